This design comes from an exercise in tuning for small area and a short achievable clock period on the open sky130 flow, not from production work.
Only simulation tests tie the RTL to the original design; equivalence was not proved.
Runs are listed by start time; runs that overlapped did not see each other's results, and the first one shown may already differ from the original design.
Some runs may be left out. An edit can pass the tests and still lose a function that they never use.

==> flow/design.v <==
module fp_unpack #(
    parameter E  = 8,
    parameter M  = 23,
    parameter XW = 12               
) (
    input  wire [E-1:0]         f,      
    input  wire [M-1:0]         t,      
    output reg  signed [XW-1:0] x,      
    output reg  [M:0]           sig     
);
    integer i;
    reg [5:0] k;                    
    always @* begin
        k = 6'd0;
        for (i = 0; i < M; i = i + 1)
            if (t[i]) k = M - i;    
        if (f != 0) begin
            x   = $signed({{(XW-E){1'b0}}, f});
            sig = {1'b1, t};
        end else begin
            x   = 1 - $signed({{(XW-6){1'b0}}, k});
            sig = {1'b0, t} << k;
        end
    end
endmodule
module fp_finish #(
    parameter E  = 8,
    parameter M  = 23,
    parameter XW = 12
) (
    input  wire                 s,
    input  wire signed [XW-1:0] be,
    input  wire [M:0]           m,
    input  wire                 h,
    input  wire                 st,
    input  wire [1:0]           rm,
    output reg  [E+M:0]         r
);
    localparam integer EMAXF = (1 << E) - 1;
    localparam [1:0] RTZ = 2'd0, RNE = 2'd1, RUP = 2'd2, RDN = 2'd3;
    reg  [E+M:0]         ovf;
    reg  signed [XW-1:0] e1;
    reg  [M:0]           m1;
    reg                  h1, st1;
    reg  [XW-1:0]        sh;
    reg  [2*M+2:0]       ext;
    reg                  inc;
    reg  [M+1:0]         m2;
    always @* begin
        case (rm)
            RTZ:     ovf = {s, {(E-1){1'b1}}, 1'b0, {M{1'b1}}};
            RNE:     ovf = {s, {E{1'b1}}, {M{1'b0}}};
            RUP:     ovf = s ? {1'b1, {(E-1){1'b1}}, 1'b0, {M{1'b1}}}
                             : {1'b0, {E{1'b1}}, {M{1'b0}}};
            default: ovf = s ? {1'b1, {E{1'b1}}, {M{1'b0}}}
                             : {1'b0, {(E-1){1'b1}}, 1'b0, {M{1'b1}}};
        endcase
        e1  = be;
        m1  = m;
        h1  = h;
        st1 = st;
        if (be <= 0) begin
            sh = 1 - be;
            if (sh > M + 2) sh = M + 2;
            ext = {m, {(M+2){1'b0}}} >> sh;
            m1  = ext[2*M+2:M+2];
            h1  = ext[M+1];
            st1 = st | h | (|ext[M:0]);
            e1  = 0;
        end
        case (rm)
            RTZ:     inc = 1'b0;
            RNE:     inc = h1 & (st1 | m1[0]);
            RUP:     inc = ~s & (h1 | st1);
            default: inc =  s & (h1 | st1);
        endcase
        m2 = {1'b0, m1} + inc;
        if (e1 == 0) begin
            if (m2[M]) e1 = 1;
        end else if (m2[M+1]) begin
            e1 = e1 + 1;
        end
        if (be >= EMAXF || e1 >= EMAXF)
            r = ovf;
        else
            r = {s, e1[E-1:0], m2[M-1:0]};
    end
endmodule
module fp_fmt #(
    parameter E = 8,
    parameter M = 23
) (
    input  wire [2:0]   op,
    input  wire [1:0]   rm,
    input  wire [E+M:0] a,
    input  wire [E+M:0] b,
    output reg  [E+M:0] r
);
    localparam integer W     = 1 + E + M;
    localparam integer EMAXF = (1 << E) - 1;
    localparam integer BIAS  = (1 << (E - 1)) - 1;
    localparam integer XW    = E + 4;
    localparam [2:0] OP_MUL = 3'd1, OP_ADD = 3'd2, OP_SUB = 3'd3, OP_DIV = 3'd4;
    localparam [1:0] RDN = 2'd3;
    localparam [E+M:0] QNAN = {1'b0, {E{1'b1}}, {(M-1){1'b1}}, 1'b0};
    wire         sa = a[W-1];
    wire [E-1:0] fa = a[W-2:M];
    wire [M-1:0] ta = a[M-1:0];
    wire         sb = b[W-1] ^ (op == OP_SUB);
    wire [E-1:0] fb = b[W-2:M];
    wire [M-1:0] tb = b[M-1:0];
    wire [E+M:0] bf = {sb, fb, tb};
    wire a_zero = (fa == 0) && (ta == 0);
    wire a_inf  = (fa == EMAXF) && (ta == 0);
    wire a_nan  = (fa == EMAXF) && (ta != 0);
    wire b_zero = (fb == 0) && (tb == 0);
    wire b_inf  = (fb == EMAXF) && (tb == 0);
    wire b_nan  = (fb == EMAXF) && (tb != 0);
    wire signed [XW-1:0] xa, xb;
    wire [M:0]           ma, mb;
    fp_unpack #(.E(E), .M(M), .XW(XW)) u_unpack_a (.f(fa), .t(ta), .x(xa), .sig(ma));
    fp_unpack #(.E(E), .M(M), .XW(XW)) u_unpack_b (.f(fb), .t(tb), .x(xb), .sig(mb));
    wire sx = sa ^ sb;              
    wire [2*M+1:0]       prod   = ma * mb;
    wire signed [XW-1:0] mul_x  = xa + xb - BIAS;
    reg  signed [XW-1:0] mul_be;
    reg  [M:0]           mul_m;
    reg                  mul_h, mul_st;
    always @* begin
        if (prod[2*M+1]) begin
            mul_be = mul_x + 1;
            mul_m  = prod[2*M+1:M+1];
            mul_h  = prod[M];
            mul_st = |prod[M-1:0];
        end else begin
            mul_be = mul_x;
            mul_m  = prod[2*M:M];
            mul_h  = prod[M-1];
            mul_st = |prod[M-2:0];
        end
    end
    wire a_ge = (xa > xb) || ((xa == xb) && (ma >= mb));
    wire                 s_big = a_ge ? sa : sb;
    wire signed [XW-1:0] x_big = a_ge ? xa : xb;
    wire signed [XW-1:0] x_sml = a_ge ? xb : xa;
    wire [M:0]           m_big = a_ge ? ma : mb;
    wire [M:0]           m_sml = a_ge ? mb : ma;
    wire [XW-1:0]        dexp  = x_big - x_sml;       
    wire                 same_mag = (xa == xb) && (ma == mb);
    reg  signed [XW-1:0] add_be;
    reg  [M:0]           add_m;
    reg                  add_h, add_st;
    reg  [XW-1:0]        dsat;
    reg  [2*M+2:0]       aext;
    reg  [M:0]           m_al;
    reg                  h_al, st_al;
    reg  [M+1:0]         sum;
    always @* begin
        dsat = (dexp > M + 2) ? M + 2 : dexp;
        aext  = {m_sml, {(M+2){1'b0}}} >> dsat;
        m_al  = aext[2*M+2:M+2];
        h_al  = aext[M+1];
        st_al = |aext[M:0];
        sum   = m_big + m_al;
        if (sum[M+1]) begin
            add_be = x_big + 1;
            add_m  = sum[M+1:1];
            add_h  = sum[0];
            add_st = h_al | st_al;
        end else begin
            add_be = x_big;
            add_m  = sum[M:0];
            add_h  = h_al;
            add_st = st_al;
        end
    end
    reg  signed [XW-1:0] sub_be;
    reg  [M:0]           sub_m;
    reg                  sub_h, sub_st;
    reg  [XW-1:0]        jsat;
    reg  [2*M+7:0]       sext;
    reg  [M+3:0]         b3;
    reg  [M+3:0]         diff;
    reg  [5:0]           z;
    integer              i;
    always @* begin
        jsat = (dexp > M + 4) ? M + 4 : dexp;
        sext = {m_sml, 3'b000, {(M+4){1'b0}}} >> jsat;
        b3   = sext[2*M+7:M+4] | {{(M+3){1'b0}}, |sext[M+3:0]};
        diff = {m_big, 3'b000} - b3;
        z = 6'd0;
        for (i = 0; i < M + 4; i = i + 1)
            if (diff[i]) z = M + 3 - i;               
        diff   = diff << z;
        sub_be = x_big - $signed({{(XW-6){1'b0}}, z});
        sub_m  = diff[M+3:3];
        sub_h  = diff[2];
        sub_st = |diff[1:0];
    end
    reg  [M+3:0]         q;
    reg  [M+1:0]         rem;
    reg  signed [XW-1:0] div_be;
    reg  [M:0]           div_m;
    reg                  div_h, div_st;
    integer              j;
    always @* begin
        rem = {1'b0, ma};
        for (j = M + 3; j >= 0; j = j - 1) begin
            if (j != M + 3) rem = {rem[M:0], 1'b0};
            if (rem >= {1'b0, mb}) begin
                rem  = rem - {1'b0, mb};
                q[j] = 1'b1;
            end else begin
                q[j] = 1'b0;
            end
        end
        if (q[M+3]) begin
            div_be = xa - xb + BIAS;
            div_m  = q[M+3:3];
            div_h  = q[2];
            div_st = (|q[1:0]) | (|rem);
        end else begin
            div_be = xa - xb + BIAS - 1;
            div_m  = q[M+2:2];
            div_h  = q[1];
            div_st = q[0] | (|rem);
        end
    end
    reg                  k_s;
    reg  signed [XW-1:0] k_be;
    reg  [M:0]           k_m;
    reg                  k_h, k_st;
    wire [E+M:0]         fin;
    always @* begin
        case (op)
            OP_MUL: begin
                k_s = sx; k_be = mul_be; k_m = mul_m; k_h = mul_h; k_st = mul_st;
            end
            OP_DIV: begin
                k_s = sx; k_be = div_be; k_m = div_m; k_h = div_h; k_st = div_st;
            end
            default: begin
                if (sa == sb) begin
                    k_s = sa;    k_be = add_be; k_m = add_m; k_h = add_h; k_st = add_st;
                end else begin
                    k_s = s_big; k_be = sub_be; k_m = sub_m; k_h = sub_h; k_st = sub_st;
                end
            end
        endcase
    end
    fp_finish #(.E(E), .M(M), .XW(XW)) u_finish (
        .s(k_s), .be(k_be), .m(k_m), .h(k_h), .st(k_st), .rm(rm), .r(fin)
    );
    localparam [E+M:0] ZERO = {(E+M+1){1'b0}};
    localparam [E+M:0] INF  = {1'b0, {E{1'b1}}, {M{1'b0}}};
    always @* begin
        case (op)
            OP_MUL: begin
                if (a_nan || b_nan || (a_inf && b_zero) || (a_zero && b_inf))
                    r = QNAN;
                else if (a_inf || b_inf)
                    r = {sx, INF[E+M-1:0]};
                else if (a_zero || b_zero)
                    r = {sx, ZERO[E+M-1:0]};
                else
                    r = fin;
            end
            OP_DIV: begin
                if (a_nan || b_nan || (a_zero && b_zero) || (a_inf && b_inf))
                    r = QNAN;
                else if (b_zero || a_inf)
                    r = {sx, INF[E+M-1:0]};
                else if (a_zero || b_inf)
                    r = {sx, ZERO[E+M-1:0]};
                else
                    r = fin;
            end
            default: begin                
                if (a_nan || b_nan || (a_inf && b_inf && (sa != sb)))
                    r = QNAN;
                else if (a_inf)
                    r = {sa, INF[E+M-1:0]};
                else if (b_inf)
                    r = {sb, INF[E+M-1:0]};
                else if (a_zero && b_zero)
                    r = {(sa == sb) ? sa : (rm == RDN), ZERO[E+M-1:0]};
                else if (a_zero)
                    r = bf;
                else if (b_zero)
                    r = a;
                else if ((sa != sb) && same_mag)
                    r = {(rm == RDN), ZERO[E+M-1:0]};
                else
                    r = fin;
            end
        endcase
    end
endmodule
module fpcore (
    input  wire        clk,
    input  wire [2:0]  op,       
    input  wire        fmt,      
    input  wire [1:0]  rm,       
    input  wire [31:0] a,
    input  wire [31:0] b,
    output reg  [31:0] res,
    output reg         inv
);
    reg [2:0]  op_q;
    reg        fmt_q;
    reg [1:0]  rm_q;
    reg [31:0] a_q, b_q;
    always @(posedge clk) begin
        op_q  <= op;
        fmt_q <= fmt;
        rm_q  <= rm;
        a_q   <= a;
        b_q   <= b;
    end
    wire [15:0] r_half;
    wire [31:0] r_single;
    fp_fmt #(.E(5), .M(10)) u_half (
        .op(op_q), .rm(rm_q), .a(a_q[15:0]), .b(b_q[15:0]), .r(r_half)
    );
    fp_fmt #(.E(8), .M(23)) u_single (
        .op(op_q), .rm(rm_q), .a(a_q), .b(b_q), .r(r_single)
    );
    reg [31:0] res_d;
    reg        inv_d;
    always @* begin
        inv_d = 1'b0;
        case (op_q)
            3'd0:                res_d = fmt_q ? a_q : {16'h0000, a_q[15:0]};
            3'd1, 3'd2, 3'd3, 3'd4:
                                 res_d = fmt_q ? r_single : {16'h0000, r_half};
            default: begin
                res_d = 32'h0000_0000;
                inv_d = 1'b1;
            end
        endcase
    end
    always @(posedge clk) begin
        res <= res_d;
        inv <= inv_d;
    end
endmodule
==> flow/run.sh <==
#!/bin/bash
# synth_recipe.tcl (not shown) runs the flow's synth.tcl, then flattens the netlist and writes it again
# the make line also repeats each setting of config.mk as NAME=value (left out here)
make -C /OpenROAD-flow-scripts/flow DESIGN_CONFIG=/design/flow/config.mk WORK_HOME=/design/flow/orfs CLKGATE_MAP_FILE= SYNTH_SCRIPT=/design/flow/synth_recipe.tcl finish
==> flow/config.mk <==
export PLATFORM = sky130hd
export DESIGN_NAME = fpcore
export DESIGN_NICKNAME = fpcore
export VERILOG_FILES = /design/flow/design.v
export SDC_FILE = /design/flow/constraint.sdc
export NUM_CORES = 4
export LEC_CHECK = 0
export CAP_MARGIN = 20
export CORE_MARGIN = 2
export CORE_UTILIZATION = 40
export SLEW_MARGIN = 20
==> flow/constraint.sdc <==
create_clock -name core_clock -period 100.0 [get_ports {clk}]
set_input_delay 20.0000 -clock core_clock [delete_from_list [all_inputs] [get_ports {clk}]]
set_output_delay 20.0000 -clock core_clock [all_outputs]
set_load 0.01 [all_outputs]
==> results of run 1 <==
-- stage by stage --
stage / TNS, ns / cell area [um^2] / instances / util, % / hold slack [ns]
final: 0 / 116100 / 18640 / 45.20 / 0.5510
after global routing: -14.82 / 116100 / 18630 / 45.19 / 0.5576
after CTS: 0 / 114200 / 18520 / 44.43 / 0.5370
after detailed placement: -44.37 / 113300 / 18480 / 44.10 / 0.5181
after global placement: 0 / 113300 / 18480 / 44.10 / 0.5083
after floorplan: 0 / 103800 / 14770 / - / 0.4659
-- how the worst max path moves through the flow --
stage                      from      end  slack, ns  cells past startpoint
after global placement   b_q[5]  res[25]       0.18                    522
after floorplan         a_q[15]   res[0]       0.02                    574
-- placed cells by master, fill, tap and decap left out, types with 370 or more instances in the layout --
cell     Yosys  final
nor3_1     379    370
fa_1       580    580
xnor2_1    540    537
nor2_1    1356   1325
o21ai_0    900    790
a21oi_1   1123   1070
inv_1     1289   1267
nand3_1    409    402
buf_4       31    960
ha_1      1214   1198
nand2_1   1546   1529
-- kinds of logic (layout without fill, tap and decap cells) --
group	Yosys count	count (layout)
adder cells (fa/ha/maj)	1795	1795
AND/OR/NAND/NOR	5010	5012
buffers and inverters	1986	2436
flip-flops	103	103
other	0	30
AO/OA/AOI/OAI	4522	4523
XOR/XNOR	752	752
multiplexers	604	604
-- repair_timing --
item                                    CTS  global route
resized for setup                        91           410
cloned                                    2             3
setup buffers                            22            85
hold buffers                              0             0
pin swaps                                16           119
endpoints found under the setup margin   31            31
-- sequential cells by signal (all words and copies together), names as in the netlist --
register / flops
a_q: 32
b_q: 32
res: 32
op_q: 3
rm_q: 2
fmt_q: 1
inv: 1
-- layout make-up --
class / count / area share [%]
Antenna cell: 30 / 0.06464
Clock buffer: 9 / 0.1939
Clock inverter: 7 / 0.06572
Inverter: 1325 / 4.305
Multi-Input combinational cell: 12690 / 82.45
Sequential cell: 103 / 1.799
Tap cell: 3384 / 3.646
Timing Repair Buffer: 1095 / 7.480
-- layer usage --
| layer | share of wire, % | track usage, % |
|---|---|---|
| met1 | 41 | 47.29 |
| met2 | 42 | 55.23 |
| met3 | 9.4 | 6.043 |
| met4 | 8.1 | 24.37 |
| met5 | 0.013 | 0 |
==> metrics.md, run 1 <==
| Metric | Value |
|---|---|
| RSZ-0062 raised after global routing | `yes` |
| Clk slew on worst S/H paths | `around 0.1 ns` |
| Residual DRC | `0` |
| CTS H-Tree Depth | `3` |
| Layout area overhead | `12.34%` |
| GR Util All Layers | `36.42%` |
| Critical path buffer and inverter count | `37` |
| Via count | `roughly 120k` |
| Setup violators final | `0` |
| CTS sink count | `a little over 100` |
| PortBufs | `103` |
| EDFF count, synth | `0` |
| WHS Path Cells | `2` |
| CTS tree | `built` |
| Die X | `~510 um` |
| DRT Pass-1 Iters | `9` |
| Top post-synthesis cells by area | `ha_1 15%, fa_1 11%, nand2_1 5.6%` |
| Clk Tree Root Cell | `clkbuf_16` |
| Outcome | `timing/DRC/antenna clean` |
| Top cells by count, synth | `1546 x nand2_1, 1356 x nor2_1, 1289 x inv_1` |
| DRT iter0 DRCs | `13620` |
| Max Clock Freq | `around 0.011 GHz` |
| Worst Setup End Kind | `flip-flop` |
| CP top delay family | `compound AO/OA/AOI/OAI gates` |
| Site row count | `186` |
| Antenna Nets Post-Route | `0` |
| Crit path DAT | `around 95 ns` |
| Yosys top cell by area | `ha_1` |
| XOR/XNOR Fraction of Synth Area | `under 10%` |
| Min Tclk post-route | `94.17 ns` |
| Critical path launch point type | `flip-flop` |
| Sequential area share after synthesis | `around 2%` |
| CP required | `100.38 ns` |
| Rel. slew slack | `approximately 6.6%` |
| Most used flip-flop cell after synthesis | `dfxtp_1` |
| Hold EP | `res[8]` |
| CTS Buf Count | `9` |
| Count leader, synth | `nand2_1` |
| Reg2reg setup slack | `about 5.8 ns` |
| Initial antenna violation count | `29` |
| Slowest cell on the critical path | `or4_4` |
| Post-synthesis adder-cell area fraction | `between 20% and 30%` |
| Crit-path most repeated cell | `o21ai_1` |
| Critical path depth | `approximately 520` |
| GP Congestion | `about 1.1` |
| Final nets | `~17000` |
| Crit path to | `res[26]` |
| CP max stage delay | `roughly 0.56 ns` |
| Synth Warn # | `7` |
| First-pass GRT wire length | `732600 um` |
| WL/cell | `around 27 um` |
| Gr ovfl total | `0` |
| Fillers | `approximately 27000` |
| Dpl ws | `-1.619 ns` |
| Mean post-synth cell area | `between 6 and 7 um^2` |
| Post-synth top area share | `about 15%` |
| Routed WL | `500300 um` |
| Proportion of layout cells with a drive suffix above 1 | `between 10% and 20%` |
| Worst-case reg-to-reg path depth | `521` |
| Mux contribution to synthesized area | `about 6.4%` |
| Simple-Gate Fraction of Synth Area | `22.80%` |
| Hold Vio Cnt, Final | `0` |
| Hold_sp | `a_q[8]` |
| Worst r2r src | `b_q[20]` |
| Vias in the first global route | `around 110k` |
| Skew final | `0.03952 ns` |
| Seq. cell area | `around 2100 um^2` |
| Starting Density | `40.24%` |
| Core area | `256900 um^2` |
| Seq cells post-synth | `between 100 and 150` |
| Clk buf depth | `2` |
| Hold crit path type | `reg -> reg` |
| Main combinational cell family by area after synthesis | `compound AO/OA/AOI/OAI gates` |
| Slew Viols, Final | `0` |
| Final Cycle Share | `94.17%` |
| Ys async rst share | `0%` |
| Detailed placement HPWL | `approximately 400000 um` |
| Die Y | `around 510 um` |
| Largest net degree at the start of global routing | `74` |
| Top Ports | `around 100` |
| Max-cap violations | `0` |
| Die area | `roughly 260000 um^2` |
| Vias per Instance | `between 6 and 7` |
| Area of the multi-input gates | `95750 um^2` |
| Crit path kind | `reg -> reg` |
| Compound-Gate Fraction of Synth Area | `roughly 29%` |
| R2r endpoint | `res[26]` |
| Critical Path Fanout Max | `25` |
| Final WS setup | `about 5.8 ns` |
| Worst-skew pair later-pin latency | `between 0.4 and 0.5 ns` |
| Mapped Area | `103400 um^2` |
| Yosys cell types | `137` |
| Worst-margin pin slew | `1.387 ns` |
| Setup crit start | `b_q[20]` |
| Mapped Cells | `roughly 15000` |
Power of run 1 is not shown: the default activity estimate is doubtful for this run.
==> run 2, diff against run 1 <==
==> flow/design.v (replaced) <==
module fp_unpack (
    input  wire              fmt,     
    input  wire [31:0]       w,
    input  wire              flip,    
    output wire              s,
    output wire              zero,
    output wire              inf,
    output wire              nan,
    output reg  signed [9:0] x,
    output reg  [23:0]       sig
);
    wire [7:0]  f = fmt ? w[30:23] : {3'b000, w[14:10]};
    wire [22:0] t = fmt ? w[22:0]  : {w[9:0], 13'd0};
    wire        fmax  = fmt ? (&w[30:23]) : (&w[14:10]);
    wire        fzero = (f == 8'd0);
    wire        tzero = (t == 23'd0);
    assign s    = (fmt ? w[31] : w[15]) ^ flip;
    assign zero = fzero & tzero;
    assign inf  = fmax & tzero;
    assign nan  = fmax & ~tzero;
    integer i;
    reg [4:0] k;                     
    always @* begin
        k = 5'd0;
        for (i = 0; i < 23; i = i + 1)
            if (t[i]) k = 22 - i;
        if (!fzero) begin
            x   = $signed({2'b00, f});
            sig = {1'b1, t};
        end else begin
            x   = -$signed({5'd0, k});
            sig = {t, 1'b0} << k;
        end
    end
endmodule
module fp_finish (
    input  wire              fmt,
    input  wire              s,
    input  wire signed [9:0] be,
    input  wire [23:0]       m,
    input  wire              h,
    input  wire              st,
    input  wire [1:0]        rm,
    output reg  [31:0]       r
);
    localparam [1:0] RTZ = 2'd0, RNE = 2'd1, RUP = 2'd2, RDN = 2'd3;
    reg  [31:0]       ovf;
    reg  signed [9:0] e1;
    reg  [23:0]       m1;
    reg               h1, st1, lsb, hr, sr;
    reg  [9:0]        sh;
    reg  [48:0]       ext;
    reg               inc;
    reg  [24:0]       m2;
    reg               big;
    always @* begin
        case (rm)
            RTZ:     big = 1'b0;
            RNE:     big = 1'b1;
            RUP:     big = ~s;
            default: big = s;
        endcase
        if (fmt)
            ovf = big ? {s, 8'hFF, 23'd0} : {s, 8'hFE, {23{1'b1}}};
        else
            ovf = big ? {16'd0, s, 5'h1F, 10'd0} : {16'd0, s, 5'h1E, {10{1'b1}}};
        e1  = be;
        m1  = m;
        h1  = h;
        st1 = st;
        if (be <= 0) begin
            sh = 1 - be;
            if (sh > 25) sh = 25;
            ext = {m, 25'd0} >> sh;
            m1  = ext[48:25];
            h1  = ext[24];
            st1 = st | h | (|ext[23:0]);
            e1  = 0;
        end
        if (fmt) begin
            lsb = m1[0];  hr = h1;     sr = st1;
        end else begin
            lsb = m1[13]; hr = m1[12]; sr = st1 | h1 | (|m1[11:0]);
        end
        case (rm)
            RTZ:     inc = 1'b0;
            RNE:     inc = hr & (sr | lsb);
            RUP:     inc = ~s & (hr | sr);
            default: inc =  s & (hr | sr);
        endcase
        m2 = {1'b0, m1[23:13], fmt ? m1[12:0] : 13'h1FFF} + inc;
        if (e1 == 0) begin
            if (m2[23]) e1 = 1;
        end else if (m2[24]) begin
            e1 = e1 + 1;
        end
        if (fmt ? (be >= 255 || e1 >= 255) : (be >= 31 || e1 >= 31))
            r = ovf;
        else if (fmt)
            r = {s, e1[7:0], m2[22:0]};
        else
            r = {16'd0, s, e1[4:0], m2[22:13]};
    end
endmodule
module fp_fmt (
    input  wire [2:0]  op,
    input  wire        fmt,
    input  wire [1:0]  rm,
    input  wire [31:0] a,
    input  wire [31:0] b,
    output reg  [31:0] r
);
    localparam [2:0] OP_MUL = 3'd1, OP_ADD = 3'd2, OP_SUB = 3'd3, OP_DIV = 3'd4;
    localparam [1:0] RDN = 2'd3;
    wire        sa, sb, a_zero, a_inf, a_nan, b_zero, b_inf, b_nan;
    wire signed [9:0] xa, xb;
    wire [23:0] ma, mb;
    fp_unpack u_a (.fmt(fmt), .w(a), .flip(1'b0),         .s(sa), .zero(a_zero),
                   .inf(a_inf), .nan(a_nan), .x(xa), .sig(ma));
    fp_unpack u_b (.fmt(fmt), .w(b), .flip(op == OP_SUB), .s(sb), .zero(b_zero),
                   .inf(b_inf), .nan(b_nan), .x(xb), .sig(mb));
    wire sx = sa ^ sb;
    wire signed [9:0] bias = fmt ? 10'sd127 : 10'sd15;
    wire [47:0]       prod  = ma * mb;
    wire signed [9:0] mul_x = xa + xb - bias;
    wire signed [9:0] mul_be = prod[47] ? mul_x + 10'sd1 : mul_x;
    wire [23:0]       mul_m  = prod[47] ? prod[47:24] : prod[46:23];
    wire              mul_h  = prod[47] ? prod[23] : prod[22];
    wire              mul_st = prod[47] ? (|prod[22:0]) : (|prod[21:0]);
    wire a_ge = (xa > xb) || ((xa == xb) && (ma >= mb));
    wire              s_big = a_ge ? sa : sb;
    wire signed [9:0] x_big = a_ge ? xa : xb;
    wire signed [9:0] x_sml = a_ge ? xb : xa;
    wire [23:0]       m_big = a_ge ? ma : mb;
    wire [23:0]       m_sml = a_ge ? mb : ma;
    wire [9:0]        dexp  = x_big - x_sml;
    wire              same_mag = (xa == xb) && (ma == mb);
    wire              eff_sub  = sa ^ sb;
    reg  [4:0]        dsat;
    reg  [50:0]       ext;
    reg  [26:0]       al;           
    reg  [27:0]       sum;
    reg  [4:0]        z;
    reg  [27:0]       nrm;
    reg  signed [9:0] add_be;
    reg  [23:0]       add_m;
    reg               add_h, add_st;
    integer           i;
    always @* begin
        dsat = (dexp > 10'd26) ? 5'd26 : dexp[4:0];
        ext  = {m_sml, 27'd0} >> dsat;
        al   = {ext[50:25], |ext[24:0]};
        sum  = eff_sub ? ({1'b0, m_big, 3'b000} - {1'b0, al})
                       : ({1'b0, m_big, 3'b000} + {1'b0, al});
        z = 5'd0;
        for (i = 0; i < 27; i = i + 1)
            if (sum[i]) z = 26 - i;
        if (sum[27]) begin
            add_be = x_big + 10'sd1;
            add_m  = sum[27:4];
            add_h  = sum[3];
            add_st = |sum[2:0];
        end else begin
            nrm    = sum << z;
            add_be = x_big - $signed({5'd0, z});
            add_m  = nrm[26:3];
            add_h  = nrm[2];
            add_st = |nrm[1:0];
        end
    end
    wire [25:0] tq;
    wire        dst;
    fp_div u_div (.ma(ma), .mb(mb), .tq(tq), .dst(dst));
    wire signed [9:0] div_x  = xa - xb + bias;
    wire signed [9:0] div_be = tq[25] ? div_x : div_x - 10'sd1;
    wire [23:0]       div_m  = tq[25] ? tq[25:2] : tq[24:1];
    wire              div_h  = tq[25] ? tq[1] : tq[0];
    wire              div_st = tq[25] ? (tq[0] | dst) : dst;
    reg               k_s;
    reg  signed [9:0] k_be;
    reg  [23:0]       k_m;
    reg               k_h, k_st;
    wire [31:0]       fin;
    always @* begin
        case (op)
            OP_MUL: begin
                k_s = sx; k_be = mul_be; k_m = mul_m; k_h = mul_h; k_st = mul_st;
            end
            OP_DIV: begin
                k_s = sx; k_be = div_be; k_m = div_m; k_h = div_h; k_st = div_st;
            end
            default: begin
                k_s = eff_sub ? s_big : sa;
                k_be = add_be; k_m = add_m; k_h = add_h; k_st = add_st;
            end
        endcase
    end
    fp_finish u_finish (
        .fmt(fmt), .s(k_s), .be(k_be), .m(k_m), .h(k_h), .st(k_st), .rm(rm), .r(fin)
    );
    wire [31:0] qnan = fmt ? 32'h7FFF_FFFE : 32'h0000_7FFE;
    wire [31:0] infw = fmt ? 32'h7F80_0000 : 32'h0000_7C00;
    wire [31:0] sgn  = fmt ? 32'h8000_0000 : 32'h0000_8000;
    wire [31:0] aw   = fmt ? a : {16'd0, a[15:0]};
    wire [31:0] bw   = fmt ? {sb, b[30:0]} : {16'd0, sb, b[14:0]};
    always @* begin
        case (op)
            OP_MUL: begin
                if (a_nan || b_nan || (a_inf && b_zero) || (a_zero && b_inf))
                    r = qnan;
                else if (a_inf || b_inf)
                    r = infw | (sx ? sgn : 32'd0);
                else if (a_zero || b_zero)
                    r = sx ? sgn : 32'd0;
                else
                    r = fin;
            end
            OP_DIV: begin
                if (a_nan || b_nan || (a_zero && b_zero) || (a_inf && b_inf))
                    r = qnan;
                else if (b_zero || a_inf)
                    r = infw | (sx ? sgn : 32'd0);
                else if (a_zero || b_inf)
                    r = sx ? sgn : 32'd0;
                else
                    r = fin;
            end
            default: begin
                if (a_nan || b_nan || (a_inf && b_inf && (sa != sb)))
                    r = qnan;
                else if (a_inf)
                    r = infw | (sa ? sgn : 32'd0);
                else if (b_inf)
                    r = infw | (sb ? sgn : 32'd0);
                else if (a_zero && b_zero)
                    r = ((sa == sb) ? sa : (rm == RDN)) ? sgn : 32'd0;
                else if (a_zero)
                    r = bw;
                else if (b_zero)
                    r = aw;
                else if ((sa != sb) && same_mag)
                    r = (rm == RDN) ? sgn : 32'd0;
                else
                    r = fin;
            end
        endcase
    end
endmodule
module fp_div (
    input  wire [23:0] ma,
    input  wire [23:0] mb,
    output wire [25:0] tq,
    output wire        dst
);
    wire [27:0] d2 = {3'b000, mb, 1'b0};
    function [1:0] qsel;
        input [27:0] sp, cp, d;
        input        qp, qn;
        reg   [27:0] s2, c2, ad, ns, nc;
        reg   [3:0]  y;
        begin
            s2 = {sp[26:0], 1'b0};
            c2 = {cp[26:0], 1'b0};
            ad = qp ? ~d : (qn ? d : 28'd0);
            ns = s2 ^ c2 ^ ad;
            nc = {((s2 & c2) | (s2 & ad) | (c2 & ad)), qp};
            y  = ns[26:23] + nc[26:23];
            qsel = {~y[3], y[3] & (y != 4'b1111)};
        end
    endfunction
    reg  [27:0] ws, wc, s2, c2, ad, ps, pc;
    reg  [25:0] qp, qn;
    reg  [1:0]  cpos, czer, cneg, qn2;
    integer     j;
    always @* begin
        ws = {3'b000, ma, 1'b0} ^ ~d2;
        wc = {({3'b000, ma, 1'b0} & ~d2), 1'b1};
        qp = 26'd0;
        qn = 26'd0;
        qp[25] = 1'b1;
        qn2 = qsel({1'b0, ws[27:1]}, {1'b0, wc[27:1]}, 28'd0, 1'b0, 1'b0);
        qp[24] = qn2[1];
        qn[24] = qn2[0];
        for (j = 24; j >= 1; j = j - 1) begin
            cpos = qsel(ws, wc, d2, 1'b1, 1'b0);
            czer = qsel(ws, wc, d2, 1'b0, 1'b0);
            cneg = qsel(ws, wc, d2, 1'b0, 1'b1);
            s2 = {ws[26:0], 1'b0};
            c2 = {wc[26:0], 1'b0};
            ad = qp[j] ? ~d2 : (qn[j] ? d2 : 28'd0);
            ws = s2 ^ c2 ^ ad;
            wc = {((s2 & c2) | (s2 & ad) | (c2 & ad)), qp[j]};
            {qp[j-1], qn[j-1]} = qp[j] ? cpos : (qn[j] ? cneg : czer);
        end
        s2 = {ws[26:0], 1'b0};
        c2 = {wc[26:0], 1'b0};
        ad = qp[0] ? ~d2 : (qn[0] ? d2 : 28'd0);
        ws = s2 ^ c2 ^ ad;
        wc = {((s2 & c2) | (s2 & ad) | (c2 & ad)), qp[0]};
    end
    wire [27:0] wn    = ws + wc;
    wire        wneg  = wn[27];
    wire        wzero = (wn == 28'd0);
    wire        wmd   = ((wn + d2) == 28'd0);
    assign tq  = qp - qn - {25'd0, wneg};
    assign dst = ~wzero & ~wmd;
endmodule
module fpcore (
    input  wire        clk,
    input  wire [2:0]  op,       
    input  wire        fmt,      
    input  wire [1:0]  rm,       
    input  wire [31:0] a,
    input  wire [31:0] b,
    output reg  [31:0] res,
    output reg         inv
);
    reg [2:0]  op_q;
    reg        fmt_q;
    reg [1:0]  rm_q;
    reg [31:0] a_q, b_q;
    always @(posedge clk) begin
        op_q  <= op;
        fmt_q <= fmt;
        rm_q  <= rm;
        a_q   <= a;
        b_q   <= b;
    end
    wire [31:0] r_ar;
    fp_fmt u_ar (
        .op(op_q), .fmt(fmt_q), .rm(rm_q), .a(a_q), .b(b_q), .r(r_ar)
    );
    reg [31:0] res_d;
    reg        inv_d;
    always @* begin
        inv_d = 1'b0;
        case (op_q)
            3'd0:                res_d = fmt_q ? a_q : {16'h0000, a_q[15:0]};
            3'd1, 3'd2, 3'd3, 3'd4:
                                 res_d = r_ar;
            default: begin
                res_d = 32'h0000_0000;
                inv_d = 1'b1;
            end
        endcase
    end
    always @(posedge clk) begin
        res <= res_d;
        inv <= inv_d;
    end
endmodule
==> run 2 against run 1 <==
Cell count shrank 33%. Sequential cell count unchanged. Clock skew is 0.026 ns lower. Critical endpoint is now res[9]. Largest cell class unchanged. Highest routed layer unchanged.
==> metrics.md, run 2 <==
| Metric | Value |
|---|---|
| First-pass GRT wire length | `473000 um (was 732600 um)` |
| Sequential area share after synthesis | `2.618% (was 1.995%)` |
| Most used flip-flop cell after synthesis | `dfxtp_1 (unchanged)` |
| Final nets | `11920 (was 17090)` |
| Critical path launch point type | `flip-flop (unchanged)` |
| Vias in the first global route | `73700 (was 111900)` |
| DRT iter0 DRCs | `8033 (was 13620)` |
| Mux contribution to synthesized area | `3.910% (was 6.365%)` |
| Initial antenna violation count | `10 (was 29)` |
| GP Congestion | `1.003 (was 1.063)` |
| CP max stage delay | `0.96 ns (was 0.56 ns)` |
| CP required | `100.25 ns (was 100.38 ns)` |
| Seq cells post-synth | `103 (unchanged)` |
| Top Ports | `104 (unchanged)` |
| Die area | `200400 um^2 (was 262500 um^2)` |
| Max-cap violations | `0 (unchanged)` |
| Layout area overhead | `5.566% (was 12.34%)` |
| Top cells by count, synth | `1400 x inv_1, 1225 x fa_1, 1064 x nand2_1 (was 1546 x nand2_1, 1356 x nor2_1, 1289 x inv_1)` |
| Mean post-synth cell area | `7.811 um^2 (was 6.998 um^2)` |
| XOR/XNOR Fraction of Synth Area | `5.016% (was 6.371%)` |
| Setup TNS | `0 ns (unchanged)` |
| Vias per Instance | `5.916 (was 6.403)` |
| Routed WL | `313500 um (was 500300 um)` |
| Core area | `195200 um^2 (was 256900 um^2)` |
| Synth Warn # | `5 (was 7)` |
| Clk Tree Root Cell | `clkbuf_16 (unchanged)` |
| Fillers | `19740 (was 26780)` |
| Highest-count cells in the layout ignoring fill and taps | `1398 x inv_1, 1225 x fa_1, 1062 x nand2_1 (was 1529 x nand2_1, 1325 x nor2_1, 1267 x inv_1)` |
| Skew final | `0.01320 ns (was 0.03952 ns)` |
| Slowest cell on the critical path | `and2_1 (was or4_4)` |
| Critical path buffer and inverter count | `40 (was 37)` |
| Main combinational cell family by area after synthesis | `adder cells (was compound AO/OA/AOI/OAI gates)` |
| Crit path kind | `reg -> reg (unchanged)` |
| Die Y | `447.7 um (was 512.4 um)` |
| Slew Viols, Final | `0 (unchanged)` |
| Biggest regs | `a_q (32), b_q (32), res (32) (unchanged)` |
| RSZ-0062 raised after global routing | `no (was yes)` |
| Gr ovfl total | `0 (unchanged)` |
| Antenna Nets Post-Route | `0 (unchanged)` |
| CTS sink count | `103 (unchanged)` |
| Clk slew on worst S/H paths | `0.08 ns (was 0.10 ns)` |
| Residual DRC | `0 (unchanged)` |
| Simple-Gate Fraction of Synth Area | `15.74% (was 22.80%)` |
| Gates resized, CTS repair | `0 (was 91)` |
| Starting Density | `40.34% (was 40.24%)` |
| Count leader, synth | `inv_1 (was nand2_1)` |
| Crit path DAT | `74.64 ns (was 94.55 ns)` |
| Min Tclk post-route | `74.38 ns (was 94.17 ns)` |
| Top post-synthesis cells by area | `fa_1 31%, ha_1 13%, inv_1 6.7% (was ha_1 15%, fa_1 11%, nand2_1 5.6%)` |
| Rel. slew slack | `21.02% (was 6.588%)` |
| Commonest non-fill, non-tap cell in the layout | `inv_1 (was nand2_1)` |
| DRT Pass-1 Iters | `7 (was 9)` |
| CP top delay family | `compound AO/OA/AOI/OAI gates (unchanged)` |
| Worst-skew pair later-pin latency | `0.36 ns (was 0.48 ns)` |
| Via count | `73720 (was 119300)` |
| # hold bufs at CTS | `0 (unchanged)` |
| GR Util All Layers | `30.99% (was 36.42%)` |
| Mapped Area | `78750 um^2 (was 103400 um^2)` |
| Largest net degree at the start of global routing | `81 (was 74)` |
| Post-synthesis adder-cell area fraction | `43.83% (was 25.93%)` |
| Outcome | `timing/DRC/antenna clean (unchanged)` |
| Reg2reg setup slack | `25.62 ns (was 5.83 ns)` |
| Ys async rst share | `0% (unchanged)` |
| Compound-Gate Fraction of Synth Area | `19.12% (was 29.07%)` |
| EDFF count, synth | `0 (unchanged)` |
| Site row count | `162 (was 186)` |
| Clk buf depth | `2 (unchanged)` |
| Setup violators final | `0 (unchanged)` |
| Hold crit path type | `reg -> reg (unchanged)` |
| Critical Path Fanout Max | `69 (was 25)` |
| Crit-path most repeated cell | `a21oi_1 (was o21ai_1)` |
| Final Cycle Share | `74.38% (was 94.17%)` |
| CTS Buf Count | `9 (unchanged)` |
| Mapped Cells | `10080 (was 14770)` |
| Yosys top cell by area | `fa_1 (was ha_1)` |
| Worst-margin pin slew | `1.185 ns (was 1.387 ns)` |
| Proportion of layout cells with a drive suffix above 1 | `4.822% (was 13.13%)` |
| CTS H-Tree Depth | `3 (unchanged)` |
| Yosys cell types | `129 (was 137)` |
| Worst Setup End Kind | `flip-flop (unchanged)` |
| Hold Vio Cnt, Final | `0 (unchanged)` |
| Die X | `447.7 um (was 512.4 um)` |
| Detailed placement HPWL | `248400 um (was 396700 um)` |
| Post-synth top area share | `31.14% (was 14.69%)` |
| PortBufs | `103 (unchanged)` |
| WL/cell | `25.16 um (was 26.84 um)` |
| CTS tree | `built (unchanged)` |
| Post-CTS Setup Repair Bufs | `0 (was 22)` |
| Max Clock Freq | `0.01344 GHz (was 0.01062 GHz)` |
-- run 2: cell types whose count changed in the layout (fill, tap and decap cells not counted), moves of 228 or more --
cell,change
a21oi_1,-291
buf_4,-757
fa_1,+645
ha_1,-401
mux2_2,-290
nand2_1,-467
nand3_1,-255
nor2_1,-389
o21ai_0,-228
xnor2_1,-266
-- run 2: final cells by class --
type / count / area, um^2 / share of cell area, %
multi-input combinational: 7950 / 69410 / 83.50
inverter: 1452 / 5454 / 6.561
tap: 2624 / 3283 / 3.949
timing repair buffer: 308 / 2590 / 3.116
sequential: 103 / 2066 / 2.485
clock buffer: 11 / 252.7 / 0.3040
clock inverter: 5 / 51.30 / 0.06171
antenna: 8 / 20.02 / 0.02408
-- run 2: worst paths after layout --
kind / cells past startpoint / endpoint / start
worst max register to register: 256 / res[9] / fmt_q
worst max-delay path: 256 / res[9] / fmt_q
worst min-delay path: 2 / res[17] / a_q[17]
worst min register to register: 2 / res[17] / a_q[17]
-- run 2: per-layer routing --
| layer | track usage [%] | share of wire, % | up-vias |
|---|---|---|---|
| li1 | - | - | 32950 |
| met1 | 42.86 | 42 | 36610 |
| met2 | 48.72 | 44 | 3536 |
| met3 | 4.614 | 8.6 | 621 |
| met4 | 11.68 | 4.5 | 10 |
| met5 | 0 | 0.024 | - |
-- run 2: stage by stage --
| step | cell area [um^2] | util (%) | setup WS, ns | hold slack [ns] | cells |
|---|---|---|---|---|---|
| global placement | 82780 | 42.41 | 26.55 | 0.5607 | 12440 |
| global route | 83110 | 42.58 | 20.35 | 0.6111 | 12450 |
| finish | 83130 | 42.59 | 25.62 | 0.5903 | 12460 |
| detailed placement | 82790 | 42.41 | 25.76 | 0.5670 | 12440 |
| CTS | 83090 | 42.57 | 25.50 | 0.5747 | 12450 |
| floorplan | 78750 | - | 37.06 | 0.4653 | 10080 |
-- run 2: tightest hold or removal path: cells and delay by family, from the launching register on --
family	cells	cell delay, ns
AO/OA/AOI/OAI	1	0.08
flip-flops	1	0.36
AND/OR/NAND/NOR	1	0.10
-- run 2: cells by family after synthesis --
family	Yosys count
AND/OR/NAND/NOR	2802
multiplexers	295
AO/OA/AOI/OAI	2397
XOR/XNOR	432
buffers and inverters	2029
adder cells (fa/ha/maj)	2024
flip-flops	103
Power of run 2 is left out: the tool's default activity adds up to more than one toggle a clock period on the data nets, which glitch-free logic cannot reach.
==> run 3, diff against run 2 <==
==> flow/design.v (replaced) <==
module fp_unpack (
    input  wire              fmt,     
    input  wire [31:0]       w,
    input  wire              flip,    
    output wire              s,
    output wire              zero,
    output wire              inf,
    output wire              nan,
    output reg  signed [9:0] x,
    output reg  [23:0]       sig
);
    wire [7:0]  f = fmt ? w[30:23] : {3'b000, w[14:10]};
    wire [22:0] t = fmt ? w[22:0]  : {w[9:0], 13'd0};
    wire        fmax  = fmt ? (&w[30:23]) : (&w[14:10]);
    wire        fzero = (f == 8'd0);
    wire        tzero = (t == 23'd0);
    assign s    = (fmt ? w[31] : w[15]) ^ flip;
    assign zero = fzero & tzero;
    assign inf  = fmax & tzero;
    assign nan  = fmax & ~tzero;
    integer i;
    reg [4:0] k;                     
    always @* begin
        k = 5'd0;
        for (i = 0; i < 23; i = i + 1)
            if (t[i]) k = 22 - i;
        if (!fzero) begin
            x   = $signed({2'b00, f});
            sig = {1'b1, t};
        end else begin
            x   = -$signed({5'd0, k});
            sig = {t, 1'b0} << k;
        end
    end
endmodule
module fp_finish (
    input  wire              fmt,
    input  wire              spec,    
    input  wire [1:0]        cls,     
    input  wire              s,
    input  wire signed [9:0] be,
    input  wire [23:0]       m,
    input  wire              h,
    input  wire              st,
    input  wire [1:0]        rm,
    output reg  [31:0]       r
);
    localparam [1:0] RTZ = 2'd0, RNE = 2'd1, RUP = 2'd2, RDN = 2'd3;
    reg  [31:0]       ovf, sw;
    reg  signed [9:0] e1;
    reg  [23:0]       m1;
    reg               h1, st1, lsb, hr, sr;
    reg  [9:0]        sh;
    reg  [48:0]       ext;
    reg               inc;
    reg  [24:0]       m2;
    reg               big;
    always @* begin
        case (cls)
            2'd0:    sw = fmt ? 32'h7FFF_FFFE : 32'h0000_7FFE;
            2'd1:    sw = fmt ? {s, 8'hFF, 23'd0} : {16'd0, s, 5'h1F, 10'd0};
            2'd2:    sw = fmt ? {s, 31'd0} : {16'd0, s, 15'd0};
            default: sw = fmt ? {s, 8'hFF, m[22:0]} : {16'd0, s, 5'h1F, m[22:13]};
        endcase
        case (rm)
            RTZ:     big = 1'b0;
            RNE:     big = 1'b1;
            RUP:     big = ~s;
            default: big = s;
        endcase
        if (fmt)
            ovf = big ? {s, 8'hFF, 23'd0} : {s, 8'hFE, {23{1'b1}}};
        else
            ovf = big ? {16'd0, s, 5'h1F, 10'd0} : {16'd0, s, 5'h1E, {10{1'b1}}};
        e1  = be;
        m1  = m;
        h1  = h;
        st1 = st;
        if (be <= 0) begin
            sh = 1 - be;
            if (sh > 25) sh = 25;
            ext = {m, 25'd0} >> sh;
            m1  = ext[48:25];
            h1  = ext[24];
            st1 = st | h | (|ext[23:0]);
            e1  = 0;
        end
        if (fmt) begin
            lsb = m1[0];  hr = h1;     sr = st1;
        end else begin
            lsb = m1[13]; hr = m1[12]; sr = st1 | h1 | (|m1[11:0]);
        end
        case (rm)
            RTZ:     inc = 1'b0;
            RNE:     inc = hr & (sr | lsb);
            RUP:     inc = ~s & (hr | sr);
            default: inc =  s & (hr | sr);
        endcase
        m2 = {1'b0, m1[23:13], fmt ? m1[12:0] : 13'h1FFF} + inc;
        if (e1 == 0) begin
            if (m2[23]) e1 = 1;
        end else if (m2[24]) begin
            e1 = e1 + 1;
        end
        if (spec)
            r = sw;
        else if (fmt ? (be >= 255 || e1 >= 255) : (be >= 31 || e1 >= 31))
            r = ovf;
        else if (fmt)
            r = {s, e1[7:0], m2[22:0]};
        else
            r = {16'd0, s, e1[4:0], m2[22:13]};
    end
endmodule
module fp_fmt (
    input  wire [2:0]        op,
    input  wire              fmt,
    input  wire [1:0]        rm,
    input  wire              sa, a_zero, a_inf, a_nan,
    input  wire signed [9:0] xa,
    input  wire [23:0]       ma,
    input  wire              sb, b_zero, b_inf, b_nan,
    input  wire signed [9:0] xb,
    input  wire [23:0]       mb,
    input  wire [25:0]       tq,      
    input  wire              dst,     
    output reg               spec,
    output reg  [1:0]        cls,
    output reg               k_s,
    output reg  signed [9:0] k_be,
    output reg  [23:0]       k_m,
    output reg               k_h,
    output reg               k_st,
    output reg               inv
);
    localparam [2:0] OP_PASS = 3'd0, OP_MUL = 3'd1, OP_ADD = 3'd2, OP_SUB = 3'd3, OP_DIV = 3'd4;
    localparam [1:0] RDN = 2'd3;
    localparam [1:0] C_NAN = 2'd0, C_INF = 2'd1, C_ZERO = 2'd2, C_RAW = 2'd3;
    wire sx = sa ^ sb;
    wire signed [9:0] bias = fmt ? 10'sd127 : 10'sd15;
    wire [47:0]       prod  = ma * mb;
    wire signed [9:0] mul_x = xa + xb - bias;
    wire signed [9:0] mul_be = prod[47] ? mul_x + 10'sd1 : mul_x;
    wire [23:0]       mul_m  = prod[47] ? prod[47:24] : prod[46:23];
    wire              mul_h  = prod[47] ? prod[23] : prod[22];
    wire              mul_st = prod[47] ? (|prod[22:0]) : (|prod[21:0]);
    wire a_ge = (xa > xb) || ((xa == xb) && (ma >= mb));
    wire              s_big = a_ge ? sa : sb;
    wire signed [9:0] x_big = a_ge ? xa : xb;
    wire signed [9:0] x_sml = a_ge ? xb : xa;
    wire [23:0]       m_big = a_ge ? ma : mb;
    wire [23:0]       m_sml = a_ge ? mb : ma;
    wire [9:0]        dexp  = x_big - x_sml;
    wire              same_mag = (xa == xb) && (ma == mb);
    wire              eff_sub  = sa ^ sb;
    reg  [4:0]        dsat;
    reg  [50:0]       ext;
    reg  [26:0]       al;           
    reg  [27:0]       sum;
    reg  [4:0]        z;
    reg  [27:0]       nrm;
    reg  signed [9:0] add_be;
    reg  [23:0]       add_m;
    reg               add_h, add_st;
    integer           i;
    always @* begin
        dsat = (dexp > 10'd26) ? 5'd26 : dexp[4:0];
        ext  = {m_sml, 27'd0} >> dsat;
        al   = {ext[50:25], |ext[24:0]};
        sum  = eff_sub ? ({1'b0, m_big, 3'b000} - {1'b0, al})
                       : ({1'b0, m_big, 3'b000} + {1'b0, al});
        z = 5'd0;
        for (i = 0; i < 27; i = i + 1)
            if (sum[i]) z = 26 - i;
        nrm = sum << z;
        if (sum[27]) begin
            add_be = x_big + 10'sd1;
            add_m  = sum[27:4];
            add_h  = sum[3];
            add_st = |sum[2:0];
        end else begin
            add_be = x_big - $signed({5'd0, z});
            add_m  = nrm[26:3];
            add_h  = nrm[2];
            add_st = |nrm[1:0];
        end
    end
    wire signed [9:0] div_x  = xa - xb + bias;
    wire signed [9:0] div_be = tq[25] ? div_x : div_x - 10'sd1;
    wire [23:0]       div_m  = tq[25] ? tq[25:2] : tq[24:1];
    wire              div_h  = tq[25] ? tq[1] : tq[0];
    wire              div_st = tq[25] ? (tq[0] | dst) : dst;
    always @* begin
        spec = 1'b0; cls = C_ZERO; inv = 1'b0;
        k_h = 1'b0; k_st = 1'b0;
        k_s = sx; k_be = mul_be; k_m = mul_m;
        case (op)
            OP_PASS: begin
                k_s = sa; k_be = xa; k_m = ma;
                if (a_zero) begin
                    spec = 1'b1; cls = C_ZERO;
                end else if (a_inf || a_nan) begin
                    spec = 1'b1; cls = C_RAW;
                end
            end
            OP_MUL: begin
                k_h = mul_h; k_st = mul_st;
                if (a_nan || b_nan || (a_inf && b_zero) || (a_zero && b_inf)) begin
                    spec = 1'b1; cls = C_NAN;
                end else if (a_inf || b_inf) begin
                    spec = 1'b1; cls = C_INF;
                end else if (a_zero || b_zero) begin
                    spec = 1'b1; cls = C_ZERO;
                end
            end
            OP_DIV: begin
                k_be = div_be; k_m = div_m; k_h = div_h; k_st = div_st;
                if (a_nan || b_nan || (a_zero && b_zero) || (a_inf && b_inf)) begin
                    spec = 1'b1; cls = C_NAN;
                end else if (b_zero || a_inf) begin
                    spec = 1'b1; cls = C_INF;
                end else if (a_zero || b_inf) begin
                    spec = 1'b1; cls = C_ZERO;
                end
            end
            OP_ADD, OP_SUB: begin
                k_s = eff_sub ? s_big : sa;
                k_be = add_be; k_m = add_m; k_h = add_h; k_st = add_st;
                if (a_nan || b_nan || (a_inf && b_inf && (sa != sb))) begin
                    spec = 1'b1; cls = C_NAN;
                end else if (a_inf) begin
                    spec = 1'b1; cls = C_INF; k_s = sa;
                end else if (b_inf) begin
                    spec = 1'b1; cls = C_INF; k_s = sb;
                end else if (a_zero && b_zero) begin
                    spec = 1'b1; cls = C_ZERO; k_s = (sa == sb) ? sa : (rm == RDN);
                end else if (a_zero) begin
                    k_s = sb; k_be = xb; k_m = mb; k_h = 1'b0; k_st = 1'b0;
                end else if (b_zero) begin
                    k_s = sa; k_be = xa; k_m = ma; k_h = 1'b0; k_st = 1'b0;
                end else if (eff_sub && same_mag) begin
                    spec = 1'b1; cls = C_ZERO; k_s = (rm == RDN);
                end
            end
            default: begin
                spec = 1'b1; cls = C_ZERO; k_s = 1'b0; inv = 1'b1;
            end
        endcase
    end
endmodule
module fp_div_rows #(
    parameter J0 = 0,
    parameter N  = 26
) (
    input  wire [27:0] si,
    input  wire [27:0] ci,
    input  wire [27:0] d2,
    output reg  [27:0] so,
    output reg  [27:0] co,
    output reg  [25:0] qp,
    output reg  [25:0] qn
);
    reg  [27:0] s2, c2, ad;
    reg  [3:0]  p, g;
    reg         c3, y3, pos, neg;
    integer     j;
    always @* begin
        so = si;
        co = ci;
        qp = 26'd0;
        qn = 26'd0;
        for (j = J0; j < J0 + N; j = j + 1) begin
            if (j == 0) begin
                pos = 1'b1;
                neg = 1'b0;
            end else begin
                p   = so[26:23] ^ co[26:23];
                g   = so[26:23] & co[26:23];
                c3  = g[2] | (p[2] & g[1]) | (p[2] & p[1] & g[0]);
                y3  = p[3] ^ c3;
                pos = ~y3;
                neg = y3 & ~(&p);
            end
            qp[25-j] = pos;
            qn[25-j] = neg;
            s2 = {so[26:0], 1'b0};
            c2 = {co[26:0], 1'b0};
            ad = ({28{pos}} & ~d2) | ({28{neg}} & d2);
            so = s2 ^ c2 ^ ad;
            co = {((s2 & c2) | (s2 & ad) | (c2 & ad)), pos};
        end
    end
endmodule
module fp_div_end (
    input  wire [27:0] ws,
    input  wire [27:0] wc,
    input  wire [27:0] d2,
    input  wire [25:0] qp,
    input  wire [25:0] qn,
    output wire [25:0] tq,
    output wire        dst
);
    wire [27:0] wn    = ws + wc;
    wire        wneg  = wn[27];
    wire        wzero = (wn == 28'd0);
    wire        wmd   = ((wn + d2) == 28'd0);
    assign tq  = qp - qn - {25'd0, wneg};
    assign dst = ~wzero & ~wmd;
endmodule
module fpcore (
    input  wire        clk,
    input  wire [2:0]  op,       
    input  wire        fmt,      
    input  wire [1:0]  rm,       
    input  wire [31:0] a,
    input  wire [31:0] b,
    output reg  [31:0] res,
    output reg         inv
);
    wire              sa_d, az_d, ai_d, an_d, sb_d, bz_d, bi_d, bn_d;
    wire signed [9:0] xa_d, xb_d;
    wire [23:0]       ma_d, mb_d;
    fp_unpack u_a (.fmt(fmt), .w(a), .flip(1'b0), .s(sa_d), .zero(az_d),
                   .inf(ai_d), .nan(an_d), .x(xa_d), .sig(ma_d));
    fp_unpack u_b (.fmt(fmt), .w(b), .flip(op == 3'd3), .s(sb_d), .zero(bz_d),
                   .inf(bi_d), .nan(bn_d), .x(xb_d), .sig(mb_d));
    localparam integer K1 = 11;
    wire [27:0]       d2_d = {3'b000, mb_d, 1'b0};
    wire [27:0]       ws_d, wc_d;
    wire [25:0]       qp_d, qn_d;
    fp_div_rows #(.J0(0), .N(K1)) u_div1 (
        .si({4'b0000, ma_d}), .ci(28'd0), .d2(d2_d),
        .so(ws_d), .co(wc_d), .qp(qp_d), .qn(qn_d)
    );
    reg [27:0]        ws_q, wc_q;
    reg [K1-1:0]      qp_q, qn_q;
    always @(posedge clk) begin
        ws_q <= ws_d;
        wc_q <= wc_d;
        qp_q <= qp_d[25:26-K1];
        qn_q <= qn_d[25:26-K1];
    end
    reg [2:0]         op_q;
    reg               fmt_q;
    reg [1:0]         rm_q;
    reg               sa_q, az_q, ai_q, an_q, sb_q, bz_q, bi_q, bn_q;
    reg signed [9:0]  xa_q, xb_q;
    reg [23:0]        ma_q, mb_q;
    always @(posedge clk) begin
        op_q  <= op;
        fmt_q <= fmt;
        rm_q  <= rm;
        sa_q  <= sa_d; az_q <= az_d; ai_q <= ai_d; an_q <= an_d;
        sb_q  <= sb_d; bz_q <= bz_d; bi_q <= bi_d; bn_q <= bn_d;
        xa_q  <= xa_d; xb_q <= xb_d;
        ma_q  <= ma_d; mb_q <= mb_d;
    end
    wire              spec_d, s_d, h_d, st_d, inv_d;
    wire [1:0]        cls_d;
    wire signed [9:0] be_d;
    wire [23:0]       m_d;
    wire [27:0]       d2_q = {3'b000, mb_q, 1'b0};
    wire [27:0]       ws_e, wc_e;
    wire [25:0]       qp_e, qn_e, tq;
    wire              dst;
    fp_div_rows #(.J0(K1), .N(26-K1)) u_div2 (
        .si(ws_q), .ci(wc_q), .d2(d2_q),
        .so(ws_e), .co(wc_e), .qp(qp_e), .qn(qn_e)
    );
    fp_div_end u_dend (
        .ws(ws_e), .wc(wc_e), .d2(d2_q),
        .qp({qp_q, qp_e[25-K1:0]}), .qn({qn_q, qn_e[25-K1:0]}),
        .tq(tq), .dst(dst)
    );
    fp_fmt u_ar (
        .op(op_q), .fmt(fmt_q), .rm(rm_q),
        .sa(sa_q), .a_zero(az_q), .a_inf(ai_q), .a_nan(an_q), .xa(xa_q), .ma(ma_q),
        .sb(sb_q), .b_zero(bz_q), .b_inf(bi_q), .b_nan(bn_q), .xb(xb_q), .mb(mb_q),
        .tq(tq), .dst(dst),
        .spec(spec_d), .cls(cls_d), .k_s(s_d), .k_be(be_d), .k_m(m_d),
        .k_h(h_d), .k_st(st_d), .inv(inv_d)
    );
    reg               fmt_r, spec_r, s_r, h_r, st_r;
    reg [1:0]         rm_r, cls_r;
    reg signed [9:0]  be_r;
    reg [23:0]        m_r;
    always @(posedge clk) begin
        fmt_r  <= fmt_q;
        rm_r   <= rm_q;
        spec_r <= spec_d;
        cls_r  <= cls_d;
        s_r    <= s_d;
        be_r   <= be_d;
        m_r    <= m_d;
        h_r    <= h_d;
        st_r   <= st_d;
        inv    <= inv_d;
    end
    wire [31:0] r_fin;
    fp_finish u_fin (
        .fmt(fmt_r), .spec(spec_r), .cls(cls_r), .s(s_r), .be(be_r), .m(m_r),
        .h(h_r), .st(st_r), .rm(rm_r), .r(r_fin)
    );
    always @* res = r_fin;
endmodule
==> run 3 against run 2 <==
Design area decreased by 11%. Die area decreased by 11%. Still clean. Non-clock buffer count down 32. Critical path depth decreased by 149. Critical endpoint is now ws_q[20]. Sequential share of layout area up 2.9 points. Wire length is 21% lower. Register-to-register slack better by 27 ns. Synthesized cell count decreased by 13%.
==> metrics.md, run 3 <==
| Metric | Value |
|---|---|
| Largest register FFs | `27` |
| Rel. slew slack | `17.42% (was 21.02%)` |
| Most used flip-flop cell after synthesis | `dfxtp_1 (unchanged)` |
| Max Clock Freq | `0.02041 GHz (was 0.01344 GHz)` |
| PortBufs | `103 (unchanged)` |
| Top reg by flops | `ws_q` |
| Clk Tree Root Cell | `clkbuf_16 (unchanged)` |
| Top Ports | `104 (unchanged)` |
| Highest-count cells in the layout ignoring fill and taps | `1116 x nand2_1, 1088 x inv_1, 1045 x fa_1 (was 1398 x inv_1, 1225 x fa_1, 1062 x nand2_1)` |
| Slowest cell on the critical path | `a41oi_2 (was and2_1)` |
| Site row count | `153 (was 162)` |
| Die X | `421.5 um (was 447.7 um)` |
| Critical path launch point type | `input pin (was flip-flop)` |
| Critical Path Fanout Max | `71 (was 69)` |
| DRT Pass-1 Iters | `8 (was 7)` |
| CTS Buf Count | `17 (was 9)` |
| Slew Viols, Final | `0 (unchanged)` |
| Top cells by count, synth | `1116 x nand2_1, 1088 x inv_1, 1045 x fa_1 (was 1400 x inv_1, 1225 x fa_1, 1064 x nand2_1)` |
| Synth Warn # | `6 (was 5)` |
| Final Cycle Share | `49.00% (was 74.38%)` |
| Gates resized, CTS repair | `0 (unchanged)` |
| First-pass GRT wire length | `383900 um (was 473000 um)` |
| EDFF count, synth | `0 (unchanged)` |
| Worst Setup End Kind | `flip-flop (unchanged)` |
| CP required | `100.41 ns (was 100.25 ns)` |
| CP max stage delay | `0.86 ns (was 0.96 ns)` |
| Largest net degree at the start of global routing | `72 (was 81)` |
| Core area | `173600 um^2 (was 195200 um^2)` |
| Clk buf depth | `2 (unchanged)` |
| Clk slew on worst S/H paths | `0.08 ns (about the same)` |
| Hold Vio Cnt, Final | `0 (unchanged)` |
| Detailed placement HPWL | `189400 um (was 248400 um)` |
| GR Util All Layers | `27.67% (was 30.99%)` |
| Setup TNS | `0 ns (unchanged)` |
| Crit-path most repeated cell | `buf_4 (was a21oi_1)` |
| Vias per Instance | `5.790 (was 5.916)` |
| Starting Density | `40.16% (was 40.34%)` |
| Yosys top cell by area | `fa_1 (unchanged)` |
| Crit path kind | `in -> reg (was reg -> reg)` |
| Biggest regs | `ws_q (27), wc_q (25) (was a_q (32), b_q (32), res (32))` |
| Mean post-synth cell area | `7.988 um^2 (was 7.811 um^2)` |
| Count leader, synth | `nand2_1 (was inv_1)` |
| Die Y | `421.5 um (was 447.7 um)` |
| Vias in the first global route | `63170 (was 73700)` |
| Worst-margin pin slew | `1.208 ns (was 1.185 ns)` |
| Commonest non-fill, non-tap cell in the layout | `nand2_1 (was inv_1)` |
| Ys async rst share | `0% (unchanged)` |
| Post-synth top area share | `30.00% (was 31.14%)` |
| Proportion of layout cells with a drive suffix above 1 | `5.562% (was 4.822%)` |
| Initial antenna violation count | `12 (was 10)` |
| Die area | `177700 um^2 (was 200400 um^2)` |
| CTS sink count | `196 (was 103)` |
| Routed WL | `247900 um (was 313500 um)` |
| Max-cap violations | `0 (unchanged)` |
| Mapped Area | `69730 um^2 (was 78750 um^2)` |
| Seq cells post-synth | `196 (was 103)` |
| Sequential area share after synthesis | `5.627% (was 2.618%)` |
| Antenna Nets Post-Route | `0 (unchanged)` |
| Post-CTS Setup Repair Bufs | `0 (unchanged)` |
| DRT iter0 DRCs | `5635 (was 8033)` |
| Layout area overhead | `5.783% (was 5.566%)` |
| # hold bufs at CTS | `0 (unchanged)` |
| Yosys cell types | `117 (was 129)` |
| Via count | `62400 (was 73720)` |
| Worst-skew pair later-pin latency | `0.54 ns (was 0.36 ns)` |
| Outcome | `timing/DRC/antenna clean (unchanged)` |
| Min Tclk post-route | `49.00 ns (was 74.38 ns)` |
| Setup violators final | `0 (unchanged)` |
| WHS Path Cells | `0 (was 2)` |
| Top post-synthesis cells by area | `fa_1 30%, ha_1 9.9%, mux2i_1 6.7% (was fa_1 31%, ha_1 13%, inv_1 6.7%)` |
| Skew final | `0.03067 ns (was 0.01320 ns)` |
| Worst-case reg-to-reg path depth | `169 (was 256)` |
| CTS H-Tree Depth | `4 (was 3)` |
| CTS tree | `built (unchanged)` |
| Crit path DAT | `49.41 ns (was 74.64 ns)` |
| Residual DRC | `0 (unchanged)` |
| Final nets | `10100 (was 11920)` |
| Hold crit path type | `reg -> reg (unchanged)` |
| GP Congestion | `0.9619 (was 1.003)` |
| RSZ-0062 raised after global routing | `no (unchanged)` |
| WL/cell | `23.00 um (was 25.16 um)` |
| Gr ovfl total | `0 (unchanged)` |
| Mapped Cells | `8729 (was 10080)` |
[run 3: logic make-up (layout without fill, tap and decap cells)]
group                      count (synthesis)  after routing  share of synthesized area (%)
buffers and inverters                   1687           1408                          9.128
AOI/OAI and AO/OA                       1869           1869                          16.59
other                                      0              3                              0
and+or+nand+nor                         2503           2503                          16.42
muxes                                    573            573                          8.464
xor gates and xnor gates                 303            303                          3.867
DFF                                      196            196                          5.627
adders and majority gates               1598           1598                          39.91
[run 3: cell type report]
cell class / count / area, um^2
diodes: 3 / 7.507
clock buffers: 17 / 425.4
well taps: 2325 / 2909
multi-input cells: 6846 / 59780
clock inverters: 15 / 220.2
repair buffers: 276 / 2335
fillers: 17620 / 99870
flip-flops and latches: 196 / 3956
inverters: 1100 / 4129
[run 3: path summary, 6_finish.rpt]
path	startpoint	end	slack [ns]
worst max-delay path	fmt	ws_q[20]	51.00
worst min-delay path	rm_q[1]	rm_r[1]	0.40
worst max register to register	wc_q[24]	m_r[23]	52.12
worst min register to register	rm_q[1]	rm_r[1]	0.40
[run 3: critical path, delay by kind of cell]
family | cells | cell delay (ns)
AOI/OAI and AO/OA | 38 | 11.09
muxes | 12 | 2.67
buffers and inverters | 23 | 5.12
adders and majority gates | 21 | 9.03
and+or+nand+nor | 5 | 0.49
xor gates and xnor gates | 8 | 0.86
[run 3: per-stage QoR]
step / area (um^2) / worst slack (ns) / cells / util (%) / hold slack, ns
after floorplan: 69730 / 54.28 / 8729 / - / 0.3645
after detailed placement: 73070 / 49.43 / 10740 / 42.08 / 0.3843
after CTS: 73710 / 49.90 / 10780 / 42.45 / 0.3969
after global placement: 73040 / 50.10 / 10740 / 42.07 / 0.3857
final: 73760 / 51.00 / 10780 / 42.48 / 0.3978
after global routing: 73760 / 48.18 / 10780 / 42.48 / 0.4030
[run 3: per-layer routing]
metal,GRT usage [%],vias up,part of all wire (%)
li1,-,28440,-
met2,45.11,2481,46
met1,37.60,31050,43
met3,4.043,429,7.9
met5,0,-,0.0069
met4,9.050,2,3.7
Power of run 3 is left out for the same reason.
==> run 4, diff against run 3 <==
--- a/flow/design.v
+++ b/flow/design.v
@@ -38,29 +38,28 @@
     input  wire              spec,    
     input  wire [1:0]        cls,     
     input  wire              s,
-    input  wire signed [9:0] be,
-    input  wire [23:0]       m,
-    input  wire              h,
+    input  wire signed [9:0] bu,
+    input  wire [25:0]       u,
     input  wire              st,
+    input  wire [22:0]       pay,     
     input  wire [1:0]        rm,
     output reg  [31:0]       r
 );
     localparam [1:0] RTZ = 2'd0, RNE = 2'd1, RUP = 2'd2, RDN = 2'd3;
     reg  [31:0]       ovf, sw;
-    reg  signed [9:0] e1;
-    reg  [23:0]       m1;
-    reg               h1, st1, lsb, hr, sr;
+    reg  signed [9:0] be, e1;
+    reg  [23:0]       mn, ms, mt;
+    reg               hn, sn, hs, ss, ht, stt, lsb, hr, sr;
     reg  [9:0]        sh;
-    reg  [48:0]       ext;
-    reg               inc;
+    reg  [51:0]       ext;
+    reg               sub, inc, big, of;
     reg  [24:0]       m2;
-    reg               big;
     always @* begin
         case (cls)
             2'd0:    sw = fmt ? 32'h7FFF_FFFE : 32'h0000_7FFE;
             2'd1:    sw = fmt ? {s, 8'hFF, 23'd0} : {16'd0, s, 5'h1F, 10'd0};
             2'd2:    sw = fmt ? {s, 31'd0} : {16'd0, s, 15'd0};
-            default: sw = fmt ? {s, 8'hFF, m[22:0]} : {16'd0, s, 5'h1F, m[22:13]};
+            default: sw = fmt ? {s, 8'hFF, pay} : {16'd0, s, 5'h1F, pay[22:13]};
         endcase
         case (rm)
             RTZ:     big = 1'b0;
@@ -72,23 +71,24 @@
             ovf = big ? {s, 8'hFF, 23'd0} : {s, 8'hFE, {23{1'b1}}};
         else
             ovf = big ? {16'd0, s, 5'h1F, 10'd0} : {16'd0, s, 5'h1E, {10{1'b1}}};
-        e1  = be;
-        m1  = m;
-        h1  = h;
-        st1 = st;
-        if (be <= 0) begin
-            sh = 1 - be;
-            if (sh > 25) sh = 25;
-            ext = {m, 25'd0} >> sh;
-            m1  = ext[48:25];
-            h1  = ext[24];
-            st1 = st | h | (|ext[23:0]);
-            e1  = 0;
-        end
+        be = u[25] ? bu : bu - 10'sd1;
+        mn = u[25] ? u[25:2] : u[24:1];
+        hn = u[25] ? u[1] : u[0];
+        sn = u[25] ? (u[0] | st) : st;
+        sub = (bu <= 1);
+        sh  = 10'sd3 - bu;
+        if (sh > 27) sh = 27;
+        ext = {u, 26'd0} >> sh;
+        ms  = ext[49:26];
+        hs  = ext[25];
+        ss  = (|ext[24:0]) | st;
+        mt  = sub ? ms : mn;
+        ht  = sub ? hs : hn;
+        stt = sub ? ss : sn;
         if (fmt) begin
-            lsb = m1[0];  hr = h1;     sr = st1;
+            lsb = mt[0];  hr = ht;     sr = stt;
         end else begin
-            lsb = m1[13]; hr = m1[12]; sr = st1 | h1 | (|m1[11:0]);
+            lsb = mt[13]; hr = mt[12]; sr = stt | ht | (|mt[11:0]);
         end
         case (rm)
             RTZ:     inc = 1'b0;
@@ -96,15 +96,15 @@
             RUP:     inc = ~s & (hr | sr);
             default: inc =  s & (hr | sr);
         endcase
-        m2 = {1'b0, m1[23:13], fmt ? m1[12:0] : 13'h1FFF} + inc;
-        if (e1 == 0) begin
-            if (m2[23]) e1 = 1;
-        end else if (m2[24]) begin
-            e1 = e1 + 1;
-        end
+        m2 = {1'b0, mt[23:13], fmt ? mt[12:0] : 13'h1FFF} + inc;
+        if (sub)
+            e1 = m2[24] ? 10'sd2 : {9'd0, m2[23]};
+        else
+            e1 = be + {9'd0, m2[24]};
+        of = ~sub & (fmt ? (be >= 255 || e1 >= 255) : (be >= 31 || e1 >= 31));
         if (spec)
             r = sw;
-        else if (fmt ? (be >= 255 || e1 >= 255) : (be >= 31 || e1 >= 31))
+        else if (of)
             r = ovf;
         else if (fmt)
             r = {s, e1[7:0], m2[22:0]};
@@ -122,8 +122,6 @@
     input  wire              sb, b_zero, b_inf, b_nan,
     input  wire signed [9:0] xb,
     input  wire [23:0]       mb,
-    input  wire [25:0]       tq,      
-    input  wire              dst,     
     output reg               spec,
     output reg  [1:0]        cls,
     output reg               k_s,
@@ -131,7 +129,8 @@
     output reg  [23:0]       k_m,
     output reg               k_h,
     output reg               k_st,
-    output reg               inv
+    output reg               inv,
+    output reg               is_div   
 );
     localparam [2:0] OP_PASS = 3'd0, OP_MUL = 3'd1, OP_ADD = 3'd2, OP_SUB = 3'd3, OP_DIV = 3'd4;
     localparam [1:0] RDN = 2'd3;
@@ -186,12 +185,8 @@
         end
     end
     wire signed [9:0] div_x  = xa - xb + bias;
-    wire signed [9:0] div_be = tq[25] ? div_x : div_x - 10'sd1;
-    wire [23:0]       div_m  = tq[25] ? tq[25:2] : tq[24:1];
-    wire              div_h  = tq[25] ? tq[1] : tq[0];
-    wire              div_st = tq[25] ? (tq[0] | dst) : dst;
     always @* begin
-        spec = 1'b0; cls = C_ZERO; inv = 1'b0;
+        spec = 1'b0; cls = C_ZERO; inv = 1'b0; is_div = 1'b0;
         k_h = 1'b0; k_st = 1'b0;
         k_s = sx; k_be = mul_be; k_m = mul_m;
         case (op)
@@ -214,7 +209,7 @@
                 end
             end
             OP_DIV: begin
-                k_be = div_be; k_m = div_m; k_h = div_h; k_st = div_st;
+                k_be = div_x; k_m = mb; is_div = 1'b1;
                 if (a_nan || b_nan || (a_zero && b_zero) || (a_inf && b_inf)) begin
                     spec = 1'b1; cls = C_NAN;
                 end else if (b_zero || a_inf) begin
@@ -222,6 +217,7 @@
                 end else if (a_zero || b_inf) begin
                     spec = 1'b1; cls = C_ZERO;
                 end
+                if (spec) is_div = 1'b0;
             end
             OP_ADD, OP_SUB: begin
                 k_s = eff_sub ? s_big : sa;
@@ -250,62 +246,86 @@
 endmodule
 module fp_div_rows #(
     parameter J0 = 0,
-    parameter N  = 26
+    parameter N  = 14
 ) (
-    input  wire [27:0] si,
-    input  wire [27:0] ci,
-    input  wire [27:0] d2,
-    output reg  [27:0] so,
-    output reg  [27:0] co,
-    output reg  [25:0] qp,
-    output reg  [25:0] qn
+    input  wire [26:0] si,
+    input  wire [26:0] ci,
+    input  wire [23:0] mb,
+    output reg  [26:0] so,
+    output reg  [26:0] co,
+    output reg  [27:0] qp,
+    output reg  [27:0] qn
 );
-    reg  [27:0] s2, c2, ad;
-    reg  [3:0]  p, g;
-    reg         c3, y3, pos, neg;
+    wire [26:0] d1 = {1'b0, mb, 2'b00};
+    wire [26:0] d2 = {mb, 3'b000};
+    reg  [26:0] s4, c4, m, ad;
+    reg  signed [6:0] y, m2, m1, m0, mm;
+    reg         ge2, ge1, ge0, gem, one, two, pos;
     integer     j;
     always @* begin
+        case (mb[22:20])
+            3'd0: begin m2 = 12; m1 = 4; m0 = -4; mm = -13; end
+            3'd1: begin m2 = 14; m1 = 5; m0 = -5; mm = -15; end
+            3'd2: begin m2 = 15; m1 = 5; m0 = -5; mm = -16; end
+            3'd3: begin m2 = 17; m1 = 6; m0 = -5; mm = -17; end
+            3'd4: begin m2 = 19; m1 = 7; m0 = -6; mm = -19; end
+            3'd5: begin m2 = 20; m1 = 7; m0 = -6; mm = -20; end
+            3'd6: begin m2 = 22; m1 = 8; m0 = -6; mm = -21; end
+            3'd7: begin m2 = 24; m1 = 9; m0 = -7; mm = -23; end
+        endcase
         so = si;
         co = ci;
-        qp = 26'd0;
-        qn = 26'd0;
+        qp = 28'd0;
+        qn = 28'd0;
         for (j = J0; j < J0 + N; j = j + 1) begin
-            if (j == 0) begin
-                pos = 1'b1;
-                neg = 1'b0;
-            end else begin
-                p   = so[26:23] ^ co[26:23];
-                g   = so[26:23] & co[26:23];
-                c3  = g[2] | (p[2] & g[1]) | (p[2] & p[1] & g[0]);
-                y3  = p[3] ^ c3;
-                pos = ~y3;
-                neg = y3 & ~(&p);
-            end
-            qp[25-j] = pos;
-            qn[25-j] = neg;
-            s2 = {so[26:0], 1'b0};
-            c2 = {co[26:0], 1'b0};
-            ad = ({28{pos}} & ~d2) | ({28{neg}} & d2);
-            so = s2 ^ c2 ^ ad;
-            co = {((s2 & c2) | (s2 & ad) | (c2 & ad)), pos};
+            y   = so[26:20] + co[26:20];
+            ge2 = (y >= m2);
+            ge1 = (y >= m1);
+            ge0 = (y >= m0);
+            gem = (y >= mm);
+            two = ge2 | ~gem;
+            one = (ge1 & ~ge2) | (gem & ~ge0);
+            pos = ge1;
+            qp[27-2*j] = ge2;
+            qp[26-2*j] = one & ge1;
+            qn[27-2*j] = ~gem;
+            qn[26-2*j] = one & ~ge0;
+            s4 = {so[24:0], 2'b00};
+            c4 = {co[24:0], 2'b00};
+            m  = ({27{one}} & d1) | ({27{two}} & d2);
+            ad = m ^ {27{pos}};
+            so = s4 ^ c4 ^ ad;
+            co = {((s4[25:0] & c4[25:0]) | (s4[25:0] & ad[25:0]) | (c4[25:0] & ad[25:0])), pos};
         end
     end
 endmodule
 module fp_div_end (
-    input  wire [27:0] ws,
-    input  wire [27:0] wc,
-    input  wire [27:0] d2,
-    input  wire [25:0] qp,
-    input  wire [25:0] qn,
+    input  wire [26:0] ws,
+    input  wire [26:0] wc,
+    input  wire [27:0] qp,
+    input  wire [27:0] qn,
     output wire [25:0] tq,
     output wire        dst
 );
-    wire [27:0] wn    = ws + wc;
-    wire        wneg  = wn[27];
-    wire        wzero = (wn == 28'd0);
-    wire        wmd   = ((wn + d2) == 28'd0);
-    assign tq  = qp - qn - {25'd0, wneg};
-    assign dst = ~wzero & ~wmd;
+    reg  [25:0] g, p;
+    reg         wneg;
+    integer     i, l;
+    always @* begin
+        g = ws[25:0] & wc[25:0];
+        p = ws[25:0] ^ wc[25:0];
+        for (l = 1; l < 26; l = l * 2)
+            for (i = 25; i >= l; i = i - 1) begin
+                g[i] = g[i] | (p[i] & g[i-l]);
+                p[i] = p[i] & p[i-l];
+            end
+        wneg = ws[26] ^ wc[26] ^ g[25];
+    end
+    wire        wzero = ((ws ^ wc) == {(ws[25:0] | wc[25:0]), 1'b0});
+    wire [27:0] f0    = qp - qn;
+    wire [27:0] f1    = qp + ~qn;
+    wire [27:0] f     = wneg ? f1 : f0;
+    assign tq  = f[26:1];
+    assign dst = f[0] | ~wzero;
 endmodule
 module fpcore (
     input  wire        clk,
@@ -324,21 +344,21 @@
                    .inf(ai_d), .nan(an_d), .x(xa_d), .sig(ma_d));
     fp_unpack u_b (.fmt(fmt), .w(b), .flip(op == 3'd3), .s(sb_d), .zero(bz_d),
                    .inf(bi_d), .nan(bn_d), .x(xb_d), .sig(mb_d));
-    localparam integer K1 = 11;
-    wire [27:0]       d2_d = {3'b000, mb_d, 1'b0};
-    wire [27:0]       ws_d, wc_d;
-    wire [25:0]       qp_d, qn_d;
+    localparam integer K1 = 4;    
+    localparam integer K2 = 9;    
+    wire [26:0]       ws_d, wc_d;
+    wire [27:0]       qp_d, qn_d;
     fp_div_rows #(.J0(0), .N(K1)) u_div1 (
-        .si({4'b0000, ma_d}), .ci(28'd0), .d2(d2_d),
+        .si({3'b000, ma_d}), .ci(27'd0), .mb(mb_d),
         .so(ws_d), .co(wc_d), .qp(qp_d), .qn(qn_d)
     );
-    reg [27:0]        ws_q, wc_q;
-    reg [K1-1:0]      qp_q, qn_q;
+    reg [26:0]        ws_q, wc_q;
+    reg [2*K1-1:0]    qp_q, qn_q;
     always @(posedge clk) begin
         ws_q <= ws_d;
         wc_q <= wc_d;
-        qp_q <= qp_d[25:26-K1];
-        qn_q <= qn_d[25:26-K1];
+        qp_q <= qp_d[27:28-2*K1];
+        qn_q <= qn_d[27:28-2*K1];
     end
     reg [2:0]         op_q;
     reg               fmt_q;
@@ -355,32 +375,26 @@
         xa_q  <= xa_d; xb_q <= xb_d;
         ma_q  <= ma_d; mb_q <= mb_d;
     end
-    wire              spec_d, s_d, h_d, st_d, inv_d;
+    wire              spec_d, s_d, h_d, st_d, inv_d, dv_d;
     wire [1:0]        cls_d;
     wire signed [9:0] be_d;
     wire [23:0]       m_d;
-    wire [27:0]       d2_q = {3'b000, mb_q, 1'b0};
-    wire [27:0]       ws_e, wc_e;
-    wire [25:0]       qp_e, qn_e, tq;
-    wire              dst;
-    fp_div_rows #(.J0(K1), .N(26-K1)) u_div2 (
-        .si(ws_q), .ci(wc_q), .d2(d2_q),
-        .so(ws_e), .co(wc_e), .qp(qp_e), .qn(qn_e)
-    );
-    fp_div_end u_dend (
-        .ws(ws_e), .wc(wc_e), .d2(d2_q),
-        .qp({qp_q, qp_e[25-K1:0]}), .qn({qn_q, qn_e[25-K1:0]}),
-        .tq(tq), .dst(dst)
+    wire [26:0]       ws_m, wc_m;
+    wire [27:0]       qp_m, qn_m;
+    fp_div_rows #(.J0(K1), .N(K2)) u_div2 (
+        .si(ws_q), .ci(wc_q), .mb(mb_q),
+        .so(ws_m), .co(wc_m), .qp(qp_m), .qn(qn_m)
     );
     fp_fmt u_ar (
         .op(op_q), .fmt(fmt_q), .rm(rm_q),
         .sa(sa_q), .a_zero(az_q), .a_inf(ai_q), .a_nan(an_q), .xa(xa_q), .ma(ma_q),
         .sb(sb_q), .b_zero(bz_q), .b_inf(bi_q), .b_nan(bn_q), .xb(xb_q), .mb(mb_q),
-        .tq(tq), .dst(dst),
         .spec(spec_d), .cls(cls_d), .k_s(s_d), .k_be(be_d), .k_m(m_d),
-        .k_h(h_d), .k_st(st_d), .inv(inv_d)
+        .k_h(h_d), .k_st(st_d), .inv(inv_d), .is_div(dv_d)
     );
-    reg               fmt_r, spec_r, s_r, h_r, st_r;
+    reg               fmt_r, spec_r, s_r, h_r, st_r, dv_r;
+    reg [26:0]        ws_r, wc_r;
+    reg [2*(K1+K2)-1:0] qp_r, qn_r;
     reg [1:0]         rm_r, cls_r;
     reg signed [9:0]  be_r;
     reg [23:0]        m_r;
@@ -395,11 +409,31 @@
         h_r    <= h_d;
         st_r   <= st_d;
         inv    <= inv_d;
+        dv_r   <= dv_d;
+        ws_r   <= ws_m;
+        wc_r   <= wc_m;
+        qp_r   <= {qp_q, qp_m[27-2*K1:28-2*(K1+K2)]};
+        qn_r   <= {qn_q, qn_m[27-2*K1:28-2*(K1+K2)]};
     end
-    wire [31:0] r_fin;
+    wire [26:0]       ws_e, wc_e;
+    wire [27:0]       qp_e, qn_e;
+    wire [25:0]       tq;
+    wire              dst;
+    fp_div_rows #(.J0(K1+K2), .N(14-K1-K2)) u_div3 (
+        .si(ws_r), .ci(wc_r), .mb(m_r),
+        .so(ws_e), .co(wc_e), .qp(qp_e), .qn(qn_e)
+    );
+    fp_div_end u_dend (
+        .ws(ws_e), .wc(wc_e),
+        .qp({qp_r, qp_e[27-2*(K1+K2):0]}), .qn({qn_r, qn_e[27-2*(K1+K2):0]}),
+        .tq(tq), .dst(dst)
+    );
+    wire [25:0]       f_u  = dv_r ? tq : {m_r, h_r, 1'b0};
+    wire              f_st = dv_r ? dst : st_r;
+    wire [31:0]       r_fin;
     fp_finish u_fin (
-        .fmt(fmt_r), .spec(spec_r), .cls(cls_r), .s(s_r), .be(be_r), .m(m_r),
-        .h(h_r), .st(st_r), .rm(rm_r), .r(r_fin)
+        .fmt(fmt_r), .spec(spec_r), .cls(cls_r), .s(s_r), .bu(be_r), .u(f_u),
+        .st(f_st), .pay(m_r[22:0]), .rm(rm_r), .r(r_fin)
     );
     always @* res = r_fin;
 endmodule
--- a/flow/config.mk
+++ b/flow/config.mk
@@ -7,5 +7,7 @@
 export LEC_CHECK = 0
 export CAP_MARGIN = 20
 export CORE_MARGIN = 2
-export CORE_UTILIZATION = 40
+export CORE_UTILIZATION = 55
+export GPL_TIMING_DRIVEN = 1
+export PLACE_DENSITY = 0.65
 export SLEW_MARGIN = 20
==> run 4 against run 3 <==
Still clean. Non-clock buffer count decreased by 2. Register-to-register slack improved by 10 ns. Critical path depth decreased by 23. Design area increased by 3.7%.
==> metrics.md, run 4 <==
| Metric | Value |
|---|---|
| PortBufs | `103 (unchanged)` |
| Mean post-synth cell area | `8.062 um^2 (was 7.988 um^2)` |
| Clk slew on worst S/H paths | `0.07 ns (was 0.08 ns)` |
| Die X | `366.8 um (was 421.5 um)` |
| Hold crit path type | `reg -> reg (unchanged)` |
| Starting Density | `55.22% (was 40.16%)` |
| EDFF count, synth | `0 (unchanged)` |
| Clk Tree Root Cell | `clkbuf_16 (unchanged)` |
| Outcome | `timing/DRC/antenna clean (unchanged)` |
| Ys async rst share | `0% (unchanged)` |
| WL/cell | `25.32 um (was 23.00 um)` |
| Largest net degree at the start of global routing | `78 (was 72)` |
| Clk buf depth | `3 (was 2)` |
| CTS Buf Count | `40 (was 17)` |
| Site row count | `133 (was 153)` |
| Worst-skew pair later-pin latency | `0.63 ns (was 0.54 ns)` |
| Rel. slew slack | `11.01% (was 17.42%)` |
| Slowest cell on the critical path | `nor3_1 (was a41oi_2)` |
| Die area | `134600 um^2 (was 177700 um^2)` |
| Skew final | `0.04449 ns (was 0.03067 ns)` |
| Gr ovfl total | `0 (unchanged)` |
| CTS tree | `built (unchanged)` |
| Worst Setup End Kind | `output port (was flip-flop)` |
| RSZ-0062 raised after global routing | `no (unchanged)` |
| Vias per Instance | `6.333 (was 5.790)` |
| Vias in the first global route | `65250 (was 63170)` |
| Slew Viols, Final | `0 (unchanged)` |
| Die Y | `366.8 um (was 421.5 um)` |
| Top post-synthesis cells by area | `fa_1 21%, ha_1 14%, dfxtp_1 8.8% (was fa_1 30%, ha_1 9.9%, mux2i_1 6.7%)` |
| Critical path buffer and inverter count | `6 (was 23)` |
| GR Util All Layers | `39.04% (was 27.67%)` |
| Gates resized, CTS repair | `0 (unchanged)` |
| Yosys cell types | `122 (was 117)` |
| Final nets | `10400 (was 10100)` |
| # hold bufs at CTS | `0 (unchanged)` |
| Sequential area share after synthesis | `8.820% (was 5.627%)` |
| Detailed placement HPWL | `208200 um (was 189400 um)` |
| Critical path launch point type | `flip-flop (was input pin)` |
| DRT Pass-1 Iters | `7 (was 8)` |
| Yosys top cell by area | `fa_1 (unchanged)` |
| Hold Vio Cnt, Final | `0 (unchanged)` |
| Mapped Cells | `8981 (was 8729)` |
| Via count | `66810 (was 62400)` |
| Residual DRC | `0 (unchanged)` |
| Min Tclk post-route | `40.98 ns (was 49.00 ns)` |
| Routed WL | `267100 um (was 247900 um)` |
| Post-CTS Setup Repair Bufs | `0 (unchanged)` |
| Crit path kind | `reg -> out (was in -> reg)` |
| Highest-count cells in the layout ignoring fill and taps | `1179 x inv_1, 886 x nand2_1, 794 x ha_1 (was 1116 x nand2_1, 1088 x inv_1, 1045 x fa_1)` |
| Worst-margin pin slew | `1.321 ns (was 1.208 ns)` |
| Biggest regs | `ws_q (26), ws_r (26), qp_r (25) (was ws_q (27), wc_q (25))` |
| Initial antenna violation count | `12 (unchanged)` |
| DRT iter0 DRCs | `7703 (was 5635)` |
| Setup TNS | `0 ns (unchanged)` |
| Seq cells post-synth | `319 (was 196)` |
| Core area | `131100 um^2 (was 173600 um^2)` |
| CTS H-Tree Depth | `2 (was 4)` |
| Layout area overhead | `5.606% (was 5.783%)` |
| Proportion of layout cells with a drive suffix above 1 | `5.358% (was 5.562%)` |
| Mapped Area | `72400 um^2 (was 69730 um^2)` |
| Top cells by count, synth | `1179 x inv_1, 886 x nand2_1, 794 x ha_1 (was 1116 x nand2_1, 1088 x inv_1, 1045 x fa_1)` |
| GP Congestion | `1.024 (was 0.9619)` |
| CP required | `80.00 ns (was 100.41 ns)` |
| Post-synth top area share | `21.37% (was 30.00%)` |
| Final Cycle Share | `40.98% (was 49.00%)` |
| Synth Warn # | `8 (was 6)` |
| First-pass GRT wire length | `405100 um (was 383900 um)` |
| Setup violators final | `0 (unchanged)` |
| Most used flip-flop cell after synthesis | `dfxtp_1 (unchanged)` |
| CP max stage delay | `0.76 ns (was 0.86 ns)` |
| Count leader, synth | `inv_1 (was nand2_1)` |
| Crit path DAT | `20.98 ns (was 49.41 ns)` |
| Commonest non-fill, non-tap cell in the layout | `inv_1 (was nand2_1)` |
| Max Clock Freq | `0.02440 GHz (was 0.02041 GHz)` |
| Top Ports | `104 (unchanged)` |
| CTS sink count | `319 (was 196)` |
| Crit-path most repeated cell | `o21ai_0 (was buf_4)` |
| Antenna Nets Post-Route | `0 (unchanged)` |
| Max-cap violations | `0 (unchanged)` |
| Critical Path Fanout Max | `24 (was 71)` |
| CP top delay family | `compound AO/OA/AOI/OAI gates (unchanged)` |
[run 4: cell families after synthesis]
family | share of synthesized area [%]
and+or+nand+nor | 15.40
adders and majority gates | 35.09
buffers and inverters | 9.121
DFF | 8.820
AOI/OAI and AO/OA | 19.04
muxes | 5.214
xor gates and xnor gates | 7.311
[run 4: per-stage QoR]
step,std cells,hold slack [ns],utilization [%],worst slack (ns),instance area (um^2)
5_1_grt,10550,0.3434,58.30,57.04,76450
4_1_cts,10550,0.3292,58.30,59.17,76450
3_5_place_dp,10470,0.3121,57.25,59.97,75070
6_report,10550,0.3299,58.31,59.02,76460
3_3_place_gp,10470,0.3175,57.24,60.20,75050
2_1_floorplan,8981,0.3096,-,62.34,72400
[run 4: final timing paths]
path,startpoint,endpoint,slack [ns],depth (start not counted)
max,wc_r[20],res[23],59.02,84
min,qp_q[6],qp_r[24],0.33,0
max reg2reg,ws_q[20],ws_r[10],62.29,145
min reg2reg,qp_q[6],qp_r[24],0.33,0
[run 4: routing by layer]
metal / global-route usage (%) / wire, um / part of all wire [%]
met5: 0 / 82 / 0.031
met4: 15.29 / 11790 / 4.4
met3: 9.548 / 30290 / 11
met2: 57.66 / 111900 / 42
met1: 54.74 / 113000 / 42
[run 4: cell type report]
type                       count  area, um^2
multi-input combinational   6927       59640
fill                       12150       54670
sequential                   319        6419
inverter                    1197        4496
timing repair buffer         274        2312
tap                         1755        2196
clock buffer                  47        1067
clock inverter                26       320.3
antenna                        4       10.01
Power of run 4 is left out for the same reason.
==> run 5, diff against run 4 <==
--- a/flow/design.v
+++ b/flow/design.v
@@ -137,7 +137,8 @@
     localparam [1:0] C_NAN = 2'd0, C_INF = 2'd1, C_ZERO = 2'd2, C_RAW = 2'd3;
     wire sx = sa ^ sb;
     wire signed [9:0] bias = fmt ? 10'sd127 : 10'sd15;
-    wire [47:0]       prod  = ma * mb;
+    wire [47:0]       prod;
+    fp_mul24 u_mul (.a(ma), .b(mb), .p(prod));
     wire signed [9:0] mul_x = xa + xb - bias;
     wire signed [9:0] mul_be = prod[47] ? mul_x + 10'sd1 : mul_x;
     wire [23:0]       mul_m  = prod[47] ? prod[47:24] : prod[46:23];
@@ -245,16 +246,20 @@
     end
 endmodule
 module fp_div_rows #(
-    parameter J0 = 0,
-    parameter N  = 14
+    parameter J0   = 0,
+    parameter N    = 14,
+    parameter HEAD = 0,
+    parameter TAIL = 0
 ) (
     input  wire [26:0] si,
     input  wire [26:0] ci,
     input  wire [23:0] mb,
+    input  wire [3:0]  gin,
     output reg  [26:0] so,
     output reg  [26:0] co,
     output reg  [27:0] qp,
-    output reg  [27:0] qn
+    output reg  [27:0] qn,
+    output reg  [3:0]  gout
 );
     wire [26:0] d1 = {1'b0, mb, 2'b00};
     wire [26:0] d2 = {mb, 3'b000};
@@ -277,12 +282,17 @@
         co = ci;
         qp = 28'd0;
         qn = 28'd0;
+        gout = 4'd0;
         for (j = J0; j < J0 + N; j = j + 1) begin
-            y   = so[26:20] + co[26:20];
-            ge2 = (y >= m2);
-            ge1 = (y >= m1);
-            ge0 = (y >= m0);
-            gem = (y >= mm);
+            if (HEAD && j == J0) begin
+                {ge2, ge1, ge0, gem} = gin;
+            end else begin
+                y   = so[26:20] + co[26:20];
+                ge2 = (y >= m2);
+                ge1 = (y >= m1);
+                ge0 = (y >= m0);
+                gem = (y >= mm);
+            end
             two = ge2 | ~gem;
             one = (ge1 & ~ge2) | (gem & ~ge0);
             pos = ge1;
@@ -297,6 +307,10 @@
             so = s4 ^ c4 ^ ad;
             co = {((s4[25:0] & c4[25:0]) | (s4[25:0] & ad[25:0]) | (c4[25:0] & ad[25:0])), pos};
         end
+        if (TAIL) begin
+            y    = so[26:20] + co[26:20];
+            gout = {(y >= m2), (y >= m1), (y >= m0), (y >= mm)};
+        end
     end
 endmodule
 module fp_div_end (
@@ -327,6 +341,41 @@
     assign tq  = f[26:1];
     assign dst = f[0] | ~wzero;
 endmodule
+module fp_mul24 (
+    input  wire [23:0] a,
+    input  wire [23:0] b,
+    output wire [47:0] p
+);
+    wire [26:0] bx = {2'b00, b, 1'b0};
+    reg  [47:0] acc;
+    reg  [47:0] rows [0:12];
+    reg  [12:0] negs;
+    reg  [24:0] mg, px;
+    reg         one, two, neg;
+    integer     k;
+    always @* begin
+        for (k = 0; k < 13; k = k + 1) begin
+            one = bx[2*k+1] ^ bx[2*k];
+            two = (bx[2*k+2] & ~bx[2*k+1] & ~bx[2*k]) | (~bx[2*k+2] & bx[2*k+1] & bx[2*k]);
+            neg = bx[2*k+2] & ~(bx[2*k+1] & bx[2*k]);
+            mg  = ({25{one}} & {1'b0, a}) | ({25{two}} & {a, 1'b0});
+            px  = mg ^ {25{neg}};
+            rows[k] = {22'd0, ~neg, px} << (2*k);
+            negs[k] = neg;
+        end
+    end
+    wire [47:0] negv;
+    genvar g;
+    generate for (g = 0; g < 13; g = g + 1) begin : nv
+        assign negv[2*g] = negs[g];
+        assign negv[2*g+1] = 1'b0;
+    end endgenerate
+    assign negv[47:26] = 22'd0;
+    wire [47:0] corr;
+    assign corr = -(48'd33554432 * 48'd22369621);
+    assign p = rows[0] + rows[1] + rows[2] + rows[3] + rows[4] + rows[5] + rows[6]
+             + rows[7] + rows[8] + rows[9] + rows[10] + rows[11] + rows[12] + negv + corr;
+endmodule
 module fpcore (
     input  wire        clk,
     input  wire [2:0]  op,       
@@ -344,21 +393,24 @@
                    .inf(ai_d), .nan(an_d), .x(xa_d), .sig(ma_d));
     fp_unpack u_b (.fmt(fmt), .w(b), .flip(op == 3'd3), .s(sb_d), .zero(bz_d),
                    .inf(bi_d), .nan(bn_d), .x(xb_d), .sig(mb_d));
-    localparam integer K1 = 4;    
-    localparam integer K2 = 9;    
+    localparam integer K1 = 3;
+    localparam integer K2 = 10;
     wire [26:0]       ws_d, wc_d;
     wire [27:0]       qp_d, qn_d;
-    fp_div_rows #(.J0(0), .N(K1)) u_div1 (
-        .si({3'b000, ma_d}), .ci(27'd0), .mb(mb_d),
-        .so(ws_d), .co(wc_d), .qp(qp_d), .qn(qn_d)
+    wire [3:0]        g_d;
+    fp_div_rows #(.J0(0), .N(K1), .TAIL(1)) u_div1 (
+        .si({3'b000, ma_d}), .ci(27'd0), .mb(mb_d), .gin(4'd0),
+        .so(ws_d), .co(wc_d), .qp(qp_d), .qn(qn_d), .gout(g_d)
     );
     reg [26:0]        ws_q, wc_q;
     reg [2*K1-1:0]    qp_q, qn_q;
+    reg [3:0]         g_q;
     always @(posedge clk) begin
         ws_q <= ws_d;
         wc_q <= wc_d;
         qp_q <= qp_d[27:28-2*K1];
         qn_q <= qn_d[27:28-2*K1];
+        g_q  <= g_d;
     end
     reg [2:0]         op_q;
     reg               fmt_q;
@@ -381,9 +433,9 @@
     wire [23:0]       m_d;
     wire [26:0]       ws_m, wc_m;
     wire [27:0]       qp_m, qn_m;
-    fp_div_rows #(.J0(K1), .N(K2)) u_div2 (
-        .si(ws_q), .ci(wc_q), .mb(mb_q),
-        .so(ws_m), .co(wc_m), .qp(qp_m), .qn(qn_m)
+    fp_div_rows #(.J0(K1), .N(K2), .HEAD(1)) u_div2 (
+        .si(ws_q), .ci(wc_q), .mb(mb_q), .gin(g_q),
+        .so(ws_m), .co(wc_m), .qp(qp_m), .qn(qn_m), .gout()
     );
     fp_fmt u_ar (
         .op(op_q), .fmt(fmt_q), .rm(rm_q),
@@ -420,8 +472,8 @@
     wire [25:0]       tq;
     wire              dst;
     fp_div_rows #(.J0(K1+K2), .N(14-K1-K2)) u_div3 (
-        .si(ws_r), .ci(wc_r), .mb(m_r),
-        .so(ws_e), .co(wc_e), .qp(qp_e), .qn(qn_e)
+        .si(ws_r), .ci(wc_r), .mb(m_r), .gin(4'd0),
+        .so(ws_e), .co(wc_e), .qp(qp_e), .qn(qn_e), .gout()
     );
     fp_div_end u_dend (
         .ws(ws_e), .wc(wc_e),
--- a/flow/config.mk
+++ b/flow/config.mk
@@ -7,7 +7,5 @@
 export LEC_CHECK = 0
 export CAP_MARGIN = 20
 export CORE_MARGIN = 2
-export CORE_UTILIZATION = 55
-export GPL_TIMING_DRIVEN = 1
-export PLACE_DENSITY = 0.65
+export CORE_UTILIZATION = 40
 export SLEW_MARGIN = 20
==> run 5 against run 4 <==
Still clean. Area after synthesis shrank 4.7%. Clock skew grew 0.0046 ns. Clock-buffer cell count grew 2. Die area grew 31%. Global-route usage shrank 9.3 points. Wire length grew 0.81%. Maximum frequency grew 3.7%. Utilization shrank 15 points. Synthesized cell count shrank 3.6%. Sequential cell count shrank 4. Sequential share of layout area grew 0.17 points.
==> metrics.md, run 5 <==
| Metric | Value |
|---|---|
| Mapped Area | `69020 um^2 (was 72400 um^2)` |
| Largest net degree at the start of global routing | `102 (was 78)` |
| Largest register FFs | `26` |
| Antenna Nets Post-Route | `0 (unchanged)` |
| Initial antenna violation count | `9 (was 12)` |
| Site row count | `152 (was 133)` |
| Detailed placement HPWL | `208900 um (was 208200 um)` |
| Setup violators final | `0 (unchanged)` |
| Mean post-synth cell area | `7.974 um^2 (was 8.062 um^2)` |
| Worst-margin pin slew | `1.232 ns (was 1.321 ns)` |
| EDFF count, synth | `0 (unchanged)` |
| Ys async rst share | `0% (unchanged)` |
| Sequential area share after synthesis | `9.136% (was 8.820%)` |
| Clk buf depth | `3 (unchanged)` |
| Commonest non-fill, non-tap cell in the layout | `inv_1 (unchanged)` |
| Skew final | `0.04907 ns (was 0.04449 ns)` |
| Biggest regs | `ws_r (26), qp_r (25) (was ws_q (26), ws_r (26), qp_r (25))` |
| CP top delay family | `adder cells (was compound AO/OA/AOI/OAI gates)` |
| Vias in the first global route | `63420 (was 65250)` |
| Vias per Instance | `6.064 (was 6.333)` |
| Final Cycle Share | `39.52% (was 40.98%)` |
| Clk Tree Root Cell | `clkbuf_16 (unchanged)` |
| Crit-path most repeated cell | `fa_1 (was o21ai_0)` |
| Hold Vio Cnt, Final | `0 (unchanged)` |
| Slowest cell on the critical path | `nand2_1 (was nor3_1)` |
| Die X | `419.4 um (was 366.8 um)` |
| Slew Viols, Final | `0 (unchanged)` |
| Min Tclk post-route | `39.52 ns (was 40.98 ns)` |
| Top reg by flops | `ws_r` |
| Layout area overhead | `6.789% (was 5.606%)` |
| RSZ-0062 raised after global routing | `no (unchanged)` |
| Routed WL | `269300 um (was 267100 um)` |
| Crit path DAT | `40.05 ns (was 20.98 ns)` |
| Top post-synthesis cells by area | `fa_1 15%, ha_1 14%, xnor2_1 9.3% (was fa_1 21%, ha_1 14%, dfxtp_1 8.8%)` |
| Top Ports | `104 (unchanged)` |
| DRT iter0 DRCs | `6726 (was 7703)` |
| Critical path buffer and inverter count | `18 (was 6)` |
| PortBufs | `103 (unchanged)` |
| Gr ovfl total | `0 (unchanged)` |
| Yosys top cell by area | `fa_1 (unchanged)` |
| Outcome | `timing/DRC/antenna clean (unchanged)` |
| Highest-count cells in the layout ignoring fill and taps | `892 x inv_1, 775 x ha_1, 730 x xnor2_1 (was 1179 x inv_1, 886 x nand2_1, 794 x ha_1)` |
| Die Y | `419.4 um (was 366.8 um)` |
| Rel. slew slack | `17.02% (was 11.01%)` |
| Starting Density | `40.24% (was 55.22%)` |
| CTS sink count | `315 (was 319)` |
| WL/cell | `25.05 um (was 25.32 um)` |
| Most used flip-flop cell after synthesis | `dfxtp_1 (unchanged)` |
| Proportion of layout cells with a drive suffix above 1 | `5.467% (was 5.358%)` |
| Critical path launch point type | `flip-flop (unchanged)` |
| CTS tree | `built (unchanged)` |
| Worst Setup End Kind | `flip-flop (was output port)` |
| CTS H-Tree Depth | `2 (unchanged)` |
| Critical Path Fanout Max | `30 (was 24)` |
| Crit path kind | `reg -> reg (was reg -> out)` |
| Clk slew on worst S/H paths | `0.07 ns (about the same)` |
| Residual DRC | `0 (unchanged)` |
| CTS Buf Count | `41 (was 40)` |
| Post-CTS Setup Repair Bufs | `0 (unchanged)` |
| Hold crit path type | `reg -> reg (unchanged)` |
| Via count | `65180 (was 66810)` |
| Max Clock Freq | `0.02531 GHz (was 0.02440 GHz)` |
| Yosys cell types | `117 (was 122)` |
| Max-cap violations | `0 (unchanged)` |
| Seq cells post-synth | `315 (was 319)` |
| GP Congestion | `0.9839 (was 1.024)` |
| Final nets | `9767 (was 10400)` |
| GR Util All Layers | `29.73% (was 39.04%)` |
| CP required | `100.53 ns (was 80.00 ns)` |
| # hold bufs at CTS | `0 (unchanged)` |
| Post-synth top area share | `15.14% (was 21.37%)` |
| Reg2reg setup slack | `60.48 ns (was 62.29 ns)` |
| DRT Pass-1 Iters | `10 (was 7)` |
| Die area | `175900 um^2 (was 134600 um^2)` |
| Count leader, synth | `inv_1 (unchanged)` |
| Mapped Cells | `8656 (was 8981)` |
| Worst-skew pair later-pin latency | `0.66 ns (was 0.63 ns)` |
| Core area | `171500 um^2 (was 131100 um^2)` |
| Top cells by count, synth | `892 x inv_1, 775 x ha_1, 732 x xnor2_1 (was 1179 x inv_1, 886 x nand2_1, 794 x ha_1)` |
| CP max stage delay | `0.85 ns (was 0.76 ns)` |
| Gates resized, CTS repair | `0 (unchanged)` |
| Fillers | `17480 (was 12150)` |
| Synth Warn # | `10 (was 8)` |
| Setup TNS | `0 ns (unchanged)` |
| First-pass GRT wire length | `402000 um (was 405100 um)` |
run 5: cell families after synthesis:
kind of cell | synth area share, %
compound gates | 23.65
simple gates | 13.45
buf+inv | 8.222
fa+ha+maj | 29.19
xor+xnor | 11.78
flops | 9.136
mux | 4.573
run 5: per-layer routing:
layer | part of all wire [%] | track usage, % | vias to the layer above
met5 | 0.0052 | 0 | -
met4 | 5.9 | 14.97 | 2
met3 | 7.8 | 4.516 | 654
met2 | 45 | 47.77 | 2976
met1 | 41 | 38.68 | 31750
li1 | - | - | 29790
run 5: area by class of cell:
class                      instances  area, um^2  area share, %
multi-input combinational       6850       57250          77.66
clock inverter                    27       375.4         0.5092
timing repair buffer             268        2280          3.093
tap                             2310        2890          3.921
sequential                       315        6312          8.564
clock buffer                      49        1126          1.528
inverter                         923        3465          4.700
antenna                            6       15.01        0.02037
run 5: worst paths after layout:
kind                                from       end  depth (start not counted)
worst max-delay path            mb_q[17]  ws_r[20]                        149
worst min register to register   qp_q[1]  qp_r[21]                          0
worst min-delay path             qp_q[1]  qp_r[21]                          0
worst max register to register  mb_q[17]  ws_r[20]                        149
run 5: metrics by stage:
stage	worst slack (ns)	utilization, %	hold WS [ns]	area (um^2)	std cells
2_1_floorplan	63.46	-	0.3096	69020	8656
3_3_place_gp	61.55	42.07	0.3114	72180	10670
3_5_place_dp	60.74	42.08	0.3185	72190	10670
4_1_cts	60.71	42.96	0.3318	73690	10740
5_1_grt	57.15	42.96	0.3331	73690	10740
6_report	60.48	42.97	0.3285	73710	10750
Power of run 5 is left out for the same reason.
==> run 6, diff against run 5 <==
--- a/flow/design.v
+++ b/flow/design.v
@@ -18,18 +18,22 @@
     assign zero = fzero & tzero;
     assign inf  = fmax & tzero;
     assign nan  = fmax & ~tzero;
-    integer i;
-    reg [4:0] k;                     
+    reg [4:0]  k;
+    reg [31:0] v;
     always @* begin
+        v = {t, 9'd0};
         k = 5'd0;
-        for (i = 0; i < 23; i = i + 1)
-            if (t[i]) k = 22 - i;
+        if (v[31:16] == 16'd0) begin k[4] = 1'b1; v = {v[15:0], 16'd0}; end
+        if (v[31:24] == 8'd0)  begin k[3] = 1'b1; v = {v[23:0], 8'd0};  end
+        if (v[31:28] == 4'd0)  begin k[2] = 1'b1; v = {v[27:0], 4'd0};  end
+        if (v[31:30] == 2'd0)  begin k[1] = 1'b1; v = {v[29:0], 2'd0};  end
+        if (v[31] == 1'b0)     begin k[0] = 1'b1; v = {v[30:0], 1'b0};  end
         if (!fzero) begin
             x   = $signed({2'b00, f});
             sig = {1'b1, t};
         end else begin
             x   = -$signed({5'd0, k});
-            sig = {t, 1'b0} << k;
+            sig = v[31:8];
         end
     end
 endmodule
@@ -157,8 +161,10 @@
     reg  [50:0]       ext;
     reg  [26:0]       al;           
     reg  [27:0]       sum;
+    reg  [28:0]       sum1;
     reg  [4:0]        z;
     reg  [27:0]       nrm;
+    reg  [31:0]       nv;
     reg  signed [9:0] add_be;
     reg  [23:0]       add_m;
     reg               add_h, add_st;
@@ -167,12 +173,16 @@
         dsat = (dexp > 10'd26) ? 5'd26 : dexp[4:0];
         ext  = {m_sml, 27'd0} >> dsat;
         al   = {ext[50:25], |ext[24:0]};
-        sum  = eff_sub ? ({1'b0, m_big, 3'b000} - {1'b0, al})
-                       : ({1'b0, m_big, 3'b000} + {1'b0, al});
-        z = 5'd0;
-        for (i = 0; i < 27; i = i + 1)
-            if (sum[i]) z = 26 - i;
-        nrm = sum << z;
+        sum1 = {1'b0, m_big, 3'b000, 1'b1} + {eff_sub, al ^ {27{eff_sub}}, eff_sub};
+        sum  = sum1[28:1];
+        nv = {sum[26:0], 5'd0};
+        z  = 5'd0;
+        if (nv[31:16] == 16'd0) begin z[4] = 1'b1; nv = {nv[15:0], 16'd0}; end
+        if (nv[31:24] == 8'd0)  begin z[3] = 1'b1; nv = {nv[23:0], 8'd0};  end
+        if (nv[31:28] == 4'd0)  begin z[2] = 1'b1; nv = {nv[27:0], 4'd0};  end
+        if (nv[31:30] == 2'd0)  begin z[1] = 1'b1; nv = {nv[29:0], 2'd0};  end
+        if (nv[31] == 1'b0)     begin z[0] = 1'b1; nv = {nv[30:0], 1'b0};  end
+        nrm = {1'b0, nv[31:5]};
         if (sum[27]) begin
             add_be = x_big + 10'sd1;
             add_m  = sum[27:4];
==> run 6 against run 5 <==
Global-route usage is 0.67 points higher. Clock skew is 0.012 ns lower. Die area is 1.6% lower. Sequential cell count stayed put. Utilization is 0.070 points lower. Via count hardly changed. Clock-buffer cell count is 5 lower. Cell count is 1.5% lower. Sequential share of layout area is 0.14 points higher. Register-to-register slack worse by 2.2 ns. Non-clock buffer count is 24 higher.
==> metrics.md, run 6 <==
| Metric | Value |
|---|---|
| Outcome | `timing/DRC/antenna clean (unchanged)` |
| Worst-case reg-to-reg path depth | `138 (was 149)` |
| Max-cap violations | `0 (unchanged)` |
| Post-Place Cells | `10500 (was 10670)` |
| Dpl ws | `58.23 ns (was 60.74 ns)` |
| First-pass GRT wire length | `405800 um (was 402000 um)` |
| Residual DRC | `0 (unchanged)` |
| Die Y | `416.1 um (was 419.4 um)` |
| Clk slew on worst S/H paths | `0.06 ns (was 0.07 ns)` |
| Slew Viols, Final | `0 (unchanged)` |
| Critical path launch point type | `flip-flop (unchanged)` |
| Mapped Area | `67940 um^2 (was 69020 um^2)` |
| Crit-path most repeated cell | `fa_1 (unchanged)` |
| Site row count | `151 (was 152)` |
| Yosys top cell by area | `fa_1 (unchanged)` |
| Most used flip-flop cell after synthesis | `dfxtp_1 (unchanged)` |
| Post-CTS Setup Repair Bufs | `0 (unchanged)` |
| Largest register FFs | `26 (unchanged)` |
| WL/cell | `25.69 um (was 25.05 um)` |
| DRT iter0 DRCs | `7375 (was 6726)` |
| Setup crit start | `g_q[2] (was mb_q[17])` |
| GR Util All Layers | `30.41% (was 29.73%)` |
| EDFF count, synth | `0 (unchanged)` |
| Detailed placement HPWL | `211800 um (was 208900 um)` |
| Top Ports | `104 (unchanged)` |
| Vias per Instance | `6.162 (was 6.064)` |
| Top cells by count, synth | `844 x inv_1, 744 x ha_1, 743 x xnor2_1 (was 892 x inv_1, 775 x ha_1, 732 x xnor2_1)` |
| Via count | `65230 (was 65180)` |
| Hold crit path type | `reg -> reg (unchanged)` |
| Top post-synthesis cells by area | `fa_1 15%, ha_1 14%, xnor2_1 9.6% (was fa_1 15%, ha_1 14%, xnor2_1 9.3%)` |
| Worst-skew pair later-pin latency | `0.61 ns (was 0.66 ns)` |
| Final Cycle Share | `41.68% (was 39.52%)` |
| CTS H-Tree Depth | `2 (unchanged)` |
| Yosys cell types | `127 (was 117)` |
| Non-filler instance count after layout | `10590 (was 10750)` |
| Biggest regs | `ws_r (26), qp_r (25) (unchanged)` |
| # hold bufs at CTS | `0 (unchanged)` |
| Setup violators final | `0 (unchanged)` |
| Worst r2r src | `g_q[2] (was mb_q[17])` |
| Top reg by flops | `ws_r (unchanged)` |
| Vias in the first global route | `62880 (was 63420)` |
| Layout area overhead | `6.770% (was 6.789%)` |
| Fillers | `16810 (was 17480)` |
| Mean post-synth cell area | `7.916 um^2 (was 7.974 um^2)` |
| CP required | `100.44 ns (was 100.53 ns)` |
| Proportion of layout cells with a drive suffix above 1 | `5.764% (was 5.467%)` |
| Synth Warn # | `10 (unchanged)` |
| Worst-margin pin slew | `1.187 ns (was 1.232 ns)` |
| GP Congestion | `1.011 (was 0.9839)` |
| Die X | `416.1 um (was 419.4 um)` |
| Min Tclk post-route | `41.68 ns (was 39.52 ns)` |
| Reg2reg setup slack | `58.32 ns (was 60.48 ns)` |
| Critical Path Fanout Max | `30 (unchanged)` |
| CTS tree | `built (unchanged)` |
| CTS Buf Count | `41 (unchanged)` |
| Skew final | `0.03746 ns (was 0.04907 ns)` |
| Gr ovfl total | `0 (unchanged)` |
| Final WS setup | `58.32 ns (was 60.48 ns)` |
| Clk buf depth | `3 (unchanged)` |
| CP max stage delay | `0.95 ns (was 0.85 ns)` |
| Rel. slew slack | `20.33% (was 17.02%)` |
| Sequential area share after synthesis | `9.282% (was 9.136%)` |
| Mapped Cells | `8583 (was 8656)` |
| Crit path kind | `reg -> reg (unchanged)` |
| Worst Setup End Kind | `flip-flop (unchanged)` |
| Post-synth top area share | `15.35% (was 15.14%)` |
| Gates resized, CTS repair | `0 (unchanged)` |
| Count leader, synth | `inv_1 (unchanged)` |
| Ys async rst share | `0% (unchanged)` |
| Hold Vio Cnt, Final | `0 (unchanged)` |
| Seq cells post-synth | `315 (unchanged)` |
| Max Clock Freq | `0.02399 GHz (was 0.02531 GHz)` |
| DRT Pass-1 Iters | `8 (was 10)` |
| Setup TNS | `0 ns (unchanged)` |
| Crit path DAT | `42.12 ns (was 40.05 ns)` |
| Starting Density | `40.18% (was 40.24%)` |
| Antenna Nets Post-Route | `0 (unchanged)` |
| Clk Tree Root Cell | `clkbuf_16 (unchanged)` |
| Core area | `169100 um^2 (was 171500 um^2)` |
| Slowest cell on the critical path | `o22ai_2 (was nand2_1)` |
| Routed WL | `271900 um (was 269300 um)` |
| Initial antenna violation count | `12 (was 9)` |
| RSZ-0062 raised after global routing | `no (unchanged)` |
| Die area | `173200 um^2 (was 175900 um^2)` |
| Largest net degree at the start of global routing | `68 (was 102)` |
| R2r endpoint | `ws_r[20] (unchanged)` |
| Final nets | `9666 (was 9767)` |
| Crit path to | `ws_r[20] (unchanged)` |
| Commonest non-fill, non-tap cell in the layout | `inv_1 (unchanged)` |
| CTS sink count | `315 (unchanged)` |
| PortBufs | `103 (unchanged)` |
| Highest-count cells in the layout ignoring fill and taps | `844 x inv_1, 744 x ha_1, 741 x xnor2_1 (was 892 x inv_1, 775 x ha_1, 730 x xnor2_1)` |
[run 6: changes by cell type after synthesis, sizes merged, moves of 27 or more]
| cell | before | now |
|---|---|---|
| clkbuf | 442 | 473 |
| nand2 | 577 | 637 |
| a21oi | 531 | 558 |
| ha | 775 | 744 |
| mux2 | 67 | 38 |
| xor2 | 188 | 158 |
| o22ai | 106 | 62 |
| inv | 911 | 863 |
| nor3b | 9 | 51 |
| mux2i | 237 | 204 |
| o21ai | 327 | 382 |
[run 6: cell type report]
cell class	count	area, um^2	share of cell area, %
Multi-Input combinational cell	6809	56300	77.61
Sequential cell	315	6315	8.705
Inverter	871	3277	4.517
Tap cell	2218	2775	3.826
Timing Repair Buffer	292	2460	3.391
Clock buffer	44	1057	1.458
Clock inverter	31	342.8	0.4726
Antenna cell	5	12.51	0.01725
[run 6: worst min-delay path by stage]
| stage | endpoint | cells after the start | from | slack (ns) |
|---|---|---|---|---|
| 6_report | qp_r[20] | 0 | qp_q[0] | 0.34 |
| 2_1_floorplan | qn_r[20] | 0 | qn_q[0] | 0.31 |
| 5_1_grt | qp_r[20] | 0 | qp_q[0] | 0.36 |
| 4_1_cts | qp_r[20] | 0 | qp_q[0] | 0.34 |
| 3_5_place_dp | qp_r[20] | 0 | qp_q[0] | 0.33 |
| 3_3_place_gp | qp_r[24] | 0 | qp_q[4] | 0.31 |
[run 6: worst max-delay path, delay by kind of cell (launching register included)]
family	cells	cell delay [ns]
compound gates	48	15.23
fa+ha+maj	32	12.81
simple gates	29	8.01
xor+xnor	17	3.39
buf+inv	12	1.62
flops	1	0.32
[run 6: stage by stage]
step | utilization [%] | hold slack [ns] | cell area (um^2)
after floorplan | - | 0.3096 | 67940
after global placement | 42.02 | 0.3126 | 71060
after detailed placement | 42.04 | 0.3253 | 71090
after CTS | 42.87 | 0.3390 | 72490
after global routing | 42.89 | 0.3557 | 72530
final | 42.90 | 0.3382 | 72540
[run 6: layer usage]
metal | vias to the layer above | wire (um) | GRT usage [%]
met2 | 3247 | 118200 | 47.05
met3 | 569 | 25310 | 5.824
li1 | 29520 | - | -
met1 | 31890 | 116600 | 41.66
met4 | 10 | 11700 | 11.71
met5 | - | 65 | 0
[run 6: logic make-up after synthesis]
logic type	Yosys count	share of synthesized area, %
flops	315	9.282
mux	245	3.751
xor+xnor	902	11.64
simple gates	1992	14.11
buf+inv	1459	8.219
fa+ha+maj	1265	29.05
compound gates	2405	23.95
Power of run 6 is left out for the same reason.
==> run 7, diff against run 6 <==
--- a/flow/design.v
+++ b/flow/design.v
@@ -345,9 +345,8 @@
         wneg = ws[26] ^ wc[26] ^ g[25];
     end
     wire        wzero = ((ws ^ wc) == {(ws[25:0] | wc[25:0]), 1'b0});
-    wire [27:0] f0    = qp - qn;
-    wire [27:0] f1    = qp + ~qn;
-    wire [27:0] f     = wneg ? f1 : f0;
+    wire [28:0] fs    = {qp, 1'b1} + {~qn, ~wneg};
+    wire [27:0] f     = fs[28:1];
     assign tq  = f[26:1];
     assign dst = f[0] | ~wzero;
 endmodule
--- a/flow/config.mk
+++ b/flow/config.mk
@@ -5,7 +5,7 @@
 export SDC_FILE = /design/flow/constraint.sdc
 export NUM_CORES = 4
 export LEC_CHECK = 0
-export CAP_MARGIN = 20
+export CAP_MARGIN = 50
 export CORE_MARGIN = 2
 export CORE_UTILIZATION = 40
-export SLEW_MARGIN = 20
+export SLEW_MARGIN = 70
==> run 7 against run 6 <==
Still clean on timing, DRC and antenna. Worst hold slack worse by 0.0095 ns. Die area is essentially flat. First-iteration DRC count decreased by 3.4%. Global-route usage grew 0.37 points. Synthesized cell count grew 0.52%. Design area up 4.7%. Largest cell class unchanged. Highest routed layer unchanged.
==> metrics.md, run 7 <==
| Metric | Value |
|---|---|
| Dpl ws | `61.58 ns (was 58.23 ns)` |
| Proportion of layout cells with a drive suffix above 1 | `10.87% (was 5.764%)` |
| Post-synth top area share | `15.34% (was 15.35%)` |
| Top reg by flops | `ws_r (unchanged)` |
| Largest net degree at the start of global routing | `57 (was 68)` |
| CTS H-Tree Depth | `2 (unchanged)` |
| CTS Buf Count | `39 (was 41)` |
| Seq. cell area | `6359 um^2 (was 6315 um^2)` |
| Die Y | `416.2 um (was 416.1 um)` |
| Vias per Instance | `6.127 (was 6.162)` |
| RSZ-0062 raised after global routing | `no (unchanged)` |
| Fillers | `16610 (was 16810)` |
| Max-cap violations | `0 (unchanged)` |
| Top post-synthesis cells by area | `fa_1 15%, ha_1 14%, xnor2_1 9.4% (was fa_1 15%, ha_1 14%, xnor2_1 9.6%)` |
| Antenna Nets Post-Route | `0 (unchanged)` |
| Crit path DAT | `18.65 ns (was 42.12 ns)` |
| Site row count | `151 (unchanged)` |
| Routed WL | `275800 um (was 271900 um)` |
| Core area | `169100 um^2 (unchanged)` |
| Mapped Cells | `8628 (was 8583)` |
| DRT Pass-1 Iters | `8 (unchanged)` |
| Worst-case reg-to-reg path depth | `164 (was 138)` |
| CTS tree | `built (unchanged)` |
| Setup violators final | `0 (unchanged)` |
| Crit-path most repeated cell | `a21o_1 (was fa_1)` |
| Worst r2r src | `g_q[2] (unchanged)` |
| Worst-margin pin slew | `0.4940 ns (was 1.187 ns)` |
| Top cells by count, synth | `881 x inv_1, 744 x ha_1, 730 x xnor2_1 (was 844 x inv_1, 744 x ha_1, 743 x xnor2_1)` |
| Post-CTS Setup Repair Bufs | `0 (unchanged)` |
| Worst-skew pair later-pin latency | `0.64 ns (was 0.61 ns)` |
| Residual DRC | `0 (unchanged)` |
| R2r endpoint | `ws_r[6] (was ws_r[20])` |
| Met3 GRT Util | `6.106% (was 5.824%)` |
| Setup TNS | `0 ns (unchanged)` |
| Slowest cell on the critical path | `fa_2 (was o22ai_2)` |
| Final nets | `9787 (was 9666)` |
| Crit path kind | `reg -> out (was reg -> reg)` |
| # hold bufs at CTS | `0 (unchanged)` |
| Sequential area share after synthesis | `9.278% (was 9.282%)` |
| Critical path buffer and inverter count | `6 (was 12)` |
| Clk buf depth | `3 (unchanged)` |
| GRT met2 Usage | `47.03% (was 47.05%)` |
| WL/cell | `25.75 um (was 25.69 um)` |
| GR Util met1 | `42.38% (was 41.66%)` |
| Top Ports | `104 (unchanged)` |
| Layout area overhead | `11.71% (was 6.770%)` |
| Slew Viols, Final | `0 (unchanged)` |
| Final WS setup | `61.35 ns (was 58.32 ns)` |
| PortBufs | `103 (unchanged)` |
| Mapped Area | `67970 um^2 (was 67940 um^2)` |
| Count leader, synth | `inv_1 (unchanged)` |
| Critical path launch point type | `flip-flop (unchanged)` |
| Hold Vio Cnt, Final | `0 (unchanged)` |
| Skew final | `0.05739 ns (was 0.03746 ns)` |
| CP required | `80.00 ns (was 100.44 ns)` |
| Min Tclk post-route | `38.65 ns (was 41.68 ns)` |
| WHS Path Cells | `0 (unchanged)` |
| Most used flip-flop cell after synthesis | `dfxtp_1 (unchanged)` |
| DRT iter0 DRCs | `7124 (was 7375)` |
| Largest register FFs | `26 (unchanged)` |
| GP Congestion | `1.011 (unchanged)` |
| Synth Warn # | `10 (unchanged)` |
| Mean post-synth cell area | `7.878 um^2 (was 7.916 um^2)` |
| Highest-count cells in the layout ignoring fill and taps | `860 x inv_1, 742 x ha_1, 691 x nand2_1 (was 844 x inv_1, 744 x ha_1, 741 x xnor2_1)` |
| CP max stage delay | `0.68 ns (was 0.95 ns)` |
| Initial antenna violation count | `13 (was 12)` |
| Seq cells post-synth | `315 (unchanged)` |
| Yosys top cell by area | `fa_1 (unchanged)` |
| Die X | `416.2 um (was 416.1 um)` |
| Worst Setup End Kind | `output port (was flip-flop)` |
| Commonest non-fill, non-tap cell in the layout | `inv_1 (unchanged)` |
| Vias in the first global route | `64160 (was 62880)` |
| Biggest regs | `ws_r (26), qp_r (25) (unchanged)` |
| Hold_sp | `qn_q[1] (was qp_q[0])` |
| Final Cycle Share | `38.65% (was 41.68%)` |
| Clk slew on worst S/H paths | `0.08 ns (was 0.06 ns)` |
| Yosys cell types | `107 (was 127)` |
| Clk Tree Root Cell | `clkbuf_16 (unchanged)` |
| Ys async rst share | `0% (unchanged)` |
| GR Util All Layers | `30.77% (was 30.41%)` |
| Max Clock Freq | `0.02587 GHz (was 0.02399 GHz)` |
| First-pass GRT wire length | `411600 um (was 405800 um)` |
| Gates resized, CTS repair | `0 (unchanged)` |
| Hold crit path type | `reg -> reg (unchanged)` |
| Critical Path Fanout Max | `26 (was 30)` |
| Hold EP | `qn_r[21] (was qp_r[20])` |
| Detailed placement HPWL | `211500 um (was 211800 um)` |
| Via count | `65600 (was 65230)` |
| Reg2reg setup slack | `62.16 ns (was 58.32 ns)` |
| CTS sink count | `315 (unchanged)` |
| Rel. slew slack | `66.71% (was 20.33%)` |
| Area of the multi-input gates | `58610 um^2 (was 56300 um^2)` |
| Starting Density | `40.20% (was 40.18%)` |
| CP top delay family | `compound AO/OA/AOI/OAI gates (unchanged)` |
| GRT Max-Usage Layer | `met2 (unchanged)` |
| EDFF count, synth | `0 (unchanged)` |
| Outcome | `timing/DRC/antenna clean (unchanged)` |
| Die area | `173200 um^2 (about the same)` |
| Gr ovfl total | `0 (unchanged)` |
## run 7: cell types whose count changed in the layout (fill, tap and decap cells not counted), sizes merged, moves of 22 or more
cell	before	now
a22oi	534	480
mux2i	204	173
buf	189	251
inv	874	907
a21oi	558	523
nand2	637	698
a22o	42	11
nor3	137	115
a211oi	74	103
## run 7: how the worst max path moves through the flow
stage	from	end	slack, ns	depth (start not counted)
6_report	ws_r[20]	res[17]	61.35	73
4_1_cts	ws_r[20]	res[17]	61.61	72
3_3_place_gp	g_q[2]	ws_r[6]	59.52	151
2_1_floorplan	fmt	g_q[0]	63.68	82
5_1_grt	g_q[2]	ws_r[6]	59.48	164
3_5_place_dp	b[2]	g_q[0]	61.58	76
## run 7: routing by layer
| layer | share of wire, % | wire length (um) |
|---|---|---|
| met1 | 43 | 118700 |
| met2 | 43 | 118500 |
| met3 | 9.4 | 25940 |
| met4 | 4.5 | 12400 |
| met5 | 0.056 | 155 |
## run 7: per-stage QoR
step / instances / hold WS, ns / instance area, um^2 / util (%)
floorplan: 8628 / 0.3096 / 67970 / -
global placement: 10560 / 0.3162 / 71130 / 42.07
detailed placement: 10610 / 0.3184 / 73730 / 43.60
CTS: 10690 / 0.3323 / 75110 / 44.42
global route: 10700 / 0.3449 / 75910 / 44.89
finish: 10710 / 0.3287 / 75930 / 44.90
## run 7: final cells by class
class | count | share of cell area, %
Clock buffer | 48 | 1.424
Clock inverter | 24 | 0.3922
Timing Repair Buffer | 363 | 4.385
Antenna cell | 7 | 0.02307
Tap cell | 2218 | 3.655
Inverter | 909 | 4.548
Multi-Input combinational cell | 6823 | 77.20
Sequential cell | 315 | 8.375
## run 7: worst register-to-register path, delay by kind of cell (launching register included)
family,cells,cell delay [ns]
compound gates,52,9.78
xor+xnor,23,4.69
fa+ha+maj,28,11.14
buf+inv,21,3.63
flops,1,0.31
simple gates,40,8.17
## run 7: kinds of logic after synthesis
| kind of cell | count (synthesis) | share of synthesized area [%] |
|---|---|---|
| AND/OR/NAND/NOR | 2070 | 14.70 |
| adder cells (fa/ha/maj) | 1265 | 29.04 |
| flip-flops | 315 | 9.278 |
| buffers and inverters | 1490 | 8.297 |
| multiplexers | 237 | 3.713 |
| AO/OA/AOI/OAI | 2350 | 23.37 |
| XOR/XNOR | 901 | 11.61 |
Power of run 7 is left out for the same reason.
==> run 8, diff against run 7 <==
==> flow/design.v (replaced) <==
module fp_unpack #(
    parameter K1 = 3
) (
    input  wire [2:0]          op,
    input  wire                fmt,     
    input  wire [31:0]         a,
    input  wire [31:0]         b,
    output wire                sa, a_zero, a_inf, a_nan,
    output wire signed [9:0]   xa,
    output wire [23:0]         ma,
    output wire                sb, b_zero, b_inf, b_nan,    
    output wire signed [9:0]   xb,
    output wire [23:0]         mb,
    output reg  [26:0]         ws,
    output reg  [26:0]         wc,
    output reg  [2*K1-1:0]     qp,
    output reg  [2*K1-1:0]     qn,
    output reg  [3:0]          g
);
    function [37:0] unpack;
        input        fmt;
        input [31:0] w;
        input        flip;
        reg   [7:0]  f;
        reg   [22:0] t;
        reg          fmax, fzero, tzero;
        reg   [4:0]  k;
        reg   [31:0] v;
        reg   signed [9:0] x;
        reg   [23:0] sig;
        begin
            f     = fmt ? w[30:23] : {3'b000, w[14:10]};
            t     = fmt ? w[22:0]  : {w[9:0], 13'd0};
            fmax  = fmt ? (&w[30:23]) : (&w[14:10]);
            fzero = (f == 8'd0);
            tzero = (t == 23'd0);
            v = {t, 9'd0};
            k = 5'd0;
            if (v[31:16] == 16'd0) begin k[4] = 1'b1; v = {v[15:0], 16'd0}; end
            if (v[31:24] == 8'd0)  begin k[3] = 1'b1; v = {v[23:0], 8'd0};  end
            if (v[31:28] == 4'd0)  begin k[2] = 1'b1; v = {v[27:0], 4'd0};  end
            if (v[31:30] == 2'd0)  begin k[1] = 1'b1; v = {v[29:0], 2'd0};  end
            if (v[31] == 1'b0)     begin k[0] = 1'b1; v = {v[30:0], 1'b0};  end
            if (!fzero) begin
                x   = $signed({2'b00, f});
                sig = {1'b1, t};
            end else begin
                x   = -$signed({5'd0, k});
                sig = v[31:8];
            end
            unpack = {(fmt ? w[31] : w[15]) ^ flip, fzero & tzero, fmax & tzero,
                      fmax & ~tzero, x, sig};
        end
    endfunction
    function [3:0] div_sel;
        input [26:0] s, c;
        input [2:0]  dsel;
        reg signed [6:0] y, m2, m1, m0, mm;
        begin
            case (dsel)
                3'd0: begin m2 = 12; m1 = 4; m0 = -4; mm = -13; end
                3'd1: begin m2 = 14; m1 = 5; m0 = -5; mm = -15; end
                3'd2: begin m2 = 15; m1 = 5; m0 = -5; mm = -16; end
                3'd3: begin m2 = 17; m1 = 6; m0 = -5; mm = -17; end
                3'd4: begin m2 = 19; m1 = 7; m0 = -6; mm = -19; end
                3'd5: begin m2 = 20; m1 = 7; m0 = -6; mm = -20; end
                3'd6: begin m2 = 22; m1 = 8; m0 = -6; mm = -21; end
                3'd7: begin m2 = 24; m1 = 9; m0 = -7; mm = -23; end
            endcase
            y = s[26:20] + c[26:20];
            div_sel = {(y >= m2), (y >= m1), (y >= m0), (y >= mm)};
        end
    endfunction
    function [57:0] div_row;
        input [26:0] s, c;
        input [23:0] mb;
        input [3:0]  g;
        reg          ge2, ge1, ge0, gem, one, two, pos;
        reg   [26:0] s4, c4, m, ad, so, co;
        begin
            {ge2, ge1, ge0, gem} = g;
            two = ge2 | ~gem;
            one = (ge1 & ~ge2) | (gem & ~ge0);
            pos = ge1;
            s4  = {s[24:0], 2'b00};
            c4  = {c[24:0], 2'b00};
            m   = ({27{one}} & {1'b0, mb, 2'b00}) | ({27{two}} & {mb, 3'b000});
            ad  = m ^ {27{pos}};
            so  = s4 ^ c4 ^ ad;
            co  = {((s4[25:0] & c4[25:0]) | (s4[25:0] & ad[25:0]) | (c4[25:0] & ad[25:0])), pos};
            div_row = {so, co, ge2, one & ge1, ~gem, one & ~ge0};
        end
    endfunction
    assign {sa, a_zero, a_inf, a_nan, xa, ma} = unpack(fmt, a, 1'b0);
    assign {sb, b_zero, b_inf, b_nan, xb, mb} = unpack(fmt, b, op == 3'd3);
    reg  [26:0] s, c;
    reg  [1:0]  dp, dn;
    reg  [3:0]  gj;
    integer     j;
    always @* begin
        s = {3'b000, ma};
        c = 27'd0;
        for (j = 0; j < K1; j = j + 1) begin
            gj = div_sel(s, c, mb[22:20]);
            {s, c, dp, dn} = div_row(s, c, mb, gj);
            qp[2*K1-1-2*j -: 2] = dp;
            qn[2*K1-1-2*j -: 2] = dn;
        end
        ws = s;
        wc = c;
        g  = div_sel(s, c, mb[22:20]);
    end
endmodule
module fp_finish #(
    parameter K1 = 3,
    parameter K2 = 10
) (
    input  wire              fmt,
    input  wire              spec,    
    input  wire [1:0]        cls,     
    input  wire              s,
    input  wire signed [9:0] bu,
    input  wire [23:0]       m,       
    input  wire              h0,
    input  wire              st0,
    input  wire              dv,      
    input  wire [26:0]       wsi,
    input  wire [26:0]       wci,
    input  wire [2*(K1+K2)-1:0] qpi,
    input  wire [2*(K1+K2)-1:0] qni,
    input  wire [3:0]        gi,      
    input  wire [1:0]        rm,
    output reg  [31:0]       r
);
    function [3:0] div_sel;
        input [26:0] s, c;
        input [2:0]  dsel;
        reg signed [6:0] y, m2, m1, m0, mm;
        begin
            case (dsel)
                3'd0: begin m2 = 12; m1 = 4; m0 = -4; mm = -13; end
                3'd1: begin m2 = 14; m1 = 5; m0 = -5; mm = -15; end
                3'd2: begin m2 = 15; m1 = 5; m0 = -5; mm = -16; end
                3'd3: begin m2 = 17; m1 = 6; m0 = -5; mm = -17; end
                3'd4: begin m2 = 19; m1 = 7; m0 = -6; mm = -19; end
                3'd5: begin m2 = 20; m1 = 7; m0 = -6; mm = -20; end
                3'd6: begin m2 = 22; m1 = 8; m0 = -6; mm = -21; end
                3'd7: begin m2 = 24; m1 = 9; m0 = -7; mm = -23; end
            endcase
            y = s[26:20] + c[26:20];
            div_sel = {(y >= m2), (y >= m1), (y >= m0), (y >= mm)};
        end
    endfunction
    function [57:0] div_row;
        input [26:0] s, c;
        input [23:0] mb;
        input [3:0]  g;
        reg          ge2, ge1, ge0, gem, one, two, pos;
        reg   [26:0] s4, c4, m, ad, so, co;
        begin
            {ge2, ge1, ge0, gem} = g;
            two = ge2 | ~gem;
            one = (ge1 & ~ge2) | (gem & ~ge0);
            pos = ge1;
            s4  = {s[24:0], 2'b00};
            c4  = {c[24:0], 2'b00};
            m   = ({27{one}} & {1'b0, mb, 2'b00}) | ({27{two}} & {mb, 3'b000});
            ad  = m ^ {27{pos}};
            so  = s4 ^ c4 ^ ad;
            co  = {((s4[25:0] & c4[25:0]) | (s4[25:0] & ad[25:0]) | (c4[25:0] & ad[25:0])), pos};
            div_row = {so, co, ge2, one & ge1, ~gem, one & ~ge0};
        end
    endfunction
    reg  [26:0] ws, wc;
    reg  [27:0] qp, qn;
    reg  [1:0]  dp, dn;
    integer     j;
    always @* begin
        ws = wsi;
        wc = wci;
        qp = {qpi, {(28-2*(K1+K2)){1'b0}}};
        qn = {qni, {(28-2*(K1+K2)){1'b0}}};
        for (j = K1 + K2; j < 14; j = j + 1) begin
            {ws, wc, dp, dn} = div_row(ws, wc, m, (j == K1 + K2) ? gi : div_sel(ws, wc, m[22:20]));
            qp[27-2*j -: 2] = dp;
            qn[27-2*j -: 2] = dn;
        end
    end
    reg  [25:0] g, p;
    reg         wneg;
    integer     l, i2;
    always @* begin
        g = ws[25:0] & wc[25:0];
        p = ws[25:0] ^ wc[25:0];
        for (l = 1; l < 26; l = l * 2)
            for (i2 = 25; i2 >= l; i2 = i2 - 1) begin
                g[i2] = g[i2] | (p[i2] & g[i2-l]);
                p[i2] = p[i2] & p[i2-l];
            end
        wneg = ws[26] ^ wc[26] ^ g[25];
    end
    wire        wzero = ((ws ^ wc) == {(ws[25:0] | wc[25:0]), 1'b0});
    wire [28:0] fs    = {qp, 1'b1} + {~qn, ~wneg};
    wire [27:0] f     = fs[28:1];
    wire [25:0] tq  = f[26:1];
    wire        dst = f[0] | ~wzero;
    wire [25:0] u   = dv ? tq : {m, h0, 1'b0};
    wire        st  = dv ? dst : st0;
    wire [22:0] pay = m[22:0];
    localparam [1:0] RTZ = 2'd0, RNE = 2'd1, RUP = 2'd2, RDN = 2'd3;
    reg  [31:0]       ovf, sw;
    reg  signed [9:0] be, e1;
    reg  [23:0]       mn, ms, mt;
    reg               hn, sn, hs, ss, ht, stt, lsb, hr, sr;
    reg  [9:0]        sh;
    reg  [51:0]       ext;
    reg               sub, inc, big, of;
    reg  [24:0]       m2;
    always @* begin
        case (cls)
            2'd0:    sw = fmt ? 32'h7FFF_FFFE : 32'h0000_7FFE;
            2'd1:    sw = fmt ? {s, 8'hFF, 23'd0} : {16'd0, s, 5'h1F, 10'd0};
            2'd2:    sw = fmt ? {s, 31'd0} : {16'd0, s, 15'd0};
            default: sw = fmt ? {s, 8'hFF, pay} : {16'd0, s, 5'h1F, pay[22:13]};
        endcase
        case (rm)
            RTZ:     big = 1'b0;
            RNE:     big = 1'b1;
            RUP:     big = ~s;
            default: big = s;
        endcase
        if (fmt)
            ovf = big ? {s, 8'hFF, 23'd0} : {s, 8'hFE, {23{1'b1}}};
        else
            ovf = big ? {16'd0, s, 5'h1F, 10'd0} : {16'd0, s, 5'h1E, {10{1'b1}}};
        be = u[25] ? bu : bu - 10'sd1;
        mn = u[25] ? u[25:2] : u[24:1];
        hn = u[25] ? u[1] : u[0];
        sn = u[25] ? (u[0] | st) : st;
        sub = (bu <= 1);
        sh  = 10'sd3 - bu;
        if (sh > 27) sh = 27;
        ext = {u, 26'd0} >> sh;
        ms  = ext[49:26];
        hs  = ext[25];
        ss  = (|ext[24:0]) | st;
        mt  = sub ? ms : mn;
        ht  = sub ? hs : hn;
        stt = sub ? ss : sn;
        if (fmt) begin
            lsb = mt[0];  hr = ht;     sr = stt;
        end else begin
            lsb = mt[13]; hr = mt[12]; sr = stt | ht | (|mt[11:0]);
        end
        case (rm)
            RTZ:     inc = 1'b0;
            RNE:     inc = hr & (sr | lsb);
            RUP:     inc = ~s & (hr | sr);
            default: inc =  s & (hr | sr);
        endcase
        m2 = {1'b0, mt[23:13], fmt ? mt[12:0] : 13'h1FFF} + inc;
        if (sub)
            e1 = m2[24] ? 10'sd2 : {9'd0, m2[23]};
        else
            e1 = be + {9'd0, m2[24]};
        of = ~sub & (fmt ? (be >= 255 || e1 >= 255) : (be >= 31 || e1 >= 31));
        if (spec)
            r = sw;
        else if (of)
            r = ovf;
        else if (fmt)
            r = {s, e1[7:0], m2[22:0]};
        else
            r = {16'd0, s, e1[4:0], m2[22:13]};
    end
endmodule
module fp_fmt #(
    parameter K1 = 3,
    parameter K2 = 10
) (
    input  wire [2:0]        op,
    input  wire              fmt,
    input  wire [1:0]        rm,
    input  wire              sa, a_zero, a_inf, a_nan,
    input  wire signed [9:0] xa,
    input  wire [23:0]       ma,
    input  wire              sb, b_zero, b_inf, b_nan,
    input  wire signed [9:0] xb,
    input  wire [23:0]       mb,
    output reg               spec,
    output reg  [1:0]        cls,
    output reg               k_s,
    output reg  signed [9:0] k_be,
    output reg  [23:0]       k_m,
    output reg               k_h,
    output reg               k_st,
    output reg               inv,
    output reg               is_div,  
    input  wire [26:0]       wsi,
    input  wire [26:0]       wci,
    input  wire [3:0]        gi,
    output reg  [26:0]       wso,
    output reg  [26:0]       wco,
    output reg  [2*K2-1:0]   qpo,
    output reg  [2*K2-1:0]   qno,
    output reg  [3:0]        go       
);
    localparam [2:0] OP_PASS = 3'd0, OP_MUL = 3'd1, OP_ADD = 3'd2, OP_SUB = 3'd3, OP_DIV = 3'd4;
    localparam [1:0] RDN = 2'd3;
    localparam [1:0] C_NAN = 2'd0, C_INF = 2'd1, C_ZERO = 2'd2, C_RAW = 2'd3;
    wire sx = sa ^ sb;
    wire signed [9:0] bias = fmt ? 10'sd127 : 10'sd15;
    wire [47:0]       prod;
    wire [26:0] mbx = {2'b00, mb, 1'b0};
        reg  [47:0] pprow [0:12];
    reg  [12:0] pnegs;
    reg  [24:0] mg, px;
    reg         pone, ptwo, pneg;
    integer     k;
    always @* begin
        for (k = 0; k < 13; k = k + 1) begin
            pone = mbx[2*k+1] ^ mbx[2*k];
            ptwo = (mbx[2*k+2] & ~mbx[2*k+1] & ~mbx[2*k]) | (~mbx[2*k+2] & mbx[2*k+1] & mbx[2*k]);
            pneg = mbx[2*k+2] & ~(mbx[2*k+1] & mbx[2*k]);
            mg  = ({25{pone}} & {1'b0, ma}) | ({25{ptwo}} & {ma, 1'b0});
            px  = mg ^ {25{pneg}};
            pprow[k] = {22'd0, ~pneg, px} << (2*k);
            pnegs[k] = pneg;
        end
    end
    wire [47:0] pnegv;
    genvar gv;
    generate for (gv = 0; gv < 13; gv = gv + 1) begin : pnv
        assign pnegv[2*gv] = pnegs[gv];
        assign pnegv[2*gv+1] = 1'b0;
    end endgenerate
    assign pnegv[47:26] = 22'd0;
    wire [47:0] pcorr;
    assign pcorr = -(48'd33554432 * 48'd22369621);
    assign prod = pprow[0] + pprow[1] + pprow[2] + pprow[3] + pprow[4] + pprow[5] + pprow[6]
             + pprow[7] + pprow[8] + pprow[9] + pprow[10] + pprow[11] + pprow[12] + pnegv + pcorr;
    wire signed [9:0] mul_x = xa + xb - bias;
    wire signed [9:0] mul_be = prod[47] ? mul_x + 10'sd1 : mul_x;
    wire [23:0]       mul_m  = prod[47] ? prod[47:24] : prod[46:23];
    wire              mul_h  = prod[47] ? prod[23] : prod[22];
    wire              mul_st = prod[47] ? (|prod[22:0]) : (|prod[21:0]);
    wire a_ge = (xa > xb) || ((xa == xb) && (ma >= mb));
    wire              s_big = a_ge ? sa : sb;
    wire signed [9:0] x_big = a_ge ? xa : xb;
    wire signed [9:0] x_sml = a_ge ? xb : xa;
    wire [23:0]       m_big = a_ge ? ma : mb;
    wire [23:0]       m_sml = a_ge ? mb : ma;
    wire [9:0]        dexp  = x_big - x_sml;
    wire              same_mag = (xa == xb) && (ma == mb);
    wire              eff_sub  = sa ^ sb;
    reg  [4:0]        dsat;
    reg  [50:0]       ext;
    reg  [26:0]       al;           
    reg  [27:0]       sum;
    reg  [28:0]       sum1;
    reg  [4:0]        z;
    reg  [27:0]       nrm;
    reg  [31:0]       nv;
    reg  signed [9:0] add_be;
    reg  [23:0]       add_m;
    reg               add_h, add_st;
    integer           i;
    always @* begin
        dsat = (dexp > 10'd26) ? 5'd26 : dexp[4:0];
        ext  = {m_sml, 27'd0} >> dsat;
        al   = {ext[50:25], |ext[24:0]};
        sum1 = {1'b0, m_big, 3'b000, 1'b1} + {eff_sub, al ^ {27{eff_sub}}, eff_sub};
        sum  = sum1[28:1];
        nv = {sum[26:0], 5'd0};
        z  = 5'd0;
        if (nv[31:16] == 16'd0) begin z[4] = 1'b1; nv = {nv[15:0], 16'd0}; end
        if (nv[31:24] == 8'd0)  begin z[3] = 1'b1; nv = {nv[23:0], 8'd0};  end
        if (nv[31:28] == 4'd0)  begin z[2] = 1'b1; nv = {nv[27:0], 4'd0};  end
        if (nv[31:30] == 2'd0)  begin z[1] = 1'b1; nv = {nv[29:0], 2'd0};  end
        if (nv[31] == 1'b0)     begin z[0] = 1'b1; nv = {nv[30:0], 1'b0};  end
        nrm = {1'b0, nv[31:5]};
        if (sum[27]) begin
            add_be = x_big + 10'sd1;
            add_m  = sum[27:4];
            add_h  = sum[3];
            add_st = |sum[2:0];
        end else begin
            add_be = x_big - $signed({5'd0, z});
            add_m  = nrm[26:3];
            add_h  = nrm[2];
            add_st = |nrm[1:0];
        end
    end
    wire signed [9:0] div_x  = xa - xb + bias;
    always @* begin
        spec = 1'b0; cls = C_ZERO; inv = 1'b0; is_div = 1'b0;
        k_h = 1'b0; k_st = 1'b0;
        k_s = sx; k_be = mul_be; k_m = mul_m;
        case (op)
            OP_PASS: begin
                k_s = sa; k_be = xa; k_m = ma;
                if (a_zero) begin
                    spec = 1'b1; cls = C_ZERO;
                end else if (a_inf || a_nan) begin
                    spec = 1'b1; cls = C_RAW;
                end
            end
            OP_MUL: begin
                k_h = mul_h; k_st = mul_st;
                if (a_nan || b_nan || (a_inf && b_zero) || (a_zero && b_inf)) begin
                    spec = 1'b1; cls = C_NAN;
                end else if (a_inf || b_inf) begin
                    spec = 1'b1; cls = C_INF;
                end else if (a_zero || b_zero) begin
                    spec = 1'b1; cls = C_ZERO;
                end
            end
            OP_DIV: begin
                k_be = div_x; k_m = mb; is_div = 1'b1;
                if (a_nan || b_nan || (a_zero && b_zero) || (a_inf && b_inf)) begin
                    spec = 1'b1; cls = C_NAN;
                end else if (b_zero || a_inf) begin
                    spec = 1'b1; cls = C_INF;
                end else if (a_zero || b_inf) begin
                    spec = 1'b1; cls = C_ZERO;
                end
                if (spec) is_div = 1'b0;
            end
            OP_ADD, OP_SUB: begin
                k_s = eff_sub ? s_big : sa;
                k_be = add_be; k_m = add_m; k_h = add_h; k_st = add_st;
                if (a_nan || b_nan || (a_inf && b_inf && (sa != sb))) begin
                    spec = 1'b1; cls = C_NAN;
                end else if (a_inf) begin
                    spec = 1'b1; cls = C_INF; k_s = sa;
                end else if (b_inf) begin
                    spec = 1'b1; cls = C_INF; k_s = sb;
                end else if (a_zero && b_zero) begin
                    spec = 1'b1; cls = C_ZERO; k_s = (sa == sb) ? sa : (rm == RDN);
                end else if (a_zero) begin
                    k_s = sb; k_be = xb; k_m = mb; k_h = 1'b0; k_st = 1'b0;
                end else if (b_zero) begin
                    k_s = sa; k_be = xa; k_m = ma; k_h = 1'b0; k_st = 1'b0;
                end else if (eff_sub && same_mag) begin
                    spec = 1'b1; cls = C_ZERO; k_s = (rm == RDN);
                end
            end
            default: begin
                spec = 1'b1; cls = C_ZERO; k_s = 1'b0; inv = 1'b1;
            end
        endcase
    end
    function [3:0] div_sel;
        input [26:0] s, c;
        input [2:0]  dsel;
        reg signed [6:0] y, m2, m1, m0, mm;
        begin
            case (dsel)
                3'd0: begin m2 = 12; m1 = 4; m0 = -4; mm = -13; end
                3'd1: begin m2 = 14; m1 = 5; m0 = -5; mm = -15; end
                3'd2: begin m2 = 15; m1 = 5; m0 = -5; mm = -16; end
                3'd3: begin m2 = 17; m1 = 6; m0 = -5; mm = -17; end
                3'd4: begin m2 = 19; m1 = 7; m0 = -6; mm = -19; end
                3'd5: begin m2 = 20; m1 = 7; m0 = -6; mm = -20; end
                3'd6: begin m2 = 22; m1 = 8; m0 = -6; mm = -21; end
                3'd7: begin m2 = 24; m1 = 9; m0 = -7; mm = -23; end
            endcase
            y = s[26:20] + c[26:20];
            div_sel = {(y >= m2), (y >= m1), (y >= m0), (y >= mm)};
        end
    endfunction
    function [57:0] div_row;
        input [26:0] s, c;
        input [23:0] mb;
        input [3:0]  g;
        reg          ge2, ge1, ge0, gem, one, two, pos;
        reg   [26:0] s4, c4, m, ad, so, co;
        begin
            {ge2, ge1, ge0, gem} = g;
            two = ge2 | ~gem;
            one = (ge1 & ~ge2) | (gem & ~ge0);
            pos = ge1;
            s4  = {s[24:0], 2'b00};
            c4  = {c[24:0], 2'b00};
            m   = ({27{one}} & {1'b0, mb, 2'b00}) | ({27{two}} & {mb, 3'b000});
            ad  = m ^ {27{pos}};
            so  = s4 ^ c4 ^ ad;
            co  = {((s4[25:0] & c4[25:0]) | (s4[25:0] & ad[25:0]) | (c4[25:0] & ad[25:0])), pos};
            div_row = {so, co, ge2, one & ge1, ~gem, one & ~ge0};
        end
    endfunction
    reg  [26:0] ds, dc;
    reg  [1:0]  dp, dn;
    reg  [3:0]  gj;
    integer     j;
    always @* begin
        ds = wsi;
        dc = wci;
        for (j = 0; j < K2; j = j + 1) begin
            gj = (j == 0) ? gi : div_sel(ds, dc, mb[22:20]);
            {ds, dc, dp, dn} = div_row(ds, dc, mb, gj);
            qpo[2*K2-1-2*j -: 2] = dp;
            qno[2*K2-1-2*j -: 2] = dn;
        end
        wso = ds;
        wco = dc;
        go  = div_sel(ds, dc, mb[22:20]);
    end
endmodule
module fpcore (
    input  wire        clk,
    input  wire [2:0]  op,       
    input  wire        fmt,      
    input  wire [1:0]  rm,       
    input  wire [31:0] a,
    input  wire [31:0] b,
    output reg  [31:0] res,
    output reg         inv
);
    localparam integer K1 = 3;
    localparam integer K2 = 9;
    wire              sa_d, az_d, ai_d, an_d, sb_d, bz_d, bi_d, bn_d;
    wire signed [9:0] xa_d, xb_d;
    wire [23:0]       ma_d, mb_d;
    wire [26:0]       ws_d, wc_d;
    wire [2*K1-1:0]   qp_d, qn_d;
    wire [3:0]        g_d;
    fp_unpack #(.K1(K1)) u_front (
        .op(op), .fmt(fmt), .a(a), .b(b),
        .sa(sa_d), .a_zero(az_d), .a_inf(ai_d), .a_nan(an_d), .xa(xa_d), .ma(ma_d),
        .sb(sb_d), .b_zero(bz_d), .b_inf(bi_d), .b_nan(bn_d), .xb(xb_d), .mb(mb_d),
        .ws(ws_d), .wc(wc_d), .qp(qp_d), .qn(qn_d), .g(g_d)
    );
    reg [2:0]         op_q;
    reg               fmt_q;
    reg [1:0]         rm_q;
    reg               sa_q, az_q, ai_q, an_q, sb_q, bz_q, bi_q, bn_q;
    reg signed [9:0]  xa_q, xb_q;
    reg [23:0]        ma_q, mb_q;
    reg [26:0]        ws_q, wc_q;
    reg [2*K1-1:0]    qp_q, qn_q;
    reg [3:0]         g_q;
    always @(posedge clk) begin
        op_q  <= op;
        fmt_q <= fmt;
        rm_q  <= rm;
        sa_q  <= sa_d; az_q <= az_d; ai_q <= ai_d; an_q <= an_d;
        sb_q  <= sb_d; bz_q <= bz_d; bi_q <= bi_d; bn_q <= bn_d;
        xa_q  <= xa_d; xb_q <= xb_d;
        ma_q  <= ma_d; mb_q <= mb_d;
        ws_q  <= ws_d; wc_q <= wc_d;
        qp_q  <= qp_d; qn_q <= qn_d;
        g_q   <= g_d;
    end
    wire              spec_d, s_d, h_d, st_d, inv_d, dv_d;
    wire [1:0]        cls_d;
    wire signed [9:0] be_d;
    wire [23:0]       m_d;
    wire [26:0]       ws_m, wc_m;
    wire [2*K2-1:0]   qp_m, qn_m;
    wire [3:0]        g_m;
    fp_fmt #(.K1(K1), .K2(K2)) u_ar (
        .op(op_q), .fmt(fmt_q), .rm(rm_q),
        .sa(sa_q), .a_zero(az_q), .a_inf(ai_q), .a_nan(an_q), .xa(xa_q), .ma(ma_q),
        .sb(sb_q), .b_zero(bz_q), .b_inf(bi_q), .b_nan(bn_q), .xb(xb_q), .mb(mb_q),
        .spec(spec_d), .cls(cls_d), .k_s(s_d), .k_be(be_d), .k_m(m_d),
        .k_h(h_d), .k_st(st_d), .inv(inv_d), .is_div(dv_d),
        .wsi(ws_q), .wci(wc_q), .gi(g_q),
        .wso(ws_m), .wco(wc_m), .qpo(qp_m), .qno(qn_m), .go(g_m)
    );
    reg               fmt_r, spec_r, s_r, h_r, st_r, dv_r;
    reg [1:0]         rm_r, cls_r;
    reg signed [9:0]  be_r;
    reg [23:0]        m_r;
    reg [26:0]        ws_r, wc_r;
    reg [2*(K1+K2)-1:0] qp_r, qn_r;
    reg [3:0]         g_r;
    always @(posedge clk) begin
        fmt_r  <= fmt_q;
        rm_r   <= rm_q;
        spec_r <= spec_d;
        cls_r  <= cls_d;
        s_r    <= s_d;
        be_r   <= be_d;
        m_r    <= m_d;
        h_r    <= h_d;
        st_r   <= st_d;
        inv    <= inv_d;
        dv_r   <= dv_d;
        ws_r   <= ws_m;
        wc_r   <= wc_m;
        qp_r   <= {qp_q, qp_m};
        qn_r   <= {qn_q, qn_m};
        g_r    <= g_m;
    end
    wire [31:0]       r_fin;
    fp_finish #(.K1(K1), .K2(K2)) u_back (
        .fmt(fmt_r), .spec(spec_r), .cls(cls_r), .s(s_r), .bu(be_r), .m(m_r),
        .h0(h_r), .st0(st_r), .dv(dv_r), .wsi(ws_r), .wci(wc_r),
        .qpi(qp_r), .qni(qn_r), .gi(g_r), .rm(rm_r), .r(r_fin)
    );
    always @* res = r_fin;
endmodule
--- a/flow/config.mk
+++ b/flow/config.mk
@@ -9,3 +9,4 @@
 export CORE_MARGIN = 2
 export CORE_UTILIZATION = 40
 export SLEW_MARGIN = 70
+export SYNTH_HIERARCHICAL = 1
==> run 8 against run 7 <==
Synthesized cell count up 4.0%. Still clean. First-iteration DRC count up 17%. Via count up 7.3%. Critical path type unchanged. Maximum frequency down 2.7%. Area after synthesis up 5.1%.
==> metrics.md, run 8 <==
| Metric | Value |
|---|---|
| Mapped Area | `71450 um^2 (was 67970 um^2)` |
| Commonest non-fill, non-tap cell in the layout | `inv_1 (unchanged)` |
| Area after DPL | `78090 um^2 (was 73730 um^2)` |
| Setup TNS | `0 ns (unchanged)` |
| Slew Viols, Final | `0 (unchanged)` |
| CP max stage delay | `0.63 ns (was 0.68 ns)` |
| Min Tclk post-route | `39.75 ns (was 38.65 ns)` |
| CTS sink count | `291 (was 315)` |
| CTS Buf Count | `40 (was 39)` |
| Final nets | `10200 (was 9787)` |
| Gr ovfl total | `0 (unchanged)` |
| Clk slew on worst S/H paths | `0.07 ns (was 0.08 ns)` |
| Top Ports | `104 (unchanged)` |
| Initial antenna violation count | `14 (was 13)` |
| DRT iter0 DRCs | `8352 (was 7124)` |
| WL/cell | `26.38 um (was 25.75 um)` |
| DRT Pass-1 Iters | `10 (was 8)` |
| CTS tree | `built (unchanged)` |
| Final WS setup | `60.25 ns (was 61.35 ns)` |
| Worst-skew pair later-pin latency | `0.65 ns (was 0.64 ns)` |
| Setup violators final | `0 (unchanged)` |
| Mapped Cells | `8974 (was 8628)` |
| Vias per Instance | `6.271 (was 6.127)` |
| Worst Setup End Kind | `output port (unchanged)` |
| Proportion of layout cells with a drive suffix above 1 | `13.36% (was 10.87%)` |
| Routed WL | `295900 um (was 275800 um)` |
| Vias in the first global route | `69210 (was 64160)` |
| First-pass GRT wire length | `443400 um (was 411600 um)` |
| # hold bufs at CTS | `0 (unchanged)` |
| Highest-count cells in the layout ignoring fill and taps | `816 x inv_1, 735 x ha_1, 717 x xnor2_1 (was 860 x inv_1, 742 x ha_1, 691 x nand2_1)` |
| Reg2reg setup slack | `63.32 ns (was 62.16 ns)` |
| Rel. slew slack | `64.62% (was 66.71%)` |
| Worst-margin pin slew | `0.5272 ns (was 0.4940 ns)` |
| Slowest cell on the critical path | `or4_1 (was fa_2)` |
| Crit path kind | `reg -> out (unchanged)` |
| Critical path launch point type | `flip-flop (unchanged)` |
| CP required | `80.00 ns (about the same)` |
| Max Clock Freq | `0.02516 GHz (was 0.02587 GHz)` |
| Synth Warn # | `11 (was 10)` |
| Mean post-synth cell area | `7.962 um^2 (was 7.878 um^2)` |
| Residual DRC | `0 (unchanged)` |
| GR Util All Layers | `31.72% (was 30.77%)` |
| Crit-path most repeated cell | `ha_1 (was a21o_1)` |
| GP Congestion | `0.9820 (was 1.011)` |
| Crit path DAT | `19.75 ns (was 18.65 ns)` |
| CP top delay family | `simple AND/OR/NAND/NOR gates (was compound AO/OA/AOI/OAI gates)` |
| Fillers | `17650 (was 16610)` |
| Design Area, Final | `80350 um^2 (was 75930 um^2)` |
| Final Cycle Share | `39.75% (was 38.65%)` |
| Clk Tree Root Cell | `clkbuf_16 (unchanged)` |
| Outcome | `timing/DRC/antenna clean (unchanged)` |
| Critical Path Fanout Max | `25 (was 26)` |
| Detailed placement HPWL | `230100 um (was 211500 um)` |
| Gates resized, CTS repair | `0 (unchanged)` |
| Starting Density | `40.13% (was 40.20%)` |
| Hold crit path type | `reg -> reg (unchanged)` |
| Hold Vio Cnt, Final | `0 (unchanged)` |
| Dpl ws | `60.91 ns (was 61.58 ns)` |
| Die area | `182000 um^2 (was 173200 um^2)` |
| RSZ-0062 raised after global routing | `no (unchanged)` |
| CTS H-Tree Depth | `2 (unchanged)` |
| Layout area overhead | `12.46% (was 11.71%)` |
| Die Y | `426.6 um (was 416.2 um)` |
| Via count | `70360 (was 65600)` |
| Die X | `426.6 um (was 416.2 um)` |
| PortBufs | `103 (unchanged)` |
| Core area | `178000 um^2 (was 169100 um^2)` |
| Largest net degree at the start of global routing | `67 (was 57)` |
| Antenna Nets Post-Route | `0 (unchanged)` |
| Site row count | `155 (was 151)` |
| Critical path buffer and inverter count | `8 (was 6)` |
| Post-CTS Setup Repair Bufs | `0 (unchanged)` |
| Skew final | `0.04921 ns (was 0.05739 ns)` |
| Clk buf depth | `3 (unchanged)` |
| Max-cap violations | `0 (unchanged)` |
==> run 8: per-stage QoR <==
stage | utilization, % | cells | hold slack, ns
2_1_floorplan | - | 8977 | 0.3096
3_3_place_gp | 41.93 | 11020 | 0.3113
3_5_place_dp | 43.86 | 11130 | 0.3121
4_1_cts | 44.64 | 11200 | 0.3201
5_1_grt | 45.13 | 11220 | 0.3299
6_report | 45.13 | 11220 | 0.3198
==> run 8: worst register-to-register path: cells and delay by family (launching register included) <==
kind	cells	cell delay, ns
adders and majority gates	28	11.17
and+or+nand+nor	36	6.75
buffers and inverters	26	4.70
xor gates and xnor gates	21	4.00
AOI/OAI and AO/OA	49	9.71
DFF	1	0.32
==> run 8: final cells by class <==
class / instances / area (um^2) / share of cell area, %
flip-flops and latches: 291 / 5887 / 7.327
clock buffers: 46 / 1044 / 1.299
inverters: 850 / 3217 / 4.004
repair buffers: 428 / 3583 / 4.460
diodes: 3 / 7.507 / 0.009343
clock inverters: 25 / 339.1 / 0.4220
well taps: 2355 / 2947 / 3.667
multi-input cells: 7221 / 63320 / 78.81
==> run 8: worst paths after layout <==
kind,start,end,cells past startpoint
worst min-delay path,qp_q[3],qp_r[21],0
worst max-delay path,g_r[2],res[10],74
worst max register to register,g_q[2],g_r[2],160
worst min register to register,qp_q[3],qp_r[21],0
==> run 8: metal layers <==
| layer | vias up | wire, um | share of wire, % | global-route usage, % |
|---|---|---|---|---|
| li1 | 31580 | - | - | - |
| met1 | 34380 | 126600 | 43 | 43.54 |
| met2 | 3676 | 127000 | 43 | 48.50 |
| met3 | 714 | 27260 | 9.2 | 5.470 |
| met4 | 4 | 15100 | 5.1 | 14.21 |
| met5 | - | 28 | 0.0095 | 0 |
Power of run 8 is left out for the same reason.
==> run 9, diff against run 8 <==
--- a/flow/design.v
+++ b/flow/design.v
@@ -200,7 +200,19 @@
         wneg = ws[26] ^ wc[26] ^ g[25];
     end
     wire        wzero = ((ws ^ wc) == {(ws[25:0] | wc[25:0]), 1'b0});
-    wire [28:0] fs    = {qp, 1'b1} + {~qn, ~wneg};
+    reg  [28:0] fs, fg, fp;
+    integer     l4, k4;
+    always @* begin
+        fg = {qp, 1'b1} & {~qn, ~wneg};
+        fp = {qp, 1'b1} ^ {~qn, ~wneg};
+        fs = fp;
+        for (l4 = 1; l4 < 29; l4 = l4 * 2)
+            for (k4 = 28; k4 >= l4; k4 = k4 - 1) begin
+                fg[k4] = fg[k4] | (fp[k4] & fg[k4-l4]);
+                fp[k4] = fp[k4] & fp[k4-l4];
+            end
+        fs = fs ^ {fg[27:0], 1'b0};
+    end
     wire [27:0] f     = fs[28:1];
     wire [25:0] tq  = f[26:1];
     wire        dst = f[0] | ~wzero;
@@ -216,6 +228,8 @@
     reg  [51:0]       ext;
     reg               sub, inc, big, of;
     reg  [24:0]       m2;
+    reg  [23:0]       mk, pa;
+    integer           l3, i3;
     always @* begin
         case (cls)
             2'd0:    sw = fmt ? 32'h7FFF_FFFE : 32'h0000_7FFE;
@@ -258,7 +272,12 @@
             RUP:     inc = ~s & (hr | sr);
             default: inc =  s & (hr | sr);
         endcase
-        m2 = {1'b0, mt[23:13], fmt ? mt[12:0] : 13'h1FFF} + inc;
+        mk = {mt[23:13], fmt ? mt[12:0] : 13'h1FFF};
+        pa = mk;
+        for (l3 = 1; l3 < 24; l3 = l3 * 2)
+            for (i3 = 23; i3 >= l3; i3 = i3 - 1)
+                pa[i3] = pa[i3] & pa[i3-l3];
+        m2 = {inc & pa[23], mk ^ ({pa[22:0], 1'b1} & {24{inc}})};
         if (sub)
             e1 = m2[24] ? 10'sd2 : {9'd0, m2[23]};
         else
--- a/flow/config.mk
+++ b/flow/config.mk
@@ -9,4 +9,3 @@
 export CORE_MARGIN = 2
 export CORE_UTILIZATION = 40
 export SLEW_MARGIN = 70
-export SYNTH_HIERARCHICAL = 1
==> run 9 against run 8 <==
Design area is 6.6% lower. Global-route usage shrank 2.1 points. Synthesized cell count down 5.2%. Register-to-register slack improved by 0.70 ns. Clock skew up 0.0065 ns.
==> metrics.md, run 9 <==
| Metric | Value |
|---|---|
| Die area | `171600 um^2 (was 182000 um^2)` |
| Most used flip-flop cell after synthesis | `dfxtp_1` |
| Fillers | `16570 (was 17650)` |
| Vias per Instance | `6.127 (was 6.271)` |
| Hold crit path type | `reg -> reg (unchanged)` |
| Area of the multi-input gates | `58140 um^2 (was 63320 um^2)` |
| Setup violators final | `0 (unchanged)` |
| CTS sink count | `311 (was 291)` |
| Ys async rst share | `0%` |
| Post-CTS Setup Repair Bufs | `0 (unchanged)` |
| Core area | `167200 um^2 (was 178000 um^2)` |
| Worst-skew pair later-pin latency | `0.63 ns (was 0.65 ns)` |
| Via count | `64760 (was 70360)` |
| CP max stage delay | `0.58 ns (was 0.63 ns)` |
| Residual DRC | `0 (unchanged)` |
| Layout area overhead | `11.50% (was 12.46%)` |
| Critical Path Fanout Max | `24 (was 25)` |
| Max Clock Freq | `0.02580 GHz (was 0.02516 GHz)` |
| Mean post-synth cell area | `7.918 um^2 (was 7.962 um^2)` |
| Count leader, synth | `inv_1` |
| Seq. cell area | `6289 um^2 (was 5887 um^2)` |
| Final Cycle Share | `38.76% (was 39.75%)` |
| Final nets | `9663 (was 10200)` |
| Detailed placement HPWL | `205500 um (was 230100 um)` |
| Clk buf depth | `3 (unchanged)` |
| Die X | `414.3 um (was 426.6 um)` |
| Skew final | `0.05575 ns (was 0.04921 ns)` |
| PortBufs | `103 (unchanged)` |
| First-pass GRT wire length | `396800 um (was 443400 um)` |
| Outcome | `timing/DRC/antenna clean (unchanged)` |
| WL/cell | `25.00 um (was 26.38 um)` |
| DRT Pass-1 Iters | `9 (was 10)` |
| Critical path launch point type | `flip-flop (unchanged)` |
| Worst-margin pin slew | `0.5105 ns (was 0.5272 ns)` |
| Max-cap violations | `0 (unchanged)` |
| CTS tree | `built (unchanged)` |
| Top post-synthesis cells by area | `fa_1 15%, ha_1 14%, xnor2_1 9.9%` |
| Vias in the first global route | `62910 (was 69210)` |
| Mapped Area | `67330 um^2 (was 71450 um^2)` |
| CTS H-Tree Depth | `2 (unchanged)` |
| Sequential area share after synthesis | `9.247%` |
| Top Ports | `104 (unchanged)` |
| Site row count | `150 (was 155)` |
| Hold Vio Cnt, Final | `0 (unchanged)` |
| # hold bufs at CTS | `0 (unchanged)` |
| Crit-path most repeated cell | `o21ai_0 (was ha_1)` |
| Antenna Nets Post-Route | `0 (unchanged)` |
| Seq cells post-synth | `a little over 300` |
| Clk Tree Root Cell | `clkbuf_16 (unchanged)` |
| Worst Setup End Kind | `output port (unchanged)` |
| Post-synth top area share | `roughly 15%` |
| Largest net degree at the start of global routing | `57 (was 67)` |
| Gates resized, CTS repair | `0 (unchanged)` |
| CP required | `80.00 ns (about the same)` |
| Initial antenna violation count | `13 (was 14)` |
| GR Util All Layers | `29.61% (was 31.72%)` |
| Rel. slew slack | `65.61% (was 64.62%)` |
| EDFF count, synth | `0` |
| Min Tclk post-route | `38.76 ns (was 39.75 ns)` |
| Slowest cell on the critical path | `clkdlybuf4s50_1 (was or4_1)` |
| DRT iter0 DRCs | `7291 (was 8352)` |
| Slew Viols, Final | `0 (unchanged)` |
| Crit path kind | `reg -> out (unchanged)` |
| Yosys top cell by area | `fa_1` |
| Crit path DAT | `18.76 ns (was 19.75 ns)` |
| CTS Buf Count | `41 (was 40)` |
| Starting Density | `40.26% (was 40.13%)` |
| Proportion of layout cells with a drive suffix above 1 | `10.67% (was 13.36%)` |
| Clk slew on worst S/H paths | `0.07 ns (about the same)` |
| Routed WL | `264200 um (was 295900 um)` |
| Gr ovfl total | `0 (unchanged)` |
| Yosys cell types | `around 120` |
| Mapped Cells | `8503 (was 8974)` |
| Commonest non-fill, non-tap cell in the layout | `inv_1 (unchanged)` |
| Synth Warn # | `5 (was 11)` |
| RSZ-0062 raised after global routing | `no (unchanged)` |
| Die Y | `414.3 um (was 426.6 um)` |
| Top cells by count, synth | `848 x inv_1, 763 x xnor2_1, 744 x ha_1` |
| Setup TNS | `0 ns (unchanged)` |
| Highest-count cells in the layout ignoring fill and taps | `829 x inv_1, 739 x ha_1, 722 x xnor2_1 (was 816 x inv_1, 735 x ha_1, 717 x xnor2_1)` |
| GP Congestion | `1.007 (was 0.9820)` |
[run 9: through the flow]
step / utilization, % / area (um^2) / hold WS (ns) / setup WS, ns / instances
after global routing: 44.88 / 75050 / 0.3270 / 59.82 / 10560
after global placement: 42.16 / 70510 / 0.3142 / 60.14 / 10430
after CTS: 44.41 / 74260 / 0.3240 / 61.28 / 10550
after floorplan: - / 67330 / 0.3096 / 62.44 / 8503
after detailed placement: 43.53 / 72790 / 0.3121 / 61.52 / 10480
final: 44.89 / 75070 / 0.3249 / 61.24 / 10570
[run 9: kinds of logic (layout without fill, tap and decap cells)]
logic type	Yosys count	in the layout	synth area share [%]
other	0	6	0
AND/OR/NAND/NOR	1942	1942	13.86
flip-flops	311	311	9.247
AO/OA/AOI/OAI	2404	2404	24.04
buffers and inverters	1434	1291	8.088
adder cells (fa/ha/maj)	1265	1265	29.32
XOR/XNOR	943	943	12.28
multiplexers	204	204	3.174
[run 9: final timing paths]
check	slack [ns]	cells after the start	startpoint	to
worst max-delay path	61.24	77	g_r[2]	res[7]
worst min-delay path	0.32	0	qn_q[3]	qn_r[21]
worst max register to register	64.02	149	g_q[2]	g_r[1]
worst min register to register	0.32	0	qn_q[3]	qn_r[21]
[run 9: worst max-delay path: cells and delay by family (launching register included)]
family                   cells  cell delay [ns]
XOR/XNOR                     5             0.99
flip-flops                   1             0.30
AO/OA/AOI/OAI               31             6.64
AND/OR/NAND/NOR             19             3.47
buffers and inverters        9             2.70
multiplexers                 4             0.79
adder cells (fa/ha/maj)      9             3.23
[run 9: cell type report]
cell class                      count  share of cell area, %
Multi-Input combinational cell   6758                  77.44
Sequential cell                   311                  8.377
Inverter                          873                  4.420
Timing Repair Buffer              342                  4.103
Tap cell                         2204                  3.673
Clock buffer                       48                  1.457
Clock inverter                     28                 0.5067
Antenna cell                        6                0.02000
[run 9: routing by layer]
metal	vias up	part of all wire, %	global-route usage [%]
met5	-	0.021	0
met1	31600	44	41.80
met2	3222	42	44.65
met3	534	9.5	5.462
met4	8	4.4	11.11
li1	29400	-	-
Power of run 9 is left out for the same reason.
==> run 10, diff against run 9 <==
==> flow/design.v: back to that of run 7 <==
--- a/flow/config.mk
+++ b/flow/config.mk
@@ -8,4 +8,5 @@
 export CAP_MARGIN = 50
 export CORE_MARGIN = 2
 export CORE_UTILIZATION = 40
+export PLACE_DENSITY = 0.8
 export SLEW_MARGIN = 70
==> run 10 against run 9 <==
Area after synthesis grew 0.95%. First-iteration DRC count rose by 27%. Clock-buffer cell count shrank 7. Die area grew 0.94%. Non-clock buffer count increased by 9. Sequential cell count up 4. Still clean on timing, DRC and antenna. Worst setup slack gained 0.73 ns. Critical endpoint is now g_q[0]. Utilization decreased by 0.18 points. Register-to-register slack got worse by 2.0 ns. Largest cell class unchanged.
==> metrics.md, run 10 <==
| Metric | Value |
|---|---|
| GR Util met1 | `39.47% (was 41.80%)` |
| Max Clock Freq | `0.02630 GHz (was 0.02580 GHz)` |
| Vias per Instance | `6.310 (was 6.127)` |
| Setup violators final | `0 (unchanged)` |
| GP Congestion | `1.028 (was 1.007)` |
| Met3 GRT Util | `7.793% (was 5.462%)` |
| Site row count | `151 (was 150)` |
| Die area | `173200 um^2 (was 171600 um^2)` |
| Die X | `416.2 um (was 414.3 um)` |
| Routed WL | `266300 um (was 264200 um)` |
| Rel. slew slack | `65.42% (was 65.61%)` |
| Antenna Nets Post-Route | `0 (unchanged)` |
| Ys async rst share | `0% (unchanged)` |
| CTS tree | `built (unchanged)` |
| Setup TNS | `0 ns (unchanged)` |
| Worst-margin pin slew | `0.5181 ns (was 0.5105 ns)` |
| Synth Warn # | `10 (was 5)` |
| CP required | `100.43 ns (was 80.00 ns)` |
| Sequential area share after synthesis | `9.278% (was 9.247%)` |
| Largest register FFs | `26` |
| Commonest non-fill, non-tap cell in the layout | `inv_1 (unchanged)` |
| Crit-path most repeated cell | `inv_1 (was o21ai_0)` |
| Slowest cell on the critical path | `clkdlybuf4s50_1 (unchanged)` |
| Worst Setup End Kind | `flip-flop (was output port)` |
| Mapped Area | `67970 um^2 (was 67330 um^2)` |
| CTS Buf Count | `35 (was 41)` |
| Slew Viols, Final | `0 (unchanged)` |
| Max-cap violations | `0 (unchanged)` |
| Most used flip-flop cell after synthesis | `dfxtp_1 (unchanged)` |
| Post-CTS Setup Repair Bufs | `0 (unchanged)` |
| Top post-synthesis cells by area | `fa_1 15%, ha_1 14%, xnor2_1 9.4% (was fa_1 15%, ha_1 14%, xnor2_1 9.9%)` |
| Count leader, synth | `inv_1 (unchanged)` |
| RSZ-0062 raised after global routing | `no (unchanged)` |
| Outcome | `timing/DRC/antenna clean (unchanged)` |
| Seq cells post-synth | `315 (was 311)` |
| Skew final | `0.03865 ns (was 0.05575 ns)` |
| Via count | `67400 (was 64760)` |
| Critical path launch point type | `input pin (was flip-flop)` |
| Yosys top cell by area | `fa_1 (unchanged)` |
| DRT iter0 DRCs | `9266 (was 7291)` |
| Mapped Cells | `8628 (was 8503)` |
| Crit path kind | `in -> reg (was reg -> out)` |
| Fin util | `44.71% (was 44.89%)` |
| DRT Pass-1 Iters | `8 (was 9)` |
| GRT met2 Usage | `43.57% (was 44.65%)` |
| Min Tclk post-route | `38.03 ns (was 38.76 ns)` |
| Seq. cell area | `6349 um^2 (was 6289 um^2)` |
| PortBufs | `103 (unchanged)` |
| Clk buf depth | `3 (unchanged)` |
| Core area | `169100 um^2 (was 167200 um^2)` |
| CP top delay family | `simple AND/OR/NAND/NOR gates (was compound AO/OA/AOI/OAI gates)` |
| Highest-count cells in the layout ignoring fill and taps | `852 x inv_1, 740 x ha_1, 691 x nand2_1 (was 829 x inv_1, 739 x ha_1, 722 x xnor2_1)` |
| Gates resized, CTS repair | `0 (unchanged)` |
| Residual DRC | `0 (unchanged)` |
| EDFF count, synth | `0 (unchanged)` |
| Top Ports | `104 (unchanged)` |
| Critical Path Fanout Max | `33 (was 24)` |
| Mean post-synth cell area | `7.878 um^2 (was 7.918 um^2)` |
| Detailed placement HPWL | `201200 um (was 205500 um)` |
| Starting Density | `40.20% (was 40.26%)` |
| Gr ovfl total | `0 (unchanged)` |
| Clk slew on worst S/H paths | `0.06 ns (was 0.07 ns)` |
| Biggest regs | `ws_r (26), qp_r (25)` |
| Area after DPL | `73350 um^2 (was 72790 um^2)` |
| Area of the multi-input gates | `58640 um^2 (was 58140 um^2)` |
| CP max stage delay | `0.58 ns (about the same)` |
| Proportion of layout cells with a drive suffix above 1 | `10.59% (was 10.67%)` |
| Final nets | `9771 (was 9663)` |
| Largest net degree at the start of global routing | `64 (was 57)` |
| CTS sink count | `315 (was 311)` |
| Hold crit path type | `reg -> reg (unchanged)` |
| GR Util All Layers | `29.43% (was 29.61%)` |
| CTS H-Tree Depth | `2 (unchanged)` |
| Critical path buffer and inverter count | `15 (was 9)` |
| GRT Max-Usage Layer | `met2 (unchanged)` |
| First-pass GRT wire length | `398500 um (was 396800 um)` |
| WL/cell | `24.93 um (was 25.00 um)` |
| Hold Vio Cnt, Final | `0 (unchanged)` |
| Top reg by flops | `ws_r` |
| Clk Tree Root Cell | `clkbuf_16 (unchanged)` |
| Top cells by count, synth | `881 x inv_1, 744 x ha_1, 730 x xnor2_1 (was 848 x inv_1, 763 x xnor2_1, 744 x ha_1)` |
| Design Area, Final | `75600 um^2 (was 75070 um^2)` |
| Fillers | `16000 (was 16570)` |
| Post-synth top area share | `15.34% (was 15.49%)` |
| Crit path DAT | `38.46 ns (was 18.76 ns)` |
| Worst-skew pair later-pin latency | `0.59 ns (was 0.63 ns)` |
| Vias in the first global route | `65540 (was 62910)` |
| Layout area overhead | `11.22% (was 11.50%)` |
| Yosys cell types | `107 (was 123)` |
| # hold bufs at CTS | `0 (unchanged)` |
| Initial antenna violation count | `16 (was 13)` |
| Final Cycle Share | `38.03% (was 38.76%)` |
| Die Y | `416.2 um (was 414.3 um)` |
==> run 10: cell types whose count changed after synthesis, sizes merged, moves of 22 or more <==
cell	previous run	this run
inv	867	898
nor3b	12	42
clkbuf	422	467
nand3	176	150
buf	139	114
nor2b	148	119
o22ai	97	75
nand2	545	698
xnor2	764	730
mux2	36	58
a21oi	571	523
nor2	525	478
==> run 10: cells by family (layout without fill, tap and decap cells) <==
family                   count (synthesis)  count (layout)  share of synthesized area, %
AO/OA/AOI/OAI                         2350            2350                         23.37
multiplexers                           237             237                         3.713
adder cells (fa/ha/maj)               1265            1265                         29.04
flip-flops                             315             315                         9.278
XOR/XNOR                               901             901                         11.61
other                                    0               1                             0
AND/OR/NAND/NOR                       2070            2070                         14.70
buffers and inverters                 1490            1324                         8.297
==> run 10: path summary, 6_finish.rpt <==
check,depth (start not counted),slack [ns],startpoint,to
min reg2reg,0,0.33,qp_q[4],qp_r[24]
max reg2reg,163,61.99,g_q[2],ws_r[10]
min,0,0.33,qp_q[4],qp_r[24]
max,79,61.97,b[2],g_q[0]
==> run 10: routing by layer <==
layer | wire (um) | share of wire (%)
met3 | 33810 | 13
met4 | 15600 | 5.9
met1 | 106100 | 40
met2 | 110600 | 42
met5 | 163 | 0.061
==> run 10: stage by stage <==
stage | cells | hold WS (ns) | worst slack [ns]
floorplan | 8628 | 0.3096 | 63.68
global placement | 10540 | 0.3121 | 60.79
detailed placement | 10600 | 0.3205 | 61.62
CTS | 10670 | 0.3352 | 62.08
global route | 10680 | 0.3394 | 59.47
finish | 10680 | 0.3340 | 61.97
==> run 10: layout make-up <==
type	count	share of cell area (%)
multi-input cells	6823	77.57
flip-flops and latches	315	8.398
inverters	909	4.566
repair buffers	351	4.153
well taps	2218	3.671
clock buffers	41	1.243
clock inverters	23	0.4005
diodes	1	0.003310
Power of run 10 is left out for the same reason.
==> run 11, diff against run 10 <==
==> flow/design.v (replaced) <==
module fp_unpack #(
    parameter K1 = 3
) (
    input  wire [2:0]          op,
    input  wire                fmt,     
    input  wire [31:0]         a,
    input  wire [31:0]         b,
    output wire                sa, a_zero, a_inf, a_nan,
    output wire signed [9:0]   xa,
    output wire [23:0]         ma,
    output wire                sb, b_zero, b_inf, b_nan,    
    output wire signed [9:0]   xb,
    output wire [23:0]         mb,
    output reg  [26:0]         ws,
    output reg  [26:0]         wc,
    output reg  [2*K1-1:0]     qp,
    output reg  [2*K1-1:0]     qn,
    output reg  [3:0]          g
);
    function [37:0] unpack;
        input        fmt;
        input [31:0] w;
        input        flip;
        reg   [7:0]  f;
        reg   [22:0] t;
        reg          fmax, fzero, tzero;
        reg   [4:0]  k;
        reg   [31:0] v;
        reg   signed [9:0] x;
        reg   [23:0] sig;
        begin
            f     = fmt ? w[30:23] : {3'b000, w[14:10]};
            t     = fmt ? w[22:0]  : {w[9:0], 13'd0};
            fmax  = fmt ? (&w[30:23]) : (&w[14:10]);
            fzero = (f == 8'd0);
            tzero = (t == 23'd0);
            v = {t, 9'd0};
            k = 5'd0;
            if (v[31:16] == 16'd0) begin k[4] = 1'b1; v = {v[15:0], 16'd0}; end
            if (v[31:24] == 8'd0)  begin k[3] = 1'b1; v = {v[23:0], 8'd0};  end
            if (v[31:28] == 4'd0)  begin k[2] = 1'b1; v = {v[27:0], 4'd0};  end
            if (v[31:30] == 2'd0)  begin k[1] = 1'b1; v = {v[29:0], 2'd0};  end
            if (v[31] == 1'b0)     begin k[0] = 1'b1; v = {v[30:0], 1'b0};  end
            if (!fzero) begin
                x   = $signed({2'b00, f});
                sig = {1'b1, t};
            end else begin
                x   = -$signed({5'd0, k});
                sig = v[31:8];
            end
            unpack = {(fmt ? w[31] : w[15]) ^ flip, fzero & tzero, fmax & tzero,
                      fmax & ~tzero, x, sig};
        end
    endfunction
    function [3:0] div_sel;
        input [26:0] s, c;
        input [2:0]  dsel;
        reg signed [6:0] y, m2, m1, m0, mm;
        begin
            case (dsel)
                3'd0: begin m2 = 12; m1 = 4; m0 = -4; mm = -13; end
                3'd1: begin m2 = 14; m1 = 5; m0 = -5; mm = -15; end
                3'd2: begin m2 = 15; m1 = 5; m0 = -5; mm = -16; end
                3'd3: begin m2 = 17; m1 = 6; m0 = -5; mm = -17; end
                3'd4: begin m2 = 19; m1 = 7; m0 = -6; mm = -19; end
                3'd5: begin m2 = 20; m1 = 7; m0 = -6; mm = -20; end
                3'd6: begin m2 = 22; m1 = 8; m0 = -6; mm = -21; end
                3'd7: begin m2 = 24; m1 = 9; m0 = -7; mm = -23; end
            endcase
            y = s[26:20] + c[26:20];
            div_sel = {(y >= m2), (y >= m1), (y >= m0), (y >= mm)};
        end
    endfunction
    function [57:0] div_row;
        input [26:0] s, c;
        input [23:0] mb;
        input [3:0]  g;
        reg          ge2, ge1, ge0, gem, one, two, pos;
        reg   [26:0] s4, c4, m, ad, so, co;
        begin
            {ge2, ge1, ge0, gem} = g;
            two = ge2 | ~gem;
            one = (ge1 & ~ge2) | (gem & ~ge0);
            pos = ge1;
            s4  = {s[24:0], 2'b00};
            c4  = {c[24:0], 2'b00};
            m   = ({27{one}} & {1'b0, mb, 2'b00}) | ({27{two}} & {mb, 3'b000});
            ad  = m ^ {27{pos}};
            so  = s4 ^ c4 ^ ad;
            co  = {((s4[25:0] & c4[25:0]) | (s4[25:0] & ad[25:0]) | (c4[25:0] & ad[25:0])), pos};
            div_row = {so, co, ge2, one & ge1, ~gem, one & ~ge0};
        end
    endfunction
    assign {sa, a_zero, a_inf, a_nan, xa, ma} = unpack(fmt, a, 1'b0);
    assign {sb, b_zero, b_inf, b_nan, xb, mb} = unpack(fmt, b, op == 3'd3);
    reg  [26:0] s, c;
    reg  [1:0]  dp, dn;
    reg  [3:0]  gj;
    integer     j;
    always @* begin
        s = {3'b000, ma};
        c = 27'd0;
        for (j = 0; j < K1; j = j + 1) begin
            gj = div_sel(s, c, mb[22:20]);
            {s, c, dp, dn} = div_row(s, c, mb, gj);
            qp[2*K1-1-2*j -: 2] = dp;
            qn[2*K1-1-2*j -: 2] = dn;
        end
        ws = s;
        wc = c;
        g  = div_sel(s, c, mb[22:20]);
    end
endmodule
module fp_finish #(
    parameter K1 = 3,
    parameter K2 = 10
) (
    input  wire              fmt,
    input  wire              spec,    
    input  wire [1:0]        cls,     
    input  wire              s,
    input  wire signed [9:0] bu,
    input  wire [23:0]       m,       
    input  wire              h0,
    input  wire              st0,
    input  wire              dv,      
    input  wire [26:0]       wsi,
    input  wire [26:0]       wci,
    input  wire [2*(K1+K2)-1:0] qpi,
    input  wire [2*(K1+K2)-1:0] qni,
    input  wire [3:0]        gi,      
    input  wire [1:0]        rm,
    output reg  [31:0]       r
);
    function [3:0] div_sel;
        input [26:0] s, c;
        input [2:0]  dsel;
        reg signed [6:0] y, m2, m1, m0, mm;
        begin
            case (dsel)
                3'd0: begin m2 = 12; m1 = 4; m0 = -4; mm = -13; end
                3'd1: begin m2 = 14; m1 = 5; m0 = -5; mm = -15; end
                3'd2: begin m2 = 15; m1 = 5; m0 = -5; mm = -16; end
                3'd3: begin m2 = 17; m1 = 6; m0 = -5; mm = -17; end
                3'd4: begin m2 = 19; m1 = 7; m0 = -6; mm = -19; end
                3'd5: begin m2 = 20; m1 = 7; m0 = -6; mm = -20; end
                3'd6: begin m2 = 22; m1 = 8; m0 = -6; mm = -21; end
                3'd7: begin m2 = 24; m1 = 9; m0 = -7; mm = -23; end
            endcase
            y = s[26:20] + c[26:20];
            div_sel = {(y >= m2), (y >= m1), (y >= m0), (y >= mm)};
        end
    endfunction
    function [57:0] div_row;
        input [26:0] s, c;
        input [23:0] mb;
        input [3:0]  g;
        reg          ge2, ge1, ge0, gem, one, two, pos;
        reg   [26:0] s4, c4, m, ad, so, co;
        begin
            {ge2, ge1, ge0, gem} = g;
            two = ge2 | ~gem;
            one = (ge1 & ~ge2) | (gem & ~ge0);
            pos = ge1;
            s4  = {s[24:0], 2'b00};
            c4  = {c[24:0], 2'b00};
            m   = ({27{one}} & {1'b0, mb, 2'b00}) | ({27{two}} & {mb, 3'b000});
            ad  = m ^ {27{pos}};
            so  = s4 ^ c4 ^ ad;
            co  = {((s4[25:0] & c4[25:0]) | (s4[25:0] & ad[25:0]) | (c4[25:0] & ad[25:0])), pos};
            div_row = {so, co, ge2, one & ge1, ~gem, one & ~ge0};
        end
    endfunction
    reg  [26:0] ws, wc;
    reg  [27:0] qp, qn;
    reg  [1:0]  dp, dn;
    integer     j;
    always @* begin
        ws = wsi;
        wc = wci;
        qp = {qpi, {(28-2*(K1+K2)){1'b0}}};
        qn = {qni, {(28-2*(K1+K2)){1'b0}}};
        for (j = K1 + K2; j < 14; j = j + 1) begin
            {ws, wc, dp, dn} = div_row(ws, wc, m, (j == K1 + K2) ? gi : div_sel(ws, wc, m[22:20]));
            qp[27-2*j -: 2] = dp;
            qn[27-2*j -: 2] = dn;
        end
    end
    reg  [25:0] g, p;
    reg         wneg;
    integer     l, i2;
    always @* begin
        g = ws[25:0] & wc[25:0];
        p = ws[25:0] ^ wc[25:0];
        for (l = 1; l < 26; l = l * 2)
            for (i2 = 25; i2 >= l; i2 = i2 - 1) begin
                g[i2] = g[i2] | (p[i2] & g[i2-l]);
                p[i2] = p[i2] & p[i2-l];
            end
        wneg = ws[26] ^ wc[26] ^ g[25];
    end
    wire        wzero = ((ws ^ wc) == {(ws[25:0] | wc[25:0]), 1'b0});
    reg  [28:0] fs, fg, fp;
    integer     l4, k4;
    always @* begin
        fg = {qp, 1'b1} & {~qn, ~wneg};
        fp = {qp, 1'b1} ^ {~qn, ~wneg};
        fs = fp;
        for (l4 = 1; l4 < 29; l4 = l4 * 2)
            for (k4 = 28; k4 >= l4; k4 = k4 - 1) begin
                fg[k4] = fg[k4] | (fp[k4] & fg[k4-l4]);
                fp[k4] = fp[k4] & fp[k4-l4];
            end
        fs = fs ^ {fg[27:0], 1'b0};
    end
    wire [27:0] f     = fs[28:1];
    wire [25:0] tq  = f[26:1];
    wire        dst = f[0] | ~wzero;
    wire [25:0] u   = dv ? tq : {m, h0, 1'b0};
    wire        st  = dv ? dst : st0;
    wire [22:0] pay = m[22:0];
    localparam [1:0] RTZ = 2'd0, RNE = 2'd1, RUP = 2'd2, RDN = 2'd3;
    reg  [31:0]       ovf, sw;
    reg  signed [9:0] be;
    reg  [23:0]       mn, ms, mt;
    reg               hn, sn, hs, ss, ht, stt, lsb, hr, sr;
    reg  [9:0]        sh;
    reg  [51:0]       ext;
    reg               sub, inc, big, of;
    reg  [23:0]       mk, pa, m1v;
    reg  signed [9:0] e0, e1v;
    reg               of0, of1;
    reg  [31:0]       r0, r1;
    integer           l3, i3;
    always @* begin
        case (cls)
            2'd0:    sw = fmt ? 32'h7FFF_FFFE : 32'h0000_7FFE;
            2'd1:    sw = fmt ? {s, 8'hFF, 23'd0} : {16'd0, s, 5'h1F, 10'd0};
            2'd2:    sw = fmt ? {s, 31'd0} : {16'd0, s, 15'd0};
            default: sw = fmt ? {s, 8'hFF, pay} : {16'd0, s, 5'h1F, pay[22:13]};
        endcase
        case (rm)
            RTZ:     big = 1'b0;
            RNE:     big = 1'b1;
            RUP:     big = ~s;
            default: big = s;
        endcase
        if (fmt)
            ovf = big ? {s, 8'hFF, 23'd0} : {s, 8'hFE, {23{1'b1}}};
        else
            ovf = big ? {16'd0, s, 5'h1F, 10'd0} : {16'd0, s, 5'h1E, {10{1'b1}}};
        be = u[25] ? bu : bu - 10'sd1;
        mn = u[25] ? u[25:2] : u[24:1];
        hn = u[25] ? u[1] : u[0];
        sn = u[25] ? (u[0] | st) : st;
        sub = (bu <= 1);
        sh  = 10'sd3 - bu;
        if (sh > 27) sh = 27;
        ext = {u, 26'd0} >> sh;
        ms  = ext[49:26];
        hs  = ext[25];
        ss  = (|ext[24:0]) | st;
        mt  = sub ? ms : mn;
        ht  = sub ? hs : hn;
        stt = sub ? ss : sn;
        if (fmt) begin
            lsb = mt[0];  hr = ht;     sr = stt;
        end else begin
            lsb = mt[13]; hr = mt[12]; sr = stt | ht | (|mt[11:0]);
        end
        case (rm)
            RTZ:     inc = 1'b0;
            RNE:     inc = hr & (sr | lsb);
            RUP:     inc = ~s & (hr | sr);
            default: inc =  s & (hr | sr);
        endcase
        mk = {mt[23:13], fmt ? mt[12:0] : 13'h1FFF};
        pa = mk;
        for (l3 = 1; l3 < 24; l3 = l3 * 2)
            for (i3 = 23; i3 >= l3; i3 = i3 - 1)
                pa[i3] = pa[i3] & pa[i3-l3];
        m1v = mk ^ {pa[22:0], 1'b1};
        if (sub) begin
            e0  = {9'd0, mk[23]};
            e1v = pa[23] ? 10'sd2 : {9'd0, m1v[23]};
        end else begin
            e0  = be;
            e1v = be + {9'd0, pa[23]};
        end
        of0 = ~sub & (fmt ? (be >= 255) : (be >= 31));
        of1 = ~sub & (fmt ? (be >= 255 || e1v >= 255) : (be >= 31 || e1v >= 31));
        if (spec)
            r0 = sw;
        else if (of0)
            r0 = ovf;
        else if (fmt)
            r0 = {s, e0[7:0], mk[22:0]};
        else
            r0 = {16'd0, s, e0[4:0], mk[22:13]};
        if (spec)
            r1 = sw;
        else if (of1)
            r1 = ovf;
        else if (fmt)
            r1 = {s, e1v[7:0], m1v[22:0]};
        else
            r1 = {16'd0, s, e1v[4:0], m1v[22:13]};
        r = inc ? r1 : r0;
    end
endmodule
module fp_fmt #(
    parameter K1 = 3,
    parameter K2 = 10
) (
    input  wire [2:0]        op,
    input  wire              fmt,
    input  wire [1:0]        rm,
    input  wire              sa, a_zero, a_inf, a_nan,
    input  wire signed [9:0] xa,
    input  wire [23:0]       ma,
    input  wire              sb, b_zero, b_inf, b_nan,
    input  wire signed [9:0] xb,
    input  wire [23:0]       mb,
    output reg               spec,
    output reg  [1:0]        cls,
    output reg               k_s,
    output reg  signed [9:0] k_be,
    output reg  [23:0]       k_m,
    output reg               k_h,
    output reg               k_st,
    output reg               inv,
    output reg               is_div,  
    input  wire [26:0]       wsi,
    input  wire [26:0]       wci,
    input  wire [3:0]        gi,
    output reg  [26:0]       wso,
    output reg  [26:0]       wco,
    output reg  [2*K2-1:0]   qpo,
    output reg  [2*K2-1:0]   qno,
    output reg  [3:0]        go       
);
    localparam [2:0] OP_PASS = 3'd0, OP_MUL = 3'd1, OP_ADD = 3'd2, OP_SUB = 3'd3, OP_DIV = 3'd4;
    localparam [1:0] RDN = 2'd3;
    localparam [1:0] C_NAN = 2'd0, C_INF = 2'd1, C_ZERO = 2'd2, C_RAW = 2'd3;
    wire sx = sa ^ sb;
    wire signed [9:0] bias = fmt ? 10'sd127 : 10'sd15;
    wire [47:0]       prod;
    wire [26:0] mbx = {2'b00, mb, 1'b0};
        reg  [47:0] pprow [0:12];
    reg  [12:0] pnegs;
    reg  [24:0] mg, px;
    reg         pone, ptwo, pneg;
    integer     k;
    always @* begin
        for (k = 0; k < 13; k = k + 1) begin
            pone = mbx[2*k+1] ^ mbx[2*k];
            ptwo = (mbx[2*k+2] & ~mbx[2*k+1] & ~mbx[2*k]) | (~mbx[2*k+2] & mbx[2*k+1] & mbx[2*k]);
            pneg = mbx[2*k+2] & ~(mbx[2*k+1] & mbx[2*k]);
            mg  = ({25{pone}} & {1'b0, ma}) | ({25{ptwo}} & {ma, 1'b0});
            px  = mg ^ {25{pneg}};
            pprow[k] = {22'd0, ~pneg, px} << (2*k);
            pnegs[k] = pneg;
        end
    end
    wire [47:0] pnegv;
    genvar gv;
    generate for (gv = 0; gv < 13; gv = gv + 1) begin : pnv
        assign pnegv[2*gv] = pnegs[gv];
        assign pnegv[2*gv+1] = 1'b0;
    end endgenerate
    assign pnegv[47:26] = 22'd0;
    wire [47:0] pcorr;
    assign pcorr = -(48'd33554432 * 48'd22369621);
    assign prod = pprow[0] + pprow[1] + pprow[2] + pprow[3] + pprow[4] + pprow[5] + pprow[6]
             + pprow[7] + pprow[8] + pprow[9] + pprow[10] + pprow[11] + pprow[12] + pnegv + pcorr;
    wire signed [9:0] mul_x = xa + xb - bias;
    wire signed [9:0] mul_be = prod[47] ? mul_x + 10'sd1 : mul_x;
    wire [23:0]       mul_m  = prod[47] ? prod[47:24] : prod[46:23];
    wire              mul_h  = prod[47] ? prod[23] : prod[22];
    wire              mul_st = prod[47] ? (|prod[22:0]) : (|prod[21:0]);
    wire a_ge = (xa > xb) || ((xa == xb) && (ma >= mb));
    wire              s_big = a_ge ? sa : sb;
    wire signed [9:0] x_big = a_ge ? xa : xb;
    wire signed [9:0] x_sml = a_ge ? xb : xa;
    wire [23:0]       m_big = a_ge ? ma : mb;
    wire [23:0]       m_sml = a_ge ? mb : ma;
    wire [9:0]        dexp  = x_big - x_sml;
    wire              same_mag = (xa == xb) && (ma == mb);
    wire              eff_sub  = sa ^ sb;
    reg  [4:0]        dsat;
    reg  [50:0]       ext;
    reg  [26:0]       al;           
    reg  [27:0]       sum;
    reg  [28:0]       sum1;
    reg  [4:0]        z;
    reg  [27:0]       nrm;
    reg  [31:0]       nv;
    reg  signed [9:0] add_be;
    reg  [23:0]       add_m;
    reg               add_h, add_st;
    integer           i;
    always @* begin
        dsat = (dexp > 10'd26) ? 5'd26 : dexp[4:0];
        ext  = {m_sml, 27'd0} >> dsat;
        al   = {ext[50:25], |ext[24:0]};
        sum1 = {1'b0, m_big, 3'b000, 1'b1} + {eff_sub, al ^ {27{eff_sub}}, eff_sub};
        sum  = sum1[28:1];
        nv = {sum[26:0], 5'd0};
        z  = 5'd0;
        if (nv[31:16] == 16'd0) begin z[4] = 1'b1; nv = {nv[15:0], 16'd0}; end
        if (nv[31:24] == 8'd0)  begin z[3] = 1'b1; nv = {nv[23:0], 8'd0};  end
        if (nv[31:28] == 4'd0)  begin z[2] = 1'b1; nv = {nv[27:0], 4'd0};  end
        if (nv[31:30] == 2'd0)  begin z[1] = 1'b1; nv = {nv[29:0], 2'd0};  end
        if (nv[31] == 1'b0)     begin z[0] = 1'b1; nv = {nv[30:0], 1'b0};  end
        nrm = {1'b0, nv[31:5]};
        if (sum[27]) begin
            add_be = x_big + 10'sd1;
            add_m  = sum[27:4];
            add_h  = sum[3];
            add_st = |sum[2:0];
        end else begin
            add_be = x_big - $signed({5'd0, z});
            add_m  = nrm[26:3];
            add_h  = nrm[2];
            add_st = |nrm[1:0];
        end
    end
    wire signed [9:0] div_x  = xa - xb + bias;
    always @* begin
        spec = 1'b0; cls = C_ZERO; inv = 1'b0; is_div = 1'b0;
        k_h = 1'b0; k_st = 1'b0;
        k_s = sx; k_be = mul_be; k_m = mul_m;
        case (op)
            OP_PASS: begin
                k_s = sa; k_be = xa; k_m = ma;
                if (a_zero) begin
                    spec = 1'b1; cls = C_ZERO;
                end else if (a_inf || a_nan) begin
                    spec = 1'b1; cls = C_RAW;
                end
            end
            OP_MUL: begin
                k_h = mul_h; k_st = mul_st;
                if (a_nan || b_nan || (a_inf && b_zero) || (a_zero && b_inf)) begin
                    spec = 1'b1; cls = C_NAN;
                end else if (a_inf || b_inf) begin
                    spec = 1'b1; cls = C_INF;
                end else if (a_zero || b_zero) begin
                    spec = 1'b1; cls = C_ZERO;
                end
            end
            OP_DIV: begin
                k_be = div_x; k_m = mb; is_div = 1'b1;
                if (a_nan || b_nan || (a_zero && b_zero) || (a_inf && b_inf)) begin
                    spec = 1'b1; cls = C_NAN;
                end else if (b_zero || a_inf) begin
                    spec = 1'b1; cls = C_INF;
                end else if (a_zero || b_inf) begin
                    spec = 1'b1; cls = C_ZERO;
                end
                if (spec) is_div = 1'b0;
            end
            OP_ADD, OP_SUB: begin
                k_s = eff_sub ? s_big : sa;
                k_be = add_be; k_m = add_m; k_h = add_h; k_st = add_st;
                if (a_nan || b_nan || (a_inf && b_inf && (sa != sb))) begin
                    spec = 1'b1; cls = C_NAN;
                end else if (a_inf) begin
                    spec = 1'b1; cls = C_INF; k_s = sa;
                end else if (b_inf) begin
                    spec = 1'b1; cls = C_INF; k_s = sb;
                end else if (a_zero && b_zero) begin
                    spec = 1'b1; cls = C_ZERO; k_s = (sa == sb) ? sa : (rm == RDN);
                end else if (a_zero) begin
                    k_s = sb; k_be = xb; k_m = mb; k_h = 1'b0; k_st = 1'b0;
                end else if (b_zero) begin
                    k_s = sa; k_be = xa; k_m = ma; k_h = 1'b0; k_st = 1'b0;
                end else if (eff_sub && same_mag) begin
                    spec = 1'b1; cls = C_ZERO; k_s = (rm == RDN);
                end
            end
            default: begin
                spec = 1'b1; cls = C_ZERO; k_s = 1'b0; inv = 1'b1;
            end
        endcase
    end
    function [3:0] div_sel;
        input [26:0] s, c;
        input [2:0]  dsel;
        reg signed [6:0] y, m2, m1, m0, mm;
        begin
            case (dsel)
                3'd0: begin m2 = 12; m1 = 4; m0 = -4; mm = -13; end
                3'd1: begin m2 = 14; m1 = 5; m0 = -5; mm = -15; end
                3'd2: begin m2 = 15; m1 = 5; m0 = -5; mm = -16; end
                3'd3: begin m2 = 17; m1 = 6; m0 = -5; mm = -17; end
                3'd4: begin m2 = 19; m1 = 7; m0 = -6; mm = -19; end
                3'd5: begin m2 = 20; m1 = 7; m0 = -6; mm = -20; end
                3'd6: begin m2 = 22; m1 = 8; m0 = -6; mm = -21; end
                3'd7: begin m2 = 24; m1 = 9; m0 = -7; mm = -23; end
            endcase
            y = s[26:20] + c[26:20];
            div_sel = {(y >= m2), (y >= m1), (y >= m0), (y >= mm)};
        end
    endfunction
    function [57:0] div_row;
        input [26:0] s, c;
        input [23:0] mb;
        input [3:0]  g;
        reg          ge2, ge1, ge0, gem, one, two, pos;
        reg   [26:0] s4, c4, m, ad, so, co;
        begin
            {ge2, ge1, ge0, gem} = g;
            two = ge2 | ~gem;
            one = (ge1 & ~ge2) | (gem & ~ge0);
            pos = ge1;
            s4  = {s[24:0], 2'b00};
            c4  = {c[24:0], 2'b00};
            m   = ({27{one}} & {1'b0, mb, 2'b00}) | ({27{two}} & {mb, 3'b000});
            ad  = m ^ {27{pos}};
            so  = s4 ^ c4 ^ ad;
            co  = {((s4[25:0] & c4[25:0]) | (s4[25:0] & ad[25:0]) | (c4[25:0] & ad[25:0])), pos};
            div_row = {so, co, ge2, one & ge1, ~gem, one & ~ge0};
        end
    endfunction
    reg  [26:0] ds, dc;
    reg  [1:0]  dp, dn;
    reg  [3:0]  gj;
    integer     j;
    always @* begin
        ds = wsi;
        dc = wci;
        for (j = 0; j < K2; j = j + 1) begin
            gj = (j == 0) ? gi : div_sel(ds, dc, mb[22:20]);
            {ds, dc, dp, dn} = div_row(ds, dc, mb, gj);
            qpo[2*K2-1-2*j -: 2] = dp;
            qno[2*K2-1-2*j -: 2] = dn;
        end
        wso = ds;
        wco = dc;
        go  = div_sel(ds, dc, mb[22:20]);
    end
endmodule
module fpcore (
    input  wire        clk,
    input  wire [2:0]  op,       
    input  wire        fmt,      
    input  wire [1:0]  rm,       
    input  wire [31:0] a,
    input  wire [31:0] b,
    output reg  [31:0] res,
    output reg         inv
);
    localparam integer K1 = 3;
    localparam integer K2 = 9;
    wire              sa_d, az_d, ai_d, an_d, sb_d, bz_d, bi_d, bn_d;
    wire signed [9:0] xa_d, xb_d;
    wire [23:0]       ma_d, mb_d;
    wire [26:0]       ws_d, wc_d;
    wire [2*K1-1:0]   qp_d, qn_d;
    wire [3:0]        g_d;
    fp_unpack #(.K1(K1)) u_front (
        .op(op), .fmt(fmt), .a(a), .b(b),
        .sa(sa_d), .a_zero(az_d), .a_inf(ai_d), .a_nan(an_d), .xa(xa_d), .ma(ma_d),
        .sb(sb_d), .b_zero(bz_d), .b_inf(bi_d), .b_nan(bn_d), .xb(xb_d), .mb(mb_d),
        .ws(ws_d), .wc(wc_d), .qp(qp_d), .qn(qn_d), .g(g_d)
    );
    reg [2:0]         op_q;
    reg               fmt_q;
    reg [1:0]         rm_q;
    reg               sa_q, az_q, ai_q, an_q, sb_q, bz_q, bi_q, bn_q;
    reg signed [9:0]  xa_q, xb_q;
    reg [23:0]        ma_q, mb_q;
    reg [26:0]        ws_q, wc_q;
    reg [2*K1-1:0]    qp_q, qn_q;
    reg [3:0]         g_q;
    always @(posedge clk) begin
        op_q  <= op;
        fmt_q <= fmt;
        rm_q  <= rm;
        sa_q  <= sa_d; az_q <= az_d; ai_q <= ai_d; an_q <= an_d;
        sb_q  <= sb_d; bz_q <= bz_d; bi_q <= bi_d; bn_q <= bn_d;
        xa_q  <= xa_d; xb_q <= xb_d;
        ma_q  <= ma_d; mb_q <= mb_d;
        ws_q  <= ws_d; wc_q <= wc_d;
        qp_q  <= qp_d; qn_q <= qn_d;
        g_q   <= g_d;
    end
    wire              spec_d, s_d, h_d, st_d, inv_d, dv_d;
    wire [1:0]        cls_d;
    wire signed [9:0] be_d;
    wire [23:0]       m_d;
    wire [26:0]       ws_m, wc_m;
    wire [2*K2-1:0]   qp_m, qn_m;
    wire [3:0]        g_m;
    fp_fmt #(.K1(K1), .K2(K2)) u_ar (
        .op(op_q), .fmt(fmt_q), .rm(rm_q),
        .sa(sa_q), .a_zero(az_q), .a_inf(ai_q), .a_nan(an_q), .xa(xa_q), .ma(ma_q),
        .sb(sb_q), .b_zero(bz_q), .b_inf(bi_q), .b_nan(bn_q), .xb(xb_q), .mb(mb_q),
        .spec(spec_d), .cls(cls_d), .k_s(s_d), .k_be(be_d), .k_m(m_d),
        .k_h(h_d), .k_st(st_d), .inv(inv_d), .is_div(dv_d),
        .wsi(ws_q), .wci(wc_q), .gi(g_q),
        .wso(ws_m), .wco(wc_m), .qpo(qp_m), .qno(qn_m), .go(g_m)
    );
    reg               fmt_r, spec_r, s_r, h_r, st_r, dv_r;
    reg [1:0]         rm_r, cls_r;
    reg signed [9:0]  be_r;
    reg [23:0]        m_r;
    reg [26:0]        ws_r, wc_r;
    reg [2*(K1+K2)-1:0] qp_r, qn_r;
    reg [3:0]         g_r;
    always @(posedge clk) begin
        fmt_r  <= fmt_q;
        rm_r   <= rm_q;
        spec_r <= spec_d;
        cls_r  <= cls_d;
        s_r    <= s_d;
        be_r   <= be_d;
        m_r    <= m_d;
        h_r    <= h_d;
        st_r   <= st_d;
        inv    <= inv_d;
        dv_r   <= dv_d;
        ws_r   <= ws_m;
        wc_r   <= wc_m;
        qp_r   <= {qp_q, qp_m};
        qn_r   <= {qn_q, qn_m};
        g_r    <= g_m;
    end
    wire [31:0]       r_fin;
    fp_finish #(.K1(K1), .K2(K2)) u_back (
        .fmt(fmt_r), .spec(spec_r), .cls(cls_r), .s(s_r), .bu(be_r), .m(m_r),
        .h0(h_r), .st0(st_r), .dv(dv_r), .wsi(ws_r), .wci(wc_r),
        .qpi(qp_r), .qni(qn_r), .gi(g_r), .rm(rm_r), .r(r_fin)
    );
    always @* res = r_fin;
endmodule
==> run 11 against run 10 <==
Synthesized cell count is 1.7% lower. First-iteration DRC count is 16% lower. Sequential share of layout area is 0.063 points lower. Clock-buffer cell count is 2 higher. Maximum frequency is 0.25% lower. Design area is 0.18% lower. Sequential cell count is 4 lower. Die area is 0.50% lower. Critical endpoint is now res[9].
==> metrics.md, run 11 <==
| Metric | Value |
|---|---|
| Skew final | `0.03628 ns (was 0.03865 ns)` |
| CTS tree | `built (unchanged)` |
| Worst r2r src | `g_q[2] (unchanged)` |
| Routed met2 length | `108100 um (was 110600 um)` |
| Yosys top cell by area | `fa_1 (unchanged)` |
| # hold bufs at CTS | `0 (unchanged)` |
| Worst-skew pair later-pin latency | `0.58 ns (was 0.59 ns)` |
| Slowest cell on the critical path | `clkdlybuf4s50_1 (unchanged)` |
| Critical Path Fanout Max | `28 (was 33)` |
| PortBufs | `103 (unchanged)` |
| Slew Viols, Final | `0 (unchanged)` |
| Crit path kind | `reg -> out (was in -> reg)` |
| WL/cell | `24.17 um (was 24.93 um)` |
| Setup TNS | `0 ns (unchanged)` |
| Clk buf depth | `3 (unchanged)` |
| Proportion of layout cells with a drive suffix above 1 | `10.63% (was 10.59%)` |
| Worst-case reg-to-reg path depth | `156 (was 163)` |
| Setup violators final | `0 (unchanged)` |
| M1 WL | `101800 um (was 106100 um)` |
| DRT Pass-1 Iters | `9 (was 8)` |
| Mapped Area | `67620 um^2 (was 67970 um^2)` |
| DRT iter0 DRCs | `7780 (was 9266)` |
| Commonest non-fill, non-tap cell in the layout | `inv_1 (unchanged)` |
| Outcome | `timing/DRC/antenna clean (unchanged)` |
| Via count | `65930 (was 67400)` |
| Met3 Routed Length | `27740 um (was 33810 um)` |
| Reg2reg setup slack | `63.34 ns (was 61.99 ns)` |
| Routed WL | `254400 um (was 266300 um)` |
| Top Ports | `104 (unchanged)` |
| Largest net degree at the start of global routing | `72 (was 64)` |
| Most used flip-flop cell after synthesis | `dfxtp_1 (unchanged)` |
| Ys async rst share | `0% (unchanged)` |
| Antenna Nets Post-Route | `0 (unchanged)` |
| Die X | `415.2 um (was 416.2 um)` |
| Die area | `172400 um^2 (was 173200 um^2)` |
| Synth Warn # | `5 (was 10)` |
| CTS Buf Count | `36 (was 35)` |
| Initial antenna violation count | `21 (was 16)` |
| Hold_sp | `qp_q[4] (unchanged)` |
| Site row count | `150 (was 151)` |
| Final nets | `9626 (was 9771)` |
| Seq cells post-synth | `311 (was 315)` |
| Detailed placement HPWL | `194900 um (was 201200 um)` |
| Max Clock Freq | `0.02623 GHz (was 0.02630 GHz)` |
| CP required | `80.00 ns (was 100.43 ns)` |
| Clk Tree Root Cell | `clkbuf_16 (unchanged)` |
| Starting Density | `40.35% (was 40.20%)` |
| CTS sink count | `311 (was 315)` |
| Sequential area share after synthesis | `9.207% (was 9.278%)` |
| R2r endpoint | `g_r[0] (was ws_r[10])` |
| RSZ-0062 raised after global routing | `no (unchanged)` |
| Worst-margin pin slew | `0.5139 ns (was 0.5181 ns)` |
| EDFF count, synth | `0 (unchanged)` |
| CP max stage delay | `0.59 ns (was 0.58 ns)` |
| Mapped Cells | `8479 (was 8628)` |
| Top cells by count, synth | `809 x inv_1, 744 x ha_1, 736 x xnor2_1 (was 881 x inv_1, 744 x ha_1, 730 x xnor2_1)` |
| Core area | `167600 um^2 (was 169100 um^2)` |
| CTS H-Tree Depth | `2 (unchanged)` |
| Final Cycle Share | `38.12% (was 38.03%)` |
| Min Tclk post-route | `38.12 ns (was 38.03 ns)` |
| Vias per Instance | `6.265 (was 6.310)` |
| Hold Vio Cnt, Final | `0 (unchanged)` |
| Highest routed layer | `met5 (unchanged)` |
| Post-synth top area share | `15.42% (was 15.34%)` |
| Mean post-synth cell area | `7.976 um^2 (was 7.878 um^2)` |
| Hold EP | `qp_r[22] (was qp_r[24])` |
| Crit path DAT | `18.12 ns (was 38.46 ns)` |
| Rel. slew slack | `65.49% (was 65.42%)` |
| Vias in the first global route | `65100 (was 65540)` |
| Residual DRC | `0 (unchanged)` |
| Gates resized, CTS repair | `0 (unchanged)` |
| First-pass GRT wire length | `386600 um (was 398500 um)` |
| Die Y | `415.2 um (was 416.2 um)` |
| GR Util All Layers | `28.25% (was 29.43%)` |
| Worst Setup End Kind | `output port (was flip-flop)` |
| Crit-path most repeated cell | `a21oi_1 (was inv_1)` |
| Top post-synthesis cells by area | `fa_1 15%, ha_1 14%, xnor2_1 9.5% (was fa_1 15%, ha_1 14%, xnor2_1 9.4%)` |
| Gr ovfl total | `0 (unchanged)` |
| Hold crit path type | `reg -> reg (unchanged)` |
| Setup crit start | `g_r[2] (was b[2])` |
| GP Congestion | `1.012 (was 1.028)` |
| Post-CTS Setup Repair Bufs | `0 (unchanged)` |
| WHS Path Cells | `0 (unchanged)` |
| Layout area overhead | `11.59% (was 11.22%)` |
| Yosys cell types | `114 (was 107)` |
| Max-cap violations | `0 (unchanged)` |
| Critical path launch point type | `flip-flop (was input pin)` |
| Count leader, synth | `inv_1 (unchanged)` |
| Highest-count cells in the layout ignoring fill and taps | `795 x inv_1, 732 x ha_1, 693 x xnor2_1 (was 852 x inv_1, 740 x ha_1, 691 x nand2_1)` |
| Clk slew on worst S/H paths | `0.06 ns (about the same)` |
[run 11: cell count changes in the layout (fill, tap and decap cells not counted), sizes merged, moves of 13 or more]
cell     delta
a22oi      +21
inv        -72
o2111ai    -13
a211oi     -26
nor3b      -25
o22ai      +20
nor3       +13
nand2     -110
mux2i      +63
nor2       -17
nor2b      +28
a31oi      -17
a22o       +15
[run 11: cell families (layout without fill, tap and decap cells)]
group           Yosys count  after routing  share of synthesized area, %
fa+ha+maj              1265           1265                         29.19
compound gates         2341           2341                         23.38
buf+inv                1403           1241                         7.887
flops                   311            311                         9.207
xor+xnor                916            916                         11.86
mux                     287            287                         4.387
other cells               0              3                             0
simple gates           1956           1956                         14.08
[run 11: layout make-up]
class / count / area [um^2]
inverter: 835 / 3168
fill: 15760 / 92140
sequential: 311 / 6290
timing repair buffer: 341 / 3151
clock buffer: 43 / 967.2
antenna: 3 / 7.507
multi-input combinational: 6765 / 58860
tap: 2204 / 2758
clock inverter: 22 / 260.3
[run 11: critical path, delay by kind of cell, from the launching register on]
family / cells / cell delay (ns)
adder cells (fa/ha/maj): 8 / 2.87
buffers and inverters: 8 / 2.40
multiplexers: 1 / 0.27
flip-flops: 1 / 0.31
AND/OR/NAND/NOR: 14 / 3.11
AO/OA/AOI/OAI: 38 / 7.65
XOR/XNOR: 5 / 0.89
[run 11: per-stage QoR]
| step | hold WS (ns) | worst slack (ns) | cells | util (%) | instance area (um^2) |
|---|---|---|---|---|---|
| CTS | 0.3342 | 61.46 | 10510 | 44.49 | 74570 |
| detailed placement | 0.3199 | 61.74 | 10450 | 43.76 | 73340 |
| global placement | 0.3168 | 59.48 | 10390 | 42.19 | 70710 |
| finish | 0.3396 | 61.88 | 10520 | 45.02 | 75460 |
| global route | 0.3403 | 60.61 | 10520 | 45.02 | 75460 |
| floorplan | 0.3096 | 62.83 | 8479 | - | 67620 |
[run 11: worst max-delay path by stage]
stage	end	slack [ns]	depth (start not counted)
floorplan	g_q[0]	62.83	81
global placement	g_q[1]	59.48	81
detailed placement	g_q[0]	61.74	80
CTS	res[26]	61.46	74
global route	res[17]	60.61	74
finish	res[9]	61.88	74
[run 11: layer usage]
layer / track usage, % / vias up
li1: - / 29310
met1: 37.28 / 31740
met2: 42.79 / 4027
met3: 5.951 / 850
met4: 15.79 / 8
met5: 0 / -
Power of run 11 is left out for the same reason.
==> run 12, diff against run 11 <==
==> flow/design.v: back to that of run 7 <==
--- a/flow/config.mk
+++ b/flow/config.mk
@@ -5,8 +5,8 @@
 export SDC_FILE = /design/flow/constraint.sdc
 export NUM_CORES = 4
 export LEC_CHECK = 0
-export CAP_MARGIN = 50
+export CAP_MARGIN = 40
 export CORE_MARGIN = 2
 export CORE_UTILIZATION = 40
 export PLACE_DENSITY = 0.8
-export SLEW_MARGIN = 70
+export SLEW_MARGIN = 60
==> run 12 against run 11 <==
Still clean on timing, DRC and antenna. First-iteration DRC count rose by 17%. Critical path depth up 1. Wire length increased by 4.1%. Worst setup slack got worse by 0.57 ns. Sequential cell count rose by 4. Global-route usage is 1.1 points higher. Critical endpoint is now g_q[0].
==> metrics.md, run 12 <==
| Metric | Value |
|---|---|
| Largest net degree at the start of global routing | `84 (was 72)` |
| Critical Path Fanout Max | `63 (was 28)` |
| Post-synth top area share | `15.34% (was 15.42%)` |
| Seq. cell area | `6327 um^2 (was 6290 um^2)` |
| Seq cells post-synth | `315 (was 311)` |
| Outcome | `timing/DRC/antenna clean (unchanged)` |
| Sequential area share after synthesis | `9.278% (was 9.207%)` |
| Vias in the first global route | `65180 (was 65100)` |
| GR Util All Layers | `29.31% (was 28.25%)` |
| Crit path to | `g_q[0] (was res[9])` |
| GP Congestion | `1.028 (was 1.012)` |
| Clk buf depth | `3 (unchanged)` |
| CTS tree | `built (unchanged)` |
| CP top delay family | `simple AND/OR/NAND/NOR gates (was compound AO/OA/AOI/OAI gates)` |
| Min Tclk post-route | `38.69 ns (was 38.12 ns)` |
| Ys async rst share | `0% (unchanged)` |
| WL/cell | `24.91 um (was 24.17 um)` |
| Max Clock Freq | `0.02584 GHz (was 0.02623 GHz)` |
| CP required | `100.42 ns (was 80.00 ns)` |
| Residual DRC | `0 (unchanged)` |
| Die X | `416.2 um (was 415.2 um)` |
| Synth Warn # | `10 (was 5)` |
| Clk Tree Root Cell | `clkbuf_16 (unchanged)` |
| CTS H-Tree Depth | `2 (unchanged)` |
| DRT Pass-1 Iters | `7 (was 9)` |
| Worst-margin pin slew | `0.6623 ns (was 0.5139 ns)` |
| GR Util met1 | `39.35% (was 37.28%)` |
| Count leader, synth | `inv_1 (unchanged)` |
| Core area | `169100 um^2 (was 167600 um^2)` |
| Final nets | `9714 (was 9626)` |
| Biggest regs | `ws_r (26), qp_r (25)` |
| CTS sink count | `315 (was 311)` |
| CP max stage delay | `0.52 ns (was 0.59 ns)` |
| First-pass GRT wire length | `397100 um (was 386600 um)` |
| # hold bufs at CTS | `0 (unchanged)` |
| Fin Hold WS | `0.3472 ns (was 0.3396 ns)` |
| Worst Setup End Kind | `flip-flop (was output port)` |
| Routed WL | `264800 um (was 254400 um)` |
| Area of the multi-input gates | `57040 um^2 (was 58860 um^2)` |
| Hold crit path type | `reg -> reg (unchanged)` |
| Top cells by count, synth | `881 x inv_1, 744 x ha_1, 730 x xnor2_1 (was 809 x inv_1, 744 x ha_1, 736 x xnor2_1)` |
| Most used flip-flop cell after synthesis | `dfxtp_1 (unchanged)` |
| Largest register FFs | `26` |
| Commonest non-fill, non-tap cell in the layout | `inv_1 (unchanged)` |
| Initial antenna violation count | `15 (was 21)` |
| Setup violators final | `0 (unchanged)` |
| Vias per Instance | `6.289 (was 6.265)` |
| Die Y | `416.2 um (was 415.2 um)` |
| Crit path kind | `in -> reg (was reg -> out)` |
| Detailed placement HPWL | `199700 um (was 194900 um)` |
| PortBufs | `103 (unchanged)` |
| Setup TNS | `0 ns (unchanged)` |
| Non-filler instance count after layout | `10630 (was 10520)` |
| DRT iter0 DRCs | `9076 (was 7780)` |
| Skew final | `0.04004 ns (was 0.03628 ns)` |
| Worst-case reg-to-reg path depth | `158 (was 156)` |
| Mean post-synth cell area | `7.878 um^2 (was 7.976 um^2)` |
| Via count | `66860 (was 65930)` |
| Max-cap violations | `0 (unchanged)` |
| Layout area overhead | `7.748% (was 11.59%)` |
| Crit-path most repeated cell | `inv_1 (was a21oi_1)` |
| Setup crit start | `fmt (was g_r[2])` |
| RSZ-0062 raised after global routing | `no (unchanged)` |
| EDFF count, synth | `0 (unchanged)` |
| Mapped Area | `67970 um^2 (was 67620 um^2)` |
| Fillers | `16340 (was 15760)` |
| Reg2reg setup slack | `61.52 ns (was 63.34 ns)` |
| Starting Density | `40.20% (was 40.35%)` |
| Gates resized, CTS repair | `0 (unchanged)` |
| Top reg by flops | `ws_r` |
| Critical path depth | `75 (was 74)` |
| CTS Buf Count | `34 (was 36)` |
| Post-Place Cells | `10560 (was 10450)` |
| Hold Vio Cnt, Final | `0 (unchanged)` |
| Yosys top cell by area | `fa_1 (unchanged)` |
| Highest-count cells in the layout ignoring fill and taps | `864 x inv_1, 741 x ha_1, 724 x xnor2_1 (was 795 x inv_1, 732 x ha_1, 693 x xnor2_1)` |
| Slowest cell on the critical path | `buf_6 (was clkdlybuf4s50_1)` |
| Worst-skew pair later-pin latency | `0.57 ns (was 0.58 ns)` |
| GRT Max-Usage Layer | `met2 (unchanged)` |
| Proportion of layout cells with a drive suffix above 1 | `7.308% (was 10.63%)` |
| GRT met2 Usage | `43.42% (was 42.79%)` |
| Crit path DAT | `39.11 ns (was 18.12 ns)` |
| Fin util | `43.31% (was 45.02%)` |
| Critical path buffer and inverter count | `16 (was 8)` |
| R2r endpoint | `ws_r[10] (was g_r[0])` |
| Top Ports | `104 (unchanged)` |
| Antenna Nets Post-Route | `0 (unchanged)` |
| Die area | `173200 um^2 (was 172400 um^2)` |
| Mapped Cells | `8628 (was 8479)` |
| Top post-synthesis cells by area | `fa_1 15%, ha_1 14%, xnor2_1 9.4% (was fa_1 15%, ha_1 14%, xnor2_1 9.5%)` |
| Rel. slew slack | `55.80% (was 65.49%)` |
| Gr ovfl total | `0 (unchanged)` |
| Yosys cell types | `107 (was 114)` |
| Slew Viols, Final | `0 (unchanged)` |
| Critical path launch point type | `input pin (was flip-flop)` |
| Final Cycle Share | `38.69% (was 38.12%)` |
| Met3 GRT Util | `7.782% (was 5.951%)` |
| Post-CTS Setup Repair Bufs | `0 (unchanged)` |
| Worst r2r src | `g_q[2] (unchanged)` |
| Clk slew on worst S/H paths | `0.07 ns (was 0.06 ns)` |
| Site row count | `151 (was 150)` |
[run 12: cell types whose count changed after synthesis, moves of 17 or more]
cell,previous run,this run
nand2_1,587,697
inv_1,809,881
mux2i_1,236,172
a211oi_1,74,103
nor2b_1,147,119
nor3b_1,16,39
a22oi_1,501,480
o22ai_1,95,75
nor2_1,459,477
a31oi_1,64,81
[run 12: through the flow]
stage          cell area, um^2  setup WS (ns)
6_report                 73240          61.31
5_1_grt                  73210          59.01
4_1_cts                  72850          61.39
3_5_place_dp             71740          60.91
3_3_place_gp             70950          60.79
2_1_floorplan            67970          63.68
[run 12: per-layer routing]
layer,share of wire [%],routed length [um]
met3,13,33610
met1,40,106600
met4,5.4,14330
met2,42,110200
met5,0.048,128
[run 12: worst min path at each step]
stage / startpoint / endpoint / depth (start not counted)
3_5_place_dp: qn_q[1] / qn_r[21] / 0
6_report: qp_q[4] / qp_r[24] / 0
2_1_floorplan: qn_q[0] / qn_r[20] / 0
4_1_cts: qn_q[1] / qn_r[21] / 0
3_3_place_gp: qn_q[1] / qn_r[21] / 0
5_1_grt: qp_q[4] / qp_r[24] / 0
[run 12: final cells by class]
| cell class | count | share of cell area [%] |
|---|---|---|
| diodes | 11 | 0.03759 |
| repair buffers | 295 | 3.461 |
| multi-input cells | 6823 | 77.88 |
| flip-flops and latches | 315 | 8.640 |
| clock inverters | 19 | 0.2682 |
| inverters | 909 | 4.683 |
| well taps | 2218 | 3.789 |
| clock buffers | 41 | 1.239 |
[run 12: cell families (layout without fill, tap and decap cells)]
| group | Yosys count | in the layout | synth area share [%] |
|---|---|---|---|
| AOI/OAI and AO/OA | 2350 | 2350 | 23.37 |
| and+or+nand+nor | 2070 | 2070 | 14.70 |
| buffers and inverters | 1490 | 1264 | 8.297 |
| adders and majority gates | 1265 | 1265 | 29.04 |
| xor gates and xnor gates | 901 | 901 | 11.61 |
| DFF | 315 | 315 | 9.278 |
| muxes | 237 | 237 | 3.713 |
| other | 0 | 11 | 0 |
Power of run 12 is left out for the same reason.
==> run 13, diff against run 12 <==
==> flow/design.v: back to that of run 11 <==
==> flow/config.mk (replaced) <==
export PLATFORM = sky130hd
export DESIGN_NAME = fpcore
export DESIGN_NICKNAME = fpcore
export VERILOG_FILES = /design/flow/design.v
export SDC_FILE = /design/flow/constraint.sdc
export NUM_CORES = 4
export LEC_CHECK = 0
export CAP_MARGIN = 50
export CORE_MARGIN = 2
export CORE_UTILIZATION = 40
export PLACE_DENSITY = 0.88
export SLEW_MARGIN = 70
==> run 13 against run 12 <==
Sequential cell count shrank 4. Die area shrank 0.50%. Worst hold slack lost 0.020 ns. Maximum frequency is essentially flat. Largest cell class unchanged. Highest routed layer unchanged.
==> metrics.md, run 13 <==
| Metric | Value |
|---|---|
| Proportion of layout cells with a drive suffix above 1 | `10.21% (was 7.308%)` |
| CTS tree | `built (unchanged)` |
| Crit path DAT | `18.70 ns (was 39.11 ns)` |
| Post-synth top area share | `15.42% (was 15.34%)` |
| Min Tclk post-route | `38.70 ns (was 38.69 ns)` |
| Fillers | `15370 (was 16340)` |
| GR Util All Layers | `27.23% (was 29.31%)` |
| Via count | `67580 (was 66860)` |
| Worst Setup End Kind | `output port (was flip-flop)` |
| Layout area overhead | `10.94% (was 7.748%)` |
| Initial antenna violation count | `29 (was 15)` |
| Crit path kind | `reg -> out (was in -> reg)` |
| Ys async rst share | `0% (unchanged)` |
| Crit-path most repeated cell | `o21ai_0 (was inv_1)` |
| Site row count | `150 (was 151)` |
| DRT Pass-1 Iters | `9 (was 7)` |
| Mapped Area | `67620 um^2 (was 67970 um^2)` |
| Antenna Nets Post-Route | `0 (unchanged)` |
| Worst-skew pair later-pin latency | `0.57 ns (about the same)` |
| Setup TNS | `0 ns (unchanged)` |
| Vias in the first global route | `64670 (was 65180)` |
| CTS sink count | `311 (was 315)` |
| Outcome | `timing/DRC/antenna clean (unchanged)` |
| Mean post-synth cell area | `7.976 um^2 (was 7.878 um^2)` |
| Setup violators final | `0 (unchanged)` |
| Count leader, synth | `inv_1 (unchanged)` |
| EDFF count, synth | `0 (unchanged)` |
| Mapped Cells | `8479 (was 8628)` |
| RSZ-0062 raised after global routing | `no (unchanged)` |
| GP Congestion | `1.077 (was 1.028)` |
| Synth Warn # | `5 (was 10)` |
| Slew Viols, Final | `0 (unchanged)` |
| # hold bufs at CTS | `0 (unchanged)` |
| CTS Buf Count | `34 (unchanged)` |
| CP required | `80.00 ns (was 100.42 ns)` |
| Hold Vio Cnt, Final | `0 (unchanged)` |
| Commonest non-fill, non-tap cell in the layout | `inv_1 (unchanged)` |
| Die area | `172400 um^2 (was 173200 um^2)` |
| Skew final | `0.03078 ns (was 0.04004 ns)` |
| DRT iter0 DRCs | `10010 (was 9076)` |
| Yosys top cell by area | `fa_1 (unchanged)` |
| WL/cell | `23.55 um (was 24.91 um)` |
| Seq cells post-synth | `311 (was 315)` |
| Vias per Instance | `6.416 (was 6.289)` |
| CTS H-Tree Depth | `2 (unchanged)` |
| Gates resized, CTS repair | `0 (unchanged)` |
| Starting Density | `40.35% (was 40.20%)` |
| Core area | `167600 um^2 (was 169100 um^2)` |
| Max-cap violations | `0 (unchanged)` |
| First-pass GRT wire length | `375400 um (was 397100 um)` |
| Top cells by count, synth | `809 x inv_1, 744 x ha_1, 736 x xnor2_1 (was 881 x inv_1, 744 x ha_1, 730 x xnor2_1)` |
| Top post-synthesis cells by area | `fa_1 15%, ha_1 14%, xnor2_1 9.5% (was fa_1 15%, ha_1 14%, xnor2_1 9.4%)` |
| Die X | `415.2 um (was 416.2 um)` |
| Yosys cell types | `114 (was 107)` |
| Top Ports | `104 (unchanged)` |
| Detailed placement HPWL | `184800 um (was 199700 um)` |
| Die Y | `415.2 um (was 416.2 um)` |
| Worst-margin pin slew | `0.6047 ns (was 0.6623 ns)` |
| Most used flip-flop cell after synthesis | `dfxtp_1 (unchanged)` |
| Hold crit path type | `reg -> reg (unchanged)` |
| Slowest cell on the critical path | `clkdlybuf4s50_1 (was buf_6)` |
| Clk buf depth | `3 (unchanged)` |
| Clk Tree Root Cell | `clkbuf_16 (unchanged)` |
| Final nets | `9618 (was 9714)` |
| Final Cycle Share | `38.70% (was 38.69%)` |
| Gr ovfl total | `0 (unchanged)` |
| Critical Path Fanout Max | `28 (was 63)` |
| Clk slew on worst S/H paths | `0.06 ns (was 0.07 ns)` |
| Sequential area share after synthesis | `9.207% (was 9.278%)` |
| PortBufs | `103 (unchanged)` |
| CP max stage delay | `0.58 ns (was 0.52 ns)` |
| Critical path launch point type | `flip-flop (was input pin)` |
| Largest net degree at the start of global routing | `71 (was 84)` |
| Max Clock Freq | `0.02584 GHz (about the same)` |
| Rel. slew slack | `59.63% (was 55.80%)` |
| Routed WL | `248100 um (was 264800 um)` |
| Post-CTS Setup Repair Bufs | `0 (unchanged)` |
| Residual DRC | `0 (unchanged)` |
| Highest-count cells in the layout ignoring fill and taps | `794 x inv_1, 736 x ha_1, 683 x xnor2_1 (was 864 x inv_1, 741 x ha_1, 724 x xnor2_1)` |
run 13: cell types whose count changed after synthesis, moves of 16 or more:
cell / before / now
inv_1: 881 / 809
mux2i_1: 172 / 236
a31oi_1: 81 / 64
nor3b_1: 39 / 16
nor2b_1: 119 / 147
o22ai_1: 75 / 95
clkbuf_1: 467 / 451
a22oi_1: 480 / 501
a211oi_1: 103 / 74
nor2_1: 477 / 459
nand2_1: 697 / 587
run 13: routing by layer:
| layer | part of all wire (%) | up-vias | track usage (%) | wire [um] |
|---|---|---|---|---|
| li1 | - | 29290 | - | - |
| met1 | 36 | 31600 | 34.30 | 90480 |
| met4 | 7.4 | 10 | 16.38 | 18400 |
| met3 | 15 | 1323 | 8.496 | 36620 |
| met5 | 0.027 | - | 0 | 67 |
| met2 | 41 | 5359 | 40.60 | 102500 |
run 13: final cells by class:
class / instances / area [um^2] / area share [%]
Multi-Input combinational cell: 6765 / 58620 / 78.13
Clock buffer: 42 / 950.9 / 1.267
Antenna cell: 22 / 55.05 / 0.07338
Timing Repair Buffer: 335 / 2950 / 3.932
Tap cell: 2204 / 2758 / 3.676
Inverter: 835 / 3164 / 4.218
Clock inverter: 18 / 247.7 / 0.3302
Sequential cell: 311 / 6279 / 8.369
run 13: cells by family (layout without fill, tap and decap cells):
kind of cell | after synthesis | after routing | share of synthesized area, %
AO/OA/AOI/OAI | 2341 | 2341 | 23.38
AND/OR/NAND/NOR | 1956 | 1956 | 14.08
buffers and inverters | 1403 | 1230 | 7.887
adder cells (fa/ha/maj) | 1265 | 1265 | 29.19
XOR/XNOR | 916 | 916 | 11.86
flip-flops | 311 | 311 | 9.207
multiplexers | 287 | 287 | 4.387
other | 0 | 22 | 0
run 13: path summary, 6_finish.rpt:
kind         startpoint        to  slack (ns)  depth (start not counted)
min reg2reg     qn_q[0]  qn_r[18]        0.33                          0
min             qn_q[0]  qn_r[18]        0.33                          0
max              g_r[2]   res[22]       61.30                         77
max reg2reg      g_q[2]    g_r[1]       63.06                        158
run 13: critical path, delay by kind of cell, from the launching register on:
kind            cells  cell delay [ns]
compound gates     37             7.46
xor+xnor            4             0.71
fa+ha+maj          10             3.45
buf+inv             8             2.18
flops               1             0.35
mux                 1             0.23
simple gates       17             3.74
run 13: per-stage QoR:
step	cells	setup WS (ns)	cell area [um^2]	utilization (%)	hold slack [ns]
2_1_floorplan	8479	62.83	67620	-	0.3096
3_3_place_gp	10390	60.10	70680	42.17	0.3119
3_5_place_dp	10430	61.97	72840	43.46	0.3121
4_1_cts	10490	61.49	74030	44.17	0.3261
5_1_grt	10520	60.20	75000	44.75	0.3315
6_report	10530	61.30	75020	44.76	0.3272
Power of run 13 is left out for the same reason.
==> run 14, diff against run 13 <==
==> flow/config.mk (replaced) <==
export PLATFORM = sky130hd
export DESIGN_NAME = fpcore
export DESIGN_NICKNAME = fpcore
export VERILOG_FILES = /design/flow/design.v
export SDC_FILE = /design/flow/constraint.sdc
export NUM_CORES = 4
export LEC_CHECK = 0
export CAP_MARGIN = 40
export CORE_MARGIN = 2
export CORE_UTILIZATION = 40
export PLACE_DENSITY = 0.8
export SLEW_MARGIN = 60
==> run 14 against run 13 <==
Die area is the same. Non-clock buffer count shrank 44. Clock-buffer cell count is the same. Register-to-register slack lost 0.60 ns. Wire length grew 2.2%. Highest routed layer unchanged.
==> metrics.md, run 14 <==
| Metric | Value |
|---|---|
| Fillers | `16060 (was 15370)` |
| Clk Tree Root Cell | `clkbuf_16 (unchanged)` |
| Rel. slew slack | `56.72% (was 59.63%)` |
| Worst r2r src | `g_q[2] (unchanged)` |
| Mean post-synth cell area | `7.976 um^2 (unchanged)` |
| RSZ-0062 raised after global routing | `no (unchanged)` |
| Top Ports | `104 (unchanged)` |
| Outcome | `timing/DRC/antenna clean (unchanged)` |
| Mapped Cells | `8479 (unchanged)` |
| Worst-case reg-to-reg path depth | `147 (was 158)` |
| Post-CTS Setup Repair Bufs | `0 (unchanged)` |
| CTS Buf Count | `38 (was 34)` |
| Final nets | `9578 (was 9618)` |
| Hold Vio Cnt, Final | `0 (unchanged)` |
| CTS H-Tree Depth | `2 (unchanged)` |
| CP required | `80.00 ns (about the same)` |
| Final Cycle Share | `39.19% (was 38.70%)` |
| Worst-skew pair later-pin latency | `0.58 ns (was 0.57 ns)` |
| Worst-margin pin slew | `0.6472 ns (was 0.6047 ns)` |
| Post-synth top area share | `15.42% (unchanged)` |
| CP top delay family | `compound AO/OA/AOI/OAI gates (unchanged)` |
| Gates resized, CTS repair | `0 (unchanged)` |
| Commonest non-fill, non-tap cell in the layout | `inv_1 (unchanged)` |
| Initial antenna violation count | `14 (was 29)` |
| Clk slew on worst S/H paths | `0.07 ns (was 0.06 ns)` |
| First-pass GRT wire length | `385400 um (was 375400 um)` |
| Critical Path Fanout Max | `28 (unchanged)` |
| Die X | `415.2 um (unchanged)` |
| Most used flip-flop cell after synthesis | `dfxtp_1 (unchanged)` |
| Clk buf depth | `3 (unchanged)` |
| Yosys cell types | `114 (unchanged)` |
| Slew Viols, Final | `0 (unchanged)` |
| Setup TNS | `0 ns (unchanged)` |
| Crit path kind | `reg -> out (unchanged)` |
| WHS Path Cells | `0 (unchanged)` |
| Count leader, synth | `inv_1 (unchanged)` |
| DRT Pass-1 Iters | `9 (unchanged)` |
| Layout area overhead | `8.278% (was 10.94%)` |
| Proportion of layout cells with a drive suffix above 1 | `7.544% (was 10.21%)` |
| Critical path launch point type | `flip-flop (unchanged)` |
| Core area | `167600 um^2 (unchanged)` |
| Min Tclk post-route | `39.19 ns (was 38.70 ns)` |
| Top cells by count, synth | `809 x inv_1, 744 x ha_1, 736 x xnor2_1 (unchanged)` |
| GP Congestion | `1.012 (was 1.077)` |
| Vias per Instance | `6.248 (was 6.416)` |
| Routed WL | `253400 um (was 248100 um)` |
| Via count | `65490 (was 67580)` |
| GR Util All Layers | `28.18% (was 27.23%)` |
| Crit-path most repeated cell | `o21ai_0 (unchanged)` |
| PortBufs | `103 (unchanged)` |
| Site row count | `150 (unchanged)` |
| Detailed placement HPWL | `193100 um (was 184800 um)` |
| Residual DRC | `0 (unchanged)` |
| DRT iter0 DRCs | `7605 (was 10010)` |
| Yosys top cell by area | `fa_1 (unchanged)` |
| GRT met2 Usage | `43.25% (was 40.60%)` |
| CTS sink count | `311 (unchanged)` |
| EDFF count, synth | `0 (unchanged)` |
| Starting Density | `40.35% (unchanged)` |
| Seq cells post-synth | `311 (unchanged)` |
| R2r endpoint | `g_r[3] (was g_r[1])` |
| Setup violators final | `0 (unchanged)` |
| CTS tree | `built (unchanged)` |
| Max-cap violations | `0 (unchanged)` |
| Reg2reg setup slack | `62.46 ns (was 63.06 ns)` |
| CP max stage delay | `0.63 ns (was 0.58 ns)` |
| Largest net degree at the start of global routing | `80 (was 71)` |
| WL/cell | `24.18 um (was 23.55 um)` |
| Ys async rst share | `0% (unchanged)` |
| Met3 GRT Util | `5.620% (was 8.496%)` |
| Hold EP | `qp_r[22] (was qn_r[18])` |
| Slowest cell on the critical path | `clkdlybuf4s50_1 (unchanged)` |
| GR Util met1 | `37.18% (was 34.30%)` |
| Skew final | `0.03205 ns (was 0.03078 ns)` |
| GRT Max-Usage Layer | `met2 (unchanged)` |
| Hold_sp | `qp_q[4] (was qn_q[0])` |
| Highest-count cells in the layout ignoring fill and taps | `805 x inv_1, 734 x ha_1, 720 x xnor2_1 (was 794 x inv_1, 736 x ha_1, 683 x xnor2_1)` |
| Synth Warn # | `5 (unchanged)` |
| Mapped Area | `67620 um^2 (unchanged)` |
| Top post-synthesis cells by area | `fa_1 15%, ha_1 14%, xnor2_1 9.5% (unchanged)` |
| Max Clock Freq | `0.02551 GHz (was 0.02584 GHz)` |
| Antenna Nets Post-Route | `0 (unchanged)` |
| Vias in the first global route | `64570 (was 64670)` |
| Die area | `172400 um^2 (unchanged)` |
| Sequential area share after synthesis | `9.207% (unchanged)` |
| Gr ovfl total | `0 (unchanged)` |
| # hold bufs at CTS | `0 (unchanged)` |
| Critical path buffer and inverter count | `8 (unchanged)` |
| Hold crit path type | `reg -> reg (unchanged)` |
| Worst Setup End Kind | `output port (unchanged)` |
| Crit path DAT | `19.19 ns (was 18.70 ns)` |
| Die Y | `415.2 um (unchanged)` |
run 14: layout make-up:
cell class / count / area [um^2] / share of cell area, %
inverter: 835 / 3144 / 4.294
clock inverter: 28 / 357.8 / 0.4887
tap: 2204 / 2758 / 3.766
clock buffer: 42 / 1007 / 1.376
multi-input combinational: 6765 / 57200 / 78.12
antenna: 5 / 12.51 / 0.01709
timing repair buffer: 291 / 2484 / 3.392
sequential: 311 / 6256 / 8.544
run 14: worst max path at each step:
stage / endpoint / from / cells past startpoint / slack [ns]
2_1_floorplan: g_q[0] / fmt / 81 / 62.83
3_3_place_gp: g_q[1] / fmt / 81 / 59.48
3_5_place_dp: g_q[1] / fmt / 81 / 61.48
4_1_cts: res[7] / g_r[2] / 73 / 60.98
5_1_grt: res[7] / g_r[2] / 73 / 59.49
6_report: res[7] / g_r[2] / 73 / 60.81
run 14: cell families after synthesis:
| kind of cell | after synthesis | synth area share (%) |
|---|---|---|
| AOI/OAI and AO/OA | 2341 | 23.38 |
| DFF | 311 | 9.207 |
| buffers and inverters | 1403 | 7.887 |
| and+or+nand+nor | 1956 | 14.08 |
| muxes | 287 | 4.387 |
| xor gates and xnor gates | 916 | 11.86 |
| adders and majority gates | 1265 | 29.19 |
run 14: per-layer routing:
metal | part of all wire [%] | vias up
li1 | - | 29210
met3 | 11 | 835
met1 | 40 | 31510
met2 | 43 | 3921
met5 | 0.022 | -
met4 | 6.2 | 8
run 14: through the flow:
stage / instance area (um^2) / setup slack, ns / hold slack [ns] / cells / util (%)
2_1_floorplan: 67620 / 62.83 / 0.3096 / 8479 / -
3_3_place_gp: 70710 / 59.48 / 0.3168 / 10390 / 42.19
3_5_place_dp: 71540 / 61.48 / 0.3199 / 10400 / 42.69
4_1_cts: 72910 / 60.98 / 0.3354 / 10470 / 43.50
5_1_grt: 73220 / 59.49 / 0.3409 / 10480 / 43.69
6_report: 73220 / 60.81 / 0.3393 / 10480 / 43.69
Power of run 14 is left out for the same reason.

-- re-timing with driven ports --
No port has a modelled driver above. Below, the same layouts with a new extraction and two added sets of constraints.
Step 1 (the two cells are an assumption about what drives the block):
set clk [get_ports {clk}]
set_driving_cell -lib_cell sky130_fd_sc_hd__clkbuf_16 $clk
set_driving_cell -lib_cell sky130_fd_sc_hd__buf_2 [delete_from_list [all_inputs] $clk]
Step 2 times the ports against the registers' clock, not the clock port: input delays grow and output delays shrink by t, the midpoint of the rising clock arrivals with the driver on.
Three values: no drivers, after step 1, after step 2; two values: the first two.
run | t (ns) | setup WS [ns] | pins driven straight from the clock port
run 1 | 0.530 | 5.827 / 5.827 / 5.827 | 1
run 2 | 0.397 | 25.616 / 25.616 / 25.616 | 1
run 3 | 0.581 | 51.001 / 51.030 / 50.449 | 1
run 4 | 0.682 | 59.020 / 58.949 / 59.631 | 1
run 5 | 0.714 | 60.482 / 60.482 / 60.482 | 1
run 6 | 0.680 | 58.323 / 58.323 / 58.323 | 1
run 7 | 0.689 | 61.346 / 61.268 / 61.585 | 1
run 8 | 0.699 | 60.254 / 60.176 / 60.875 | 1
run 9 | 0.673 | 61.243 / 61.176 / 61.527 | 1
run 10 | 0.635 | 61.975 / 61.994 / 61.386 | 1
run 11 | 0.629 | 61.879 / 61.808 / 61.773 | 1
run 12 | 0.622 | 61.308 / 61.348 / 60.726 | 1
run 13 | 0.645 | 61.301 / 61.211 / 61.848 | 1
run 14 | 0.645 | 60.806 / 60.729 / 61.374 | 1
After both steps setup and hold are still met in every run listed. For run 10, which loses most, drivers alone change the setup slack by +0.019 ns; drivers and shift together by -0.589 ns.
